This design comes from an exercise in tuning for small area, a short achievable clock period and few clock cycles on the open sky130 flow, not from production work.
Where RTL was checked, it was by simulation tests only, not by an equivalence proof against the original.
Runs are listed by start time; runs that overlapped did not see each other's results, and the first one shown may already differ from the original design.
The series may have gaps, and a smaller design here may also do less where the tests do not look.
No functional check of the RTL was part of runs 24 and 25.
Power and IR drop assume default switching activity. No driver is modelled on the clock port, so clocking that relies on it looks cheaper here than on a real chip.

**design.v**
```verilog
module ledgrid_sync (
    input  wire        clk,
    input  wire        rst,
    input  wire        sel_n,
    input  wire        rx_valid,
    input  wire [7:0]  rx_data,
    output wire        render_req,
    output wire [7:0]  render_bright,
    input  wire [4:0]  pix_addr,
    output wire [23:0] pix_data,
    input  wire        render_done,
    input  wire [31:0] render_dur,
    output wire        busy,
    output reg         status,
    output reg         debug,
    output reg  [31:0] txn_count,
    output reg  [31:0] frame_count,
    output reg  [31:0] malformed_count,
    output reg  [31:0] zpay_count,
    output reg  [31:0] last_render_dur
);
    localparam MAX_STRIPS = 4;
    localparam MAX_LEDS   = 6;
    localparam NSLOTS     = MAX_STRIPS * MAX_LEDS;
    localparam RX_MAX     = 80;
    localparam [7:0] OP_SET_PIXEL  = 8'h01;
    localparam [7:0] OP_SET_BRIGHT = 8'h02;
    localparam [7:0] OP_RENDER     = 8'h03;
    localparam [7:0] OP_CLEAR      = 8'h04;
    localparam [7:0] OP_SET_RANGE  = 8'h05;
    localparam [7:0] OP_SET_ALL    = 8'h06;
    localparam [7:0] OP_RECONFIG   = 8'h07;
    localparam [7:0] OP_KEEPALIVE  = 8'hFF;
    reg        sel_q;
    reg        armed;         
    reg  [6:0] nb;            
    reg        rend;          
    assign busy       = rend;
    assign render_req = rend;
    wire sel_assert   = sel_q && !sel_n;
    wire sel_deassert = !sel_q && sel_n;
    wire take         = armed && !sel_n && rx_valid && (nb != RX_MAX);
    wire publish      = sel_deassert && armed && (nb != 7'd0);
    wire b0 = (nb == 7'd0);
    wire b1 = (nb == 7'd1);
    wire b2 = (nb == 7'd2);
    wire b3 = (nb == 7'd3);
    wire b4 = (nb == 7'd4);
    reg [2:0]  cfg_strips;    
    reg [2:0]  cfg_len;       
    reg [7:0]  bright;
    reg [23:0] fb  [0:NSLOTS-1];    
    reg [23:0] stg [0:NSLOTS-1];    
    reg [NSLOTS-1:0] blank;         
    reg [NSLOTS-1:0] pend;          
    wire [4:0] total = cfg_strips * cfg_len;
    reg o_pix, o_bri, o_ren, o_clr, o_rng, o_all, o_cfg, o_ka;
    reg        por;           
    reg        ok;            
    reg        oob;           
    reg  [2:0] w_strip;       
    reg  [2:0] w_off;         
    reg  [1:0] w_comp;        
    reg  [4:0] w_left;        
    reg  [2:0] n_strips;      
    reg  [2:0] n_len;
    reg        n_dbg;
    wire [4:0] xi     = rx_data[4:0];
    wire [4:0] xi_q   = xi / cfg_len;
    wire [4:0] xi_r   = xi % cfg_len;
    wire       xi_oob = (rx_data[7:5] != 3'd0) || (xi_q >= {2'd0, cfg_strips});
    wire data_ph = (o_pix && nb >= 7'd3) || (o_rng && nb >= 7'd4) || (o_all && !b0);
    wire in_grid = (w_strip < cfg_strips);
    wire step    = take && data_ph && (w_left != 5'd0);
    wire wr      = step && !oob && in_grid;
    reg  [23:0] pix_sel;
    always @(*) begin
        pix_sel = 24'd0;
        if (pix_addr < NSLOTS && !blank[pix_addr])
            pix_sel = fb[pix_addr];
    end
    assign render_bright = bright;
    assign pix_data      = pix_sel;
    wire malformed = (o_pix || o_bri || o_rng || o_all || o_cfg) && !ok;
    integer p;
    always @(posedge clk) begin
        for (p = 0; p < NSLOTS; p = p + 1) begin
            if (wr && w_strip == p / MAX_LEDS && w_off == p % MAX_LEDS) begin
                if (w_comp == 2'd0) stg[p][23:16] <= rx_data;
                if (w_comp == 2'd1) stg[p][15:8]  <= rx_data;
                if (w_comp == 2'd2) stg[p][7:0]   <= rx_data;
            end
        end
        if (!rst && publish && ok && (o_pix || o_rng || o_all)) begin
            for (p = 0; p < NSLOTS; p = p + 1)
                if (pend[p])
                    fb[p] <= stg[p];
        end
    end
    always @(posedge clk) begin
        if (rst) begin
            sel_q           <= 1'b1;
            armed           <= 1'b0;
            nb              <= 7'd0;
            rend            <= 1'b0;
            cfg_strips      <= MAX_STRIPS;
            cfg_len         <= MAX_LEDS;
            bright          <= 8'hFF;
            status          <= 1'b0;
            debug           <= 1'b0;
            txn_count       <= 32'd0;
            frame_count     <= 32'd0;
            malformed_count <= 32'd0;
            zpay_count      <= 32'd0;
            last_render_dur <= 32'd0;
            blank           <= {NSLOTS{1'b1}};
            pend            <= {NSLOTS{1'b0}};
            o_pix <= 1'b0; o_bri <= 1'b0; o_ren <= 1'b0; o_clr <= 1'b0;
            o_rng <= 1'b0; o_all <= 1'b0; o_cfg <= 1'b0; o_ka  <= 1'b0;
            por      <= 1'b0;
            ok       <= 1'b0;
            oob      <= 1'b0;
            w_strip  <= 3'd0;
            w_off    <= 3'd0;
            w_comp   <= 2'd0;
            w_left   <= 5'd0;
            n_strips <= 3'd0;
            n_len    <= 3'd0;
            n_dbg    <= 1'b0;
        end else begin
            sel_q <= sel_n;
            if (sel_assert) begin
                if (!rend) begin
                    armed <= 1'b1;
                    nb    <= 7'd0;
                end
            end else if (sel_deassert) begin
                armed <= 1'b0;
            end
            if (rend && render_done) begin
                rend            <= 1'b0;
                frame_count     <= frame_count + 32'd1;
                last_render_dur <= render_dur;
            end
            if (take) begin
                nb <= nb + 7'd1;
                if (!b0)
                    por <= por | (rx_data != 8'd0);
                if (b0) begin
                    o_pix <= (rx_data == OP_SET_PIXEL);
                    o_bri <= (rx_data == OP_SET_BRIGHT);
                    o_ren <= (rx_data == OP_RENDER);
                    o_clr <= (rx_data == OP_CLEAR);
                    o_rng <= (rx_data == OP_SET_RANGE);
                    o_all <= (rx_data == OP_SET_ALL);
                    o_cfg <= (rx_data == OP_RECONFIG);
                    o_ka  <= (rx_data == OP_KEEPALIVE);
                    por     <= 1'b0;
                    ok      <= 1'b0;
                    oob     <= 1'b0;
                    w_strip <= 3'd0;
                    w_off   <= 3'd0;
                    w_comp  <= 2'd0;
                    w_left  <= total;
                end
                if (b1) begin
                    if (o_pix || o_rng)
                        oob <= (rx_data != 8'd0);
                    if (o_bri) begin
                        bright <= rx_data;
                        ok     <= 1'b1;
                    end
                    if (o_cfg) begin
                        n_strips <= rx_data[2:0];
                        oob      <= (rx_data == 8'd0) || (rx_data > MAX_STRIPS);
                    end
                end
                if (b2) begin
                    if (o_pix || o_rng) begin
                        oob     <= oob || xi_oob;
                        w_strip <= xi_q[2:0];
                        w_off   <= xi_r[2:0];
                        w_comp  <= 2'd0;
                        w_left  <= 5'd1;
                    end
                    if (o_cfg && rx_data != 8'd0)
                        oob <= 1'b1;
                end
                if (b3) begin
                    if (o_rng) begin
                        w_left <= (rx_data[7:5] != 3'd0) ? 5'd31 : rx_data[4:0];
                        if (rx_data == 8'd0)
                            ok <= 1'b1;
                    end
                    if (o_cfg) begin
                        n_len <= rx_data[2:0];
                        ok    <= !oob && (rx_data != 8'd0) && (rx_data <= MAX_LEDS);
                    end
                end
                if (b4 && o_cfg)
                    n_dbg <= (rx_data != 8'd0);
                if (step) begin
                    if (w_comp == 2'd2) begin
                        w_comp <= 2'd0;
                        w_left <= w_left - 5'd1;
                        if (w_left == 5'd1)
                            ok <= 1'b1;
                        if (in_grid) begin
                            if (w_off == cfg_len - 3'd1) begin
                                w_off   <= 3'd0;
                                w_strip <= w_strip + 3'd1;
                            end else begin
                                w_off   <= w_off + 3'd1;
                            end
                        end
                    end else begin
                        w_comp <= w_comp + 2'd1;
                    end
                end
            end
            if (wr) begin
                for (p = 0; p < NSLOTS; p = p + 1)
                    if (w_strip == p / MAX_LEDS && w_off == p % MAX_LEDS)
                        pend[p] <= 1'b1;
            end
            if (sel_deassert)
                pend <= {NSLOTS{1'b0}};
            if (publish) begin
                txn_count <= txn_count + 32'd1;
                if (nb != 7'd1 && !por)
                    zpay_count <= zpay_count + 32'd1;
                if (malformed)
                    malformed_count <= malformed_count + 32'd1;
                if (o_ka)
                    status <= ~status;
                if (ok && (o_pix || o_rng))
                    blank <= blank & ~pend;
                if (ok && o_all) begin
                    blank <= ~pend;
                    rend  <= 1'b1;
                end
                if (o_ren)
                    rend <= 1'b1;
                if (o_clr) begin
                    blank <= {NSLOTS{1'b1}};
                    rend  <= 1'b1;
                end
                if (ok && o_cfg) begin
                    cfg_strips <= n_strips;
                    cfg_len    <= n_len;
                    if (nb >= 7'd5)
                        debug <= n_dbg;
                    for (p = 0; p < NSLOTS; p = p + 1)
                        if (!((p / MAX_LEDS) < n_strips && (p % MAX_LEDS) < n_len))
                            blank[p] <= 1'b1;
                    rend <= 1'b1;
                end
            end
        end
    end
endmodule
```
**run.sh**
```bash
#!/bin/bash
# synth_recipe.tcl (not shown) runs the flow's synth.tcl, then flattens the netlist and writes it again
# the make line also repeats each setting of config.mk as NAME=value (left out here)
make -C /OpenROAD-flow-scripts/flow DESIGN_CONFIG=/design/flow/config.mk WORK_HOME=/design/flow/orfs CLKGATE_MAP_FILE= SYNTH_SCRIPT=/design/flow/synth_recipe.tcl finish
```
**constraint.sdc**
```tcl
create_clock -name core_clock -period 12.0 [get_ports {clk}]
set_input_delay 2.4000 -clock core_clock [delete_from_list [all_inputs] [get_ports {clk}]]
set_output_delay 2.4000 -clock core_clock [all_outputs]
set_load 0.01 [all_outputs]
```
**config.mk**
```make
export PLATFORM = sky130hd
export DESIGN_NAME = ledgrid_sync
export DESIGN_NICKNAME = ledgrid_sync
export VERILOG_FILES = /design/flow/design.v
export SDC_FILE = /design/flow/constraint.sdc
export NUM_CORES = 4
export LEC_CHECK = 0
export CAP_MARGIN = 20
export CORE_MARGIN = 2
export CORE_UTILIZATION = 40
export SLEW_MARGIN = 20
```
==> metrics.md, run 1 <==
| Metric | Value |
|---|---|
| Num CTS Buffers | `147` |
| Layout cell share with drive strength beyond 1 | `roughly 10%` |
| CTS Root Cell | `clkbuf_16` |
| Clock tree buffer depth | `3` |
| Initial antenna violation count | `7` |
| Fmax | `0.116 GHz` |
| Area delta synth->final | `18.1%` |
| Count of input and output buffers | `245` |
| Worst path cell trace | `clkdlybuf4s50_1 -> or2_2 -> nor2_2 -> buf_4 -> buf_4 -> a22oi_1 -> nand4_1 -> nor3_1 -> nor3_1 -> clkdlybuf4s50_1` |
| Leak | `19.6 nW` |
| Largest net degree at the start of global routing | `80` |
| Post-synth EDFFs | `approximately 1200` |
| Top delay family on crit path | `simple AND/OR/NAND/NOR gates` |
| Max cap viols | `0` |
| CP max FO | `10` |
| Pwr/cell area | `163 mW/mm2` |
| Pre-antenna DRT Iters | `6` |
| # fillers | `approximately 11000` |
| Synth Warn # | `3` |
| CTS Hold Bufs | `0` |
| Critical Path End Type | `output port` |
| Crit Path Class | `in -> out` |
| Post-route cell area | `a little over 0.06 mm2` |
| DR DRC count | `0` |
| Num rows | `131` |
| Critical Path Source Type | `input port` |
| Library cells used by synthesis | `86` |
| Vias in the first global route | `30600` |
| Hold Vio Cnt, Final | `0` |
| VDD IR max | `0.000166 V` |
| R2R Setup Slk | `5210 ps` |
| Fin crit period | `8620 ps` |
| Routed Antenna Nets | `0` |
| Max-slew violations | `0` |
| Starting Density | `40.4%` |
| Global-route wire length before repair | `between 200000 and 250000 um` |
| Post-Route WL | `156000 um` |
| Worst min path class | `reg -> reg` |
| CTS tree | `done` |
| Placed Area | `0.0562 mm2` |
| Post-Layout Cell Count | `about 5500` |
| CP Data Arrival Time | `6220 ps` |
| CP peak stage delay | `about 690 ps` |
| Placed insts | `5249` |
| Core box area | `approximately 0.13 mm2` |
| Post-CTS sizing | `0` |
| Top FF cell, synth | `edfxtp_1` |
| Overflow after GRT | `0` |
| Placer Congestion | `0.877` |
| WL/cell | `around 28 um` |
| Status | `complete, no violations` |
| Final #Nets | `3833` |
| H-tree depth | `4` |
| Slew margin rel. | `18.4%` |
| Worst slew pin tran | `1220 ps` |
| Chip Height | `~360 um` |
| Clock latency (worst-skew pair) | `800 ps` |
| CTS clk-pin slew, worst paths | `60 ps` |
| Number of antenna diodes | `0` |
| I/O Pins | `around 250` |
| Synth Instances | `3402` |
| DIE AREA | `roughly 0.13 mm2` |
| Synthesized cell area | `0.0515 mm2` |
| Total setup buffers inserted after CTS | `0` |
| HPWL Detailed | `95400 um` |
| DR vias | `31600` |
| Setup Viol. Count Final | `0` |
| Yosys reg bits | `approximately 1400` |
| # clock sinks | `1417` |
| Worst Path Required | `roughly 9600 ps` |
| Final Skew | `53.2 ps` |
| Final Cycle Share | `71.8%` |
| Die X | `363 um` |
| Slowest cell on crit path | `nor2_2` |
| Setup tns final | `0 ps` |
| CP Buf/Inv Count | `4` |
| Async SR Flop Fraction | `0%` |
| Tot GR Track Use | `23.4%` |
| RSZ-0062 raised after global routing | `no` |
| Synthesized Nets | `3498` |
| DR iter-0 viols | `4074` |
| Avg Cell Area, Syn | `15.1 um2` |
| Avg Vias per Cell | `5.73` |
| Sequential share of the synthesized area | `77.4%` |
==> where the power goes <==
| part | total (mW) | switching [mW] | internal, mW | leakage [nW] |
|---|---|---|---|---|
| clock | 4.41 | 1.95 | 2.46 | 2.27 |
| combinational | 0.261 | 0.189 | 0.0725 | 4.85 |
| sequential | 5.28 | 0.00192 | 5.27 | 12.5 |
| total | 9.95 | 2.14 | 7.81 | 19.6 |
==> worst reg2reg max path, delay by kind of cell (launching register included) <==
kind            cells  cell delay [ps]
flops               1              590
mux                 1              400
fa+ha+maj           6             1810
compound gates     15             2510
simple gates        5              940
buf+inv             2              410
==> Yosys cell counts, types with 8 or more instances <==
library cell / number / area share [%]
a21oi_1: 167 / 1.6
a221o_1: 11 / 0.21
a221oi_1: 25 / 0.42
a22o_1: 24 / 0.41
a22oi_1: 227 / 3.3
a31oi_1: 11 / 0.13
and2_1: 17 / 0.21
and3_1: 48 / 0.58
and4_1: 11 / 0.19
buf_2: 13 / 0.13
clkbuf_1: 124 / 0.90
dfxtp_1: 265 / 10
edfxtp_1: 1152 / 67
ha_1: 43 / 1.0
inv_1: 44 / 0.32
mux2i_1: 8 / 0.16
nand2_1: 235 / 1.7
nand2b_1: 10 / 0.12
nand3_1: 95 / 0.92
nand4_1: 76 / 0.92
nor2_1: 347 / 2.5
nor2b_1: 10 / 0.12
nor3_1: 59 / 0.57
nor4_1: 17 / 0.21
o211ai_1: 14 / 0.20
o21ai_0: 74 / 0.72
or3_1: 32 / 0.39
xnor2_1: 39 / 0.66
xor2_1: 70 / 1.2
==> per-layer routing <==
metal | global-route usage (%) | vias to the layer above | share of wire, %
met4 | 7.27 | 4 | 2.9
li1 | - | 13700 | -
met1 | 32.2 | 15900 | 41
met5 | 0 | - | 0.017
met2 | 36.4 | 1771 | 46
met3 | 6.18 | 278 | 11
==> layout by cell type, fill, tap and decap left out, drive strengths merged, types with 39 or more instances in the layout <==
master and count:
o21ai 76, clkdlybuf4s50 236, nand3 96, nand2 237, and3 48, inv 50, nor2 348, a21oi 167
clkbuf 185, edfxtp 1152, nor3 64, a22oi 227, clkinv 61, xor2 70, nand4 76, buf 103
xnor2 39, dfxtp 265, ha 43
==> final timing paths <==
| path | from | endpoint | cells past startpoint |
|---|---|---|---|
| setup / recovery | pix_addr[0] | pix_data[13] | 10 |
| hold / removal | stg[15][10] | fb[15][10] | 0 |
| setup reg to reg | cfg_len[0] | oob | 29 |
| hold reg to reg | stg[15][10] | fb[15][10] | 0 |
==> layout make-up <==
type                       count  area, um2  area share (%)
clock inverter                78        758            1.25
multi-input combinational   1788      10900            18.0
inverter                      44        165           0.271
tap                         1662       2080            3.42
timing repair buffer         339       3140            5.16
sequential                  1417      39900            65.5
clock buffer                 185       3900            6.41
==> stage by stage <==
stage	hold WS, ps	util, %	setup slack, ps	power, mW
floorplan	400	-	4370	5.49
global placement	400	44.0	3220	5.64
detailed placement	405	44.0	3150	5.64
CTS	380	47.7	3140	10.0
global route	389	47.7	3260	10.2
finish	380	47.7	3380	9.95
==> sequential cells by signal (all words and copies together), names as in the netlist, 2 cells and up <==
signal and cells:
fb 576, stg 576, frame_count 32, last_render_dur 32, malformed_count 32, txn_count 32, zpay_count 32, blank 24
pend 24, bright 8, nb 7, w_left 5, cfg_len 3, cfg_strips 3, n_len 3, n_strips 3
w_off 3, w_strip 3, w_comp 2
==> logic make-up after synthesis <==
family                   synth area share [%]
multiplexers                            0.549
AO/OA/AOI/OAI                            8.21
buffers and inverters                    1.58
flip-flops                               77.4
AND/OR/NAND/NOR                          9.23
XOR/XNOR                                 1.85
adder cells (fa/ha/maj)                  1.16
Testbench counts, summed over its fixed seeds: cycles 21,798.
==> run 2: changes to the inputs <==
--- a/config.mk
+++ b/config.mk
@@ -7,5 +7,8 @@
 export LEC_CHECK = 0
 export CAP_MARGIN = 20
 export CORE_MARGIN = 2
-export CORE_UTILIZATION = 40
+export CORE_UTILIZATION = 60
+export CTS_CLUSTER_DIAMETER = 100
+export CTS_CLUSTER_SIZE = 20
+export SETUP_SLACK_MARGIN = 5
 export SLEW_MARGIN = 20
==> metrics.md, run 2 <==
| Metric | Value |
|---|---|
| Placed Area | `about 0.055 mm2` |
| DR DRC count | `0` |
| Pwr/cell area | `141 mW/mm2` |
| Hold Crit Start | `stg[14][23]` |
| Critical Path End Type | `output port` |
| Placer Congestion | `0.972` |
| Vias in the first global route | `about 31000` |
| Initial antenna violation count | `3` |
| Fin crit period | `7110 ps` |
| Hold Vio Cnt, Final | `0` |
| Overflow after GRT | `0` |
| WL/cell | `32.1 um` |
| Final #Nets | `3850` |
| Top delay family on crit path | `multiplexers` |
| Slew margin rel. | `between 10% and 20%` |
| Synth Warn # | `3` |
| Post-Route WL | `between 150000 and 200000 um` |
| Max-slew violations | `0` |
| Reg area | `0.0399 mm2` |
| Post-synth EDFFs | `1152` |
| HPWL Detailed | `95200 um` |
| Num rows | `107` |
| Synth area leaders | `edfxtp_1 (67%), dfxtp_1 (10%), a22oi_1 (3.3%)` |
| DIE AREA | `0.0883 mm2` |
| Post-Layout Cell Count | `4933` |
| Clock latency (worst-skew pair) | `a little under 700 ps` |
| Leak | `between 15 and 20 nW` |
| DR vias | `32700` |
| Biggest regs | `fb (576), stg (576)` |
| CP Data Arrival Time | `4710 ps` |
| Sequential share of the synthesized area | `77.4%` |
| Leading cell type in the layout, fill and taps excluded | `edfxtp_1` |
| Synthesized Nets | `roughly 3500` |
| Library cells used by synthesis | `86` |
| Synthesized cell area | `roughly 0.05 mm2` |
| Routed Antenna Nets | `0` |
| Chip Height | `a little under 300 um` |
| Yosys reg bits | `1417` |
| I/O Pins | `246` |
| CTS Root Cell | `clkbuf_16` |
| CTS clk-pin slew, worst paths | `80 ps` |
| Area of the multi-input gates | `0.0120 mm2` |
| Die X | `297 um` |
| # clock sinks | `roughly 1400` |
| Num CTS Buffers | `80` |
| Largest net degree at the start of global routing | `117` |
| H-tree depth | `3` |
| Max cap viols | `0` |
| Top FF cell, synth | `edfxtp_1` |
| Share of the synthesized area in the top cell type | `67.1%` |
| CTS tree | `done` |
| CP max FO | `7` |
| DP Worst Slack | `3260 ps` |
| Met2 wire len | `75700 um` |
| Worst min path class | `reg -> reg` |
| Count of input and output buffers | `about 250` |
| Crit Path Class | `in -> out` |
| CP peak stage delay | `roughly 500 ps` |
| Status | `complete, no violations` |
| VDD IR max | `0.000125 V` |
| Worst slew pin tran | `1240 ps` |
| Met3 wire length | `18800 um` |
| Total power draw | `about 8.4 mW` |
| Post-route cell area | `0.0597 mm2` |
| Pre-antenna DRT Iters | `8` |
| Core box area | `between 0.08 and 0.09 mm2` |
| Avg Cell Area, Syn | `15.1 um2` |
| Worst path cell trace | `buf_12 -> mux4_2 -> mux4_2 -> nor2b_4 -> a211o_4 -> buf_6 -> a211oi_4 -> buf_2` |
| R2R Setup Slk | `5850 ps` |
| Layout cell share with drive strength beyond 1 | `about an eighth` |
| Met1 wire length | `56700 um` |
| RSZ-0062 raised after global routing | `yes` |
| WHS Path Cells | `0` |
| Count leader, synth | `edfxtp_1` |
| CTS Hold Bufs | `0` |
| Post-synth top cells | `edfxtp_1 (1152), nor2_1 (347), dfxtp_1 (265), nand2_1 (235), a22oi_1 (227)` |
| Final core occ | `a little over two thirds` |
| Final Cycle Share | `59.2%` |
| Area delta synth->final | `15.8%` |
| Worst setup margin | `roughly 4900 ps` |
| Slowest cell on crit path | `mux4_2` |
| Setup Viol. Count Final | `0` |
| Async SR Flop Fraction | `0%` |
| Critical Path Source Type | `input port` |
| Setup tns final | `0 ps` |
| Final Skew | `37.0 ps` |
| R2r endpoint | `oob` |
| Worst r2r src | `cfg_len[0]` |
| CP Buf/Inv Count | `3` |
| Placed insts | `between 4000 and 5000` |
| Worst Path Required | `between 9000 and 10000 ps` |
| Largest area contributor in the netlist | `edfxtp_1` |
| Global-route wire length before repair | `223000 um` |
| Clock tree buffer depth | `3` |
| Hold Slack | `a little over 400 ps` |
| Tot GR Track Use | `35.2%` |
| Register-to-Register Path Depth | `31` |
| Max layer used | `met5` |
| Worst Hold Path EP | `fb[14][23]` |
| DR iter-0 viols | `4772` |
| Cell repeated most along the worst path | `mux4_2` |
| Starting Density | `roughly three fifths` |
| Avg Vias per Cell | `6.62` |
| Commonest cells after routing, fill and taps aside | `edfxtp_1 (1152), nor2_1 (309), dfxtp_1 (265)` |
| # fillers | `between 5000 and 6000` |
| Synth Instances | `3402` |
| Fmax | `0.141 GHz` |
run 2: cell counts after synthesis:
No cell type changed its count.
run 2: worst max path at each step:
stage | startpoint | to | slack, ps | cells after the start
after floorplan | rx_data[4] | oob | 4720 | 32
after global placement | pix_addr[0] | pix_data[15] | 3350 | 9
after detailed placement | pix_addr[0] | pix_data[15] | 3260 | 9
after CTS | pix_addr[0] | pix_data[9] | 4910 | 8
after global routing | rx_data[4] | oob | 4730 | 30
final | pix_addr[0] | pix_data[9] | 4890 | 8
run 2: logic make-up after synthesis:
| kind of cell | share of synthesized area, % |
|---|---|
| AOI/OAI and AO/OA | 8.21 |
| adders and majority gates | 1.16 |
| buffers and inverters | 1.58 |
| and+or+nand+nor | 9.23 |
| xor gates and xnor gates | 1.85 |
| muxes | 0.549 |
| DFF | 77.4 |
run 2: routing by layer:
metal / global-route usage, % / vias up
li1: - / 13600
met1: 46.8 / 16300
met2: 57.4 / 2291
met3: 7.86 / 412
met4: 13.0 / 2
met5: 0 / -
run 2: cell type report:
| type | count | share of cell area (%) |
|---|---|---|
| multi-input cells | 1802 | 20.0 |
| clock inverters | 7 | 0.229 |
| clock buffers | 109 | 3.57 |
| repair buffers | 409 | 6.64 |
| well taps | 1144 | 2.40 |
| diodes | 1 | 0.00419 |
| flip-flops and latches | 1417 | 66.8 |
| inverters | 44 | 0.277 |
run 2: where the power goes:
group          total, mW  switching [mW]  leakage [nW]  internal (mW)
Sequential          5.27         0.00183          12.5           5.26
Combinational      0.344           0.231          5.59          0.113
Clock               2.80            1.54          1.09           1.26
Total               8.41            1.77          19.2           6.64
run 2: worst register-to-register path, delay by kind of cell (launching register included):
family / cells / cell delay, ps
muxes: 1 / 340
buffers and inverters: 2 / 380
and+or+nand+nor: 8 / 1300
DFF: 1 / 590
adders and majority gates: 6 / 1470
AOI/OAI and AO/OA: 14 / 1980
run 2: timing repair:
action	in CTS	in global routing
setup buffers	62	31
resized for setup	189	112
endpoints found under the setup margin	25	25
cloned	13	3
pin swaps	48	42
hold endpoints to repair	0	0
==> run 3: changes to the inputs <==
--- a/config.mk
+++ b/config.mk
@@ -7,8 +7,6 @@
 export LEC_CHECK = 0
 export CAP_MARGIN = 20
 export CORE_MARGIN = 2
-export CORE_UTILIZATION = 60
-export CTS_CLUSTER_DIAMETER = 100
-export CTS_CLUSTER_SIZE = 20
+export CORE_UTILIZATION = 40
 export SETUP_SLACK_MARGIN = 5
 export SLEW_MARGIN = 20
==> metrics.md, run 3 <==
| Metric | Value |
|---|---|
| Crit path from | `pix_addr[0]` |
| Worst path cell trace | `buf_12 -> mux4_2 -> mux4_2 -> nor2b_4 -> a211o_4 -> buf_6 -> nor3_4 -> buf_2` |
| Biggest regs | `fb (576), stg (576)` |
| Worst Path Required | `9600 ps` |
| Global-route wire length before repair | `roughly 220000 um` |
| Final Skew | `67.7 ps` |
| Setup Viol. Count Final | `0` |
| VDD IR max | `0.000154 V` |
| Commonest cells after routing, fill and taps aside | `edfxtp_1 (1152), nor2_1 (306), dfxtp_1 (265)` |
| Cell repeated most along the worst path | `mux4_2` |
| RSZ-0062 raised after global routing | `yes` |
| CP Data Arrival Time | `about 4700 ps` |
| HPWL Detailed | `94200 um` |
| Count of input and output buffers | `245` |
| CTS clk-pin slew, worst paths | `60 ps` |
| Num rows | `131` |
| Die X | `363 um` |
| Library cells used by synthesis | `86` |
| Leak | `20.1 nW` |
| Synthesized Nets | `3498` |
| Fin crit period | `7080 ps` |
| Top FF cell, synth | `edfxtp_1` |
| Slowest cell on crit path | `mux4_2` |
| DR vias | `between 30000 and 40000` |
| CP peak stage delay | `500 ps` |
| Largest area contributor in the netlist | `edfxtp_1` |
| Leading cell type in the layout, fill and taps excluded | `edfxtp_1` |
| Hold Crit Start | `stg[10][1]` |
| Largest net degree at the start of global routing | `83` |
| Internal power | `8.08 mW` |
| Starting Density | `40.4%` |
| CTS Root Cell | `clkbuf_16` |
| Max cap viols | `0` |
| CTS Hold Bufs | `0` |
| Core box area | `0.128 mm2` |
| Final Cycle Share | `about three fifths` |
| Post-synth top cells | `edfxtp_1 (1152), nor2_1 (347), dfxtp_1 (265), nand2_1 (235), a22oi_1 (227)` |
| Yosys reg bits | `between 1000 and 1500` |
| WL/cell | `28.6 um` |
| Post-synth EDFFs | `roughly 1200` |
| Share of the synthesized area in the top cell type | `67.1%` |
| DR DRC count | `0` |
| H-tree depth | `4` |
| Pwr/cell area | `165 mW/mm2` |
| P_sw | `2.18 mW` |
| Clk pwr share | `between 40% and 50%` |
| Worst slew pin tran | `1260 ps` |
| Vias in the first global route | `30800` |
| Status | `complete, no violations` |
| Top delay family on crit path | `multiplexers` |
| Placed Area | `0.0562 mm2` |
| Sequential share of the synthesized area | `77.4%` |
| CTS tree | `done` |
| DIE AREA | `0.132 mm2` |
| Crit Path Class | `in -> out` |
| Max-slew violations | `0` |
| Pre-antenna DRT Iters | `6` |
| Avg Cell Area, Syn | `about 15 um2` |
| Area delta synth->final | `20.6%` |
| Final #Nets | `3853` |
| Num CTS Buffers | `about 150` |
| Clock tree buffer depth | `3` |
| Setup tns final | `0 ps` |
| Async SR Flop Fraction | `0%` |
| Initial antenna violation count | `9` |
| Slew margin rel. | `roughly 16%` |
| Synthesized cell area | `0.0515 mm2` |
| Fmax | `0.141 GHz` |
| # clock sinks | `1417` |
| Tot GR Track Use | `23.8%` |
| Final core occ | `48.7%` |
| Combinational Power Share | `just over 3%` |
| Post-route cell area | `0.0621 mm2` |
| Count leader, synth | `edfxtp_1` |
| Worst min path class | `reg -> reg` |
| Overflow after GRT | `0` |
| Hold Vio Cnt, Final | `0` |
| I/O Pins | `246` |
| Avg Vias per Cell | `5.78` |
| CP Buf/Inv Count | `3` |
| Post-Route WL | `159000 um` |
| Routed Antenna Nets | `0` |
| Synth Warn # | `3` |
| Seq pwr share | `about half` |
| Sw Share | `21.2%` |
| Worst r2r src | `cfg_len[0]` |
| Clock latency (worst-skew pair) | `800 ps` |
| Synth Instances | `3402` |
| Chip Height | `363 um` |
| Critical Path Source Type | `input port` |
| Placer Congestion | `0.846` |
| Synth area leaders | `edfxtp_1 (67%), dfxtp_1 (10%), a22oi_1 (3.3%)` |
| Critical Path End Type | `output port` |
| DR iter-0 viols | `4174` |
| Layout cell share with drive strength beyond 1 | `a little over an eighth` |
| CP max FO | `7` |
-- run 3: layer usage --
layer	vias to the layer above	share of wire, %	GRT usage, %
li1	13700	-	-
met1	16000	41	33.0
met2	1960	45	36.6
met3	276	12	6.69
met4	6	2.8	6.89
met5	-	0.029	0
-- run 3: per-stage QoR --
step / hold WS, ps / cells / setup slack, ps / power, mW
after floorplan: 400 / 3402 / 4720 / 5.49
after global placement: 400 / 5236 / 3390 / 5.64
after detailed placement: 405 / 5237 / 3390 / 5.64
after CTS: 355 / 5530 / 4940 / 10.3
after global routing: 364 / 5536 / 4860 / 10.5
final: 356 / 5538 / 4920 / 10.3
-- run 3: worst paths after layout --
kind	endpoint	slack (ps)	depth (start not counted)
max	pix_data[8]	4920	8
min	fb[10][1]	360	0
max reg2reg	oob	6050	30
min reg2reg	fb[10][1]	360	0
-- run 3: what timing repair did --
action / in CTS / in global routing
pin swaps: 24 / 16
endpoints found under the hold margin: 0 / 0
endpoints found under the setup margin: 25 / 24
setup buffers: 24 / 5
gates resized for setup: 245 / 29
gates cloned: 5 / 0
-- run 3: area by class of cell --
| class | instances | area, um2 |
|---|---|---|
| clock inverter | 84 | 1120 |
| tap | 1662 | 2080 |
| antenna | 2 | 5.00 |
| timing repair buffer | 358 | 3420 |
| inverter | 44 | 165 |
| fill | 10700 | 65500 |
| sequential | 1417 | 39900 |
| clock buffer | 180 | 3820 |
| multi-input combinational | 1791 | 11600 |
-- run 3: worst reg2reg max path, delay by kind of cell, from the launching register on --
family / cells / cell delay [ps]
AO/OA/AOI/OAI: 16 / 2170
adder cells (fa/ha/maj): 6 / 1520
AND/OR/NAND/NOR: 5 / 900
flip-flops: 1 / 530
buffers and inverters: 2 / 360
multiplexers: 1 / 350
-- run 3: power by group through the flow --
stage               Sequential (mW)  Combinational [mW]  Clock, mW
floorplan                      5.38               0.114          0
global placement               5.38               0.259          0
global route                   5.27               0.331       4.90
CTS                            5.27               0.303       4.71
finish                         5.27               0.315       4.66
detailed placement             5.38               0.260          0
-- run 3: logic make-up after synthesis --
group | after synthesis | synth area share, %
buf+inv | 197 | 1.58
xor+xnor | 109 | 1.85
fa+ha+maj | 46 | 1.16
mux | 17 | 0.549
simple gates | 996 | 9.23
compound gates | 620 | 8.21
flops | 1417 | 77.4
==> run 4: changes to the inputs <==
--- a/design.v
+++ b/design.v
@@ -65,19 +65,30 @@
     reg  [2:0] n_strips;      
     reg  [2:0] n_len;
     reg        n_dbg;
-    wire [4:0] xi     = rx_data[4:0];
-    wire [4:0] xi_q   = xi / cfg_len;
-    wire [4:0] xi_r   = xi % cfg_len;
-    wire       xi_oob = (rx_data[7:5] != 3'd0) || (xi_q >= {2'd0, cfg_strips});
+    wire [4:0] len1  = {2'd0, cfg_len};
+    wire [4:0] len2  = {1'b0, cfg_len, 1'b0};
+    wire [4:0] len3  = len1 + len2;
+    wire [4:0] xi    = rx_data[4:0];
+    wire       xi_g1 = (xi >= len1);
+    wire       xi_g2 = (xi >= len2);
+    wire       xi_g3 = (xi >= len3);
+    wire [4:0] xi_s1 = xi - len1;
+    wire [4:0] xi_s2 = xi - len2;
+    wire [4:0] xi_s3 = xi - len3;
+    wire [2:0] xi_strip = xi_g3 ? 3'd3 : xi_g2 ? 3'd2 : xi_g1 ? 3'd1 : 3'd0;
+    wire [2:0] xi_off   = xi_g3 ? xi_s3[2:0] : xi_g2 ? xi_s2[2:0] :
+                          xi_g1 ? xi_s1[2:0] : xi[2:0];
+    wire       xi_oob   = (rx_data[7:5] != 3'd0) || (xi >= total);
     wire data_ph = (o_pix && nb >= 7'd3) || (o_rng && nb >= 7'd4) || (o_all && !b0);
     wire in_grid = (w_strip < cfg_strips);
     wire step    = take && data_ph && (w_left != 5'd0);
     wire wr      = step && !oob && in_grid;
     reg  [23:0] pix_sel;
+    integer q;
     always @(*) begin
         pix_sel = 24'd0;
-        if (pix_addr < NSLOTS && !blank[pix_addr])
-            pix_sel = fb[pix_addr];
+        for (q = 0; q < NSLOTS; q = q + 1)
+            pix_sel = pix_sel | ({24{pix_addr == q && !blank[q]}} & fb[q]);
     end
     assign render_bright = bright;
     assign pix_data      = pix_sel;
@@ -178,8 +189,8 @@
                 if (b2) begin
                     if (o_pix || o_rng) begin
                         oob     <= oob || xi_oob;
-                        w_strip <= xi_q[2:0];
-                        w_off   <= xi_r[2:0];
+                        w_strip <= xi_strip;
+                        w_off   <= xi_off;
                         w_comp  <= 2'd0;
                         w_left  <= 5'd1;
                     end
--- a/config.mk
+++ b/config.mk
@@ -7,6 +7,8 @@
 export LEC_CHECK = 0
 export CAP_MARGIN = 20
 export CORE_MARGIN = 2
-export CORE_UTILIZATION = 40
+export CORE_UTILIZATION = 60
+export CTS_CLUSTER_DIAMETER = 100
+export CTS_CLUSTER_SIZE = 20
 export SETUP_SLACK_MARGIN = 5
 export SLEW_MARGIN = 20
==> metrics.md, run 4 <==
| Metric | Value |
|---|---|
| Status | `complete, no violations` |
| Initial antenna violation count | `1` |
| Library cells used by synthesis | `81` |
| Worst min path class | `reg -> reg` |
| Clk pwr share | `34.1%` |
| Placer Congestion | `between 0.8 and 0.9` |
| Total power draw | `8.19 mW` |
| Commonest cells after routing, fill and taps aside | `edfxtp_1 (1152), nor2_1 (266), dfxtp_1 (265)` |
| # fillers | `around 5700` |
| Count leader, synth | `edfxtp_1` |
| Clock tree buffer depth | `3` |
| Avg Vias per Cell | `between 6 and 7` |
| Global-route wire length before repair | `217000 um` |
| Synth area leaders | `edfxtp_1 (68%), dfxtp_1 (10%), a22oi_1 (3.6%)` |
| R2R Setup Slk | `approximately 8000 ps` |
| DR vias | `31600` |
| M2 GR Usage | `57.9%` |
| CP Data Arrival Time | `between 4000 and 5000 ps` |
| Worst slew pin tran | `1210 ps` |
| Post-synth EDFFs | `1152` |
| Die X | `296 um` |
| P_sw | `1.62 mW` |
| Pre-antenna DRT Iters | `8` |
| Largest area contributor in the netlist | `edfxtp_1` |
| WHS Path Cells | `0` |
| DR DRC count | `0` |
| Final Skew | `between 40 and 50 ps` |
| Crit Path Class | `in -> out` |
| Sequential share of the synthesized area | `between 70% and 80%` |
| CTS clk-pin slew, worst paths | `80 ps` |
| Critical Path Source Type | `input port` |
| H-tree depth | `3` |
| WL/cell | `between 30 and 40 um` |
| Seq pwr share | `between 60% and 70%` |
| Max-slew violations | `0` |
| Synth Instances | `3334` |
| Sw Share | `19.8%` |
| Critical Path End Type | `output port` |
| Overflow after GRT | `0` |
| VDD IR max | `0.000122 V` |
| I/O Pins | `246` |
| Setup tns final | `0 ps` |
| HPWL Detailed | `92900 um` |
| Worst setup margin | `between 4000 and 5000 ps` |
| DP Worst Slack | `around 3600 ps` |
| Num rows | `107` |
| Biggest regs | `fb (576), stg (576)` |
| Fmax | `0.142 GHz` |
| # clock sinks | `1417` |
| Async SR Flop Fraction | `0%` |
| Starting Density | `60.4%` |
| CTS Hold Bufs | `0` |
| Final Cycle Share | `58.7%` |
| Max cap viols | `0` |
| Register-to-Register Path Depth | `8` |
| Final #Nets | `3756` |
| Tot GR Track Use | `35.2%` |
| Combinational Power Share | `1.6%` |
| Post-synth top cells | `edfxtp_1 (1152), nor2_1 (277), dfxtp_1 (265), a22oi_1 (243), nand2_1 (206)` |
| Num CTS Buffers | `81` |
| Area delta synth->final | `14.7%` |
| Met1 usage | `47.7%` |
| Chip Height | `296 um` |
| DR iter-0 viols | `about 4400` |
| CTS tree | `done` |
| Slew margin rel. | `19.1%` |
| Pwr/cell area | `139 mW/mm2` |
| CP max FO | `12` |
| Synthesized Nets | `3434` |
| Core box area | `0.0849 mm2` |
| Reg area | `0.0399 mm2` |
| Area of the multi-input gates | `0.0109 mm2` |
| Met3 Use GR | `6.65%` |
| Synth Warn # | `3` |
| Worst Path Required | `9600 ps` |
| Leading cell type in the layout, fill and taps excluded | `edfxtp_1` |
| Routed Antenna Nets | `0` |
| Clock latency (worst-skew pair) | `670 ps` |
| Hold Vio Cnt, Final | `0` |
| Largest net degree at the start of global routing | `98` |
| Internal power | `6.57 mW` |
| Avg Cell Area, Syn | `15.4 um2` |
| Post-Route WL | `156000 um` |
| Vias in the first global route | `30300` |
| Layout cell share with drive strength beyond 1 | `9.38%` |
| GR peak layer | `met2` |
| Fin crit period | `7040 ps` |
| RSZ-0062 raised after global routing | `yes` |
| Synthesized cell area | `0.0512 mm2` |
| DIE AREA | `0.0877 mm2` |
| CTS Root Cell | `clkbuf_16` |
| Count of input and output buffers | `245` |
| Top FF cell, synth | `edfxtp_1` |
| Share of the synthesized area in the top cell type | `roughly two thirds` |
| Setup Viol. Count Final | `0` |
| Leak | `approximately 19 nW` |
| Yosys reg bits | `1417` |
run 4: changes by cell type after synthesis, sizes merged, moves of 18 or more:
| cell | previous run | this run |
|---|---|---|
| nor2 | 348 | 277 |
| a21oi | 167 | 116 |
| nand4 | 76 | 124 |
| nor3 | 64 | 104 |
| nand2 | 237 | 206 |
| nand3 | 96 | 73 |
| o21a | 0 | 22 |
| o21ai | 76 | 58 |
run 4: critical path, stage by stage:
cell and delay [ps]:
clkbuf_2 140, or3b_4 450, nor3_4 250, buf_12 150
bufbuf_16 330, a22oi_1 90, nand4_1 90, nor2_1 90
nand4_1 100, clkdlybuf4s50_1 540
run 4: repair_timing:
item,CTS,global route
setup endpoints to repair,24,21
gates cloned,6,2
pin swaps,15,8
setup buffers,22,6
resized for setup,125,28
run 4: path summary, 6_finish.rpt:
kind,startpoint,endpoint
worst max register to register,nb[5],stg[22][0]
worst min register to register,stg[10][20],fb[10][20]
worst min-delay path,stg[10][20],fb[10][20]
worst max-delay path,pix_addr[0],pix_data[15]
run 4: cell type report:
type                            count  area share [%]
Sequential cell                  1417            67.9
Inverter                           56           0.358
Tap cell                         1144            2.44
Antenna cell                        2         0.00852
Timing Repair Buffer              392            6.90
Clock buffer                      101            3.65
Clock inverter                      5           0.183
Multi-Input combinational cell   1708            18.6
run 4: routing by layer:
layer / vias up / share of wire, %
met4: 0 / 4.2
met5: - / 0
met1: 15900 / 37
li1: 13400 / -
met2: 2055 / 48
met3: 336 / 11
run 4: logic make-up (layout without fill, tap and decap cells):
group | after synthesis | after routing | synth area share [%]
xor gates and xnor gates | 112 | 112 | 1.91
muxes | 11 | 11 | 0.217
AOI/OAI and AO/OA | 578 | 578 | 7.93
buffers and inverters | 209 | 554 | 1.64
adders and majority gates | 50 | 50 | 1.31
other | 0 | 2 | 0
DFF | 1417 | 1417 | 77.9
and+or+nand+nor | 957 | 957 | 9.11
run 4: power by group through the flow:
stage / logic, mW / clock network, mW / registers (mW)
after floorplan: 0.0400 / 0 / 5.38
after global placement: 0.117 / 0 / 5.38
after detailed placement: 0.120 / 0 / 5.38
after CTS: 0.123 / 2.81 / 5.27
after global routing: 0.133 / 2.98 / 5.27
final: 0.127 / 2.80 / 5.27
run 4: stage by stage:
stage | cell area (um2) | std cells | hold WS [ps] | util (%)
2_1_floorplan | 51200 | 3334 | 400 | -
3_3_place_gp | 55500 | 4680 | 400 | 65.4
3_5_place_dp | 55500 | 4681 | 405 | 65.4
4_1_cts | 58600 | 4815 | 411 | 69.1
5_1_grt | 58800 | 4823 | 420 | 69.2
6_report | 58800 | 4825 | 406 | 69.2
Testbench counts for the RTL of run 4, summed over its fixed seeds: cycles 21,798.
==> run 5: changes to the inputs <==
--- a/config.mk
+++ b/config.mk
@@ -5,10 +5,10 @@
 export SDC_FILE = /design/flow/constraint.sdc
 export NUM_CORES = 4
 export LEC_CHECK = 0
-export CAP_MARGIN = 20
+export CAP_MARGIN = 10
 export CORE_MARGIN = 2
-export CORE_UTILIZATION = 60
+export CORE_UTILIZATION = 70
 export CTS_CLUSTER_DIAMETER = 100
 export CTS_CLUSTER_SIZE = 20
 export SETUP_SLACK_MARGIN = 5
-export SLEW_MARGIN = 20
+export SLEW_MARGIN = 10
==> metrics.md, run 5 <==
| Metric | Value |
|---|---|
| DR vias | `34300` |
| Fmax | `0.138 GHz` |
| Fin crit period | `between 7000 and 8000 ps` |
| Max cap viols | `0` |
| Chip Height | `275 um` |
| CP peak stage delay | `570 ps` |
| Yosys reg bits | `1417` |
| Synth Warn # | `3` |
| Avg Cell Area, Syn | `15.4 um2` |
| CTS clk-pin slew, worst paths | `about 90 ps` |
| Largest area contributor in the netlist | `edfxtp_1` |
| Synthesized cell area | `0.0512 mm2` |
| CTS Hold Bufs | `0` |
| Synth area leaders | `edfxtp_1 (68%), dfxtp_1 (10%), a22oi_1 (3.6%)` |
| Sequential share of the synthesized area | `77.9%` |
| Die X | `between 200 and 300 um` |
| Layout cell share with drive strength beyond 1 | `9.45%` |
| Top FF cell, synth | `edfxtp_1` |
| I/O Pins | `246` |
| Cell repeated most along the worst path | `nand4_1` |
| Pre-antenna DRT Iters | `6` |
| Avg Vias per Cell | `7.38` |
| Worst Path Required | `between 9000 and 10000 ps` |
| Commonest cells after routing, fill and taps aside | `edfxtp_1 (1152), nor2_1 (273), dfxtp_1 (265)` |
| DIE AREA | `0.0754 mm2` |
| Global-route wire length before repair | `238000 um` |
| Share of the synthesized area in the top cell type | `roughly 68%` |
| Biggest regs | `fb (576), stg (576)` |
| Clock latency (worst-skew pair) | `about 700 ps` |
| Crit Path Class | `in -> out` |
| Hold Vio Cnt, Final | `0` |
| CTS Root Cell | `clkbuf_16` |
| Count of input and output buffers | `245` |
| Leak | `18.9 nW` |
| Final Skew | `70.0 ps` |
| Pwr/cell area | `~140 mW/mm2` |
| CP Buf/Inv Count | `4` |
| Worst slew pin tran | `1370 ps` |
| Synth Instances | `3334` |
| Critical Path Source Type | `input port` |
| Initial antenna violation count | `11` |
| Max-slew violations | `0` |
| Placed Area | `0.0553 mm2` |
| DR DRC count | `0` |
| Post-synth EDFFs | `1152` |
| Count leader, synth | `edfxtp_1` |
| WL/cell | `37.0 um` |
| RSZ-0062 raised after global routing | `yes` |
| Final #Nets | `3755` |
| Starting Density | `70.5%` |
| Num rows | `about 100` |
| CP max FO | `24` |
| # fillers | `between 3000 and 4000` |
| Status | `complete, no violations` |
| CP Data Arrival Time | `4830 ps` |
| Tot GR Track Use | `between 40% and 50%` |
| Setup Viol. Count Final | `0` |
| Largest net degree at the start of global routing | `around 110` |
| Worst path cell trace | `clkbuf_2 -> nand3b_1 -> buf_4 -> nor3_2 -> buf_6 -> a22oi_1 -> nand4_1 -> nor2_4 -> nand4_1 -> clkdlybuf4s50_1` |
| Final Cycle Share | `60.3%` |
| Top delay family on crit path | `buffers and inverters` |
| # clock sinks | `approximately 1400` |
| Routed Antenna Nets | `0` |
| Slowest cell on crit path | `clkdlybuf4s50_1` |
| HPWL Detailed | `a little under 90000 um` |
| Post-Route WL | `172000 um` |
| Post-Layout Cell Count | `4648` |
| Setup tns final | `0 ps` |
| Post-route cell area | `0.0585 mm2` |
| Num CTS Buffers | `80` |
| H-tree depth | `3` |
| Worst min path class | `reg -> reg` |
| Vias in the first global route | `33200` |
| Overflow after GRT | `0` |
| DR iter-0 viols | `6844` |
| Library cells used by synthesis | `81` |
| Async SR Flop Fraction | `0%` |
| Leading cell type in the layout, fill and taps excluded | `edfxtp_1` |
| Placer Congestion | `0.885` |
| Area delta synth->final | `14.2%` |
| Slew margin rel. | `8.49%` |
| Clock tree buffer depth | `3` |
| Core box area | `0.0727 mm2` |
| Critical Path End Type | `output port` |
| Synthesized Nets | `3434` |
| VDD IR max | `0.000144 V` |
| Placed insts | `4492` |
| CTS tree | `done` |
| Post-synth top cells | `edfxtp_1 (1152), nor2_1 (277), dfxtp_1 (265), a22oi_1 (243), nand2_1 (206)` |
-- run 5: cell count changes in the layout (fill, tap and decap cells not counted), sizes merged --
| cell | delta |
|---|---|
| clkinv | +1 |
| clkdlybuf4s15 | -1 |
| dlygate4sd2 | +1 |
| dlymetal6s2s | +1 |
| buf | +3 |
| clkbuf | +2 |
| diode | +3 |
| clkdlybuf4s50 | -2 |
-- run 5: power breakdown --
part           total [mW]  internal, mW  switching, mW
combinational       0.128        0.0323         0.0953
sequential           5.27          5.27        0.00338
clock                2.90          1.26           1.64
-- run 5: area by class of cell --
type	count	area, um2	area share (%)
well taps	959	1200	2.05
repair buffers	392	4050	6.92
clock inverters	6	77.6	0.133
diodes	5	12.5	0.0214
multi-input cells	1708	10900	18.7
flip-flops and latches	1417	39900	68.2
inverters	56	210	0.359
clock buffers	105	2140	3.65
-- run 5: stage by stage --
stage               setup slack, ps  total power, mW  hold WS (ps)  util, %
detailed placement             3860             5.50           405     76.0
global route                   4860             8.41           414     80.5
CTS                            4760             8.18           409     80.3
global placement               3920             5.50           400     76.0
floorplan                      5580             5.42           400        -
finish                         4770             8.30           397     80.5
-- run 5: metal layers --
layer	up-vias	global-route usage, %	wire length [um]
met3	976	17.0	28200
met5	-	0	45
met2	3681	69.6	77100
met1	16300	55.0	52000
met4	6	30.3	14800
li1	13400	-	-
-- run 5: cells by family after synthesis --
group / after synthesis / share of synthesized area [%]
xor gates and xnor gates: 112 / 1.91
buffers and inverters: 209 / 1.64
AOI/OAI and AO/OA: 578 / 7.93
adders and majority gates: 50 / 1.31
and+or+nand+nor: 957 / 9.11
muxes: 11 / 0.217
DFF: 1417 / 77.9
-- run 5: worst paths after layout --
kind	slack (ps)	cells past startpoint	endpoint	from
min	400	0	fb[6][4]	stg[6][4]
max	4770	10	pix_data[16]	pix_addr[3]
min reg2reg	400	0	fb[6][4]	stg[6][4]
max reg2reg	8330	10	stg[14][15]	nb[0]
-- run 5: timing repair --
| action | in CTS | in global routing |
|---|---|---|
| gates resized for setup | 122 | 38 |
| pin swaps | 17 | 14 |
| endpoints found under the setup margin | 24 | 24 |
| gates cloned | 8 | 1 |
| setup buffers | 27 | 3 |
==> run 6: changes to the inputs <==
==> flow/run.sh (new file) <==
#!/bin/bash
# Own layout flow: the standard ORFS flow (standard.sh), with two changes to
# how the layout is made:
#  - the port buffers are plain sky130_fd_sc_hd__buf_1 cells (the resizer still
#    upsizes them where timing needs it) instead of the delay-cell buffers
#    buffer_ports picks by default;
#  - clock tree synthesis clusters up to 25 sinks per leaf buffer and inserts no
#    dummy loads.
# make's full output goes to flow_make.log in the work folder; ORFS keeps each
# step's own log under orfs/logs.
set -euo pipefail
bash standard.sh \
  "BUFFER_PORTS_ARGS=-buffer_cell sky130_fd_sc_hd__buf_1" \
  "CTS_ARGS=-sink_clustering_enable -repair_clock_nets -sink_clustering_size 25 -sink_clustering_max_diameter 100 -dont_use_dummy_load" \
  finish > flow_make.log 2>&1
==> standard.sh (new file) <==
#!/bin/bash
# synth_recipe.tcl (not shown) runs the flow's synth.tcl, then flattens the netlist and writes it again
# the make line also repeats each setting of config.mk as NAME=value (left out here)
make -C /OpenROAD-flow-scripts/flow DESIGN_CONFIG=/design/flow/config.mk WORK_HOME=/design/flow/orfs CLKGATE_MAP_FILE= SYNTH_SCRIPT=/design/flow/synth_recipe.tcl "${@:-finish}"
==> config.mk (replaced) <==
export PLATFORM = sky130hd
export DESIGN_NAME = ledgrid_sync
export DESIGN_NICKNAME = ledgrid_sync
export VERILOG_FILES = /design/flow/design.v
export SDC_FILE = /design/flow/constraint.sdc
export NUM_CORES = 4
export LEC_CHECK = 0
export CAP_MARGIN = 20
export CORE_MARGIN = 2
export CORE_UTILIZATION = 60
export SETUP_SLACK_MARGIN = 5
export SLEW_MARGIN = 20
removed: run.sh
==> metrics.md, run 6 <==
| Metric | Value |
|---|---|
| Avg Vias per Cell | `approximately 6.5` |
| Biggest regs | `fb (576), stg (576)` |
| Num CTS Buffers | `67` |
| DR vias | `31100` |
| CTS tree | `done` |
| Setup tns final | `0 ps` |
| Hold Slack | `379 ps` |
| Hold Crit Start | `stg[0][5]` |
| Final core occ | `around 66%` |
| Tot GR Track Use | `between 30% and 40%` |
| Synthesized Nets | `3434` |
| Final Cycle Share | `58.3%` |
| Synth area leaders | `edfxtp_1 (68%), dfxtp_1 (10%), a22oi_1 (3.6%)` |
| Library cells used by synthesis | `81` |
| Vias in the first global route | `roughly 30000` |
| Hold Vio Cnt, Final | `0` |
| Area delta synth->final | `9.15%` |
| Max-slew violations | `0` |
| Worst Hold Path EP | `fb[0][5]` |
| Adder-Cell Fraction of Synth Area | `roughly 1.3%` |
| Worst path cell trace | `buf_1 -> or3_1 -> nor3_2 -> buf_4 -> a22oi_1 -> nand4_1 -> nor2_1 -> nand4_1 -> buf_1` |
| Crit Path Class | `in -> out` |
| Status | `complete, no violations` |
| Avg Cell Area, Syn | `15.4 um2` |
| RSZ-0062 raised after global routing | `no` |
| Starting Density | `60.4%` |
| Critical Path End Type | `output port` |
| Post-synthesis mux area share | `less than 1%` |
| Global-route wire length before repair | `210000 um` |
| CP Data Arrival Time | `4600 ps` |
| Slew margin rel. | `19.7%` |
| Routed Antenna Nets | `0` |
| Worst slew pin tran | `about 1200 ps` |
| Worst r2r src | `nb[0]` |
| DR DRC count | `0` |
| Die X | `approximately 300 um` |
| Top FF cell, synth | `edfxtp_1` |
| CP max FO | `24` |
| Overflow after GRT | `0` |
| CTS Root Cell | `clkbuf_16` |
| Largest family of logic cells by synthesized area | `simple AND/OR/NAND/NOR gates` |
| Critical Path Source Type | `input port` |
| Synth Instances | `about 3300` |
| Post-synth top cells | `edfxtp_1 (1152), nor2_1 (277), dfxtp_1 (265), a22oi_1 (243), nand2_1 (206)` |
| Clock tree buffer depth | `3` |
| Max cap viols | `0` |
| Core box area | `0.0849 mm2` |
| DR iter-0 viols | `4241` |
| Pwr/cell area | `roughly 140 mW/mm2` |
| HPWL Detailed | `91700 um` |
| Largest area contributor in the netlist | `edfxtp_1` |
| Fin crit period | `7000 ps` |
| Layout cell share with drive strength beyond 1 | `around 7.6%` |
| CP Buf/Inv Count | `3` |
| Share of the synthesized area in the top cell type | `between 60 and 70%` |
| Leading cell type in the layout, fill and taps excluded | `edfxtp_1` |
| Compound-Gate Fraction of Synth Area | `between 7 and 8%` |
| Num rows | `107` |
| Chip Height | `296 um` |
| XOR/XNOR Fraction of Synth Area | `around 1.9%` |
| Number of antenna diodes | `0` |
| R2r endpoint | `stg[1][0]` |
| Final Skew | `56.3 ps` |
| Placer Congestion | `about 0.86` |
| Final #Nets | `3715` |
| Count of input and output buffers | `~250` |
| Initial antenna violation count | `1` |
| VDD IR max | `0.000111 V` |
| CTS clk-pin slew, worst paths | `90 ps` |
| WHS Path Cells | `0` |
| Yosys reg bits | `1417` |
| CTS Hold Bufs | `0` |
| Setup Viol. Count Final | `0` |
| DIE AREA | `0.0877 mm2` |
| Slowest cell on crit path | `or3_1` |
| Worst min path class | `reg -> reg` |
| Count leader, synth | `edfxtp_1` |
| Pre-antenna DRT Iters | `6` |
| Synth Warn # | `3` |
| Worst Path Required | `approximately 9600 ps` |
| WL/cell | `between 30 and 40 um` |
| Clock latency (worst-skew pair) | `~650 ps` |
| Commonest cells after routing, fill and taps aside | `edfxtp_1 (1152), nor2_1 (269), dfxtp_1 (265)` |
| CP peak stage delay | `between 500 and 600 ps` |
| R2R Setup Slk | `7520 ps` |
| Top delay family on crit path | `simple AND/OR/NAND/NOR gates` |
| Cell depth of the worst setup path | `9` |
| Largest net degree at the start of global routing | `98` |
| Simple-gate share of the synthesized area | `9.11%` |
| Register-to-Register Path Depth | `11` |
| Post-synth EDFFs | `1152` |
| Async SR Flop Fraction | `0%` |
| Leak | `17.6 nW` |
| # clock sinks | `~1400` |
| Synthesized cell area | `0.0512 mm2` |
| Sequential share of the synthesized area | `77.9%` |
| I/O Pins | `between 200 and 250` |
| H-tree depth | `3` |
| Post-Route WL | `150000 um` |
| Fmax | `0.143 GHz` |
## run 6: routing by layer
metal / track usage (%) / up-vias / part of all wire [%]
li1: - / 13300 / -
met1: 48.3 / 15700 / 38
met2: 54.8 / 1882 / 48
met3: 5.32 / 256 / 10
met4: 11.0 / 0 / 3.4
met5: 0 / - / 0
## run 6: worst register-to-register path: stages (launching register included)
cell and delay (ps):
dfxtp_1 450, inv_1 120, ha_1 310, nand4b_1 180, o31ai_2 70, buf_4 230
a311oi_2 210, buf_4 250, nand4_1 670, buf_4 480, nor3_1 930, buf_4 330
## run 6: through the flow
step                      setup slack [ps]  power (mW)  instance area [um2]  instances
after floorplan                       5580        5.42                51200       3334
final                                 5000        7.80                55900       4757
after global placement                4360        5.49                54000       4683
after detailed placement              4520        5.49                54100       4684
after global routing                  5000        7.99                55900       4757
after CTS                             5010        7.82                55800       4754
## run 6: what timing repair did
action | 4_1_cts | 5_1_grt
pin swaps | 2 | 0
setup endpoints to repair | 24 | 18
setup buffers | 3 | 0
resized for setup | 4 | 14
## run 6: worst max path at each step
stage,startpoint,to,slack [ps]
after floorplan,pix_addr[0],pix_data[13],5580
after global placement,pix_addr[0],pix_data[20],4360
after detailed placement,pix_addr[0],pix_data[0],4520
after CTS,pix_addr[0],pix_data[20],5010
after global routing,pix_addr[4],pix_data[9],5000
final,pix_addr[0],pix_data[8],5000
## run 6: layout make-up
cell class | count | area, um2
Clock buffer | 67 | 1680
Fill cell | 6124 | 29000
Inverter | 56 | 210
Multi-Input combinational cell | 1708 | 10800
Sequential cell | 1417 | 39900
Tap cell | 1144 | 1430
Timing Repair Buffer | 365 | 1940
## run 6: cell families (layout without fill, tap and decap cells)
group / after synthesis / count (layout)
and+or+nand+nor: 957 / 957
buffers and inverters: 209 / 488
DFF: 1417 / 1417
AOI/OAI and AO/OA: 578 / 578
muxes: 11 / 11
xor gates and xnor gates: 112 / 112
adders and majority gates: 50 / 50
## run 6: where the power goes
group | internal, mW | total [mW] | switching, mW
sequential | 5.27 | 5.27 | 0.00336
clock | 1.01 | 2.42 | 1.41
combinational | 0.0216 | 0.114 | 0.0921
==> run 7: changes to the inputs <==
--- a/flow/run.sh
+++ b/flow/run.sh
@@ -12,4 +12,5 @@
 bash standard.sh \
   "BUFFER_PORTS_ARGS=-buffer_cell sky130_fd_sc_hd__buf_1" \
   "CTS_ARGS=-sink_clustering_enable -repair_clock_nets -sink_clustering_size 25 -sink_clustering_max_diameter 100 -dont_use_dummy_load" \
+  "RECOVER_POWER=100" \
   finish > flow_make.log 2>&1
==> metrics.md, run 7 <==
| Metric | Value |
|---|---|
| Max-slew violations | `1560` |
| CP Data Arrival Time | `6150 ps` |
| Post-synth EDFFs | `1152` |
| Num rows | `107` |
| Commonest cells after routing, fill and taps aside | `edfxtp_1 (1152), nor2_1 (277), dfxtp_1 (265)` |
| Worst r2r src | `nb[0]` |
| Chip Height | `296 um` |
| Hold Crit Start | `stg[8][5]` |
| Vias in the first global route | `around 29000` |
| H-tree depth | `3` |
| Clock tree buffer depth | `3` |
| Library cells used by synthesis | `81` |
| Max cap viols | `51` |
| Num CTS Buffers | `between 60 and 70` |
| Routed Antenna Nets | `0` |
| CTS tree | `done` |
| CP max FO | `24` |
| Synth Warn # | `3` |
| Async SR Flop Fraction | `0%` |
| Crit path from | `pix_addr[0]` |
| Worst setup margin | `3450 ps` |
| Slew margin rel. | `-176%` |
| CTS Hold Bufs | `0` |
| Share of the synthesized area in the top cell type | `67.5%` |
| Worst Path Required | `about 9600 ps` |
| Largest net degree at the start of global routing | `98` |
| DR iter-0 viols | `4147` |
| DP Worst Slack | `4520 ps` |
| Hold Vio Cnt, Final | `0` |
| DR DRC count | `0` |
| Post-synth top cells | `edfxtp_1 (1152), nor2_1 (277), dfxtp_1 (265), a22oi_1 (243), nand2_1 (206)` |
| Final Skew | `51.1 ps` |
| Failed Checks | `max-capacitance violations, max-slew violations` |
| Leak | `17.2 nW` |
| Status | `complete, but fails checks` |
| Fmax | `0.117 GHz` |
| R2r endpoint | `stg[2][3]` |
| Largest area contributor in the netlist | `edfxtp_1` |
| Setup crit end | `pix_data[8]` |
| Yosys reg bits | `1417` |
| Placed Area | `0.0541 mm2` |
| HPWL Detailed | `~92000 um` |
| Count leader, synth | `edfxtp_1` |
| Avg Cell Area, Syn | `15.4 um2` |
| Setup tns final | `0 ps` |
| Synthesized Nets | `3434` |
| R2R Setup Slk | `6370 ps` |
| Global-route wire length before repair | `210000 um` |
| DIE AREA | `between 0.08 and 0.09 mm2` |
| Core box area | `0.0849 mm2` |
| Final Cycle Share | `71.3%` |
| Leading cell type in the layout, fill and taps excluded | `edfxtp_1` |
| Number of antenna diodes | `0` |
| Clock latency (worst-skew pair) | `650 ps` |
| Placer Congestion | `roughly 0.86` |
| GR peak layer | `met2` |
| Biggest regs | `fb (576), stg (576)` |
| Pwr/cell area | `141 mW/mm2` |
| Count of input and output buffers | `roughly 250` |
| Critical Path End Type | `output port` |
| WL/cell | `31.5 um` |
| Final core occ | `65.3%` |
| Overflow after GRT | `0` |
| DR vias | `31100` |
| Initial antenna violation count | `2` |
| Met3 Use GR | `approximately 5.3%` |
| Fin crit period | `8550 ps` |
| Crit Path Class | `in -> out` |
| Register-to-Register Path Depth | `10` |
| Die X | `296 um` |
| Tot GR Track Use | `34.1%` |
| Worst slew pin tran | `4140 ps` |
| Met1 usage | `48.3%` |
| Pre-antenna DRT Iters | `6` |
| # clock sinks | `1417` |
| I/O Pins | `246` |
| Synth area leaders | `edfxtp_1 (68%), dfxtp_1 (10%), a22oi_1 (3.6%)` |
| Final #Nets | `roughly 3700` |
| Setup Viol. Count Final | `0` |
| Area delta synth->final | `8.24%` |
| CTS Root Cell | `clkbuf_16` |
| Top FF cell, synth | `edfxtp_1` |
| Worst min path class | `reg -> reg` |
| Post-Route WL | `150000 um` |
| Total power draw | `approximately 8 mW` |
| Post-route cell area | `about 0.055 mm2` |
| M2 GR Usage | `~55%` |
| Synth Instances | `between 3000 and 4000` |
| Critical Path Source Type | `input port` |
| Sequential share of the synthesized area | `77.9%` |
| Starting Density | `60.4%` |
| Avg Vias per Cell | `around 6.5` |
| CTS clk-pin slew, worst paths | `90 ps` |
| Synthesized cell area | `~0.051 mm2` |
| RSZ-0062 raised after global routing | `no` |
| Layout cell share with drive strength beyond 1 | `4.40%` |
| VDD IR max | `0.000111 V` |
[run 7: cell counts after synthesis]
Identical to the previous run, type by type.
[run 7: worst min path at each step]
stage | to | slack, ps | cells past startpoint
global placement | fb[10][17] | 400 | 0
detailed placement | fb[0][0] | 400 | 0
finish | fb[8][5] | 380 | 0
CTS | fb[23][0] | 380 | 0
floorplan | fb[0][0] | 400 | 0
global route | fb[5][5] | 400 | 0
[run 7: stage by stage]
step | hold WS [ps] | std cells
4_1_cts | 380 | 4754
3_5_place_dp | 405 | 4684
2_1_floorplan | 400 | 3334
5_1_grt | 399 | 4757
3_3_place_gp | 400 | 4683
6_report | 381 | 4757
[run 7: layout make-up]
cell class | count | area, um2
flip-flops and latches | 1417 | 39900
fillers | 6225 | 29400
multi-input cells | 1708 | 10700
clock buffers | 67 | 1680
repair buffers | 365 | 1580
well taps | 1144 | 1430
inverters | 56 | 210
[run 7: cell families after synthesis]
kind of cell | after synthesis | synth area share, %
DFF | 1417 | 77.9
and+or+nand+nor | 957 | 9.11
AOI/OAI and AO/OA | 578 | 7.93
buffers and inverters | 209 | 1.64
xor gates and xnor gates | 112 | 1.91
adders and majority gates | 50 | 1.31
muxes | 11 | 0.217
[run 7: power by group]
part | switching (mW) | total (mW) | internal, mW
registers | 0.00335 | 5.27 | 5.27
logic | 0.0916 | 0.110 | 0.0185
clock network | 1.41 | 2.42 | 1.01
[run 7: repair_timing]
item                                   4_1_cts  5_1_grt
endpoints found under the hold margin        0        0
resized for setup                            4       14
setup endpoints to repair                   24       18
setup buffers                                3        0
pin swaps                                    2        0
[run 7: per-layer routing]
| layer | up-vias | wire (um) |
|---|---|---|
| met3 | 275 | 16700 |
| met1 | 15700 | 56400 |
| met4 | 2 | 5600 |
| met5 | - | 14 |
| met2 | 1893 | 71300 |
| li1 | 13200 | - |
[run 7: critical path: stages]
cell	delay (ps)
buf_1	120
or3_1	510
nor3_2	130
clkbuf_1	1730
a22oi_1	450
nand4_1	380
nor2_1	90
nand4_1	120
buf_1	170
==> run 8: changes to the inputs <==
--- a/flow/run.sh
+++ b/flow/run.sh
@@ -12,5 +12,5 @@
 bash standard.sh \
   "BUFFER_PORTS_ARGS=-buffer_cell sky130_fd_sc_hd__buf_1" \
   "CTS_ARGS=-sink_clustering_enable -repair_clock_nets -sink_clustering_size 25 -sink_clustering_max_diameter 100 -dont_use_dummy_load" \
-  "RECOVER_POWER=100" \
+  "SETUP_SLACK_MARGIN=6.5" \
   finish > flow_make.log 2>&1
==> metrics.md, run 8 <==
| Metric | Value |
|---|---|
| Status | `complete, no violations` |
| Sequential share of the synthesized area | `slightly below 80%` |
| Worst Path Required | `9600 ps` |
| WL/cell | `31.6 um` |
| R2R Setup Slk | `8480 ps` |
| Count leader, synth | `edfxtp_1` |
| Worst r2r src | `nb[0]` |
| DIE AREA | `0.0877 mm2` |
| Num CTS Buffers | `66` |
| Placer Congestion | `0.884` |
| CP Data Arrival Time | `about 4300 ps` |
| Worst slew pin tran | `between 1000 and 1500 ps` |
| # clock sinks | `1417` |
| Initial antenna violation count | `6` |
| CTS tree | `done` |
| Die X | `296 um` |
| Layout cell share with drive strength beyond 1 | `10.7%` |
| Count of input and output buffers | `245` |
| Synth Warn # | `3` |
| Post-Layout Cell Count | `4796` |
| Chip Height | `296 um` |
| Num rows | `107` |
| Crit Path Class | `in -> out` |
| Worst path cell trace | `buf_8 -> or3b_4 -> buf_6 -> nor3_4 -> buf_12 -> buf_12 -> a22oi_1 -> nand4_1 -> nor2_1 -> nand4_1 -> buf_2` |
| Avg Cell Area, Syn | `around 15 um2` |
| Fin crit period | `6710 ps` |
| Post-Route WL | `roughly 150000 um` |
| I/O Pins | `246` |
| Routed Antenna Nets | `0` |
| VDD IR max | `0.000109 V` |
| Cell depth of the worst setup path | `11` |
| Worst min path class | `reg -> reg` |
| Fmax | `0.149 GHz` |
| Clock latency (worst-skew pair) | `670 ps` |
| Synthesized cell area | `0.0512 mm2` |
| Slowest cell on crit path | `or3b_4` |
| Top FF cell, synth | `edfxtp_1` |
| Register-to-Register Path Depth | `8` |
| H-tree depth | `3` |
| Avg Vias per Cell | `6.53` |
| DR iter-0 viols | `4831` |
| Commonest cells after routing, fill and taps aside | `edfxtp_1 (1152), nor2_1 (265), dfxtp_1 (265)` |
| Pwr/cell area | `136 mW/mm2` |
| Synth area leaders | `edfxtp_1 (68%), dfxtp_1 (10%), a22oi_1 (3.6%)` |
| Post-synth EDFFs | `approximately 1200` |
| HPWL Detailed | `between 90000 and 100000 um` |
| Final Cycle Share | `about 56%` |
| Critical Path End Type | `output port` |
| Top delay family on crit path | `simple AND/OR/NAND/NOR gates` |
| Global-route wire length before repair | `211000 um` |
| Largest net degree at the start of global routing | `100` |
| Post-synth top cells | `edfxtp_1 (1152), nor2_1 (277), dfxtp_1 (265), a22oi_1 (243), nand2_1 (206)` |
| Setup Viol. Count Final | `0` |
| Vias in the first global route | `29800` |
| Tot GR Track Use | `approximately a third` |
| Total power draw | `7.79 mW` |
| Final #Nets | `roughly 3800` |
| Largest area contributor in the netlist | `edfxtp_1` |
| Biggest regs | `fb (576), stg (576)` |
| Placed insts | `4681` |
| Async SR Flop Fraction | `0%` |
| Pre-antenna DRT Iters | `6` |
| DR vias | `31300` |
| Synth Instances | `3334` |
| Library cells used by synthesis | `just over 80` |
| CP Buf/Inv Count | `5` |
| DR DRC count | `0` |
| RSZ-0062 raised after global routing | `yes` |
| CTS Root Cell | `clkbuf_16` |
| Leak | `18.4 nW` |
| Hold Vio Cnt, Final | `0` |
| Setup crit end | `pix_data[5]` |
| Core box area | `0.0849 mm2` |
| Final Skew | `just over 70 ps` |
| Area delta synth->final | `11.6%` |
| Setup tns final | `0 ps` |
| Clock tree buffer depth | `3` |
| Max cap viols | `0` |
| Crit path from | `pix_addr[0]` |
| Overflow after GRT | `0` |
| R2r endpoint | `fb[22][23]` |
| Max-slew violations | `0` |
| CTS Hold Bufs | `0` |
| Yosys reg bits | `around 1400` |
| Starting Density | `about three fifths` |
| Synthesized Nets | `between 3000 and 4000` |
| CP max FO | `6` |
| CTS clk-pin slew, worst paths | `100 ps` |
| Critical Path Source Type | `input port` |
| Leading cell type in the layout, fill and taps excluded | `edfxtp_1` |
| CP peak stage delay | `between 400 and 500 ps` |
| Share of the synthesized area in the top cell type | `roughly two thirds` |
| Slew margin rel. | `19.8%` |
## run 8: cell types whose count changed in the layout (fill, tap and decap cells not counted), sizes merged
cell,change
buf,+122
bufbuf,+1
clkbuf,-86
diode,+2
## run 8: how the worst min path moves through the flow
stage                           from   endpoint  cells past startpoint
after floorplan            stg[0][0]   fb[0][0]                      0
after global placement    stg[5][15]  fb[5][15]                      0
after detailed placement  stg[0][15]  fb[0][15]                      0
after CTS                  stg[5][1]   fb[5][1]                      0
after global routing       stg[5][1]   fb[5][1]                      0
final                      stg[5][1]   fb[5][1]                      0
## run 8: stage by stage
step | hold WS (ps) | utilization [%] | instance area, um2 | setup WS [ps]
after floorplan | 400 | - | 51800 | 5950
after CTS | 362 | 66.8 | 56700 | 5360
after global routing | 372 | 67.4 | 57200 | 5270
after global placement | 400 | 63.9 | 54200 | 5060
after detailed placement | 405 | 63.9 | 54200 | 5010
final | 363 | 67.4 | 57200 | 5290
## run 8: what timing repair did
item | 4_1_cts | 5_1_grt
gates resized for setup | 127 | 42
cloned | 7 | 3
setup buffers | 20 | 17
pin swaps | 45 | 41
setup endpoints to repair | 24 | 40
## run 8: final cells by class
type,instances,area [um2]
antenna,2,5.00
fill,5936,27700
timing repair buffer,403,2820
sequential,1417,39900
inverter,56,210
tap,1144,1430
multi-input combinational,1708,11200
clock buffer,66,1650
## run 8: power by group
group	internal (mW)	switching, mW
sequential	5.27	0.00346
combinational	0.0256	0.0955
clock	0.991	1.41
## run 8: metal layers
metal / GRT usage [%] / vias up / part of all wire, %
li1: - / 13300 / -
met1: 47.2 / 15700 / 37
met2: 55.6 / 2001 / 48
met3: 6.45 / 278 / 11
met4: 11.1 / 0 / 3.5
met5: 0 / - / 0
## run 8: worst register-to-register path: stages (launching register included)
cell,delay [ps]
dfxtp_1,430
inv_1,120
ha_1,310
nor2b_1,210
a21boi_4,200
and2_1,150
buf_4,380
and3_1,940
buf_4,470
## run 8: logic make-up (layout without fill, tap and decap cells)
| kind of cell | after synthesis | in the layout | synth area share, % |
|---|---|---|---|
| AO/OA/AOI/OAI | 578 | 578 | 7.93 |
| buffers and inverters | 209 | 525 | 1.64 |
| AND/OR/NAND/NOR | 957 | 957 | 9.11 |
| adder cells (fa/ha/maj) | 50 | 50 | 1.31 |
| flip-flops | 1417 | 1417 | 77.9 |
| XOR/XNOR | 112 | 112 | 1.91 |
| multiplexers | 11 | 11 | 0.217 |
| other | 0 | 2 | 0 |
==> run 9: changes to the inputs <==
--- a/design.v
+++ b/design.v
@@ -83,13 +83,25 @@
     wire in_grid = (w_strip < cfg_strips);
     wire step    = take && data_ph && (w_left != 5'd0);
     wire wr      = step && !oob && in_grid;
-    reg  [23:0] pix_sel;
-    integer q;
-    always @(*) begin
-        pix_sel = 24'd0;
-        for (q = 0; q < NSLOTS; q = q + 1)
-            pix_sel = pix_sel | ({24{pix_addr == q && !blank[q]}} & fb[q]);
-    end
+    wire [NSLOTS-1:0]    pix_hit;
+    wire [23:0]          pix_sel;
+    wire [NSLOTS*24-1:0] fb_flat;
+    genvar gq;
+    generate
+        for (gq = 0; gq < NSLOTS; gq = gq + 1) begin : g_fb
+            assign fb_flat[gq*24 +: 24] = fb[gq];
+        end
+    endgenerate
+    ledgrid_sync_pixdec u_pixdec (
+        .pix_addr (pix_addr),
+        .blank    (blank),
+        .hit      (pix_hit)
+    );
+    ledgrid_sync_pixsel u_pixsel (
+        .hit      (pix_hit),
+        .fb_flat  (fb_flat),
+        .pix_data (pix_sel)
+    );
     assign render_bright = bright;
     assign pix_data      = pix_sel;
     wire malformed = (o_pix || o_bri || o_rng || o_all || o_cfg) && !ok;
@@ -270,3 +282,25 @@
         end
     end
 endmodule
+module ledgrid_sync_pixdec (
+    input  wire [4:0]  pix_addr,
+    input  wire [23:0] blank,
+    output reg  [23:0] hit
+);
+    integer q;
+    always @(*)
+        for (q = 0; q < 24; q = q + 1)
+            hit[q] = (pix_addr == q) && !blank[q];
+endmodule
+module ledgrid_sync_pixsel (
+    input  wire [23:0]  hit,
+    input  wire [575:0] fb_flat,
+    output reg  [23:0]  pix_data
+);
+    integer q;
+    always @(*) begin
+        pix_data = 24'd0;
+        for (q = 0; q < 24; q = q + 1)
+            pix_data = pix_data | ({24{hit[q]}} & fb_flat[q*24 +: 24]);
+    end
+endmodule
--- a/config.mk
+++ b/config.mk
@@ -10,3 +10,5 @@
 export CORE_UTILIZATION = 60
 export SETUP_SLACK_MARGIN = 5
 export SLEW_MARGIN = 20
+export SYNTH_HIERARCHICAL = 1
+export SYNTH_MINIMUM_KEEP_SIZE = 0
==> metrics.md, run 9 <==
| Metric | Value |
|---|---|
| VDD IR max | `0.000108 V` |
| Initial antenna violation count | `2` |
| CP Data Arrival Time | `4320 ps` |
| CTS clk-pin slew, worst paths | `100 ps` |
| Clock tree buffer depth | `3` |
| CTS Root Cell | `clkbuf_16` |
| Layout cell share with drive strength beyond 1 | `a little over an eighth` |
| Vias in the first global route | `29900` |
| Num rows | `107` |
| DP Worst Slack | `4660 ps` |
| DIE AREA | `0.0877 mm2` |
| Count leader, synth | `edfxtp_1` |
| Setup Viol. Count Final | `0` |
| Crit Path Class | `in -> out` |
| Top FF cell, synth | `edfxtp_1` |
| DR iter-0 viols | `4581` |
| Synth Warn # | `11` |
| Fmax | `0.149 GHz` |
| Async SR Flop Fraction | `0%` |
| H-tree depth | `3` |
| CP max FO | `6` |
| Area delta synth->final | `13.0%` |
| Slew margin rel. | `15.7%` |
| Chip Height | `296 um` |
| Biggest regs | `fb (576), stg (576)` |
| Final core occ | `approximately 68%` |
| Library cells used by synthesis | `83` |
| Commonest cells after routing, fill and taps aside | `edfxtp_1 (1152), dfxtp_1 (265), nor2_1 (255)` |
| Final #Nets | `3739` |
| Hold Slack | `~390 ps` |
| Core box area | `0.0849 mm2` |
| Worst slew pin tran | `between 1000 and 1500 ps` |
| Critical Path End Type | `output port` |
| Synthesized cell area | `0.0512 mm2` |
| Sequential share of the synthesized area | `78.0%` |
| Clock latency (worst-skew pair) | `660 ps` |
| Share of the synthesized area in the top cell type | `67.6%` |
| Synth Instances | `about 3300` |
| Pre-antenna DRT Iters | `8` |
| Count of input and output buffers | `245` |
| Tot GR Track Use | `35.2%` |
| Hold Vio Cnt, Final | `0` |
| I/O Pins | `246` |
| Starting Density | `between 60 and 70%` |
| Synth area leaders | `edfxtp_1 (68%), dfxtp_1 (10%), a22oi_1 (4.2%)` |
| Final Cycle Share | `56.0%` |
| CTS tree | `done` |
| Leak | `approximately 18 nW` |
| Final Skew | `52.2 ps` |
| Placed Area | `0.0542 mm2` |
| RSZ-0062 raised after global routing | `yes` |
| Total power draw | `just under 8 mW` |
| Setup tns final | `0 ps` |
| Post-synth EDFFs | `1152` |
| Post-synth top cells | `edfxtp_1 (1152), a22oi_1 (289), nor2_1 (274), dfxtp_1 (265), nand2_1 (210)` |
| Leading cell type in the layout, fill and taps excluded | `edfxtp_1` |
| Placed insts | `4653` |
| Global-route wire length before repair | `roughly 220000 um` |
| Post-route cell area | `0.0578 mm2` |
| Worst setup margin | `5280 ps` |
| Worst min path class | `reg -> reg` |
| Num CTS Buffers | `66` |
| Yosys reg bits | `1417` |
| Die X | `296 um` |
| Fin crit period | `6720 ps` |
| Max-slew violations | `0` |
| Avg Cell Area, Syn | `15.5 um2` |
| Worst Path Required | `9600 ps` |
| # clock sinks | `1417` |
| Post-Layout Cell Count | `between 4000 and 5000` |
| Critical Path Source Type | `input port` |
| DR DRC count | `0` |
| DR vias | `31500` |
| Largest net degree at the start of global routing | `101` |
| Post-Route WL | `158000 um` |
| HPWL Detailed | `93300 um` |
| Max cap viols | `0` |
| Avg Vias per Cell | `6.60` |
| Routed Antenna Nets | `0` |
| Number of antenna diodes | `0` |
| Pwr/cell area | `~130 mW/mm2` |
| Overflow after GRT | `0` |
| Placer Congestion | `0.918` |
| Status | `complete, no violations` |
| WL/cell | `33.0 um` |
| Largest area contributor in the netlist | `edfxtp_1` |
| Synthesized Nets | `3397` |
run 9: cell count changes after synthesis, sizes merged, moves of 12 or more:
cell,delta
a22oi,+47
nor3,-42
clkbuf,-44
buf,+26
o21a,-21
nand2b,+15
and3,-34
a31oi,+17
or3,+23
and2,+21
a221oi,-26
nand4,-12
xor2,+12
a22o,-24
run 9: where the power goes:
part	internal, mW	total [mW]	switching (mW)
clock	0.991	2.41	1.42
combinational	0.0275	0.119	0.0915
sequential	5.27	5.27	0.00230
total	6.28	7.80	1.52
run 9: path summary, 6_finish.rpt:
path	from	end	slack [ps]	cells past startpoint
worst max register to register	nb[0]	stg[19][11]	7760	8
worst max-delay path	pix_addr[4]	pix_data[2]	5280	10
worst min register to register	stg[2][6]	fb[2][6]	390	0
worst min-delay path	stg[2][6]	fb[2][6]	390	0
run 9: layout make-up:
cell class              instances  area (um2)
multi-input cells            1698       11500
repair buffers                409        3160
inverters                      47         176
flip-flops and latches       1417       39900
clock buffers                  66        1650
well taps                    1144        1430
fillers                      5775       27000
run 9: per-module statistics from Yosys, one instance, submodules excluded:
module               times used  cells  area, um2  flip-flops and latches
ledgrid_sync                  1   2830      47900                    1417
ledgrid_sync_pixdec           1     35        216                       0
ledgrid_sync_pixsel           1    432       3050                       0
run 9: metal layers:
layer,part of all wire [%],GRT usage (%),routed length (um),vias to the layer above
li1,-,-,-,13200
met1,36,48.2,57300,15800
met2,47,56.3,73700,2168
met3,12,6.81,18600,360
met4,5.2,13.6,8180,2
met5,0.0082,0,13,-
run 9: kinds of logic (layout without fill, tap and decap cells):
| family | Yosys count | after routing | synth area share (%) |
|---|---|---|---|
| flip-flops | 1417 | 1417 | 78.0 |
| multiplexers | 9 | 9 | 0.178 |
| buffers and inverters | 182 | 522 | 1.58 |
| AND/OR/NAND/NOR | 943 | 943 | 9.21 |
| XOR/XNOR | 115 | 115 | 1.97 |
| adder cells (fa/ha/maj) | 50 | 50 | 1.31 |
| AO/OA/AOI/OAI | 581 | 581 | 7.79 |
run 9: timing repair:
item | CTS | global route
setup endpoints to repair | 24 | 24
hold buffers | 0 | 0
resized for setup | 144 | 97
setup buffers | 34 | 9
cloned | 8 | 11
pin swaps | 48 | 54
run 9: critical path, cell delays in order:
cell and delay [ps]:
buf_6 110, or3b_4 460, buf_6 150, nor3_4 240
buf_6 180, buf_6 240, a22oi_2 130, nand4_1 120
or3_4 130, buf_1 150
Testbench counts for the RTL of run 9, summed over its fixed seeds: cycles 21,798.
==> run 10: changes to the inputs <==
--- a/design.v
+++ b/design.v
@@ -114,7 +114,7 @@
                 if (w_comp == 2'd2) stg[p][7:0]   <= rx_data;
             end
         end
-        if (!rst && publish && ok && (o_pix || o_rng || o_all)) begin
+        if (!rst && publish && ok) begin
             for (p = 0; p < NSLOTS; p = p + 1)
                 if (pend[p])
                     fb[p] <= stg[p];
@@ -256,12 +256,10 @@
                     malformed_count <= malformed_count + 32'd1;
                 if (o_ka)
                     status <= ~status;
-                if (ok && (o_pix || o_rng))
+                if (ok)
                     blank <= blank & ~pend;
-                if (ok && o_all) begin
-                    blank <= ~pend;
+                if (ok && o_all)
                     rend  <= 1'b1;
-                end
                 if (o_ren)
                     rend <= 1'b1;
                 if (o_clr) begin
@@ -295,12 +293,32 @@
 module ledgrid_sync_pixsel (
     input  wire [23:0]  hit,
     input  wire [575:0] fb_flat,
-    output reg  [23:0]  pix_data
+    output wire [23:0]  pix_data
+);
+    wire [23:0] part_n [0:2];
+    genvar g;
+    generate
+        for (g = 0; g < 3; g = g + 1) begin : g_grp
+            ledgrid_sync_pixgrp u_grp (
+                .hit    (hit[g*8 +: 8]),
+                .fb8    (fb_flat[g*192 +: 192]),
+                .part_n (part_n[g])
+            );
+        end
+    endgenerate
+    assign pix_data = ~(part_n[0] & part_n[1] & part_n[2]);
+endmodule
+module ledgrid_sync_pixgrp (
+    input  wire [7:0]   hit,
+    input  wire [191:0] fb8,
+    output reg  [23:0]  part_n
 );
     integer q;
+    reg [23:0] acc;
     always @(*) begin
-        pix_data = 24'd0;
-        for (q = 0; q < 24; q = q + 1)
-            pix_data = pix_data | ({24{hit[q]}} & fb_flat[q*24 +: 24]);
+        acc = 24'd0;
+        for (q = 0; q < 8; q = q + 1)
+            acc = acc | ({24{hit[q]}} & fb8[q*24 +: 24]);
+        part_n = ~acc;
     end
 endmodule
==> metrics.md, run 10 <==
| Metric | Value |
|---|---|
| Status | `complete, no violations` |
| Count leader, synth | `edfxtp_1` |
| Num rows | `106` |
| Starting Density | `60.8%` |
| Synthesized cell area | `around 0.051 mm2` |
| Critical Path Source Type | `input port` |
| Clock latency (worst-skew pair) | `640 ps` |
| # clock sinks | `1417` |
| Core box area | `0.0840 mm2` |
| CP Data Arrival Time | `4170 ps` |
| Synthesized Nets | `3364` |
| Slew margin rel. | `a little under a quarter` |
| Num CTS Buffers | `66` |
| Compound-Gate Fraction of Synth Area | `7.45%` |
| Post-synth EDFFs | `between 1000 and 1500` |
| HPWL Detailed | `80700 um` |
| Worst slew pin tran | `~1100 ps` |
| Share of the synthesized area in the top cell type | `67.8%` |
| Max cap viols | `0` |
| R2r endpoint | `stg[10][14]` |
| DR DRC count | `0` |
| CP max FO | `6` |
| H-tree depth | `3` |
| DR vias | `29600` |
| Tot GR Track Use | `approximately 30%` |
| DR iter-0 viols | `3517` |
| WL/cell | `27.6 um` |
| Largest net degree at the start of global routing | `205` |
| Leading cell type in the layout, fill and taps excluded | `edfxtp_1` |
| Avg Vias per Cell | `6.31` |
| Critical Path End Type | `output port` |
| XOR/XNOR Fraction of Synth Area | `roughly 1.8%` |
| DIE AREA | `~0.09 mm2` |
| Post-Route WL | `129000 um` |
| VDD IR max | `around 0.00011 V` |
| Post-synthesis mux area share | `0.221%` |
| Synth Warn # | `12` |
| Simple-gate share of the synthesized area | `9.33%` |
| Routed Antenna Nets | `0` |
| Chip Height | `just under 300 um` |
| WHS Path Cells | `0` |
| Sequential share of the synthesized area | `78.1%` |
| Pwr/cell area | `137 mW/mm2` |
| Yosys reg bits | `1417` |
| Crit Path Class | `in -> out` |
| Async SR Flop Fraction | `0%` |
| Worst min path class | `reg -> reg` |
| Setup Viol. Count Final | `0` |
| RSZ-0062 raised after global routing | `yes` |
| Leak | `between 15 and 20 nW` |
| Hold Crit Start | `stg[8][15]` |
| Library cells used by synthesis | `77` |
| Worst r2r src | `nb[0]` |
| Adder-Cell Fraction of Synth Area | `approximately 1.3%` |
| Fmax | `0.152 GHz` |
| CTS Root Cell | `clkbuf_16` |
| CTS clk-pin slew, worst paths | `~90 ps` |
| Post-synth top cells | `edfxtp_1 (1152), a22oi_1 (297), nor2_1 (276), dfxtp_1 (265), nand2_1 (231)` |
| CTS tree | `done` |
| Pre-antenna DRT Iters | `6` |
| Worst Hold Path EP | `fb[8][15]` |
| Vias in the first global route | `between 20000 and 30000` |
| Met3 wire length | `between 10000 and 15000 um` |
| Area delta synth->final | `11.2%` |
| Placer Congestion | `0.909` |
| Layout cell share with drive strength beyond 1 | `11.0%` |
| Met2 wire len | `62200 um` |
| Max layer used | `met4` |
| Largest family of logic cells by synthesized area | `simple AND/OR/NAND/NOR gates` |
| CTS Hold Bufs | `0` |
| Synth Instances | `approximately 3300` |
| Met1 wire length | `51900 um` |
| Initial antenna violation count | `4` |
| Largest area contributor in the netlist | `edfxtp_1` |
| Final Skew | `59.0 ps` |
| Worst Path Required | `roughly 9600 ps` |
| Final #Nets | `3653` |
| Global-route wire length before repair | `188000 um` |
| I/O Pins | `246` |
| R2R Setup Slk | `7570 ps` |
| Clock tree buffer depth | `3` |
| Synth area leaders | `edfxtp_1 (68%), dfxtp_1 (10%), a22oi_1 (4.4%)` |
| Hold Vio Cnt, Final | `0` |
| Biggest regs | `fb (576), stg (576)` |
| Final Cycle Share | `about 55%` |
| Die X | `296 um` |
| Max-slew violations | `0` |
| Setup tns final | `0 ps` |
| Register-to-Register Path Depth | `9` |
| Fin crit period | `between 6000 and 7000 ps` |
| Hold Slack | `371 ps` |
| Commonest cells after routing, fill and taps aside | `edfxtp_1 (1152), a22oi_1 (282), dfxtp_1 (265)` |
| Top FF cell, synth | `edfxtp_1` |
| Count of input and output buffers | `245` |
| Overflow after GRT | `0` |
| Avg Cell Area, Syn | `15.6 um2` |
## run 10: what timing repair did
action / CTS / global route
setup buffers: 41 / 2
pin swaps: 45 / 36
endpoints found under the setup margin: 216 / 154
gates resized for setup: 192 / 65
gates cloned: 11 / 2
## run 10: how the worst max path moves through the flow
stage                 from      endpoint  slack [ps]  depth (start not counted)
2_1_floorplan  pix_addr[3]  pix_data[22]        5960                          6
3_3_place_gp   pix_addr[0]  pix_data[14]        4730                          7
3_5_place_dp   pix_addr[3]  pix_data[15]        4650                          7
4_1_cts        pix_addr[4]  pix_data[16]        5470                          9
5_1_grt        pix_addr[0]  pix_data[15]        5440                          9
6_report       pix_addr[0]  pix_data[15]        5430                          9
## run 10: report_power, final
group	total, mW	internal (mW)	switching, mW
Clock	2.39	0.991	1.39
Sequential	5.27	5.27	0.00190
Combinational	0.121	0.0248	0.0959
## run 10: worst max-delay path, cell delays in order
cell and delay [ps]:
buf_8 110, or3b_4 430, buf_12 160, nor3_4 310, clkbuf_16 220, a22oi_2 60
and4_4 260, nand3_4 100, buf_6 110
## run 10: final cells by class
cell class	instances	area (um2)
timing repair buffer	349	2430
fill	5734	27200
tap	1134	1420
inverter	52	195
sequential	1417	39900
multi-input combinational	1667	11200
antenna	2	5.00
clock buffer	66	1650
## run 10: kinds of logic after synthesis
kind of cell             after synthesis
AO/OA/AOI/OAI                        550
XOR/XNOR                             104
adder cells (fa/ha/maj)               50
buffers and inverters                187
flip-flops                          1417
multiplexers                          11
AND/OR/NAND/NOR                      945
## run 10: per-module statistics from Yosys, one instance, submodules excluded
module | times used | flops+latches | cells inside | area [um2]
ledgrid_sync | 1 | 1417 | 2797 | 47600
ledgrid_sync_pixgrp | 3 | 0 | 136 | 1040
ledgrid_sync_pixdec | 1 | 0 | 35 | 216
ledgrid_sync_pixsel | 1 | 0 | 24 | 120
## run 10: routing by layer
layer	global-route usage (%)	vias to the layer above
met5	0	-
li1	-	13000
met1	41.8	15000
met3	3.84	209
met2	48.2	1404
met4	9.21	0
## run 10: metrics by stage
stage          instances  total power, mW  area (um2)  utilization [%]  worst slack [ps]
2_1_floorplan       3264             5.42       51500                -              5960
3_3_place_gp        4557             5.49       53500             63.8              4730
3_5_place_dp        4562             5.49       53600             63.9              4650
4_1_cts             4680             7.81       56500             67.2              5470
5_1_grt             4685             7.97       56800             67.6              5440
6_report            4687             7.77       56800             67.6              5430
Testbench counts for the RTL of run 10, summed over its fixed seeds: cycles 21,798.
==> run 11: changes to the inputs <==
==> design.v: back to that of run 4 <==
==> flow/run.sh (replaced) <==
#!/bin/bash
# Own layout flow: the standard ORFS flow (standard.sh), with two changes to
# how the layout is made:
#  - the port buffers are plain sky130_fd_sc_hd__buf_1 cells (the resizer still
#    upsizes them where timing needs it) instead of the delay-cell buffers
#    buffer_ports picks by default;
#  - clock tree synthesis clusters up to 30 sinks per leaf buffer and inserts no
#    dummy loads.
# make's full output goes to flow_make.log in the work folder; ORFS keeps each
# step's own log under orfs/logs.
set -euo pipefail
bash standard.sh \
  "BUFFER_PORTS_ARGS=-buffer_cell sky130_fd_sc_hd__buf_1" \
  "CTS_ARGS=-sink_clustering_enable -repair_clock_nets -sink_clustering_size 30 -sink_clustering_max_diameter 100 -dont_use_dummy_load" \
  "SETUP_SLACK_MARGIN=6.5" \
  finish > flow_make.log 2>&1
--- a/config.mk
+++ b/config.mk
@@ -10,5 +10,3 @@
 export CORE_UTILIZATION = 60
 export SETUP_SLACK_MARGIN = 5
 export SLEW_MARGIN = 20
-export SYNTH_HIERARCHICAL = 1
-export SYNTH_MINIMUM_KEEP_SIZE = 0
==> metrics.md, run 11 <==
| Metric | Value |
|---|---|
| Async SR Flop Fraction | `0%` |
| DP Worst Slack | `5010 ps` |
| CP peak stage delay | `roughly 280 ps` |
| Layout cell share with drive strength beyond 1 | `10.3%` |
| Area delta synth->final | `11.0%` |
| CP Buf/Inv Count | `4` |
| Library cells used by synthesis | `81` |
| CTS tree | `done` |
| Final Skew | `117 ps` |
| DR DRC count | `0` |
| Setup Viol. Count Final | `0` |
| Fmax | `0.150 GHz` |
| Hold Slack | `338 ps` |
| # clock sinks | `1417` |
| DIE AREA | `between 0.08 and 0.09 mm2` |
| CP Data Arrival Time | `4270 ps` |
| # fillers | `5969` |
| Final Cycle Share | `a little under three fifths` |
| Clock latency (worst-skew pair) | `700 ps` |
| CTS Root Cell | `clkbuf_16` |
| Leak | `18.2 nW` |
| Pwr/cell area | `133 mW/mm2` |
| DR vias | `roughly 31000` |
| Num rows | `107` |
| Leading cell type in the layout, fill and taps excluded | `edfxtp_1` |
| Worst Path Required | `9600 ps` |
| CTS clk-pin slew, worst paths | `110 ps` |
| Status | `complete, no violations` |
| Worst min path class | `reg -> reg` |
| Worst r2r src | `nb[0]` |
| Biggest regs | `fb (576), stg (576)` |
| Crit path from | `pix_addr[1]` |
| Overflow after GRT | `0` |
| Placer Congestion | `0.884` |
| WL/cell | `about 32 um` |
| CP max FO | `24` |
| Setup crit end | `pix_data[19]` |
| HPWL Detailed | `90600 um` |
| R2R Setup Slk | `7940 ps` |
| Num CTS Buffers | `54` |
| Synthesized cell area | `0.0512 mm2` |
| Synthesized Nets | `3434` |
| Count of input and output buffers | `245` |
| WHS Path Cells | `0` |
| VDD IR max | `roughly 0.00012 V` |
| Avg Cell Area, Syn | `15.4 um2` |
| Vias in the first global route | `29700` |
| Global-route wire length before repair | `roughly 210000 um` |
| Post-synth EDFFs | `1152` |
| Cell depth of the worst setup path | `10` |
| Yosys reg bits | `~1400` |
| Critical Path End Type | `output port` |
| Worst setup margin | `5330 ps` |
| CTS Hold Bufs | `0` |
| Pre-antenna DRT Iters | `8` |
| Initial antenna violation count | `4` |
| Max cap viols | `0` |
| Slowest cell on crit path | `nand4_1` |
| Largest net degree at the start of global routing | `100` |
| Chip Height | `296 um` |
| Reg area | `about 0.04 mm2` |
| R2r endpoint | `stg[16][5]` |
| Core box area | `approximately 0.085 mm2` |
| Commonest cells after routing, fill and taps aside | `edfxtp_1 (1152), nor2_1 (265), dfxtp_1 (265)` |
| Hold Vio Cnt, Final | `0` |
| Setup tns final | `0 ps` |
| Avg Vias per Cell | `6.54` |
| Max-slew violations | `0` |
| Placed insts | `4681` |
| Share of the synthesized area in the top cell type | `between 60% and 70%` |
| Largest area contributor in the netlist | `edfxtp_1` |
| Area of the multi-input gates | `0.0112 mm2` |
| Routed Antenna Nets | `0` |
| Synth Warn # | `3` |
| Synth area leaders | `edfxtp_1 (68%), dfxtp_1 (10%), a22oi_1 (3.6%)` |
| DR iter-0 viols | `4703` |
| Starting Density | `60.4%` |
| Synth Instances | `approximately 3300` |
| Crit Path Class | `in -> out` |
| Clock tree buffer depth | `3` |
| Slew margin rel. | `21.3%` |
| Register-to-Register Path Depth | `10` |
| Top FF cell, synth | `edfxtp_1` |
| Sequential share of the synthesized area | `77.9%` |
| Total power draw | `7.58 mW` |
| Fin crit period | `6670 ps` |
| Worst path cell trace | `clkbuf_4 -> nand2b_4 -> buf_4 -> nor3_4 -> buf_8 -> a22oi_1 -> nand4_1 -> nor2_1 -> nand4_1 -> buf_2` |
| I/O Pins | `between 200 and 250` |
| Post-Route WL | `153000 um` |
| Post-synth top cells | `edfxtp_1 (1152), nor2_1 (277), dfxtp_1 (265), a22oi_1 (243), nand2_1 (206)` |
| Top delay family on crit path | `simple AND/OR/NAND/NOR gates` |
| Tot GR Track Use | `34.2%` |
| Worst slew pin tran | `about 1200 ps` |
| RSZ-0062 raised after global routing | `yes` |
| Final #Nets | `approximately 3700` |
| Post-Layout Cell Count | `4780` |
| H-tree depth | `2` |
| Critical Path Source Type | `input port` |
| Die X | `296 um` |
| Count leader, synth | `edfxtp_1` |
| Cell repeated most along the worst path | `nand4_1` |
[run 11: cell types whose count changed in the layout (fill, tap and decap cells not counted), moves of 24 or more]
cell,change
nand2_1,-24
a22oi_2,+26
nand4_1,+86
buf_4,+46
nor3_1,+31
and4_1,-24
a22o_1,+24
a22oi_1,-80
and4_4,-50
[run 11: stage by stage]
step / util, % / area (um2)
6_report: 67.0 / 56900
5_1_grt: 67.0 / 56900
4_1_cts: 66.5 / 56500
3_5_place_dp: 63.9 / 54200
3_3_place_gp: 63.9 / 54200
2_1_floorplan: - / 51800
[run 11: area by class of cell]
cell class                      count  area share [%]
Inverter                           56           0.370
Clock buffer                       54            2.38
Tap cell                         1144            2.52
Timing Repair Buffer              398            4.91
Multi-Input combinational cell   1708            19.6
Sequential cell                  1417            70.2
Antenna cell                        3          0.0132
[run 11: report_power, final]
part	switching [mW]	total [mW]	internal, mW
clock	1.38	2.19	0.811
sequential	0.00338	5.27	5.27
combinational	0.0953	0.121	0.0257
[run 11: timing repair]
item                       in CTS  in global routing
gates resized for setup       129                 48
setup buffers                  17                 12
cloned                          9                  4
pin swaps                      34                 31
setup endpoints to repair      24                 37
[run 11: logic make-up after synthesis]
group	after synthesis	share of synthesized area, %
flip-flops	1417	77.9
AND/OR/NAND/NOR	957	9.11
XOR/XNOR	112	1.91
AO/OA/AOI/OAI	578	7.93
buffers and inverters	209	1.64
multiplexers	11	0.217
adder cells (fa/ha/maj)	50	1.31
[run 11: routing by layer]
| layer | GRT usage, % | wire (um) | vias up |
|---|---|---|---|
| li1 | - | - | 13300 |
| met1 | 47.3 | 56700 | 15700 |
| met2 | 55.7 | 72700 | 1993 |
| met3 | 6.15 | 17000 | 296 |
| met4 | 11.1 | 6280 | 0 |
| met5 | 0 | 0 | - |
[run 11: how the worst min path moves through the flow]
stage	from	end	slack (ps)
after floorplan	stg[0][0]	fb[0][0]	400
after global placement	stg[5][15]	fb[5][15]	400
after detailed placement	stg[0][15]	fb[0][15]	400
after CTS	stg[5][1]	fb[5][1]	350
after global routing	stg[5][1]	fb[5][1]	360
final	stg[5][1]	fb[5][1]	340
[run 11: worst reg2reg max path, delay by kind of cell, from the launching register on]
kind | cells | cell delay, ps
compound gates | 2 | 270
simple gates | 3 | 1690
buf+inv | 4 | 1110
fa+ha+maj | 1 | 310
flops | 1 | 420
Testbench counts for the RTL of run 11, summed over its fixed seeds: cycles 21,798.
==> run 12: changes to the inputs <==
--- a/design.v
+++ b/design.v
@@ -83,13 +83,25 @@
     wire in_grid = (w_strip < cfg_strips);
     wire step    = take && data_ph && (w_left != 5'd0);
     wire wr      = step && !oob && in_grid;
-    reg  [23:0] pix_sel;
-    integer q;
-    always @(*) begin
-        pix_sel = 24'd0;
-        for (q = 0; q < NSLOTS; q = q + 1)
-            pix_sel = pix_sel | ({24{pix_addr == q && !blank[q]}} & fb[q]);
-    end
+    wire [NSLOTS-1:0]    pix_hit;
+    wire [23:0]          pix_sel;
+    wire [NSLOTS*24-1:0] fb_flat;
+    genvar gq;
+    generate
+        for (gq = 0; gq < NSLOTS; gq = gq + 1) begin : g_fb
+            assign fb_flat[gq*24 +: 24] = fb[gq];
+        end
+    endgenerate
+    ledgrid_sync_pixdec u_pixdec (
+        .pix_addr (pix_addr),
+        .blank    (blank),
+        .hit      (pix_hit)
+    );
+    ledgrid_sync_pixsel u_pixsel (
+        .hit      (pix_hit),
+        .fb_flat  (fb_flat),
+        .pix_data (pix_sel)
+    );
     assign render_bright = bright;
     assign pix_data      = pix_sel;
     wire malformed = (o_pix || o_bri || o_rng || o_all || o_cfg) && !ok;
@@ -102,7 +114,7 @@
                 if (w_comp == 2'd2) stg[p][7:0]   <= rx_data;
             end
         end
-        if (!rst && publish && ok && (o_pix || o_rng || o_all)) begin
+        if (!rst && publish && ok) begin
             for (p = 0; p < NSLOTS; p = p + 1)
                 if (pend[p])
                     fb[p] <= stg[p];
@@ -244,12 +256,10 @@
                     malformed_count <= malformed_count + 32'd1;
                 if (o_ka)
                     status <= ~status;
-                if (ok && (o_pix || o_rng))
+                if (ok)
                     blank <= blank & ~pend;
-                if (ok && o_all) begin
-                    blank <= ~pend;
+                if (ok && o_all)
                     rend  <= 1'b1;
-                end
                 if (o_ren)
                     rend <= 1'b1;
                 if (o_clr) begin
@@ -270,3 +280,83 @@
         end
     end
 endmodule
+module ledgrid_sync_pixdec (
+    input  wire [4:0]  pix_addr,
+    input  wire [23:0] blank,
+    output wire [23:0] hit
+);
+    wire [3:0] lo_n;
+    wire [5:0] hi_n;
+    ledgrid_sync_pixpre u_pre (
+        .pix_addr (pix_addr),
+        .lo_n     (lo_n),
+        .hi_n     (hi_n)
+    );
+    genvar q;
+    generate
+        for (q = 0; q < 24; q = q + 1) begin : g_hit
+            assign hit[q] = ~(lo_n[q % 4] | hi_n[q / 4] | blank[q]);
+        end
+    endgenerate
+endmodule
+module ledgrid_sync_pixpre (
+    input  wire [4:0] pix_addr,
+    output wire [3:0] lo_n,
+    output wire [5:0] hi_n
+);
+    wire [4:0] pa_n;
+    ledgrid_sync_pixinv u_inv (
+        .a   (pix_addr),
+        .a_n (pa_n)
+    );
+    genvar k;
+    generate
+        for (k = 0; k < 4; k = k + 1) begin : g_lo
+            assign lo_n[k] = ~((k & 1 ? pix_addr[0] : pa_n[0]) &
+                               (k & 2 ? pix_addr[1] : pa_n[1]));
+        end
+        for (k = 0; k < 6; k = k + 1) begin : g_hi
+            assign hi_n[k] = ~((k & 1 ? pix_addr[2] : pa_n[2]) &
+                               (k & 2 ? pix_addr[3] : pa_n[3]) &
+                               (k & 4 ? pix_addr[4] : pa_n[4]));
+        end
+    endgenerate
+endmodule
+module ledgrid_sync_pixinv (
+    input  wire [4:0] a,
+    output wire [4:0] a_n
+);
+    assign a_n = ~a;
+endmodule
+module ledgrid_sync_pixsel (
+    input  wire [23:0]  hit,
+    input  wire [575:0] fb_flat,
+    output wire [23:0]  pix_data
+);
+    wire [23:0] part_n [0:2];
+    genvar g;
+    generate
+        for (g = 0; g < 3; g = g + 1) begin : g_grp
+            ledgrid_sync_pixgrp u_grp (
+                .hit    (hit[g*8 +: 8]),
+                .fb8    (fb_flat[g*192 +: 192]),
+                .part_n (part_n[g])
+            );
+        end
+    endgenerate
+    assign pix_data = ~(part_n[0] & part_n[1] & part_n[2]);
+endmodule
+module ledgrid_sync_pixgrp (
+    input  wire [7:0]   hit,
+    input  wire [191:0] fb8,
+    output reg  [23:0]  part_n
+);
+    integer q;
+    reg [23:0] acc;
+    always @(*) begin
+        acc = 24'd0;
+        for (q = 0; q < 8; q = q + 1)
+            acc = acc | ({24{hit[q]}} & fb8[q*24 +: 24]);
+        part_n = ~acc;
+    end
+endmodule
==> flow/run.sh (replaced) <==
#!/bin/bash
# Own layout flow: the standard ORFS flow (standard.sh), with two changes to
# how the layout is made:
#  - the port buffers are plain sky130_fd_sc_hd__buf_1 cells (the resizer still
#    upsizes them where timing needs it) instead of the delay-cell buffers
#    buffer_ports picks by default;
#  - clock tree synthesis clusters up to 25 sinks per leaf buffer and inserts no
#    dummy loads.
# make's full output goes to flow_make.log in the work folder; ORFS keeps each
# step's own log under orfs/logs.
set -euo pipefail
bash standard.sh \
  "BUFFER_PORTS_ARGS=-buffer_cell sky130_fd_sc_hd__buf_1" \
  "CTS_ARGS=-sink_clustering_enable -repair_clock_nets -sink_clustering_size 25 -sink_clustering_max_diameter 100 -dont_use_dummy_load" \
  "SETUP_SLACK_MARGIN=6.5" \
  finish > flow_make.log 2>&1
--- a/config.mk
+++ b/config.mk
@@ -10,3 +10,5 @@
 export CORE_UTILIZATION = 60
 export SETUP_SLACK_MARGIN = 5
 export SLEW_MARGIN = 20
+export SYNTH_HIERARCHICAL = 1
+export SYNTH_MINIMUM_KEEP_SIZE = 0
==> metrics.md, run 12 <==
| Metric | Value |
|---|---|
| Hold Vio Cnt, Final | `0` |
| # clock sinks | `1417` |
| Critical Path End Type | `output port` |
| Worst min path class | `reg -> reg` |
| Worst Path Required | `9600 ps` |
| Num CTS Buffers | `66` |
| Area delta synth->final | `14.3%` |
| CP Data Arrival Time | `4120 ps` |
| Final Skew | `roughly 64 ps` |
| Post-Layout Cell Count | `4764` |
| Leading cell type in the layout, fill and taps excluded | `edfxtp_1` |
| WL/cell | `28.6 um` |
| Final core occ | `69.5%` |
| Largest area contributor in the netlist | `edfxtp_1` |
| Post-synth top cells | `edfxtp_1 (1152), a22oi_1 (297), nor2_1 (276), dfxtp_1 (265), nand2_1 (234)` |
| CTS tree | `done` |
| Synth area leaders | `edfxtp_1 (68%), dfxtp_1 (10%), a22oi_1 (4.4%)` |
| Slowest cell on crit path | `and4_4` |
| Async SR Flop Fraction | `0%` |
| Placed Area | `between 0.05 and 0.06 mm2` |
| Count leader, synth | `edfxtp_1` |
| Yosys reg bits | `1417` |
| Routed Antenna Nets | `0` |
| RSZ-0062 raised after global routing | `yes` |
| H-tree depth | `3` |
| Setup Viol. Count Final | `0` |
| Synthesized cell area | `0.0510 mm2` |
| Synth Instances | `3268` |
| Synth Warn # | `11` |
| CP max FO | `8` |
| Placer Congestion | `0.897` |
| I/O Pins | `~250` |
| Post-Route WL | `136000 um` |
| Initial antenna violation count | `3` |
| Starting Density | `60.8%` |
| Biggest regs | `fb (576), stg (576)` |
| Top FF cell, synth | `edfxtp_1` |
| Commonest cells after routing, fill and taps aside | `edfxtp_1 (1152), dfxtp_1 (265), nor2_1 (255)` |
| Num rows | `106` |
| Synthesized Nets | `3368` |
| VDD IR max | `0.000118 V` |
| Number of antenna diodes | `0` |
| Vias in the first global route | `29300` |
| Slew margin rel. | `22.9%` |
| Setup tns final | `0 ps` |
| Critical Path Source Type | `input port` |
| DR vias | `30200` |
| Global-route wire length before repair | `around 200000 um` |
| Share of the synthesized area in the top cell type | `between 60% and 70%` |
| CTS Root Cell | `clkbuf_16` |
| Largest net degree at the start of global routing | `96` |
| Fin crit period | `between 6000 and 7000 ps` |
| Pre-antenna DRT Iters | `6` |
| Post-route cell area | `0.0583 mm2` |
| Status | `complete, no violations` |
| Worst path cell trace | `buf_12 -> clkinvlp_4 -> buf_6 -> nand3_4 -> buf_12 -> buf_4 -> nor3_4 -> buf_6 -> a22oi_1 -> and4_4 -> nand3_2 -> buf_6` |
| Crit Path Class | `in -> out` |
| Layout cell share with drive strength beyond 1 | `16.2%` |
| Pwr/cell area | `roughly 130 mW/mm2` |
| Die X | `around 300 um` |
| DP Worst Slack | `between 4000 and 5000 ps` |
| Cell repeated most along the worst path | `buf_6` |
| Clock latency (worst-skew pair) | `approximately 660 ps` |
| DR iter-0 viols | `3397` |
| DR DRC count | `0` |
| Clock tree buffer depth | `3` |
| DIE AREA | `0.0874 mm2` |
| Chip Height | `approximately 300 um` |
| Worst setup margin | `5480 ps` |
| CP peak stage delay | `330 ps` |
| HPWL Detailed | `84500 um` |
| CTS Hold Bufs | `0` |
| Final Cycle Share | `54.3%` |
| Post-synth EDFFs | `1152` |
| Worst slew pin tran | `1150 ps` |
| CTS clk-pin slew, worst paths | `~90 ps` |
| Final #Nets | `approximately 3700` |
| Sequential share of the synthesized area | `between 70 and 80%` |
| Fmax | `0.153 GHz` |
| Leak | `18.6 nW` |
| Max cap viols | `0` |
| Library cells used by synthesis | `74` |
| Overflow after GRT | `0` |
| Placed insts | `between 4000 and 5000` |
| Core box area | `0.0840 mm2` |
| Count of input and output buffers | `around 250` |
| Avg Cell Area, Syn | `15.6 um2` |
| Avg Vias per Cell | `6.34` |
| Tot GR Track Use | `roughly 31%` |
| Max-slew violations | `0` |
run 12: changes by cell type after synthesis, sizes merged, moves of 31 or more:
cell    before  now
a22oi      243  297
and4        14   88
nand4      124   38
clkbuf     122   71
nor3       104   62
buf         31   62
run 12: metal layers:
metal  wire length (um)  GRT usage, %  part of all wire (%)
met1              55000          44.6                    40
met4               4900          10.6                   3.6
met3              12200          5.41                   9.0
met5                 13             0                0.0096
met2              64000          49.3                    47
run 12: worst paths after layout:
check | slack (ps) | cells past startpoint | end | from
setup / recovery | 5480 | 12 | pix_data[21] | pix_addr[4]
hold / removal | 390 | 0 | fb[4][0] | stg[4][0]
setup reg to reg | 7520 | 9 | stg[10][10] | nb[0]
hold reg to reg | 390 | 0 | fb[4][0] | stg[4][0]
run 12: through the flow:
stage | power [mW] | hold WS, ps
CTS | 7.83 | 383
global placement | 5.50 | 400
detailed placement | 5.50 | 405
finish | 7.81 | 388
floorplan | 5.42 | 400
global route | 8.00 | 399
run 12: kinds of logic after synthesis:
family,Yosys count,share of synthesized area (%)
DFF,1417,78.2
and+or+nand+nor,945,9.24
AOI/OAI and AO/OA,550,7.46
buffers and inverters,191,1.76
xor gates and xnor gates,104,1.81
adders and majority gates,50,1.31
muxes,11,0.221
run 12: power breakdown:
part / switching (mW) / internal (mW)
combinational: 0.114 / 0.0343
sequential: 0.00188 / 5.26
clock: 1.40 / 0.991
total: 1.52 / 6.29
run 12: worst max-delay path, delay by kind of cell:
family	cells	cell delay (ps)
buf+inv	7	950
simple gates	4	540
compound gates	1	230
run 12: timing repair:
action	4_1_cts	5_1_grt
resized for setup	322	72
pin swaps	111	57
setup endpoints to repair	136	152
cloned	19	1
setup buffers	108	6
run 12: area by class of cell:
class | instances | area, um2
multi-input combinational | 1676 | 12000
inverter | 57 | 233
timing repair buffer | 414 | 3110
fill | 5484 | 25600
sequential | 1417 | 39900
clock buffer | 66 | 1650
tap | 1134 | 1420
run 12: per-module statistics from Yosys, one instance, submodules excluded:
module               cells  area, um2  copies in the design  flip-flops and latches
ledgrid_sync_pixgrp    136       1040                     3                       0
ledgrid_sync_pixdec     24        120                     1                       0
ledgrid_sync_pixpre     10       45.0                     1                       0
ledgrid_sync          2797      47600                     1                    1417
ledgrid_sync_pixsel     24        120                     1                       0
ledgrid_sync_pixinv      5       18.8                     1                       0
Testbench counts for the RTL of run 12, summed over its fixed seeds: cycles 21,798.
==> run 13: changes to the inputs <==
--- a/flow/run.sh
+++ b/flow/run.sh
@@ -12,5 +12,5 @@
 bash standard.sh \
   "BUFFER_PORTS_ARGS=-buffer_cell sky130_fd_sc_hd__buf_1" \
   "CTS_ARGS=-sink_clustering_enable -repair_clock_nets -sink_clustering_size 25 -sink_clustering_max_diameter 100 -dont_use_dummy_load" \
-  "SETUP_SLACK_MARGIN=6.5" \
+  "SETUP_SLACK_MARGIN=5.2" \
   finish > flow_make.log 2>&1
==> metrics.md, run 13 <==
| Metric | Value |
|---|---|
| Chip Height | `296 um` |
| Worst Path Required | `9600 ps` |
| Synth area leaders | `edfxtp_1 (68%), dfxtp_1 (10%), a22oi_1 (4.4%)` |
| Synthesized Nets | `roughly 3400` |
| Share of the synthesized area in the top cell type | `67.8%` |
| Layout cell share with drive strength beyond 1 | `5.81%` |
| Synth Instances | `~3300` |
| Crit Path Class | `in -> out` |
| Leak | `16.9 nW` |
| Largest area contributor in the netlist | `edfxtp_1` |
| Avg Vias per Cell | `6.20` |
| Clk pwr share | `30.7%` |
| Placed insts | `4580` |
| Placer Congestion | `0.904` |
| Status | `complete, no violations` |
| Worst setup margin | `5230 ps` |
| Max cap viols | `0` |
| DIE AREA | `0.0874 mm2` |
| Synthesized cell area | `0.0510 mm2` |
| Internal power | `6.27 mW` |
| Routed Antenna Nets | `0` |
| Starting Density | `60.8%` |
| Num CTS Buffers | `between 60 and 70` |
| HPWL Detailed | `81000 um` |
| # clock sinks | `1417` |
| Hold Slack | `~400 ps` |
| Fmax | `0.148 GHz` |
| Library cells used by synthesis | `74` |
| Post-Layout Cell Count | `4649` |
| R2r endpoint | `stg[5][13]` |
| RSZ-0062 raised after global routing | `yes` |
| Final core occ | `65.6%` |
| Total setup buffers inserted after CTS | `0` |
| Count leader, synth | `edfxtp_1` |
| Post-synth EDFFs | `between 1000 and 1500` |
| Core box area | `~0.084 mm2` |
| Clock latency (worst-skew pair) | `640 ps` |
| Num rows | `106` |
| DP Worst Slack | `5130 ps` |
| Avg Cell Area, Syn | `15.6 um2` |
| Hold Vio Cnt, Final | `0` |
| Worst min path class | `reg -> reg` |
| CTS clk-pin slew, worst paths | `90 ps` |
| DR vias | `28800` |
| Critical Path Source Type | `input port` |
| WL/cell | `27.0 um` |
| DR DRC count | `0` |
| CTS Root Cell | `clkbuf_16` |
| I/O Pins | `246` |
| Fin crit period | `6770 ps` |
| Sequential share of the synthesized area | `between 70% and 80%` |
| Largest net degree at the start of global routing | `85` |
| P_sw | `approximately 1.5 mW` |
| Vias in the first global route | `roughly 28000` |
| CP max FO | `24` |
| DR iter-0 viols | `3165` |
| Slew margin rel. | `24.4%` |
| Worst slew pin tran | `between 1000 and 1500 ps` |
| Pwr/cell area | `between 100 and 150 mW/mm2` |
| Final #Nets | `3614` |
| Sw Share | `19.2%` |
| Tot GR Track Use | `between 20% and 30%` |
| Synth Warn # | `11` |
| H-tree depth | `3` |
| Global-route wire length before repair | `182000 um` |
| Async SR Flop Fraction | `0%` |
| Initial antenna violation count | `9` |
| Post-CTS sizing | `8` |
| R2R Setup Slk | `7270 ps` |
| Count of input and output buffers | `245` |
| Crit path from | `pix_addr[0]` |
| Setup tns final | `0 ps` |
| Leading cell type in the layout, fill and taps excluded | `edfxtp_1` |
| Total power draw | `7.76 mW` |
| Pre-antenna DRT Iters | `6` |
| Post-synth top cells | `edfxtp_1 (1152), a22oi_1 (297), nor2_1 (276), dfxtp_1 (265), nand2_1 (234)` |
| Register-to-Register Path Depth | `10` |
| Yosys reg bits | `1417` |
| Setup Viol. Count Final | `0` |
| Top FF cell, synth | `edfxtp_1` |
| CP Data Arrival Time | `4370 ps` |
| Die X | `296 um` |
| Placed Area | `0.0534 mm2` |
| Combinational Power Share | `1.4%` |
| Post-route cell area | `~0.055 mm2` |
| Seq pwr share | `67.9%` |
| Commonest cells after routing, fill and taps aside | `edfxtp_1 (1152), a22oi_1 (297), nor2_1 (276)` |
| Overflow after GRT | `0` |
| Setup crit end | `pix_data[1]` |
| Clock tree buffer depth | `3` |
| Biggest regs | `fb (576), stg (576)` |
| Final Skew | `47.8 ps` |
| Area delta synth->final | `7.98%` |
| VDD IR max | `0.000106 V` |
| Final Cycle Share | `~56%` |
| Critical Path End Type | `output port` |
| Max-slew violations | `0` |
| CTS tree | `done` |
| CTS Hold Bufs | `0` |
| Worst r2r src | `nb[0]` |
| Post-Route WL | `approximately 130000 um` |
[run 13: per-layer routing]
| layer | wire length, um | track usage, % | vias up |
|---|---|---|---|
| met4 | 3540 | 8.31 | 8 |
| li1 | - | - | 12900 |
| met2 | 60400 | 46.4 | 1170 |
| met1 | 51400 | 40.4 | 14600 |
| met3 | 9980 | 4.62 | 187 |
| met5 | 42 | 0 | - |
[run 13: power by group through the flow]
stage	Clock, mW	Sequential (mW)	Combinational (mW)
2_1_floorplan	0	5.38	0.0362
3_3_place_gp	0	5.38	0.105
3_5_place_dp	0	5.38	0.108
4_1_cts	2.43	5.27	0.108
5_1_grt	2.59	5.27	0.118
6_report	2.38	5.27	0.109
[run 13: logic make-up (layout without fill, tap and decap cells)]
logic type / Yosys count / in the layout / synth area share (%)
flops: 1417 / 1417 / 78.2
buf+inv: 191 / 435 / 1.76
fa+ha+maj: 50 / 50 / 1.31
simple gates: 945 / 945 / 9.24
other cells: 0 / 3 / 0
xor+xnor: 104 / 104 / 1.81
compound gates: 550 / 550 / 7.46
mux: 11 / 11 / 0.221
[run 13: worst min path at each step]
stage / from / endpoint / slack, ps / cells after the start
after CTS: stg[8][4] / fb[8][4] / 400 / 0
after global placement: stg[21][15] / fb[21][15] / 400 / 0
final: stg[7][14] / fb[7][14] / 400 / 0
after global routing: stg[8][4] / fb[8][4] / 410 / 0
after detailed placement: stg[0][20] / fb[0][20] / 400 / 0
after floorplan: stg[0][0] / fb[0][0] / 400 / 0
[run 13: cell type report]
type | count | area [um2]
flip-flops and latches | 1417 | 39900
fillers | 5937 | 28900
multi-input cells | 1660 | 10400
repair buffers | 312 | 1500
clock buffers | 66 | 1650
well taps | 1134 | 1420
diodes | 3 | 7.51
inverters | 57 | 214
[run 13: critical path, stage by stage]
cell      delay (ps)
clkbuf_2         160
inv_1            130
nand2_2          170
nor3_2           280
clkbuf_8         320
a22oi_1          120
and4_1           310
nand3_1          230
buf_1            210
[run 13: modules after synthesis, one instance, submodules excluded]
module	flops+latches	copies in the design	cells
ledgrid_sync_pixinv	0	1	5
ledgrid_sync_pixpre	0	1	10
ledgrid_sync_pixsel	0	1	24
ledgrid_sync_pixgrp	0	3	136
ledgrid_sync	1417	1	2797
ledgrid_sync_pixdec	0	1	24
==> run 14: changes to the inputs <==
--- a/flow/run.sh
+++ b/flow/run.sh
@@ -12,5 +12,5 @@
 bash standard.sh \
   "BUFFER_PORTS_ARGS=-buffer_cell sky130_fd_sc_hd__buf_1" \
   "CTS_ARGS=-sink_clustering_enable -repair_clock_nets -sink_clustering_size 25 -sink_clustering_max_diameter 100 -dont_use_dummy_load" \
-  "SETUP_SLACK_MARGIN=5.2" \
+  "SETUP_SLACK_MARGIN=5.8" \
   finish > flow_make.log 2>&1
==> metrics.md, run 14 <==
| Metric | Value |
|---|---|
| Status | `complete, no violations` |
| Routed Antenna Nets | `0` |
| Critical Path Source Type | `input port` |
| Initial antenna violation count | `3` |
| Worst Path Required | `9600 ps` |
| Die X | `296 um` |
| Placed insts | `4580` |
| Fmax | `between 0.15 and 0.2 GHz` |
| Layout cell share with drive strength beyond 1 | `roughly a tenth` |
| Synthesized cell area | `0.0510 mm2` |
| Async SR Flop Fraction | `0%` |
| Library cells used by synthesis | `74` |
| CTS tree | `done` |
| Final #Nets | `3658` |
| CTS Root Cell | `clkbuf_16` |
| DIE AREA | `~0.087 mm2` |
| DR DRC count | `0` |
| Setup Viol. Count Final | `0` |
| Sequential share of the synthesized area | `between 70 and 80%` |
| Placed Area | `about 0.053 mm2` |
| Biggest regs | `fb (576), stg (576)` |
| CTS clk-pin slew, worst paths | `90 ps` |
| Avg Cell Area, Syn | `15.6 um2` |
| DR iter-0 viols | `3419` |
| Total power draw | `7.78 mW` |
| Fin crit period | `6350 ps` |
| Starting Density | `60.8%` |
| # clock sinks | `1417` |
| Post-synth top cells | `edfxtp_1 (1152), a22oi_1 (297), nor2_1 (276), dfxtp_1 (265), nand2_1 (234)` |
| Synth Warn # | `11` |
| Count leader, synth | `edfxtp_1` |
| Tot GR Track Use | `29.6%` |
| Slew margin rel. | `between 20% and 30%` |
| Avg Vias per Cell | `6.27` |
| CP Data Arrival Time | `3950 ps` |
| Num rows | `106` |
| Vias in the first global route | `28600` |
| Chip Height | `296 um` |
| Placer Congestion | `0.904` |
| Worst min path class | `reg -> reg` |
| Register-to-Register Path Depth | `10` |
| CP max FO | `6` |
| Global-route wire length before repair | `about 190000 um` |
| Top FF cell, synth | `edfxtp_1` |
| Area delta synth->final | `11.2%` |
| Leak | `approximately 18 nW` |
| Worst slew pin tran | `1110 ps` |
| Crit Path Class | `in -> out` |
| Final core occ | `67.6%` |
| Final Skew | `around 51 ps` |
| Largest area contributor in the netlist | `edfxtp_1` |
| Post-route cell area | `0.0567 mm2` |
| I/O Pins | `246` |
| WL/cell | `28.1 um` |
| Pre-antenna DRT Iters | `6` |
| Post-Route WL | `approximately 130000 um` |
| Synth area leaders | `edfxtp_1 (68%), dfxtp_1 (10%), a22oi_1 (4.4%)` |
| Final Cycle Share | `52.9%` |
| Num CTS Buffers | `66` |
| Synthesized Nets | `3368` |
| DP Worst Slack | `5130 ps` |
| RSZ-0062 raised after global routing | `yes` |
| Share of the synthesized area in the top cell type | `67.8%` |
| Critical Path End Type | `output port` |
| Max-slew violations | `0` |
| Clock tree buffer depth | `3` |
| Synth Instances | `3268` |
| HPWL Detailed | `81000 um` |
| H-tree depth | `3` |
| Commonest cells after routing, fill and taps aside | `edfxtp_1 (1152), nor2_1 (276), dfxtp_1 (265)` |
| Post-Layout Cell Count | `approximately 4700` |
| Clock latency (worst-skew pair) | `roughly 650 ps` |
| Setup tns final | `0 ps` |
| Leading cell type in the layout, fill and taps excluded | `edfxtp_1` |
| Post-synth EDFFs | `between 1000 and 1500` |
| Overflow after GRT | `0` |
| Hold Vio Cnt, Final | `0` |
| Worst setup margin | `5650 ps` |
| Hold Slack | `396 ps` |
| Max cap viols | `0` |
| WHS Path Cells | `0` |
| Yosys reg bits | `1417` |
| VDD IR max | `0.000107 V` |
| Largest net degree at the start of global routing | `85` |
| Pwr/cell area | `137 mW/mm2` |
| DR vias | `29400` |
| Count of input and output buffers | `245` |
| Core box area | `roughly 0.084 mm2` |
| CTS Hold Bufs | `0` |
[run 14: changes by cell type in the layout (fill, tap and decap cells not counted), sizes merged]
cell    delta
inv        -2
clkbuf     +8
clkinv     +2
diode      -2
buf       +36
[run 14: cell type report]
class                   instances  area (um2)
diodes                          1        2.50
clock buffers                  66        1650
fillers                      5730       27200
inverters                      57         256
multi-input cells            1660       11000
flip-flops and latches       1417       39900
well taps                    1134        1420
repair buffers                356        2480
[run 14: per-layer routing]
layer  vias to the layer above  GRT usage, %  share of wire [%]
met5                         -             0             0.0099
met4                         2          8.56                2.6
met3                       168          5.02                8.5
met2                      1328          48.2                 48
met1                     14900          41.8                 41
li1                      13000             -                  -
[run 14: logic make-up (layout without fill, tap and decap cells)]
kind of cell | Yosys count | in the layout | synth area share (%)
AO/OA/AOI/OAI | 550 | 550 | 7.46
XOR/XNOR | 104 | 104 | 1.81
multiplexers | 11 | 11 | 0.221
buffers and inverters | 191 | 479 | 1.76
other | 0 | 1 | 0
adder cells (fa/ha/maj) | 50 | 50 | 1.31
flip-flops | 1417 | 1417 | 78.2
AND/OR/NAND/NOR | 945 | 945 | 9.24
[run 14: path summary, 6_finish.rpt]
path,start,endpoint,slack (ps)
hold / removal,stg[8][4],fb[8][4],400
hold reg to reg,stg[8][4],fb[8][4],400
setup / recovery,pix_addr[0],pix_data[2],5650
setup reg to reg,nb[0],stg[5][13],7280
[run 14: worst max-delay path, stage by stage]
cell and delay, ps:
buf_12 120, clkinv_8 70, nand2_8 120, nor3_4 70
buf_6 140, buf_12 140, buf_4 150, a22oi_2 150
and4_4 330, nand3_2 100, buf_6 130
[run 14: per-module statistics from Yosys (local to each module, per instance)]
module               flip-flops and latches  times used  cells  cell area [um2]
ledgrid_sync_pixpre                       0           1     10             45.0
ledgrid_sync_pixdec                       0           1     24              120
ledgrid_sync_pixinv                       0           1      5             18.8
ledgrid_sync_pixsel                       0           1     24              120
ledgrid_sync_pixgrp                       0           3    136             1040
ledgrid_sync                           1417           1   2797            47600
[run 14: repair_timing]
action | in CTS | in global routing
setup endpoints to repair | 24 | 24
resized for setup | 239 | 158
setup buffers | 18 | 3
pin swaps | 21 | 39
gates cloned | 16 | 7
[run 14: power breakdown]
| group | total, mW | switching [mW] | internal (mW) |
|---|---|---|---|
| Sequential | 5.27 | 0.00188 | 5.27 |
| Combinational | 0.120 | 0.0976 | 0.0225 |
| Clock | 2.39 | 1.40 | 0.991 |
==> run 15: changes to the inputs <==
--- a/flow/run.sh
+++ b/flow/run.sh
@@ -12,5 +12,5 @@
 bash standard.sh \
   "BUFFER_PORTS_ARGS=-buffer_cell sky130_fd_sc_hd__buf_1" \
   "CTS_ARGS=-sink_clustering_enable -repair_clock_nets -sink_clustering_size 25 -sink_clustering_max_diameter 100 -dont_use_dummy_load" \
-  "SETUP_SLACK_MARGIN=5.8" \
+  "SETUP_SLACK_MARGIN=6.0" \
   finish > flow_make.log 2>&1
==> metrics.md, run 15 <==
| Metric | Value |
|---|---|
| Simple-gate share of the synthesized area | `9.24%` |
| Top FF cell, synth | `edfxtp_1` |
| Starting Density | `60.8%` |
| # clock sinks | `1417` |
| Tot GR Track Use | `30.6%` |
| Final #Nets | `3680` |
| Avg Cell Area, Syn | `15.6 um2` |
| Largest area contributor in the netlist | `edfxtp_1` |
| Layout cell share with drive strength beyond 1 | `13.1%` |
| Max cap viols | `0` |
| Synthesized Nets | `3368` |
| Core box area | `0.0840 mm2` |
| Leading cell type in the layout, fill and taps excluded | `edfxtp_1` |
| Crit Path Class | `in -> out` |
| Setup tns final | `0 ps` |
| Clk pwr share | `30.7%` |
| Fmax | `between 0.15 and 0.2 GHz` |
| Share of the synthesized area in the top cell type | `67.8%` |
| Worst Path Required | `9600 ps` |
| I/O Pins | `246` |
| Sw Share | `19.3%` |
| Placer Congestion | `between 0.9 and 1` |
| Post-synthesis mux area share | `less than 1%` |
| Async SR Flop Fraction | `0%` |
| Setup Viol. Count Final | `0` |
| Num CTS Buffers | `66` |
| Leak | `18.1 nW` |
| Post-Route WL | `about 140000 um` |
| Initial antenna violation count | `0` |
| Synth Instances | `3268` |
| H-tree depth | `3` |
| Synth area leaders | `edfxtp_1 (68%), dfxtp_1 (10%), a22oi_1 (4.4%)` |
| Worst slew pin tran | `1110 ps` |
| CP max FO | `12` |
| VDD IR max | `0.000105 V` |
| Synthesized cell area | `0.0510 mm2` |
| Status | `complete, no violations` |
| Slew margin rel. | `25.6%` |
| Vias in the first global route | `between 20000 and 30000` |
| Largest family of logic cells by synthesized area | `simple AND/OR/NAND/NOR gates` |
| CP Data Arrival Time | `4000 ps` |
| Avg Vias per Cell | `approximately 6.4` |
| CTS Root Cell | `clkbuf_16` |
| Max-slew violations | `0` |
| Die X | `296 um` |
| HPWL Detailed | `89000 um` |
| Number of antenna diodes | `0` |
| Clock latency (worst-skew pair) | `660 ps` |
| Seq pwr share | `a little under 70%` |
| Clock tree buffer depth | `3` |
| Final Skew | `73.3 ps` |
| Commonest cells after routing, fill and taps aside | `edfxtp_1 (1152), nor2_1 (276), dfxtp_1 (265)` |
| RSZ-0062 raised after global routing | `yes` |
| R2R Setup Slk | `between 7000 and 8000 ps` |
| DR vias | `30300` |
| Internal power | `6.28 mW` |
| Post-synth top cells | `edfxtp_1 (1152), a22oi_1 (297), nor2_1 (276), dfxtp_1 (265), nand2_1 (234)` |
| Fin crit period | `6400 ps` |
| DR iter-0 viols | `4006` |
| Worst min path class | `reg -> reg` |
| Area delta synth->final | `12.4%` |
| Yosys reg bits | `roughly 1400` |
| CTS clk-pin slew, worst paths | `90 ps` |
| Count of input and output buffers | `about 250` |
| CTS tree | `done` |
| Library cells used by synthesis | `74` |
| Worst path cell trace | `buf_8 -> inv_8 -> nand2_8 -> buf_4 -> nor3_4 -> buf_6 -> buf_12 -> a22oi_1 -> and4_4 -> nand3_1 -> buf_1` |
| Routed Antenna Nets | `0` |
| Combinational Power Share | `under 10%` |
| Chip Height | `between 200 and 300 um` |
| Biggest regs | `fb (576), stg (576)` |
| Compound-Gate Fraction of Synth Area | `approximately 7.5%` |
| P_sw | `approximately 1.5 mW` |
| WL/cell | `around 30 um` |
| Global-route wire length before repair | `192000 um` |
| DR DRC count | `0` |
| Critical Path Source Type | `input port` |
| Synth Warn # | `11` |
| XOR/XNOR Fraction of Synth Area | `under 10%` |
| Pwr/cell area | `136 mW/mm2` |
| Num rows | `approximately 110` |
| DIE AREA | `0.0874 mm2` |
| Post-synth EDFFs | `1152` |
| Hold Vio Cnt, Final | `0` |
| Final Cycle Share | `between 50% and 60%` |
| Sequential share of the synthesized area | `between 70 and 80%` |
| Critical Path End Type | `output port` |
| Overflow after GRT | `0` |
| Adder-Cell Fraction of Synth Area | `~1.3%` |
| Total power draw | `7.78 mW` |
| Count leader, synth | `edfxtp_1` |
| Pre-antenna DRT Iters | `5` |
| Slowest cell on crit path | `and4_4` |
| Largest net degree at the start of global routing | `100` |
| CP peak stage delay | `340 ps` |
## run 15: cell counts after synthesis
No cell type changed its count.
## run 15: path summary, 6_finish.rpt
path / start / end / cells after the start
setup / recovery: pix_addr[0] / pix_data[10] / 11
hold / removal: stg[15][9] / fb[15][9] / 0
setup reg to reg: nb[0] / stg[5][16] / 10
hold reg to reg: stg[15][9] / fb[15][9] / 0
## run 15: power by group through the flow
stage | logic (mW) | registers [mW] | clock network [mW]
2_1_floorplan | 0.0375 | 5.38 | 0
5_1_grt | 0.134 | 5.27 | 2.57
6_report | 0.127 | 5.27 | 2.39
3_5_place_dp | 0.113 | 5.38 | 0
4_1_cts | 0.120 | 5.27 | 2.42
3_3_place_gp | 0.110 | 5.38 | 0
## run 15: cells by family after synthesis
logic type               count (synthesis)
AO/OA/AOI/OAI                          550
XOR/XNOR                               104
multiplexers                            11
buffers and inverters                  191
AND/OR/NAND/NOR                        945
adder cells (fa/ha/maj)                 50
flip-flops                            1417
## run 15: modules after synthesis (local to each module, per instance)
module               copies in the design  flops+latches
ledgrid_sync                            1           1417
ledgrid_sync_pixdec                     1              0
ledgrid_sync_pixpre                     1              0
ledgrid_sync_pixgrp                     3              0
ledgrid_sync_pixsel                     1              0
ledgrid_sync_pixinv                     1              0
## run 15: routing by layer
metal  up-vias  GRT usage [%]  routed length, um
li1      13000              -                  -
met3       187           6.60              15800
met4         0           6.83               3930
met2      1756           45.4              62800
met1     15300           47.0              57600
met5         -              0                  0
## run 15: metrics by stage
stage / util (%) / cell area, um2 / worst slack (ps) / cells / hold WS [ps]
2_1_floorplan: - / 51100 / 5990 / 3268 / 400
3_3_place_gp: 63.5 / 53300 / 5160 / 4577 / 400
3_5_place_dp: 63.6 / 53400 / 5220 / 4578 / 405
4_1_cts: 66.2 / 55600 / 5510 / 4663 / 384
5_1_grt: 68.3 / 57400 / 5550 / 4712 / 400
6_report: 68.3 / 57400 / 5600 / 4712 / 392
## run 15: final cells by class
cell class                      count  area (um2)
Tap cell                         1134        1420
Multi-Input combinational cell   1660       11400
Clock buffer                       66        1650
Fill cell                        5634       26600
Sequential cell                  1417       39900
Inverter                           57         244
Timing Repair Buffer              378        2740
## run 15: worst max-delay path: cells and delay by family
family / cells / cell delay [ps]
AO/OA/AOI/OAI: 1 / 250
buffers and inverters: 6 / 760
AND/OR/NAND/NOR: 4 / 590
## run 15: timing repair
| action | CTS | global route |
|---|---|---|
| setup buffers | 14 | 19 |
| hold buffers | 0 | 0 |
| resized for setup | 126 | 356 |
| gates cloned | 5 | 30 |
| endpoints found under the hold margin | 0 | 0 |
| endpoints found under the setup margin | 24 | 24 |
| pin swaps | 11 | 88 |
==> run 16: changes to the inputs <==
--- a/design.v
+++ b/design.v
@@ -83,7 +83,7 @@
     wire in_grid = (w_strip < cfg_strips);
     wire step    = take && data_ph && (w_left != 5'd0);
     wire wr      = step && !oob && in_grid;
-    wire [NSLOTS-1:0]    pix_hit;
+    wire [NSLOTS-1:0]    pix_hit [0:2];
     wire [23:0]          pix_sel;
     wire [NSLOTS*24-1:0] fb_flat;
     genvar gq;
@@ -91,14 +91,18 @@
         for (gq = 0; gq < NSLOTS; gq = gq + 1) begin : g_fb
             assign fb_flat[gq*24 +: 24] = fb[gq];
         end
+        for (gq = 0; gq < 3; gq = gq + 1) begin : g_dec
+            ledgrid_sync_pixdec u_pixdec (
+                .pix_addr (pix_addr),
+                .blank    (blank),
+                .hit      (pix_hit[gq])
+            );
+        end
     endgenerate
-    ledgrid_sync_pixdec u_pixdec (
-        .pix_addr (pix_addr),
-        .blank    (blank),
-        .hit      (pix_hit)
-    );
     ledgrid_sync_pixsel u_pixsel (
-        .hit      (pix_hit),
+        .hit_b0   (pix_hit[0]),
+        .hit_b1   (pix_hit[1]),
+        .hit_b2   (pix_hit[2]),
         .fb_flat  (fb_flat),
         .pix_data (pix_sel)
     );
@@ -329,34 +333,46 @@
     assign a_n = ~a;
 endmodule
 module ledgrid_sync_pixsel (
-    input  wire [23:0]  hit,
+    input  wire [23:0]  hit_b0,
+    input  wire [23:0]  hit_b1,
+    input  wire [23:0]  hit_b2,
     input  wire [575:0] fb_flat,
     output wire [23:0]  pix_data
 );
-    wire [23:0] part_n [0:2];
-    genvar g;
+    wire [23:0] hit [0:2];
+    assign hit[0] = hit_b0;
+    assign hit[1] = hit_b1;
+    assign hit[2] = hit_b2;
+    wire [7:0] part_n [0:2][0:2];
+    genvar g, k, q;
     generate
-        for (g = 0; g < 3; g = g + 1) begin : g_grp
-            ledgrid_sync_pixgrp u_grp (
-                .hit    (hit[g*8 +: 8]),
-                .fb8    (fb_flat[g*192 +: 192]),
-                .part_n (part_n[g])
-            );
+        for (k = 0; k < 3; k = k + 1) begin : g_byte
+            for (g = 0; g < 3; g = g + 1) begin : g_grp
+                wire [63:0] fb8;
+                for (q = 0; q < 8; q = q + 1) begin : g_slot
+                    assign fb8[q*8 +: 8] = fb_flat[(g*8+q)*24 + k*8 +: 8];
+                end
+                ledgrid_sync_pixgrp u_grp (
+                    .hit    (hit[k][g*8 +: 8]),
+                    .fb8    (fb8),
+                    .part_n (part_n[k][g])
+                );
+            end
+            assign pix_data[k*8 +: 8] = ~(part_n[k][0] & part_n[k][1] & part_n[k][2]);
         end
     endgenerate
-    assign pix_data = ~(part_n[0] & part_n[1] & part_n[2]);
 endmodule
 module ledgrid_sync_pixgrp (
-    input  wire [7:0]   hit,
-    input  wire [191:0] fb8,
-    output reg  [23:0]  part_n
+    input  wire [7:0]  hit,
+    input  wire [63:0] fb8,
+    output reg  [7:0]  part_n
 );
     integer q;
-    reg [23:0] acc;
+    reg [7:0] acc;
     always @(*) begin
-        acc = 24'd0;
+        acc = 8'd0;
         for (q = 0; q < 8; q = q + 1)
-            acc = acc | ({24{hit[q]}} & fb8[q*24 +: 24]);
+            acc = acc | ({8{hit[q]}} & fb8[q*8 +: 8]);
         part_n = ~acc;
     end
 endmodule
--- a/flow/run.sh
+++ b/flow/run.sh
@@ -12,5 +12,5 @@
 bash standard.sh \
   "BUFFER_PORTS_ARGS=-buffer_cell sky130_fd_sc_hd__buf_1" \
   "CTS_ARGS=-sink_clustering_enable -repair_clock_nets -sink_clustering_size 25 -sink_clustering_max_diameter 100 -dont_use_dummy_load" \
-  "SETUP_SLACK_MARGIN=6.0" \
+  "SETUP_SLACK_MARGIN=5.8" \
   finish > flow_make.log 2>&1
==> metrics.md, run 16 <==
| Metric | Value |
|---|---|
| Synthesized cell area | `0.0517 mm2` |
| DR vias | `30700` |
| Area of the multi-input gates | `0.0128 mm2` |
| Commonest cells after routing, fill and taps aside | `edfxtp_1 (1152), nor2_1 (282), dfxtp_1 (265)` |
| Hold Slack | `384 ps` |
| Biggest regs | `fb (576), stg (576)` |
| Critical Path End Type | `output port` |
| HPWL Detailed | `92600 um` |
| CP max FO | `7` |
| Clk pwr share | `between 30 and 40%` |
| # fillers | `5658` |
| Count of input and output buffers | `245` |
| Crit Path Class | `in -> out` |
| Sequential share of the synthesized area | `77.2%` |
| Initial antenna violation count | `4` |
| Final #Nets | `3768` |
| Avg Cell Area, Syn | `15.3 um2` |
| P_sw | `1.55 mW` |
| Synth Warn # | `13` |
| # clock sinks | `1417` |
| Final Cycle Share | `54.2%` |
| Setup crit end | `pix_data[2]` |
| Largest net degree at the start of global routing | `between 90 and 100` |
| Number of antenna diodes | `0` |
| CP Data Arrival Time | `between 4000 and 5000 ps` |
| Num rows | `107` |
| Post-Route WL | `143000 um` |
| Synthesized Nets | `3470` |
| Seq pwr share | `approximately two thirds` |
| Worst Path Required | `9600 ps` |
| Layout cell share with drive strength beyond 1 | `16.4%` |
| Num CTS Buffers | `66` |
| Starting Density | `between 60% and 70%` |
| RSZ-0062 raised after global routing | `yes` |
| Count leader, synth | `edfxtp_1` |
| Combinational Power Share | `between 2 and 2.5%` |
| Overflow after GRT | `0` |
| Library cells used by synthesis | `73` |
| Critical Path Source Type | `input port` |
| DR iter-0 viols | `3788` |
| Max-slew violations | `0` |
| Clock latency (worst-skew pair) | `670 ps` |
| Sw Share | `between 10% and 20%` |
| Leak | `18.8 nW` |
| Worst r2r src | `nb[0]` |
| Chip Height | `298 um` |
| H-tree depth | `3` |
| WL/cell | `between 20 and 30 um` |
| Core box area | `0.0853 mm2` |
| Fin crit period | `between 6000 and 7000 ps` |
| Tot GR Track Use | `31.9%` |
| Area delta synth->final | `13.9%` |
| Largest area contributor in the netlist | `edfxtp_1` |
| Final core occ | `between 60 and 70%` |
| DR DRC count | `0` |
| Worst slew pin tran | `roughly 1200 ps` |
| Global-route wire length before repair | `205000 um` |
| CTS tree | `done` |
| R2r endpoint | `stg[23][22]` |
| Setup tns final | `0 ps` |
| Clock tree buffer depth | `3` |
| Reg area | `0.0399 mm2` |
| DIE AREA | `around 0.089 mm2` |
| Internal power | `6.29 mW` |
| Fmax | `around 0.15 GHz` |
| Crit path from | `pix_addr[2]` |
| Post-synth EDFFs | `~1200` |
| CTS Root Cell | `clkbuf_16` |
| Final Skew | `around 66 ps` |
| Setup Viol. Count Final | `0` |
| Leading cell type in the layout, fill and taps excluded | `edfxtp_1` |
| Async SR Flop Fraction | `0%` |
| Top FF cell, synth | `edfxtp_1` |
| I/O Pins | `246` |
| Vias in the first global route | `around 30000` |
| Synth area leaders | `edfxtp_1 (67%), dfxtp_1 (10%), a22oi_1 (4.0%)` |
| Yosys reg bits | `~1400` |
| WHS Path Cells | `0` |
| Placer Congestion | `1.01` |
| Synth Instances | `between 3000 and 4000` |
| R2R Setup Slk | `7320 ps` |
| Post-synth top cells | `edfxtp_1 (1152), nor2_1 (282), a22oi_1 (273), dfxtp_1 (265), nand2_1 (241)` |
| Max cap viols | `0` |
| Routed Antenna Nets | `0` |
| VDD IR max | `0.000128 V` |
| Hold Vio Cnt, Final | `0` |
| Pwr/cell area | `133 mW/mm2` |
| Share of the synthesized area in the top cell type | `66.9%` |
| Slew margin rel. | `21.8%` |
| Status | `complete, no violations` |
| Worst min path class | `reg -> reg` |
| CTS clk-pin slew, worst paths | `roughly 100 ps` |
| Pre-antenna DRT Iters | `8` |
| Register-to-Register Path Depth | `8` |
| Die X | `298 um` |
| Avg Vias per Cell | `6.38` |
==> run 16: changes by cell type after synthesis, sizes merged, moves of 6 or more <==
cell,before,now
buf,62,81
nand3,99,107
a31oi,15,7
nor3,62,115
nor4,12,19
or3,32,17
a22oi,297,291
nand2,234,241
a21oi,115,130
xor2,56,63
inv,56,74
xnor2,47,60
==> run 16: cell type report <==
cell class | instances | share of cell area [%]
clock buffers | 66 | 2.81
well taps | 1144 | 2.43
repair buffers | 379 | 4.79
flip-flops and latches | 1417 | 67.8
inverters | 74 | 0.540
multi-input cells | 1730 | 21.7
==> run 16: worst min-delay path by stage <==
stage           endpoint       start
5_1_grt         fb[2][3]   stg[2][3]
4_1_cts        fb[21][7]  stg[21][7]
3_5_place_dp   fb[0][17]  stg[0][17]
2_1_floorplan   fb[0][0]   stg[0][0]
6_report       fb[21][7]  stg[21][7]
3_3_place_gp   fb[10][0]  stg[10][0]
==> run 16: layer usage <==
metal  GRT usage [%]  vias to the layer above  share of wire, %
met5               0                        -            0.0091
met4            11.5                        2               4.0
met3            5.55                      330               9.2
met2            51.3                     1718                47
met1            44.4                    15400                39
li1                -                    13300                 -
==> run 16: power by group through the flow <==
| stage | logic (mW) | clock network (mW) | registers [mW] |
|---|---|---|---|
| floorplan | 0.0411 | 0 | 5.38 |
| global placement | 0.124 | 0 | 5.38 |
| detailed placement | 0.126 | 0 | 5.38 |
| CTS | 0.155 | 2.43 | 5.27 |
| global route | 0.177 | 2.59 | 5.27 |
| finish | 0.170 | 2.41 | 5.27 |
==> run 16: what timing repair did <==
item	4_1_cts	5_1_grt
setup endpoints to repair	24	24
pin swaps	74	101
setup buffers	60	21
cloned	0	0
endpoints found under the hold margin	0	0
resized for setup	341	191
hold buffers	0	0
==> run 16: per-stage QoR <==
stage                     setup WS (ps)  instance area [um2]  instances  power (mW)
after floorplan                    6240                51700       3370        5.42
after global placement             4390                53600       4662        5.50
after detailed placement           4460                53700       4662        5.51
after CTS                          5490                57800       4788        7.85
after global routing               5470                58900       4810        8.04
final                              5490                58900       4810        7.84
==> run 16: worst max-delay path: stages <==
cell	delay, ps
buf_8	80
buf_12	140
clkinvlp_4	120
buf_4	150
nand3_4	170
nor3_4	90
buf_12	180
a22oi_2	210
and4_1	280
nand3_4	120
buf_6	140
==> run 16: Yosys stat by module (local to each module, per instance) <==
module,area [um2],cells,flops+latches
ledgrid_sync,47500,2797,1417
ledgrid_sync_pixdec,120,24,0
ledgrid_sync_pixgrp,388,48,0
ledgrid_sync_pixinv,18.8,5,0
ledgrid_sync_pixpre,45.0,10,0
ledgrid_sync_pixsel,120,24,0
==> run 16: logic make-up (layout without fill, tap and decap cells) <==
logic type	count (synthesis)	after routing	synth area share [%]
and+or+nand+nor	1011	1011	9.72
adders and majority gates	50	50	1.30
muxes	9	9	0.174
xor gates and xnor gates	123	123	2.08
DFF	1417	1417	77.2
AOI/OAI and AO/OA	537	537	7.22
buffers and inverters	223	519	2.32
Testbench counts for the RTL of run 16, summed over its fixed seeds: cycles 21,798.
==> run 17: changes to the inputs <==
--- a/flow/run.sh
+++ b/flow/run.sh
@@ -12,5 +12,5 @@
 bash standard.sh \
   "BUFFER_PORTS_ARGS=-buffer_cell sky130_fd_sc_hd__buf_1" \
   "CTS_ARGS=-sink_clustering_enable -repair_clock_nets -sink_clustering_size 25 -sink_clustering_max_diameter 100 -dont_use_dummy_load" \
-  "SETUP_SLACK_MARGIN=5.8" \
+  "SETUP_SLACK_MARGIN=6.2" \
   finish > flow_make.log 2>&1
==> metrics.md, run 17 <==
| Metric | Value |
|---|---|
| Placed Area | `0.0537 mm2` |
| Worst path cell trace | `buf_8 -> buf_12 -> clkinvlp_4 -> buf_4 -> nand3_4 -> nor3_4 -> buf_12 -> a22oi_2 -> and4_1 -> nand3_4 -> buf_6` |
| Layout cell share with drive strength beyond 1 | `between 15 and 20%` |
| Worst Path Required | `9600 ps` |
| Count of input and output buffers | `245` |
| Placer Congestion | `around 1.0` |
| Post-route cell area | `0.0589 mm2` |
| CTS Hold Bufs | `0` |
| CTS Root Cell | `clkbuf_16` |
| Synth Instances | `3370` |
| Global-route wire length before repair | `205000 um` |
| # fillers | `between 5000 and 6000` |
| Critical Path Source Type | `input port` |
| Worst min path class | `reg -> reg` |
| Chip Height | `a little under 300 um` |
| Library cells used by synthesis | `73` |
| Routed Antenna Nets | `0` |
| Setup tns final | `0 ps` |
| Leak | `between 15 and 20 nW` |
| Top FF cell, synth | `edfxtp_1` |
| Compound-Gate Fraction of Synth Area | `7.22%` |
| Final Cycle Share | `54.3%` |
| Worst slew pin tran | `1240 ps` |
| VDD IR max | `0.000127 V` |
| Final Skew | `65.4 ps` |
| Hold Vio Cnt, Final | `0` |
| Sequential share of the synthesized area | `77.2%` |
| Num CTS Buffers | `66` |
| Synthesized cell area | `0.0517 mm2` |
| CP Data Arrival Time | `approximately 4100 ps` |
| Hold Crit Start | `stg[21][7]` |
| Commonest cells after routing, fill and taps aside | `edfxtp_1 (1152), nor2_1 (271), dfxtp_1 (265)` |
| Number of antenna diodes | `0` |
| Adder-Cell Fraction of Synth Area | `roughly 1.3%` |
| CTS clk-pin slew, worst paths | `roughly 100 ps` |
| M2 GR Usage | `51.3%` |
| Status | `complete, no violations` |
| Count leader, synth | `edfxtp_1` |
| Largest net degree at the start of global routing | `96` |
| DR DRC count | `0` |
| Vias in the first global route | `just under 30000` |
| H-tree depth | `3` |
| Avg Vias per Cell | `approximately 6.4` |
| Num rows | `around 110` |
| Post-synth EDFFs | `between 1000 and 1500` |
| GR peak layer | `met2` |
| Overflow after GRT | `0` |
| Slew margin rel. | `16.9%` |
| Leading cell type in the layout, fill and taps excluded | `edfxtp_1` |
| Largest family of logic cells by synthesized area | `simple AND/OR/NAND/NOR gates` |
| Synth Warn # | `13` |
| XOR/XNOR Fraction of Synth Area | `2.08%` |
| Area delta synth->final | `14.0%` |
| Slowest cell on crit path | `and4_1` |
| Worst r2r src | `nb[0]` |
| Max-slew violations | `0` |
| Async SR Flop Fraction | `0%` |
| Biggest regs | `fb (576), stg (576)` |
| RSZ-0062 raised after global routing | `yes` |
| Met3 Use GR | `under 10%` |
| Fmax | `0.154 GHz` |
| Synthesized Nets | `~3500` |
| Largest area contributor in the netlist | `edfxtp_1` |
| Clock tree buffer depth | `3` |
| Max cap viols | `0` |
| Share of the synthesized area in the top cell type | `66.9%` |
| Core box area | `approximately 0.085 mm2` |
| Starting Density | `60.6%` |
| Pre-antenna DRT Iters | `9` |
| Synth area leaders | `edfxtp_1 (67%), dfxtp_1 (10%), a22oi_1 (4.0%)` |
| Setup Viol. Count Final | `0` |
| CTS tree | `done` |
| Fin crit period | `6510 ps` |
| Post-Route WL | `143000 um` |
| Met1 usage | `44.4%` |
| Post-synthesis mux area share | `0.174%` |
| Final #Nets | `3768` |
| # clock sinks | `1417` |
| DR iter-0 viols | `about 4000` |
| Post-synth top cells | `edfxtp_1 (1152), nor2_1 (282), a22oi_1 (273), dfxtp_1 (265), nand2_1 (241)` |
| Initial antenna violation count | `4` |
| Pwr/cell area | `133 mW/mm2` |
| Simple-gate share of the synthesized area | `9.72%` |
| WL/cell | `29.7 um` |
| I/O Pins | `246` |
| Placed insts | `4662` |
| CP max FO | `7` |
| Clock latency (worst-skew pair) | `670 ps` |
| Total power draw | `7.85 mW` |
| Crit path from | `pix_addr[2]` |
| Crit Path Class | `in -> out` |
| DIE AREA | `0.0885 mm2` |
| Die X | `298 um` |
| Post-Layout Cell Count | `4810` |
| Tot GR Track Use | `31.9%` |
| HPWL Detailed | `92600 um` |
| Avg Cell Area, Syn | `15.3 um2` |
| Critical Path End Type | `output port` |
| DR vias | `30900` |
| CP peak stage delay | `280 ps` |
| Yosys reg bits | `1417` |
==> run 17: cell counts after synthesis <==
Identical to the previous run, type by type.
==> run 17: through the flow <==
stage,hold slack (ps),worst slack (ps),util [%]
after floorplan,400,6240,-
after global placement,400,4390,62.9
after detailed placement,405,4460,62.9
after CTS,387,5490,67.8
after global routing,397,5460,69.1
final,392,5490,69.1
==> run 17: worst max-delay path: cells and delay by family <==
kind,cells,cell delay [ps]
simple gates,4,640
compound gates,1,230
buf+inv,6,820
==> run 17: path summary, 6_finish.rpt <==
check / to / slack, ps / cells past startpoint
setup / recovery: pix_data[4] / 5490 / 11
hold / removal: fb[21][7] / 390 / 0
setup reg to reg: stg[16][11] / 7260 / 8
hold reg to reg: fb[21][7] / 390 / 0
==> run 17: cells by family after synthesis <==
kind of cell / Yosys count
buffers and inverters: 223
adder cells (fa/ha/maj): 50
XOR/XNOR: 123
flip-flops: 1417
AO/OA/AOI/OAI: 537
multiplexers: 9
AND/OR/NAND/NOR: 1011
==> run 17: per-module statistics from Yosys (local to each module, per instance) <==
module,flip-flops and latches,cells inside,copies in the design,cell area (um2)
ledgrid_sync,1417,2797,1,47500
ledgrid_sync_pixdec,0,24,3,120
ledgrid_sync_pixgrp,0,48,9,388
ledgrid_sync_pixinv,0,5,3,18.8
ledgrid_sync_pixpre,0,10,3,45.0
ledgrid_sync_pixsel,0,24,1,120
==> run 17: what timing repair did <==
item / in CTS / in global routing
gates resized for setup: 341 / 203
setup endpoints to repair: 24 / 112
setup buffers: 60 / 21
pin swaps: 74 / 101
==> run 17: area by class of cell <==
| cell class | count | area, um2 | area share, % |
|---|---|---|---|
| Inverter | 74 | 318 | 0.539 |
| Tap cell | 1144 | 1430 | 2.43 |
| Clock buffer | 66 | 1650 | 2.80 |
| Timing Repair Buffer | 379 | 2820 | 4.79 |
| Multi-Input combinational cell | 1730 | 12800 | 21.7 |
| Sequential cell | 1417 | 39900 | 67.7 |
==> run 17: power by group <==
part | internal [mW] | switching [mW] | total (mW)
Sequential | 5.26 | 0.00195 | 5.27
Combinational | 0.0360 | 0.134 | 0.170
Clock | 0.990 | 1.42 | 2.41
==> run 17: metal layers <==
metal	up-vias	wire [um]
li1	13300	-
met1	15500	56000
met2	1839	67600
met3	318	13600
met4	2	5450
met5	-	13
==> run 18: changes to the inputs <==
==> design.v: back to that of run 12 <==
==> flow/run.sh (replaced) <==
#!/bin/bash
# Own layout flow: the standard ORFS flow (standard.sh), with two changes to
# how the layout is made:
#  - the port buffers are plain sky130_fd_sc_hd__buf_1 cells (the resizer still
#    upsizes them where timing needs it) instead of the delay-cell buffers
#    buffer_ports picks by default;
#  - clock tree synthesis clusters up to 30 sinks per leaf buffer and inserts no
#    dummy loads.
# make's full output goes to flow_make.log in the work folder; ORFS keeps each
# step's own log under orfs/logs.
set -euo pipefail
bash standard.sh \
  "BUFFER_PORTS_ARGS=-buffer_cell sky130_fd_sc_hd__buf_1" \
  "CTS_ARGS=-sink_clustering_enable -repair_clock_nets -sink_clustering_size 30 -sink_clustering_max_diameter 100 -dont_use_dummy_load" \
  "SETUP_SLACK_MARGIN=5.8" \
  finish > flow_make.log 2>&1
==> metrics.md, run 18 <==
| Metric | Value |
|---|---|
| Status | `complete, no violations` |
| DR vias | `29400` |
| Register-to-Register Path Depth | `10` |
| Worst Path Required | `9600 ps` |
| Setup Viol. Count Final | `0` |
| Top FF cell, synth | `edfxtp_1` |
| CP peak stage delay | `310 ps` |
| Core box area | `between 0.08 and 0.09 mm2` |
| HPWL Detailed | `81000 um` |
| Die X | `296 um` |
| Largest area contributor in the netlist | `edfxtp_1` |
| Tot GR Track Use | `29.2%` |
| Max cap viols | `0` |
| GR peak layer | `met2` |
| R2R Setup Slk | `7360 ps` |
| Synth area leaders | `edfxtp_1 (68%), dfxtp_1 (10%), a22oi_1 (4.4%)` |
| Placed insts | `4580` |
| Library cells used by synthesis | `74` |
| Slew margin rel. | `27.3%` |
| Sequential share of the synthesized area | `78.2%` |
| Fmax | `0.157 GHz` |
| DIE AREA | `0.0874 mm2` |
| Critical Path Source Type | `input port` |
| Share of the synthesized area in the top cell type | `67.8%` |
| Area delta synth->final | `11.7%` |
| CTS tree | `done` |
| Final #Nets | `between 3000 and 4000` |
| Num rows | `106` |
| Worst Hold Path EP | `fb[23][2]` |
| Chip Height | `296 um` |
| Met1 usage | `just over 40%` |
| Placer Congestion | `0.904` |
| WL/cell | `28.3 um` |
| Post-Route WL | `approximately 130000 um` |
| Crit Path Class | `in -> out` |
| Count leader, synth | `edfxtp_1` |
| Pre-antenna DRT Iters | `6` |
| RSZ-0062 raised after global routing | `yes` |
| Post-synth EDFFs | `approximately 1200` |
| Worst min path class | `reg -> reg` |
| Avg Cell Area, Syn | `15.6 um2` |
| Synth Instances | `about 3300` |
| Async SR Flop Fraction | `0%` |
| Yosys reg bits | `between 1000 and 1500` |
| I/O Pins | `between 200 and 250` |
| Cell repeated most along the worst path | `buf_6` |
| CP Data Arrival Time | `3950 ps` |
| Leak | `17.9 nW` |
| Worst r2r src | `nb[0]` |
| VDD IR max | `about 0.00013 V` |
| CP Buf/Inv Count | `6` |
| Critical Path End Type | `output port` |
| Starting Density | `60.8%` |
| Slowest cell on crit path | `and4_4` |
| Hold Vio Cnt, Final | `0` |
| Hold Crit Start | `stg[23][2]` |
| Vias in the first global route | `between 20000 and 30000` |
| Final Cycle Share | `53.0%` |
| Commonest cells after routing, fill and taps aside | `edfxtp_1 (1152), nor2_1 (276), dfxtp_1 (265)` |
| WHS Path Cells | `0` |
| M2 GR Usage | `47.5%` |
| Clock tree buffer depth | `3` |
| Clock latency (worst-skew pair) | `660 ps` |
| Post-synth top cells | `edfxtp_1 (1152), a22oi_1 (297), nor2_1 (276), dfxtp_1 (265), nand2_1 (234)` |
| Overflow after GRT | `0` |
| Fin crit period | `6350 ps` |
| H-tree depth | `2` |
| Synthesized Nets | `3368` |
| Initial antenna violation count | `5` |
| Pwr/cell area | `132 mW/mm2` |
| Biggest regs | `fb (576), stg (576)` |
| Synthesized cell area | `about 0.05 mm2` |
| DR iter-0 viols | `3421` |
| Top delay family on crit path | `buffers and inverters` |
| Worst path cell trace | `buf_12 -> clkinv_8 -> nand3_4 -> nor3_4 -> buf_6 -> buf_6 -> clkbuf_16 -> a22oi_2 -> and4_4 -> nand3_4 -> buf_6` |
| Leading cell type in the layout, fill and taps excluded | `edfxtp_1` |
| Routed Antenna Nets | `0` |
| CP max FO | `6` |
| Global-route wire length before repair | `186000 um` |
| CTS Root Cell | `clkbuf_16` |
| Count of input and output buffers | `245` |
| Final Skew | `53.6 ps` |
| Setup tns final | `0 ps` |
| Post-Layout Cell Count | `4687` |
| Num CTS Buffers | `53` |
| Layout cell share with drive strength beyond 1 | `about an eighth` |
| Max-slew violations | `0` |
| # clock sinks | `about 1400` |
| R2r endpoint | `stg[5][14]` |
| DR DRC count | `0` |
| Worst slew pin tran | `between 1000 and 1500 ps` |
| Avg Vias per Cell | `6.28` |
| CTS Hold Bufs | `0` |
| Synth Warn # | `11` |
| CTS clk-pin slew, worst paths | `110 ps` |
| Largest net degree at the start of global routing | `85` |
| Met3 Use GR | `between 4 and 5%` |
## run 18: cell count changes after synthesis, moves of 14 or more
cell     change
buf_6       -24
inv_1       -18
a22oi_1     +24
a21oi_1     -14
nor3_1      -49
or3_1       +15
a22oi_2     -18
## run 18: metal layers
metal	vias up	wire length (um)
met5	-	26
met4	4	4150
met3	194	10900
met2	1310	63900
met1	15000	53800
li1	13000	-
## run 18: modules after synthesis (local to each module, per instance)
module / cells / copies in the design / flops+latches
ledgrid_sync_pixgrp: 136 / 3 / 0
ledgrid_sync_pixdec: 24 / 1 / 0
ledgrid_sync_pixinv: 5 / 1 / 0
ledgrid_sync: 2797 / 1 / 1417
ledgrid_sync_pixsel: 24 / 1 / 0
ledgrid_sync_pixpre: 10 / 1 / 0
## run 18: through the flow
stage | hold slack (ps) | util (%) | total power, mW | cell area [um2] | setup WS, ps
2_1_floorplan | 400 | - | 5.42 | 51000 | 5870
3_3_place_gp | 400 | 63.6 | 5.48 | 53400 | 5120
3_5_place_dp | 405 | 63.6 | 5.49 | 53400 | 5130
4_1_cts | 374 | 66.3 | 7.57 | 55700 | 5610
5_1_grt | 381 | 67.9 | 7.73 | 57000 | 5630
6_report | 374 | 67.9 | 7.54 | 57000 | 5650
## run 18: worst register-to-register path, cell delays in order (launching register included)
cell and delay [ps]:
dfxtp_1 430, inv_1 120, ha_1 250, nor4b_2 210, buf_4 220, a21boi_0 560, o31ai_4 230, nor4b_4 670
nand2_1 430, buf_4 340, nor2_1 850
## run 18: timing repair
item                                   in CTS  in global routing
endpoints found under the hold margin       0                  0
setup buffers                              12                  9
gates resized for setup                   213                277
cloned                                     16                 15
pin swaps                                  15                 72
setup endpoints to repair                  24                 24
## run 18: cell families (layout without fill, tap and decap cells)
logic type | after synthesis | after routing | synth area share (%)
flip-flops | 1417 | 1417 | 78.2
AND/OR/NAND/NOR | 945 | 945 | 9.24
AO/OA/AOI/OAI | 550 | 550 | 7.46
buffers and inverters | 191 | 474 | 1.76
XOR/XNOR | 104 | 104 | 1.81
adder cells (fa/ha/maj) | 50 | 50 | 1.31
multiplexers | 11 | 11 | 0.221
other | 0 | 2 | 0
## run 18: cell type report
type                            count  area (um2)
Multi-Input combinational cell   1660       11400
Sequential cell                  1417       39900
Timing Repair Buffer              364        2710
Fill cell                        5687       27000
Clock buffer                       53        1330
Tap cell                         1134        1420
Inverter                           57         259
Antenna cell                        2        5.00
## run 18: report_power, final
group	switching, mW	total [mW]	leakage, nW	internal, mW
registers	0.00187	5.27	12.5	5.27
logic	0.0979	0.121	4.78	0.0234
clock network	1.35	2.15	0.653	0.797
## run 18: how the worst max path moves through the flow
stage                start            to  depth (start not counted)
6_report       pix_addr[4]   pix_data[1]                         11
3_3_place_gp   pix_addr[0]   pix_data[9]                          9
2_1_floorplan  pix_addr[3]   pix_data[2]                          7
5_1_grt        pix_addr[4]   pix_data[1]                         11
3_5_place_dp   pix_addr[0]   pix_data[9]                          9
4_1_cts        pix_addr[4]  pix_data[20]                          9
Testbench counts for the RTL of run 18, summed over its fixed seeds: cycles 21,798.
==> run 19: changes to the inputs <==
==> flow/run.sh (replaced) <==
#!/bin/bash
# Own layout flow: the standard ORFS flow (standard.sh), with two changes to
# how the layout is made:
#  - the port buffers are plain sky130_fd_sc_hd__buf_1 cells (the resizer still
#    upsizes them where timing needs it) instead of the delay-cell buffers
#    buffer_ports picks by default;
#  - clock tree synthesis clusters up to 25 sinks per leaf buffer and inserts no
#    dummy loads.
# make's full output goes to flow_make.log in the work folder; ORFS keeps each
# step's own log under orfs/logs.
set -euo pipefail
bash standard.sh \
  "BUFFER_PORTS_ARGS=-buffer_cell sky130_fd_sc_hd__buf_1" \
  "CTS_ARGS=-sink_clustering_enable -repair_clock_nets -sink_clustering_size 25 -sink_clustering_max_diameter 100 -dont_use_dummy_load" \
  "SETUP_SLACK_MARGIN=5.8" \
  finish > flow_make.log 2>&1
--- a/config.mk
+++ b/config.mk
@@ -7,7 +7,7 @@
 export LEC_CHECK = 0
 export CAP_MARGIN = 20
 export CORE_MARGIN = 2
-export CORE_UTILIZATION = 60
+export CORE_UTILIZATION = 65
 export SETUP_SLACK_MARGIN = 5
 export SLEW_MARGIN = 20
 export SYNTH_HIERARCHICAL = 1
==> metrics.md, run 19 <==
| Metric | Value |
|---|---|
| Combinational Power Share | `1.6%` |
| Chip Height | `284 um` |
| H-tree depth | `3` |
| Synthesized Nets | `about 3400` |
| WHS Path Cells | `0` |
| CTS tree | `done` |
| WL/cell | `29.4 um` |
| Critical Path Source Type | `input port` |
| Register-to-Register Path Depth | `10` |
| Avg Cell Area, Syn | `~16 um2` |
| Yosys reg bits | `1417` |
| DR iter-0 viols | `4104` |
| Top FF cell, synth | `edfxtp_1` |
| Num CTS Buffers | `66` |
| Area of the multi-input gates | `0.0113 mm2` |
| Count of input and output buffers | `245` |
| Library cells used by synthesis | `74` |
| Layout cell share with drive strength beyond 1 | `between 10% and 20%` |
| Critical Path End Type | `output port` |
| CTS Hold Bufs | `0` |
| Starting Density | `65.8%` |
| Tot GR Track Use | `33.6%` |
| CTS Root Cell | `clkbuf_16` |
| Max-slew violations | `0` |
| Vias in the first global route | `28700` |
| Final #Nets | `3693` |
| Synth Instances | `3268` |
| Post-synth EDFFs | `1152` |
| I/O Pins | `246` |
| DIE AREA | `roughly 0.081 mm2` |
| Seq pwr share | `about two thirds` |
| Placer Congestion | `roughly 0.93` |
| Global-route wire length before repair | `197000 um` |
| VDD IR max | `0.0000943 V` |
| Sequential share of the synthesized area | `about four fifths` |
| Reg area | `0.0399 mm2` |
| Initial antenna violation count | `6` |
| CP Data Arrival Time | `4060 ps` |
| DR vias | `30400` |
| Crit Path Class | `in -> out` |
| Hold Vio Cnt, Final | `0` |
| Max cap viols | `0` |
| Leading cell type in the layout, fill and taps excluded | `edfxtp_1` |
| Leak | `18.2 nW` |
| Pwr/cell area | `between 100 and 150 mW/mm2` |
| Clock latency (worst-skew pair) | `650 ps` |
| Post-synth top cells | `edfxtp_1 (1152), a22oi_1 (297), nor2_1 (276), dfxtp_1 (265), nand2_1 (234)` |
| Post-Route WL | `between 100000 and 150000 um` |
| Routed Antenna Nets | `0` |
| Worst min path class | `reg -> reg` |
| Num rows | `102` |
| Final Skew | `approximately 60 ps` |
| Share of the synthesized area in the top cell type | `roughly two thirds` |
| Synthesized cell area | `roughly 0.051 mm2` |
| Async SR Flop Fraction | `0%` |
| CTS clk-pin slew, worst paths | `100 ps` |
| Status | `complete, no violations` |
| Internal power | `6.28 mW` |
| Total power draw | `a little under 8 mW` |
| HPWL Detailed | `between 80000 and 90000 um` |
| # fillers | `4818` |
| Slew margin rel. | `28.9%` |
| Sw Share | `roughly a fifth` |
| Synth Warn # | `11` |
| DR DRC count | `0` |
| Avg Vias per Cell | `6.57` |
| Biggest regs | `fb (576), stg (576)` |
| Largest area contributor in the netlist | `edfxtp_1` |
| Largest net degree at the start of global routing | `between 90 and 100` |
| Fin crit period | `6460 ps` |
| P_sw | `1.50 mW` |
| Commonest cells after routing, fill and taps aside | `edfxtp_1 (1152), nor2_1 (276), dfxtp_1 (265)` |
| Worst Path Required | `9600 ps` |
| Area delta synth->final | `12.7%` |
| CP max FO | `6` |
| Setup Viol. Count Final | `0` |
| # clock sinks | `1417` |
| Setup tns final | `0 ps` |
| Count leader, synth | `edfxtp_1` |
| Clock tree buffer depth | `3` |
| Clk pwr share | `between 30% and 40%` |
| Die X | `284 um` |
| Fmax | `about 0.15 GHz` |
| Synth area leaders | `edfxtp_1 (68%), dfxtp_1 (10%), a22oi_1 (4.4%)` |
| Pre-antenna DRT Iters | `6` |
| Worst slew pin tran | `1070 ps` |
| RSZ-0062 raised after global routing | `yes` |
| Core box area | `0.0776 mm2` |
| Final Cycle Share | `~54%` |
| Overflow after GRT | `0` |
-- run 19: cell counts after synthesis --
Identical to the previous run, type by type.
-- run 19: path summary, 6_finish.rpt --
path	from	to	slack (ps)
worst max-delay path	pix_addr[4]	pix_data[23]	5540
worst max register to register	nb[0]	stg[5][0]	7520
worst min register to register	stg[18][3]	fb[18][3]	390
worst min-delay path	stg[18][3]	fb[18][3]	390
-- run 19: kinds of logic (layout without fill, tap and decap cells) --
logic type / count (synthesis) / after routing / share of synthesized area, %
xor gates and xnor gates: 104 / 104 / 1.81
other: 0 / 1 / 0
buffers and inverters: 191 / 514 / 1.76
and+or+nand+nor: 945 / 945 / 9.24
DFF: 1417 / 1417 / 78.2
muxes: 11 / 11 / 0.221
AOI/OAI and AO/OA: 550 / 550 / 7.46
adders and majority gates: 50 / 50 / 1.31
-- run 19: per-module statistics from Yosys (local to each module, per instance) --
module / times used / flip-flops and latches / area, um2 / cells inside
ledgrid_sync_pixinv: 1 / 0 / 18.8 / 5
ledgrid_sync: 1 / 1417 / 47600 / 2797
ledgrid_sync_pixpre: 1 / 0 / 45.0 / 10
ledgrid_sync_pixsel: 1 / 0 / 120 / 24
ledgrid_sync_pixgrp: 3 / 0 / 1040 / 136
ledgrid_sync_pixdec: 1 / 0 / 120 / 24
-- run 19: layout make-up --
class,count,area share (%)
well taps,1040,2.26
diodes,1,0.00435
inverters,57,0.442
repair buffers,391,5.31
clock buffers,66,2.87
multi-input cells,1660,19.7
flip-flops and latches,1417,69.4
-- run 19: what timing repair did --
item / CTS / global route
setup buffers: 53 / 7
pin swaps: 66 / 43
hold endpoints to repair: 0 / 0
resized for setup: 386 / 55
cloned: 22 / 2
endpoints found under the setup margin: 24 / 24
-- run 19: worst max-delay path, stage by stage --
cell     delay [ps]
buf_12          120
nand3_4         140
nor3_4           70
buf_12          150
buf_12          130
buf_16          130
a22oi_2         330
and4_4          350
nand3_2          90
buf_6           130
-- run 19: per-layer routing --
layer | track usage [%] | vias to the layer above | share of wire [%]
met2 | 53.1 | 1862 | 47
met1 | 48.9 | 15300 | 38
met4 | 8.51 | 4 | 2.8
met5 | 0 | - | 0.017
met3 | 6.44 | 234 | 12
li1 | - | 13100 | -
-- run 19: per-stage QoR --
stage          area (um2)  setup slack, ps  hold WS (ps)  util, %  instances
3_3_place_gp        53200             5210           400     68.6       4480
6_report            57500             5540           387     74.1       4632
4_1_cts             57100             5570           377     73.6       4621
5_1_grt             57500             5550           406     74.1       4631
3_5_place_dp        53200             5250           405     68.6       4480
2_1_floorplan       51000             5870           400        -       3268
-- run 19: power by group through the flow --
stage / Combinational (mW) / Clock (mW) / Sequential [mW]
6_report: 0.128 / 2.38 / 5.27
5_1_grt: 0.135 / 2.56 / 5.27
4_1_cts: 0.125 / 2.40 / 5.27
3_5_place_dp: 0.111 / 0 / 5.38
3_3_place_gp: 0.108 / 0 / 5.38
2_1_floorplan: 0.0362 / 0 / 5.38
==> run 20: changes to the inputs <==
--- a/flow/run.sh
+++ b/flow/run.sh
@@ -12,5 +12,5 @@
 bash standard.sh \
   "BUFFER_PORTS_ARGS=-buffer_cell sky130_fd_sc_hd__buf_1" \
   "CTS_ARGS=-sink_clustering_enable -repair_clock_nets -sink_clustering_size 25 -sink_clustering_max_diameter 100 -dont_use_dummy_load" \
-  "SETUP_SLACK_MARGIN=5.8" \
+  "SETUP_SLACK_MARGIN=5.7" \
   finish > flow_make.log 2>&1
--- a/config.mk
+++ b/config.mk
@@ -7,7 +7,7 @@
 export LEC_CHECK = 0
 export CAP_MARGIN = 20
 export CORE_MARGIN = 2
-export CORE_UTILIZATION = 65
+export CORE_UTILIZATION = 60
 export SETUP_SLACK_MARGIN = 5
 export SLEW_MARGIN = 20
 export SYNTH_HIERARCHICAL = 1
==> metrics.md, run 20 <==
| Metric | Value |
|---|---|
| Status | `complete, no violations` |
| DR vias | `29600` |
| Starting Density | `60.8%` |
| Crit Path Class | `in -> out` |
| CTS Root Cell | `clkbuf_16` |
| RSZ-0062 raised after global routing | `yes` |
| Biggest regs | `fb (576), stg (576)` |
| Largest area contributor in the netlist | `edfxtp_1` |
| Register-to-Register Path Depth | `10` |
| Avg Vias per Cell | `6.30` |
| Overflow after GRT | `0` |
| Setup tns final | `0 ps` |
| Hold Crit Start | `stg[8][4]` |
| Pre-antenna DRT Iters | `6` |
| Yosys reg bits | `between 1000 and 1500` |
| Library cells used by synthesis | `74` |
| Pwr/cell area | `137 mW/mm2` |
| Post-Route WL | `133000 um` |
| Worst slew pin tran | `between 1000 and 1500 ps` |
| DR iter-0 viols | `3561` |
| WHS Path Cells | `0` |
| Global-route wire length before repair | `188000 um` |
| Max cap viols | `0` |
| Worst min path class | `reg -> reg` |
| CP Data Arrival Time | `3950 ps` |
| Area delta synth->final | `11.7%` |
| Final Skew | `between 50 and 60 ps` |
| Top FF cell, synth | `edfxtp_1` |
| Core box area | `0.0840 mm2` |
| Share of the synthesized area in the top cell type | `about two thirds` |
| CP max FO | `6` |
| Sequential share of the synthesized area | `78.2%` |
| Num rows | `106` |
| Slew margin rel. | `between 20% and 30%` |
| Critical Path Source Type | `input port` |
| Avg Cell Area, Syn | `15.6 um2` |
| Leak | `18.0 nW` |
| H-tree depth | `3` |
| Post-Layout Cell Count | `4701` |
| Final Cycle Share | `52.9%` |
| Final #Nets | `between 3000 and 4000` |
| Initial antenna violation count | `4` |
| Critical Path End Type | `output port` |
| Count leader, synth | `edfxtp_1` |
| Die X | `296 um` |
| Cell repeated most along the worst path | `buf_12` |
| Slowest cell on crit path | `nor3_4` |
| Top delay family on crit path | `buffers and inverters` |
| Clock latency (worst-skew pair) | `between 600 and 700 ps` |
| CP Buf/Inv Count | `6` |
| Routed Antenna Nets | `0` |
| Setup Viol. Count Final | `0` |
| Hold Vio Cnt, Final | `0` |
| Synth Warn # | `11` |
| R2r endpoint | `stg[5][13]` |
| Synthesized Nets | `3368` |
| Synth area leaders | `edfxtp_1 (68%), dfxtp_1 (10%), a22oi_1 (4.4%)` |
| Worst Path Required | `9600 ps` |
| # clock sinks | `1417` |
| Layout cell share with drive strength beyond 1 | `between 10% and 20%` |
| DIE AREA | `0.0874 mm2` |
| Clock tree buffer depth | `3` |
| Tot GR Track Use | `29.6%` |
| DR DRC count | `0` |
| Synth Instances | `about 3300` |
| VDD IR max | `~0.00011 V` |
| Worst Hold Path EP | `fb[8][4]` |
| Fin crit period | `6350 ps` |
| Count of input and output buffers | `about 250` |
| Leading cell type in the layout, fill and taps excluded | `edfxtp_1` |
| WL/cell | `28.4 um` |
| Max-slew violations | `0` |
| Placed insts | `4580` |
| I/O Pins | `246` |
| Post-synth EDFFs | `about 1200` |
| HPWL Detailed | `81000 um` |
| Num CTS Buffers | `66` |
| Chip Height | `296 um` |
| Worst path cell trace | `buf_12 -> clkinv_8 -> nand3_4 -> buf_12 -> nor3_4 -> buf_6 -> buf_12 -> a22oi_2 -> and4_1 -> nand3_1 -> buf_2` |
| Synthesized cell area | `0.0510 mm2` |
| Vias in the first global route | `28600` |
| Worst r2r src | `nb[0]` |
| Async SR Flop Fraction | `0%` |
| Post-synth top cells | `edfxtp_1 (1152), a22oi_1 (297), nor2_1 (276), dfxtp_1 (265), nand2_1 (234)` |
| Fmax | `0.158 GHz` |
| Commonest cells after routing, fill and taps aside | `edfxtp_1 (1152), nor2_1 (276), dfxtp_1 (265)` |
| Placer Congestion | `0.904` |
| CTS tree | `done` |
| Largest net degree at the start of global routing | `85` |
| CP peak stage delay | `230 ps` |
| R2R Setup Slk | `7320 ps` |
| CTS clk-pin slew, worst paths | `90 ps` |
==> run 20: logic make-up (layout without fill, tap and decap cells) <==
logic type      count (synthesis)  in the layout  synth area share (%)
simple gates                  945            945                  9.24
buf+inv                       191            488                  1.76
flops                        1417           1417                  78.2
mux                            11             11                 0.221
xor+xnor                      104            104                  1.81
compound gates                550            550                  7.46
fa+ha+maj                      50             50                  1.31
other cells                     0              2                     0
==> run 20: power by group <==
group          total [mW]  leakage, nW  internal [mW]  switching (mW)
Combinational       0.122         4.71         0.0236          0.0981
Sequential           5.27         12.5           5.27         0.00189
Clock                2.40        0.813          0.991            1.41
==> run 20: stage by stage <==
| stage | setup WS, ps | hold WS (ps) | cell area (um2) | power [mW] | util [%] |
|---|---|---|---|---|---|
| after floorplan | 5870 | 400 | 51000 | 5.42 | - |
| after global placement | 5120 | 400 | 53400 | 5.48 | 63.6 |
| after detailed placement | 5130 | 405 | 53400 | 5.49 | 63.6 |
| after CTS | 5570 | 397 | 56000 | 7.81 | 66.7 |
| after global routing | 5640 | 405 | 57000 | 7.99 | 67.9 |
| final | 5650 | 398 | 57000 | 7.79 | 67.9 |
==> run 20: final cells by class <==
class | instances | area, um2
antenna | 2 | 5.00
clock buffer | 66 | 1650
fill | 5686 | 26900
inverter | 57 | 264
multi-input combinational | 1660 | 11100
sequential | 1417 | 39900
tap | 1134 | 1420
timing repair buffer | 365 | 2650
==> run 20: how the worst max path moves through the flow <==
stage / startpoint / to / slack, ps / cells past startpoint
after global placement: pix_addr[0] / pix_data[9] / 5120 / 9
after CTS: pix_addr[3] / pix_data[15] / 5570 / 10
after global routing: pix_addr[2] / pix_data[18] / 5640 / 11
after floorplan: pix_addr[3] / pix_data[2] / 5870 / 7
final: pix_addr[2] / pix_data[18] / 5650 / 11
after detailed placement: pix_addr[0] / pix_data[9] / 5130 / 9
==> run 20: Yosys stat by module (local to each module, per instance) <==
module | flops+latches | cells | area, um2
ledgrid_sync_pixgrp | 0 | 136 | 1040
ledgrid_sync_pixdec | 0 | 24 | 120
ledgrid_sync | 1417 | 2797 | 47600
ledgrid_sync_pixpre | 0 | 10 | 45.0
ledgrid_sync_pixinv | 0 | 5 | 18.8
ledgrid_sync_pixsel | 0 | 24 | 120
==> run 20: per-layer routing <==
layer	wire length [um]	global-route usage, %	vias up
met5	13	0	-
met4	3540	8.95	2
met3	12300	4.80	197
met2	64500	48.2	1431
met1	53000	41.8	15000
li1	-	-	13000
==> run 20: repair_timing <==
item / 4_1_cts / 5_1_grt
endpoints found under the setup margin: 24 / 24
hold buffers: 0 / 0
pin swaps: 12 / 54
setup buffers: 16 / 9
cloned: 15 / 13
gates resized for setup: 223 / 211
==> run 20: worst register-to-register path: stages (launching register included) <==
cell and delay, ps:
dfxtp_1 430, inv_1 120, ha_1 250, nor4b_2 200, buf_4 220, a21boi_0 560
o31ai_4 240, nor4b_4 680, nand2_1 430, buf_4 340, nor2_1 860
==> run 21: changes to the inputs <==
--- a/flow/run.sh
+++ b/flow/run.sh
@@ -12,5 +12,5 @@
 bash standard.sh \
   "BUFFER_PORTS_ARGS=-buffer_cell sky130_fd_sc_hd__buf_1" \
   "CTS_ARGS=-sink_clustering_enable -repair_clock_nets -sink_clustering_size 25 -sink_clustering_max_diameter 100 -dont_use_dummy_load" \
-  "SETUP_SLACK_MARGIN=5.7" \
+  "SETUP_SLACK_MARGIN=5.9" \
   finish > flow_make.log 2>&1
==> metrics.md, run 21 <==
| Metric | Value |
|---|---|
| # fillers | `5639` |
| Post-synth EDFFs | `1152` |
| Layout cell share with drive strength beyond 1 | `12.7%` |
| DR iter-0 viols | `about 3200` |
| Slew margin rel. | `25.7%` |
| Met3 wire length | `10500 um` |
| Post-synth top cells | `edfxtp_1 (1152), a22oi_1 (297), nor2_1 (276), dfxtp_1 (265), nand2_1 (234)` |
| Final Cycle Share | `53.1%` |
| # clock sinks | `1417` |
| R2R Setup Slk | `between 7000 and 8000 ps` |
| Worst Path Required | `roughly 9600 ps` |
| Met2 wire len | `65600 um` |
| Async SR Flop Fraction | `0%` |
| Post-Route WL | `134000 um` |
| Placed insts | `roughly 4600` |
| Die X | `about 300 um` |
| Post-route cell area | `0.0575 mm2` |
| CP Data Arrival Time | `~4000 ps` |
| DR vias | `29900` |
| DR DRC count | `0` |
| Chip Height | `296 um` |
| Setup Viol. Count Final | `0` |
| Library cells used by synthesis | `74` |
| CTS clk-pin slew, worst paths | `100 ps` |
| Routed Antenna Nets | `0` |
| CP peak stage delay | `approximately 360 ps` |
| DIE AREA | `0.0874 mm2` |
| Synth Warn # | `11` |
| Leak | `about 18 nW` |
| Worst slew pin tran | `1110 ps` |
| Final #Nets | `3681` |
| Clock latency (worst-skew pair) | `roughly 640 ps` |
| Met1 wire length | `53800 um` |
| Hold Vio Cnt, Final | `0` |
| Yosys reg bits | `1417` |
| Pwr/cell area | `between 100 and 150 mW/mm2` |
| Crit Path Class | `in -> out` |
| Count of input and output buffers | `245` |
| Worst path cell trace | `buf_8 -> inv_6 -> nand3_4 -> nor3_4 -> buf_12 -> buf_4 -> a22oi_1 -> and4_4 -> nand3_1 -> buf_2` |
| Max-slew violations | `0` |
| Post-Layout Cell Count | `4713` |
| Tot GR Track Use | `30.2%` |
| Count leader, synth | `edfxtp_1` |
| Register-to-Register Path Depth | `10` |
| Final Skew | `roughly 44 ps` |
| Hold Slack | `between 300 and 400 ps` |
| Starting Density | `60.8%` |
| Crit path from | `pix_addr[2]` |
| Area delta synth->final | `12.7%` |
| DP Worst Slack | `just under 5000 ps` |
| Pre-antenna DRT Iters | `5` |
| Biggest regs | `fb (576), stg (576)` |
| Worst min path class | `reg -> reg` |
| Largest net degree at the start of global routing | `93` |
| HPWL Detailed | `81000 um` |
| Global-route wire length before repair | `191000 um` |
| H-tree depth | `3` |
| Synthesized Nets | `3368` |
| I/O Pins | `246` |
| Placed Area | `0.0534 mm2` |
| Max cap viols | `0` |
| Synth area leaders | `edfxtp_1 (68%), dfxtp_1 (10%), a22oi_1 (4.4%)` |
| Num CTS Buffers | `between 60 and 70` |
| Fin crit period | `6370 ps` |
| Clock tree buffer depth | `3` |
| CTS tree | `done` |
| CTS Root Cell | `clkbuf_16` |
| Leading cell type in the layout, fill and taps excluded | `edfxtp_1` |
| Setup crit end | `pix_data[1]` |
| Slowest cell on crit path | `and4_4` |
| Initial antenna violation count | `3` |
| Avg Vias per Cell | `6.33` |
| RSZ-0062 raised after global routing | `yes` |
| Largest area contributor in the netlist | `edfxtp_1` |
| Hold Crit Start | `stg[16][22]` |
| CP max FO | `6` |
| Synthesized cell area | `0.0510 mm2` |
| CP Buf/Inv Count | `5` |
| CTS Hold Bufs | `0` |
| Core box area | `0.0840 mm2` |
| Status | `complete, no violations` |
| R2r endpoint | `stg[22][14]` |
| Top FF cell, synth | `edfxtp_1` |
| Critical Path End Type | `output port` |
| Worst r2r src | `nb[0]` |
| Synth Instances | `3268` |
| Overflow after GRT | `0` |
| Num rows | `between 100 and 150` |
| Placer Congestion | `0.870` |
| Number of antenna diodes | `0` |
| Final core occ | `between 60 and 70%` |
| Vias in the first global route | `28700` |
| Setup tns final | `0 ps` |
| Max layer used | `met4` |
| Sequential share of the synthesized area | `between 70% and 80%` |
| Worst setup margin | `5630 ps` |
| VDD IR max | `0.000128 V` |
| Share of the synthesized area in the top cell type | `around two thirds` |
| Commonest cells after routing, fill and taps aside | `edfxtp_1 (1152), nor2_1 (276), dfxtp_1 (265)` |
| Cell depth of the worst setup path | `10` |
| Fmax | `0.157 GHz` |
| Total power draw | `7.78 mW` |
| WL/cell | `28.5 um` |
| Avg Cell Area, Syn | `15.6 um2` |
| Critical Path Source Type | `input port` |
| Top delay family on crit path | `simple AND/OR/NAND/NOR gates` |
-- run 21: cell types whose count changed in the layout (fill, tap and decap cells not counted), moves of 5 or more --
cell	delta
buf_16	+5
a22oi_1	-27
buf_2	-7
buf_6	+5
a22oi_2	+27
nand3_4	+5
buf_4	+7
buf_12	+6
-- run 21: worst min-delay path by stage --
stage / cells past startpoint / end
final: 0 / fb[16][22]
after detailed placement: 0 / fb[0][13]
after CTS: 0 / fb[17][19]
after global routing: 0 / fb[17][19]
after global placement: 0 / fb[1][6]
after floorplan: 0 / fb[0][0]
-- run 21: cells by family after synthesis --
logic type                 count (synthesis)  synth area share, %
buffers and inverters                    191                 1.76
muxes                                     11                0.221
xor gates and xnor gates                 104                 1.81
adders and majority gates                 50                 1.31
and+or+nand+nor                          945                 9.24
DFF                                     1417                 78.2
AOI/OAI and AO/OA                        550                 7.46
-- run 21: where the power goes --
| part | leakage [nW] | switching [mW] | internal (mW) |
|---|---|---|---|
| Combinational | 4.90 | 0.100 | 0.0251 |
| Clock | 0.813 | 1.40 | 0.991 |
| Sequential | 12.5 | 0.00179 | 5.27 |
-- run 21: final cells by class --
cell class	count	area, um2	share of cell area (%)
clock buffer	66	1650	2.87
tap	1134	1420	2.47
multi-input combinational	1660	11300	19.7
sequential	1417	39900	69.4
inverter	57	254	0.442
timing repair buffer	379	2930	5.09
-- run 21: per-module statistics from Yosys, one instance, submodules excluded --
module	cells	flip-flops and latches
ledgrid_sync	2797	1417
ledgrid_sync_pixdec	24	0
ledgrid_sync_pixgrp	136	0
ledgrid_sync_pixinv	5	0
ledgrid_sync_pixpre	10	0
ledgrid_sync_pixsel	24	0
-- run 21: what timing repair did --
item | 4_1_cts | 5_1_grt
pin swaps | 55 | 53
resized for setup | 366 | 95
setup endpoints to repair | 24 | 24
gates cloned | 24 | 7
setup buffers | 29 | 4
-- run 21: metal layers --
metal | global-route usage, % | up-vias
li1 | - | 13000
met1 | 42.7 | 15200
met2 | 49.9 | 1382
met3 | 4.00 | 213
met4 | 8.98 | 0
met5 | 0 | -
==> run 22: changes to the inputs <==
--- a/flow/run.sh
+++ b/flow/run.sh
@@ -12,5 +12,5 @@
 bash standard.sh \
   "BUFFER_PORTS_ARGS=-buffer_cell sky130_fd_sc_hd__buf_1" \
   "CTS_ARGS=-sink_clustering_enable -repair_clock_nets -sink_clustering_size 25 -sink_clustering_max_diameter 100 -dont_use_dummy_load" \
-  "SETUP_SLACK_MARGIN=5.9" \
+  "SETUP_SLACK_MARGIN=6.5" \
   finish > flow_make.log 2>&1
--- a/config.mk
+++ b/config.mk
@@ -12,3 +12,4 @@
 export SLEW_MARGIN = 20
 export SYNTH_HIERARCHICAL = 1
 export SYNTH_MINIMUM_KEEP_SIZE = 0
+export TNS_END_PERCENT = 5
==> metrics.md, run 22 <==
| Metric | Value |
|---|---|
| CTS clk-pin slew, worst paths | `100 ps` |
| RSZ-0062 raised after global routing | `yes` |
| Hold Vio Cnt, Final | `0` |
| Biggest regs | `fb (576), stg (576)` |
| Final core occ | `67.7%` |
| Fmax | `0.154 GHz` |
| Overflow after GRT | `0` |
| Final #Nets | `3670` |
| Chip Height | `296 um` |
| Critical Path End Type | `output port` |
| Library cells used by synthesis | `74` |
| R2r endpoint | `stg[4][3]` |
| Synth Warn # | `11` |
| Crit Path Class | `in -> out` |
| Synth Instances | `3268` |
| Max-slew violations | `0` |
| Critical Path Source Type | `input port` |
| WL/cell | `28.8 um` |
| Synthesized cell area | `0.0510 mm2` |
| Die X | `approximately 300 um` |
| Initial antenna violation count | `2` |
| Synthesized Nets | `3368` |
| Core box area | `about 0.084 mm2` |
| Starting Density | `60.8%` |
| Register-to-Register Path Depth | `10` |
| CTS Hold Bufs | `0` |
| Max cap viols | `0` |
| Layout cell share with drive strength beyond 1 | `11.7%` |
| DIE AREA | `0.0874 mm2` |
| Slew margin rel. | `19.9%` |
| H-tree depth | `3` |
| Sequential share of the synthesized area | `approximately four fifths` |
| Setup Viol. Count Final | `0` |
| Vias in the first global route | `about 28000` |
| DR iter-0 viols | `between 3000 and 4000` |
| Setup tns final | `0 ps` |
| I/O Pins | `246` |
| Routed Antenna Nets | `0` |
| Commonest cells after routing, fill and taps aside | `edfxtp_1 (1152), nor2_1 (276), dfxtp_1 (265)` |
| Avg Vias per Cell | `between 6 and 7` |
| Tot GR Track Use | `30.1%` |
| CP Data Arrival Time | `4080 ps` |
| Post-synth EDFFs | `1152` |
| Num CTS Buffers | `66` |
| DR DRC count | `0` |
| Avg Cell Area, Syn | `around 16 um2` |
| Count of input and output buffers | `245` |
| Worst r2r src | `nb[0]` |
| Worst slew pin tran | `~1200 ps` |
| Global-route wire length before repair | `roughly 190000 um` |
| Num rows | `106` |
| # fillers | `5772` |
| Clock tree buffer depth | `3` |
| Post-Route WL | `135000 um` |
| HPWL Detailed | `just under 90000 um` |
| Placed insts | `4573` |
| Post-Layout Cell Count | `4703` |
| Clock latency (worst-skew pair) | `670 ps` |
| Leak | `17.9 nW` |
| Setup crit end | `pix_data[19]` |
| Top FF cell, synth | `edfxtp_1` |
| Share of the synthesized area in the top cell type | `67.8%` |
| Crit path from | `pix_addr[2]` |
| Worst Path Required | `9600 ps` |
| Pre-antenna DRT Iters | `6` |
| Worst min path class | `reg -> reg` |
| Synth area leaders | `edfxtp_1 (68%), dfxtp_1 (10%), a22oi_1 (4.4%)` |
| # clock sinks | `1417` |
| Post-route cell area | `between 0.05 and 0.06 mm2` |
| CTS Root Cell | `clkbuf_16` |
| Fin crit period | `6480 ps` |
| Placer Congestion | `0.916` |
| CP max FO | `12` |
| VDD IR max | `0.0000982 V` |
| Status | `complete, no violations` |
| R2R Setup Slk | `7210 ps` |
| Final Cycle Share | `54.0%` |
| Final Skew | `around 81 ps` |
| Largest net degree at the start of global routing | `87` |
| Yosys reg bits | `1417` |
| Hold Crit Start | `stg[13][5]` |
| Leading cell type in the layout, fill and taps excluded | `edfxtp_1` |
| Count leader, synth | `edfxtp_1` |
| Largest area contributor in the netlist | `edfxtp_1` |
| CTS tree | `done` |
| Pwr/cell area | `~140 mW/mm2` |
| DR vias | `29900` |
| Area delta synth->final | `11.4%` |
| Async SR Flop Fraction | `0%` |
| Placed Area | `0.0533 mm2` |
| Post-synth top cells | `edfxtp_1 (1152), a22oi_1 (297), nor2_1 (276), dfxtp_1 (265), nand2_1 (234)` |
run 22: cell counts after synthesis:
No cell type changed its count.
run 22: cells by family (layout without fill, tap and decap cells):
logic type / after synthesis / count (layout) / share of synthesized area (%)
other: 0 / 1 / 0
AOI/OAI and AO/OA: 550 / 550 / 7.46
buffers and inverters: 191 / 491 / 1.76
DFF: 1417 / 1417 / 78.2
xor gates and xnor gates: 104 / 104 / 1.81
adders and majority gates: 50 / 50 / 1.31
and+or+nand+nor: 945 / 945 / 9.24
muxes: 11 / 11 / 0.221
run 22: layout make-up:
type | count | area [um2] | share of cell area, %
diodes | 1 | 2.50 | 0.00440
clock buffers | 66 | 1650 | 2.91
inverters | 57 | 233 | 0.410
multi-input cells | 1660 | 11100 | 19.6
flip-flops and latches | 1417 | 39900 | 70.2
well taps | 1134 | 1420 | 2.50
repair buffers | 368 | 2490 | 4.38
run 22: timing repair:
item                       4_1_cts  5_1_grt
resized for setup              190      170
setup endpoints to repair       90      161
cloned                          14       19
pin swaps                       18       37
setup buffers                   19       10
run 22: worst min-delay path by stage:
| stage | depth (start not counted) | end | slack [ps] |
|---|---|---|---|
| 5_1_grt | 0 | fb[14][14] | 380 |
| 4_1_cts | 0 | fb[9][7] | 380 |
| 3_5_place_dp | 0 | fb[0][11] | 400 |
| 2_1_floorplan | 0 | fb[0][0] | 400 |
| 6_report | 0 | fb[13][5] | 390 |
| 3_3_place_gp | 0 | fb[6][18] | 400 |
run 22: report_power, final:
| part | switching, mW | total, mW | internal, mW |
|---|---|---|---|
| Combinational | 0.101 | 0.125 | 0.0238 |
| Clock | 1.40 | 2.39 | 0.990 |
| Sequential | 0.00186 | 5.27 | 5.27 |
| Total | 1.50 | 7.78 | 6.28 |
run 22: per-module statistics from Yosys (local to each module, per instance):
module               cell area, um2  copies in the design  flip-flops and latches  cells inside
ledgrid_sync                  47600                     1                    1417          2797
ledgrid_sync_pixdec             120                     1                       0            24
ledgrid_sync_pixgrp            1040                     3                       0           136
ledgrid_sync_pixinv            18.8                     1                       0             5
ledgrid_sync_pixpre            45.0                     1                       0            10
ledgrid_sync_pixsel             120                     1                       0            24
run 22: routing by layer:
layer  up-vias  GRT usage [%]  share of wire, %
li1      13000              -                 -
met3       215           5.46               9.6
met4         4           8.52               3.2
met1     15100           44.7                41
met2      1550           46.3                46
met5         -              0             0.020
run 22: worst max-delay path: stages:
cell,delay (ps)
buf_6,120
inv_4,90
nand3_4,130
buf_4,180
nor3_4,250
buf_6,210
a22oi_1,110
and4_2,300
nand3_1,110
buf_1,160
run 22: metrics by stage:
step | setup WS (ps) | power (mW) | hold slack [ps]
after floorplan | 5990 | 5.42 | 400
after global placement | 5210 | 5.49 | 400
after detailed placement | 5200 | 5.49 | 405
after CTS | 5510 | 7.81 | 379
after global routing | 5490 | 7.98 | 382
final | 5520 | 7.78 | 387
==> run 23: changes to the inputs <==
--- a/flow/run.sh
+++ b/flow/run.sh
@@ -12,5 +12,5 @@
 bash standard.sh \
   "BUFFER_PORTS_ARGS=-buffer_cell sky130_fd_sc_hd__buf_1" \
   "CTS_ARGS=-sink_clustering_enable -repair_clock_nets -sink_clustering_size 25 -sink_clustering_max_diameter 100 -dont_use_dummy_load" \
-  "SETUP_SLACK_MARGIN=6.5" \
+  "SETUP_SLACK_MARGIN=5.8" \
   finish > flow_make.log 2>&1
==> metrics.md, run 23 <==
| Metric | Value |
|---|---|
| Hold Crit Start | `stg[8][4]` |
| DP Worst Slack | `between 5000 and 6000 ps` |
| DR iter-0 viols | `3495` |
| Async SR Flop Fraction | `0%` |
| Commonest cells after routing, fill and taps aside | `edfxtp_1 (1152), nor2_1 (276), dfxtp_1 (265)` |
| # clock sinks | `about 1400` |
| CP peak stage delay | `310 ps` |
| Die X | `296 um` |
| Setup Viol. Count Final | `0` |
| Initial antenna violation count | `4` |
| DR DRC count | `0` |
| Worst slew pin tran | `1100 ps` |
| Top FF cell, synth | `edfxtp_1` |
| Global-route wire length before repair | `184000 um` |
| Starting Density | `between 60% and 70%` |
| Status | `complete, no violations` |
| Synth Warn # | `11` |
| CTS Root Cell | `clkbuf_16` |
| Adder-Cell Fraction of Synth Area | `about 1.3%` |
| Max cap viols | `0` |
| Layout cell share with drive strength beyond 1 | `10.9%` |
| Placer Congestion | `0.904` |
| Crit Path Class | `in -> out` |
| Post-Layout Cell Count | `4692` |
| Simple-gate share of the synthesized area | `9.24%` |
| Pre-antenna DRT Iters | `6` |
| Worst min path class | `reg -> reg` |
| Num CTS Buffers | `66` |
| Synthesized Nets | `3368` |
| Share of the synthesized area in the top cell type | `between 60 and 70%` |
| Internal power | `6.28 mW` |
| Pwr/cell area | `137 mW/mm2` |
| DR vias | `29600` |
| VDD IR max | `between 0.0001 and 0.00015 V` |
| Biggest regs | `fb (576), stg (576)` |
| I/O Pins | `246` |
| Count leader, synth | `edfxtp_1` |
| Clk pwr share | `30.8%` |
| CTS tree | `done` |
| Overflow after GRT | `0` |
| Slowest cell on crit path | `and4_4` |
| Combinational Power Share | `1.5%` |
| P_sw | `between 1.5 and 2 mW` |
| Vias in the first global route | `around 28000` |
| Largest family of logic cells by synthesized area | `simple AND/OR/NAND/NOR gates` |
| Clock tree buffer depth | `3` |
| Clock latency (worst-skew pair) | `650 ps` |
| Placed insts | `4580` |
| Post-Route WL | `132000 um` |
| Largest net degree at the start of global routing | `85` |
| Routed Antenna Nets | `0` |
| CP Data Arrival Time | `3920 ps` |
| Library cells used by synthesis | `74` |
| Area delta synth->final | `11.2%` |
| Yosys reg bits | `about 1400` |
| Critical Path End Type | `output port` |
| Worst Path Required | `9600 ps` |
| CP Buf/Inv Count | `5` |
| Fin crit period | `6320 ps` |
| Largest area contributor in the netlist | `edfxtp_1` |
| Avg Vias per Cell | `6.30` |
| Compound-Gate Fraction of Synth Area | `7.46%` |
| Fmax | `0.158 GHz` |
| HPWL Detailed | `just over 80000 um` |
| RSZ-0062 raised after global routing | `yes` |
| Leak | `between 15 and 20 nW` |
| Worst path cell trace | `buf_6 -> inv_6 -> nand2_8 -> nor3_4 -> buf_12 -> clkbuf_16 -> a22oi_1 -> and4_4 -> nand3_4 -> buf_4` |
| Count of input and output buffers | `245` |
| Hold Slack | `400 ps` |
| Final #Nets | `between 3000 and 4000` |
| Hold Vio Cnt, Final | `0` |
| CP max FO | `12` |
| Top delay family on crit path | `buffers and inverters` |
| Tot GR Track Use | `28.9%` |
| DIE AREA | `0.0874 mm2` |
| Slew margin rel. | `between 20% and 30%` |
| Final Cycle Share | `approximately 53%` |
| Worst setup margin | `5680 ps` |
| Chip Height | `296 um` |
| Setup tns final | `0 ps` |
| Final Skew | `45.1 ps` |
| Post-synth top cells | `edfxtp_1 (1152), a22oi_1 (297), nor2_1 (276), dfxtp_1 (265), nand2_1 (234)` |
| Critical Path Source Type | `input port` |
| Max-slew violations | `0` |
| Sequential share of the synthesized area | `78.2%` |
| Post-synth EDFFs | `1152` |
| Seq pwr share | `67.7%` |
| Synth Instances | `3268` |
| XOR/XNOR Fraction of Synth Area | `1.81%` |
| Synth area leaders | `edfxtp_1 (68%), dfxtp_1 (10%), a22oi_1 (4.4%)` |
| Synthesized cell area | `about 0.051 mm2` |
| CTS clk-pin slew, worst paths | `100 ps` |
| WL/cell | `28.2 um` |
| Post-synthesis mux area share | `0.221%` |
| Num rows | `106` |
| Core box area | `0.0840 mm2` |
| CTS Hold Bufs | `0` |
| Avg Cell Area, Syn | `15.6 um2` |
| Sw Share | `19.3%` |
| Leading cell type in the layout, fill and taps excluded | `edfxtp_1` |
| Worst r2r src | `nb[0]` |
| Crit path from | `pix_addr[1]` |
| Final core occ | `67.6%` |
| H-tree depth | `3` |
## run 23: layout make-up
class                           instances  area (um2)
Antenna cell                            2        5.00
Clock buffer                           66        1650
Multi-Input combinational cell       1660       11100
Sequential cell                      1417       39900
Inverter                               57         246
Timing Repair Buffer                  356        2410
Fill cell                            5715       27200
Tap cell                             1134        1420
## run 23: power by group through the flow
stage	clock [mW]	combinational (mW)	sequential [mW]
floorplan	0	0.0362	5.38
global placement	0	0.105	5.38
detailed placement	0	0.108	5.38
CTS	2.43	0.110	5.27
global route	2.59	0.128	5.27
finish	2.39	0.119	5.27
## run 23: worst paths after layout
kind | to | slack (ps) | depth (start not counted)
max | pix_data[1] | 5680 | 10
min | fb[8][4] | 400 | 0
max reg2reg | stg[5][13] | 7330 | 10
min reg2reg | fb[8][4] | 400 | 0
## run 23: layer usage
metal	GRT usage, %	share of wire, %	vias up
li1	-	-	13000
met1	40.6	40	15000
met2	47.3	48	1401
met3	4.76	8.9	194
met4	8.36	2.6	2
met5	0	0.0098	-
## run 23: modules after synthesis (local to each module, per instance)
module / times used / flip-flops and latches / cells inside / area [um2]
ledgrid_sync: 1 / 1417 / 2797 / 47600
ledgrid_sync_pixdec: 1 / 0 / 24 / 120
ledgrid_sync_pixgrp: 3 / 0 / 136 / 1040
ledgrid_sync_pixinv: 1 / 0 / 5 / 18.8
ledgrid_sync_pixpre: 1 / 0 / 10 / 45.0
ledgrid_sync_pixsel: 1 / 0 / 24 / 120
## run 23: kinds of logic after synthesis
group	after synthesis
flops	1417
simple gates	945
compound gates	550
buf+inv	191
xor+xnor	104
fa+ha+maj	50
mux	11
## run 23: metrics by stage
step,total power [mW],instance area (um2)
after CTS,7.81,55300
after detailed placement,5.49,53400
final,7.78,56700
after global placement,5.48,53400
after floorplan,5.42,51000
after global routing,7.99,56700
## run 23: repair_timing
| action | 4_1_cts | 5_1_grt |
|---|---|---|
| endpoints found under the setup margin | 24 | 24 |
| cloned | 6 | 20 |
| pin swaps | 5 | 46 |
| gates resized for setup | 73 | 354 |
| setup buffers | 6 | 12 |
| endpoints found under the hold margin | 0 | 0 |
## run 23: worst reg2reg max path: stages (launching register included)
cell      delay (ps)
dfxtp_1          430
inv_1            120
ha_1             250
nor4b_2          200
buf_4            220
a21boi_0         550
o31ai_4          240
nor4b_4          670
nand2_1          440
buf_4            340
nor2_1           850
==> run 24: changes to the inputs <==
--- a/design.v
+++ b/design.v
@@ -83,22 +83,34 @@
     wire in_grid = (w_strip < cfg_strips);
     wire step    = take && data_ph && (w_left != 5'd0);
     wire wr      = step && !oob && in_grid;
-    wire [NSLOTS-1:0]    pix_hit;
+    wire [3:0]           pix_lo_n;
+    wire [5:0]           pix_hi_n;
+    wire [NSLOTS-1:0]    pix_hit [0:2];
     wire [23:0]          pix_sel;
     wire [NSLOTS*24-1:0] fb_flat;
     genvar gq;
+    ledgrid_sync_pixpre u_pixpre (
+        .pix_addr (pix_addr),
+        .lo_n     (pix_lo_n),
+        .hi_n     (pix_hi_n)
+    );
     generate
         for (gq = 0; gq < NSLOTS; gq = gq + 1) begin : g_fb
             assign fb_flat[gq*24 +: 24] = fb[gq];
         end
+        for (gq = 0; gq < 3; gq = gq + 1) begin : g_hit
+            ledgrid_sync_pixhit u_pixhit (
+                .lo_n  (pix_lo_n),
+                .hi_n  (pix_hi_n),
+                .blank (blank),
+                .hit   (pix_hit[gq])
+            );
+        end
     endgenerate
-    ledgrid_sync_pixdec u_pixdec (
-        .pix_addr (pix_addr),
-        .blank    (blank),
-        .hit      (pix_hit)
-    );
     ledgrid_sync_pixsel u_pixsel (
-        .hit      (pix_hit),
+        .hit_b0   (pix_hit[0]),
+        .hit_b1   (pix_hit[1]),
+        .hit_b2   (pix_hit[2]),
         .fb_flat  (fb_flat),
         .pix_data (pix_sel)
     );
@@ -280,18 +292,12 @@
         end
     end
 endmodule
-module ledgrid_sync_pixdec (
-    input  wire [4:0]  pix_addr,
+module ledgrid_sync_pixhit (
+    input  wire [3:0]  lo_n,
+    input  wire [5:0]  hi_n,
     input  wire [23:0] blank,
     output wire [23:0] hit
 );
-    wire [3:0] lo_n;
-    wire [5:0] hi_n;
-    ledgrid_sync_pixpre u_pre (
-        .pix_addr (pix_addr),
-        .lo_n     (lo_n),
-        .hi_n     (hi_n)
-    );
     genvar q;
     generate
         for (q = 0; q < 24; q = q + 1) begin : g_hit
@@ -329,34 +335,46 @@
     assign a_n = ~a;
 endmodule
 module ledgrid_sync_pixsel (
-    input  wire [23:0]  hit,
+    input  wire [23:0]  hit_b0,
+    input  wire [23:0]  hit_b1,
+    input  wire [23:0]  hit_b2,
     input  wire [575:0] fb_flat,
     output wire [23:0]  pix_data
 );
-    wire [23:0] part_n [0:2];
-    genvar g;
+    wire [23:0] hit [0:2];
+    assign hit[0] = hit_b0;
+    assign hit[1] = hit_b1;
+    assign hit[2] = hit_b2;
+    wire [7:0] part_n [0:2][0:2];
+    genvar g, k, q;
     generate
-        for (g = 0; g < 3; g = g + 1) begin : g_grp
-            ledgrid_sync_pixgrp u_grp (
-                .hit    (hit[g*8 +: 8]),
-                .fb8    (fb_flat[g*192 +: 192]),
-                .part_n (part_n[g])
-            );
+        for (k = 0; k < 3; k = k + 1) begin : g_byte
+            for (g = 0; g < 3; g = g + 1) begin : g_grp
+                wire [63:0] fb8;
+                for (q = 0; q < 8; q = q + 1) begin : g_slot
+                    assign fb8[q*8 +: 8] = fb_flat[(g*8+q)*24 + k*8 +: 8];
+                end
+                ledgrid_sync_pixgrp u_grp (
+                    .hit    (hit[k][g*8 +: 8]),
+                    .fb8    (fb8),
+                    .part_n (part_n[k][g])
+                );
+            end
+            assign pix_data[k*8 +: 8] = ~(part_n[k][0] & part_n[k][1] & part_n[k][2]);
         end
     endgenerate
-    assign pix_data = ~(part_n[0] & part_n[1] & part_n[2]);
 endmodule
 module ledgrid_sync_pixgrp (
-    input  wire [7:0]   hit,
-    input  wire [191:0] fb8,
-    output reg  [23:0]  part_n
+    input  wire [7:0]  hit,
+    input  wire [63:0] fb8,
+    output reg  [7:0]  part_n
 );
     integer q;
-    reg [23:0] acc;
+    reg [7:0] acc;
     always @(*) begin
-        acc = 24'd0;
+        acc = 8'd0;
         for (q = 0; q < 8; q = q + 1)
-            acc = acc | ({24{hit[q]}} & fb8[q*24 +: 24]);
+            acc = acc | ({8{hit[q]}} & fb8[q*8 +: 8]);
         part_n = ~acc;
     end
 endmodule
--- a/config.mk
+++ b/config.mk
@@ -12,4 +12,3 @@
 export SLEW_MARGIN = 20
 export SYNTH_HIERARCHICAL = 1
 export SYNTH_MINIMUM_KEEP_SIZE = 0
-export TNS_END_PERCENT = 5
==> metrics.md, run 24 <==
| Metric | Value |
|---|---|
| Slew margin rel. | `between 30% and 40%` |
| DIE AREA | `0.0883 mm2` |
| Layout cell share with drive strength beyond 1 | `between 10% and 20%` |
| Overflow after GRT | `0` |
| Commonest cells after routing, fill and taps aside | `edfxtp_1 (1152), nor2_1 (282), dfxtp_1 (265)` |
| Pwr/cell area | `132 mW/mm2` |
| Avg Vias per Cell | `6.40` |
| Final Skew | `51.2 ps` |
| Yosys reg bits | `1417` |
| Setup tns final | `0 ps` |
| Final core occ | `69.7%` |
| Synth Warn # | `13` |
| Post-synth EDFFs | `1152` |
| Placed insts | `4642` |
| Share of the synthesized area in the top cell type | `between 60% and 70%` |
| Synth area leaders | `edfxtp_1 (67%), dfxtp_1 (10%), a22oi_1 (4.0%)` |
| H-tree depth | `3` |
| CTS tree | `done` |
| Largest area contributor in the netlist | `edfxtp_1` |
| Worst slew pin tran | `1040 ps` |
| CTS Root Cell | `clkbuf_16` |
| Cell repeated most along the worst path | `buf_12` |
| Setup Viol. Count Final | `0` |
| # clock sinks | `1417` |
| Fmax | `0.155 GHz` |
| Fin crit period | `6470 ps` |
| Post-Route WL | `approximately 140000 um` |
| Slowest cell on crit path | `and4_4` |
| Async SR Flop Fraction | `0%` |
| Max-slew violations | `0` |
| # fillers | `5590` |
| Critical Path End Type | `output port` |
| Starting Density | `between 60% and 70%` |
| CTS clk-pin slew, worst paths | `90 ps` |
| Die X | `297 um` |
| Global-route wire length before repair | `around 210000 um` |
| Worst path cell trace | `buf_12 -> inv_8 -> nand2_4 -> buf_12 -> buf_16 -> nor3_4 -> buf_12 -> buf_4 -> a22oi_2 -> and4_4 -> nand3_2 -> buf_6` |
| Number of antenna diodes | `0` |
| Final Cycle Share | `53.9%` |
| Count of input and output buffers | `245` |
| Core box area | `0.0851 mm2` |
| Num rows | `107` |
| CP max FO | `8` |
| Status | `complete, no violations` |
| Chip Height | `297 um` |
| DR DRC count | `0` |
| I/O Pins | `between 200 and 250` |
| Library cells used by synthesis | `73` |
| Hold Vio Cnt, Final | `0` |
| Worst Path Required | `9600 ps` |
| Biggest regs | `fb (576), stg (576)` |
| Final #Nets | `3793` |
| CP Data Arrival Time | `about 4000 ps` |
| WL/cell | `29.9 um` |
| Num CTS Buffers | `66` |
| HPWL Detailed | `93700 um` |
| Top FF cell, synth | `edfxtp_1` |
| DR vias | `approximately 31000` |
| Vias in the first global route | `30000` |
| CP Buf/Inv Count | `7` |
| Max cap viols | `0` |
| Synth Instances | `3340` |
| Routed Antenna Nets | `0` |
| Post-synth top cells | `edfxtp_1 (1152), nor2_1 (282), a22oi_1 (273), dfxtp_1 (265), nand2_1 (233)` |
| DR iter-0 viols | `just over 4000` |
| Placer Congestion | `1.26` |
| RSZ-0062 raised after global routing | `yes` |
| Leading cell type in the layout, fill and taps excluded | `edfxtp_1` |
| Clock tree buffer depth | `3` |
| Area delta synth->final | `15.1%` |
| Avg Cell Area, Syn | `15.4 um2` |
| Top delay family on crit path | `buffers and inverters` |
| CP peak stage delay | `310 ps` |
| Count leader, synth | `edfxtp_1` |
| Post-Layout Cell Count | `4835` |
| Tot GR Track Use | `between 30 and 40%` |
| Sequential share of the synthesized area | `between 70 and 80%` |
| Clock latency (worst-skew pair) | `around 650 ps` |
| Worst min path class | `reg -> reg` |
| VDD IR max | `0.000141 V` |
| Leak | `between 15 and 20 nW` |
| Crit Path Class | `in -> out` |
| Critical Path Source Type | `input port` |
| Largest net degree at the start of global routing | `84` |
| Initial antenna violation count | `1` |
| Synthesized cell area | `approximately 0.052 mm2` |
| Synthesized Nets | `3440` |
| Pre-antenna DRT Iters | `11` |
[run 24: changes by cell type after synthesis, sizes merged, moves of 6 or more]
| cell | before | now |
|---|---|---|
| buf | 62 | 81 |
| nor3 | 62 | 115 |
| xor2 | 56 | 63 |
| nor4 | 12 | 19 |
| or3 | 32 | 17 |
| a22oi | 297 | 291 |
| inv | 56 | 64 |
| a21oi | 115 | 130 |
| xnor2 | 47 | 60 |
| a31oi | 15 | 7 |
[run 24: final cells by class]
cell class                 instances  area, um2  share of cell area [%]
inverter                          64        293                   0.493
timing repair buffer             434       3440                    5.79
multi-input combinational       1710      12600                    21.3
sequential                      1417      39900                    67.2
tap                             1144       1430                    2.41
clock buffer                      66       1650                    2.78
[run 24: worst reg2reg max path: cells and delay by family, from the launching register on]
| kind | cells | cell delay (ps) |
|---|---|---|
| AOI/OAI and AO/OA | 1 | 190 |
| adders and majority gates | 1 | 250 |
| buffers and inverters | 1 | 100 |
| DFF | 1 | 450 |
| and+or+nand+nor | 5 | 3090 |
[run 24: worst paths after layout]
kind	endpoint	slack (ps)	start	cells after the start
max	pix_data[14]	5530	pix_addr[1]	12
min	fb[8][20]	390	stg[8][20]	0
max reg2reg	stg[0][11]	7560	nb[0]	8
min reg2reg	fb[8][20]	390	stg[8][20]	0
[run 24: cells by family (layout without fill, tap and decap cells)]
family                   after synthesis  in the layout  synth area share (%)
flip-flops                          1417           1417                  77.4
AND/OR/NAND/NOR                      991            991                  9.57
AO/OA/AOI/OAI                        537            537                  7.24
buffers and inverters                213            564                  2.25
XOR/XNOR                             123            123                  2.09
adder cells (fa/ha/maj)               50             50                  1.30
multiplexers                           9              9                 0.175
[run 24: routing by layer]
metal	vias up	track usage (%)	wire (um)
met3	357	6.28	13100
li1	13300	-	-
met5	-	0	0
met4	0	14.6	7200
met2	1756	53.4	70000
met1	15500	42.9	54300
[run 24: Yosys stat by module (local to each module, per instance)]
module / area [um2] / cells inside
ledgrid_sync_pixinv: 18.8 / 5
ledgrid_sync_pixpre: 45.0 / 10
ledgrid_sync_pixgrp: 388 / 48
ledgrid_sync_pixhit: 120 / 24
ledgrid_sync_pixsel: 120 / 24
ledgrid_sync: 47500 / 2797
[run 24: metrics by stage]
stage	area (um2)	total power [mW]	hold WS (ps)	worst slack (ps)
2_1_floorplan	51600	5.42	400	6060
3_3_place_gp	53500	5.50	400	4420
3_5_place_dp	53600	5.50	405	4430
4_1_cts	58800	7.85	393	5610
5_1_grt	59300	8.04	405	5560
6_report	59300	7.85	392	5530
[run 24: report_power, final]
part	internal [mW]	switching, mW	total, mW
Clock	0.991	1.41	2.40
Sequential	5.26	0.00198	5.27
Combinational	0.0483	0.133	0.181
[run 24: what timing repair did]
action                                  4_1_cts  5_1_grt
hold buffers                                  0        0
endpoints found under the setup margin       24       24
gates cloned                                  4        1
setup buffers                                99       22
pin swaps                                   134       69
resized for setup                           510       71
==> run 25: changes to the inputs <==
--- a/flow/run.sh
+++ b/flow/run.sh
@@ -12,5 +12,5 @@
 bash standard.sh \
   "BUFFER_PORTS_ARGS=-buffer_cell sky130_fd_sc_hd__buf_1" \
   "CTS_ARGS=-sink_clustering_enable -repair_clock_nets -sink_clustering_size 25 -sink_clustering_max_diameter 100 -dont_use_dummy_load" \
-  "SETUP_SLACK_MARGIN=5.8" \
+  "SETUP_SLACK_MARGIN=5.5" \
   finish > flow_make.log 2>&1
==> metrics.md, run 25 <==
| Metric | Value |
|---|---|
| Total power draw | `7.82 mW` |
| Hold Slack | `between 300 and 400 ps` |
| Num CTS Buffers | `66` |
| Biggest regs | `fb (576), stg (576)` |
| Worst slew pin tran | `just over 1000 ps` |
| Fmax | `0.153 GHz` |
| Setup Viol. Count Final | `0` |
| CTS clk-pin slew, worst paths | `roughly 90 ps` |
| Slowest cell on crit path | `a22oi_1` |
| Layout cell share with drive strength beyond 1 | `between 10% and 20%` |
| HPWL Detailed | `around 94000 um` |
| CP Data Arrival Time | `4140 ps` |
| Critical Path End Type | `output port` |
| Worst path cell trace | `clkbuf_4 -> inv_2 -> nand2_4 -> clkbuf_16 -> buf_4 -> nor3_4 -> buf_4 -> a22oi_1 -> and4_1 -> nand3_2 -> clkbuf_2` |
| Pwr/cell area | `134 mW/mm2` |
| Initial antenna violation count | `3` |
| Area of the multi-input gates | `0.0121 mm2` |
| Avg Cell Area, Syn | `around 15 um2` |
| Largest family of logic cells by synthesized area | `simple AND/OR/NAND/NOR gates` |
| Synthesized Nets | `around 3400` |
| Yosys reg bits | `1417` |
| Die X | `around 300 um` |
| DR iter-0 viols | `4002` |
| Core box area | `0.0851 mm2` |
| Max cap viols | `0` |
| Area delta synth->final | `13.1%` |
| Num rows | `107` |
| Status | `complete, no violations` |
| Clock latency (worst-skew pair) | `about 650 ps` |
| Synth area leaders | `edfxtp_1 (67%), dfxtp_1 (10%), a22oi_1 (4.0%)` |
| Slew margin rel. | `31.8%` |
| Post-synth top cells | `edfxtp_1 (1152), nor2_1 (282), a22oi_1 (273), dfxtp_1 (265), nand2_1 (233)` |
| P_sw | `1.52 mW` |
| # fillers | `5779` |
| Final Skew | `50.5 ps` |
| Sequential share of the synthesized area | `77.4%` |
| Setup tns final | `0 ps` |
| Fin crit period | `approximately 6500 ps` |
| H-tree depth | `3` |
| Reg area | `about 0.040 mm2` |
| XOR/XNOR Fraction of Synth Area | `under 10%` |
| Synthesized cell area | `0.0516 mm2` |
| Chip Height | `297 um` |
| RSZ-0062 raised after global routing | `yes` |
| Global-route wire length before repair | `205000 um` |
| Hold Vio Cnt, Final | `0` |
| Count leader, synth | `edfxtp_1` |
| Largest net degree at the start of global routing | `84` |
| Avg Vias per Cell | `6.37` |
| Crit Path Class | `in -> out` |
| Library cells used by synthesis | `73` |
| Final #Nets | `3778` |
| Internal power | `~6.3 mW` |
| DIE AREA | `0.0883 mm2` |
| Commonest cells after routing, fill and taps aside | `edfxtp_1 (1152), nor2_1 (282), dfxtp_1 (265)` |
| CP peak stage delay | `250 ps` |
| Top FF cell, synth | `edfxtp_1` |
| Async SR Flop Fraction | `0%` |
| Worst min path class | `reg -> reg` |
| Worst Path Required | `9600 ps` |
| Cell repeated most along the worst path | `buf_4` |
| Placer Congestion | `1.26` |
| DR DRC count | `0` |
| Post-synthesis mux area share | `0.175%` |
| Synth Instances | `3340` |
| Count of input and output buffers | `245` |
| Clock tree buffer depth | `3` |
| CP Buf/Inv Count | `6` |
| Compound-Gate Fraction of Synth Area | `~7.2%` |
| WL/cell | `29.6 um` |
| Sw Share | `19.4%` |
| VDD IR max | `about 0.00013 V` |
| Simple-gate share of the synthesized area | `a little under a tenth` |
| Leading cell type in the layout, fill and taps excluded | `edfxtp_1` |
| Routed Antenna Nets | `0` |
| Seq pwr share | `between 60% and 70%` |
| DR vias | `30700` |
| Overflow after GRT | `0` |
| Post-Layout Cell Count | `around 4800` |
| Starting Density | `60.6%` |
| CTS Root Cell | `clkbuf_16` |
| Placed insts | `4642` |
| Share of the synthesized area in the top cell type | `67.1%` |
| Max-slew violations | `0` |
| # clock sinks | `~1400` |
| Adder-Cell Fraction of Synth Area | `roughly 1.3%` |
| CP max FO | `8` |
| Tot GR Track Use | `32.1%` |
| Post-Route WL | `143000 um` |
| Largest area contributor in the netlist | `edfxtp_1` |
| Vias in the first global route | `~30000` |
| Combinational Power Share | `between 2 and 2.5%` |
| I/O Pins | `between 200 and 250` |
| CTS tree | `done` |
| Leak | `18.8 nW` |
| Synth Warn # | `13` |
| Pre-antenna DRT Iters | `8` |
| Clk pwr share | `30.4%` |
| Post-synth EDFFs | `approximately 1200` |
| Final Cycle Share | `approximately 54%` |
| Critical Path Source Type | `input port` |
| Top delay family on crit path | `buffers and inverters` |
run 25: cell counts after synthesis:
No cell type changed its count.
run 25: worst register-to-register path, delay by kind of cell, from the launching register on:
family / cells / cell delay [ps]
flops: 1 / 460
simple gates: 5 / 3050
buf+inv: 1 / 100
fa+ha+maj: 1 / 260
compound gates: 1 / 190
run 25: final timing paths:
kind / slack, ps / to / from / cells past startpoint
setup reg to reg: 7560 / stg[0][4] / nb[0] / 8
hold / removal: 400 / fb[8][20] / stg[8][20] / 0
setup / recovery: 5460 / pix_data[2] / pix_addr[1] / 11
hold reg to reg: 400 / fb[8][20] / stg[8][20] / 0
run 25: cells by family after synthesis:
family                     after synthesis
adders and majority gates               50
DFF                                   1417
and+or+nand+nor                        991
AOI/OAI and AO/OA                      537
muxes                                    9
buffers and inverters                  213
xor gates and xnor gates               123
run 25: final cells by class:
cell class              instances  area share (%)
multi-input cells            1710            20.8
well taps                    1144            2.45
inverters                      64           0.438
clock buffers                  66            2.83
diodes                          1         0.00429
repair buffers                419            5.10
flip-flops and latches       1417            68.4
run 25: metal layers:
layer	vias to the layer above	share of wire, %	wire length [um]	global-route usage [%]
li1	13300	-	-	-
met5	-	0.0077	11	0
met3	349	9.7	13900	5.71
met1	15300	37	53000	43.0
met4	2	5.2	7480	13.9
met2	1774	48	68400	52.3
run 25: Yosys stat by module (local to each module, per instance):
| module | flip-flops and latches | cell area (um2) |
|---|---|---|
| ledgrid_sync_pixinv | 0 | 18.8 |
| ledgrid_sync | 1417 | 47500 |
| ledgrid_sync_pixgrp | 0 | 388 |
| ledgrid_sync_pixpre | 0 | 45.0 |
| ledgrid_sync_pixhit | 0 | 120 |
| ledgrid_sync_pixsel | 0 | 120 |
run 25: timing repair:
action	in CTS	in global routing
hold buffers	0	0
gates resized for setup	307	95
setup endpoints to repair	24	24
setup buffers	70	36
cloned	1	4
pin swaps	65	39
run 25: per-stage QoR:
step                      utilization (%)  cell area [um2]  setup slack [ps]
after detailed placement             63.0            53600              4430
after CTS                            67.6            57500              5460
after global placement               62.9            53500              4420
final                                68.5            58300              5460
after global routing                 68.5            58300              5450
after floorplan                         -            51600              6060
run 25: power by group through the flow:
stage          Sequential, mW  Combinational [mW]  Clock, mW
2_1_floorplan            5.38              0.0390          0
3_3_place_gp             5.38               0.123          0
3_5_place_dp             5.38               0.125          0
4_1_cts                  5.27               0.154       2.41
5_1_grt                  5.27               0.176       2.58
6_report                 5.27               0.169       2.38
==> run 26: changes to the inputs <==
==> design.v: back to that of run 12 <==
--- a/flow/run.sh
+++ b/flow/run.sh
@@ -12,5 +12,5 @@
 bash standard.sh \
   "BUFFER_PORTS_ARGS=-buffer_cell sky130_fd_sc_hd__buf_1" \
   "CTS_ARGS=-sink_clustering_enable -repair_clock_nets -sink_clustering_size 25 -sink_clustering_max_diameter 100 -dont_use_dummy_load" \
-  "SETUP_SLACK_MARGIN=5.5" \
+  "SETUP_SLACK_MARGIN=5.8" \
   finish > flow_make.log 2>&1
--- a/config.mk
+++ b/config.mk
@@ -8,6 +8,7 @@
 export CAP_MARGIN = 20
 export CORE_MARGIN = 2
 export CORE_UTILIZATION = 60
+export GPL_TIMING_DRIVEN = 0
 export SETUP_SLACK_MARGIN = 5
 export SLEW_MARGIN = 20
 export SYNTH_HIERARCHICAL = 1
==> metrics.md, run 26 <==
| Metric | Value |
|---|---|
| Core box area | `approximately 0.084 mm2` |
| Count of input and output buffers | `between 200 and 250` |
| Post-synth top cells | `edfxtp_1 (1152), a22oi_1 (297), nor2_1 (276), dfxtp_1 (265), nand2_1 (234)` |
| Final Skew | `68.3 ps` |
| Yosys reg bits | `1417` |
| Worst setup margin | `about 5700 ps` |
| Worst min path class | `reg -> reg` |
| Slowest cell on crit path | `and4_1` |
| DR vias | `roughly 30000` |
| Synth area leaders | `edfxtp_1 (68%), dfxtp_1 (10%), a22oi_1 (4.4%)` |
| Clock latency (worst-skew pair) | `650 ps` |
| Largest net degree at the start of global routing | `41` |
| Final Cycle Share | `52.7%` |
| Max cap viols | `0` |
| CTS tree | `done` |
| Cell repeated most along the worst path | `buf_12` |
| Cell depth of the worst setup path | `10` |
| Synth Instances | `3268` |
| Vias in the first global route | `29200` |
| CTS Root Cell | `clkbuf_16` |
| Share of the synthesized area in the top cell type | `67.8%` |
| CP Buf/Inv Count | `5` |
| Count leader, synth | `edfxtp_1` |
| Leading cell type in the layout, fill and taps excluded | `edfxtp_1` |
| DR iter-0 viols | `between 3000 and 4000` |
| Leak | `18.3 nW` |
| DIE AREA | `between 0.08 and 0.09 mm2` |
| Critical Path End Type | `output port` |
| Max-slew violations | `0` |
| Num rows | `approximately 110` |
| Fin crit period | `6320 ps` |
| WL/cell | `27.1 um` |
| Total power draw | `7.82 mW` |
| Worst path cell trace | `buf_12 -> inv_8 -> nand3_4 -> nor3_4 -> buf_12 -> buf_12 -> a22oi_1 -> and4_1 -> nand3_1 -> buf_2` |
| # clock sinks | `between 1000 and 1500` |
| Chip Height | `296 um` |
| Top FF cell, synth | `edfxtp_1` |
| Final #Nets | `between 3000 and 4000` |
| Setup tns final | `0 ps` |
| Final core occ | `69.1%` |
| WHS Path Cells | `0` |
| Layout cell share with drive strength beyond 1 | `13.3%` |
| Critical Path Source Type | `input port` |
| Post-synth EDFFs | `1152` |
| Fmax | `0.158 GHz` |
| Crit Path Class | `in -> out` |
| Synthesized cell area | `0.0510 mm2` |
| Synthesized Nets | `3368` |
| I/O Pins | `246` |
| Largest area contributor in the netlist | `edfxtp_1` |
| Tot GR Track Use | `29.5%` |
| Avg Vias per Cell | `approximately 6.3` |
| Sequential share of the synthesized area | `78.2%` |
| Synth Warn # | `11` |
| HPWL Detailed | `87700 um` |
| Placer Congestion | `0.932` |
| Register-to-Register Path Depth | `10` |
| Post-Layout Cell Count | `4789` |
| H-tree depth | `3` |
| DR DRC count | `0` |
| VDD IR max | `0.000167 V` |
| CP peak stage delay | `260 ps` |
| Hold Slack | `375 ps` |
| Worst Path Required | `9600 ps` |
| CP max FO | `6` |
| Biggest regs | `fb (576), stg (576)` |
| Status | `complete, no violations` |
| Area delta synth->final | `13.6%` |
| Setup Viol. Count Final | `0` |
| Slew margin rel. | `between 30 and 40%` |
| CP Data Arrival Time | `3920 ps` |
| Die X | `296 um` |
| Top delay family on crit path | `simple AND/OR/NAND/NOR gates` |
| Commonest cells after routing, fill and taps aside | `edfxtp_1 (1152), nor2_1 (276), dfxtp_1 (265)` |
| Global-route wire length before repair | `188000 um` |
| Pwr/cell area | `135 mW/mm2` |
| Num CTS Buffers | `67` |
| Pre-antenna DRT Iters | `6` |
| Async SR Flop Fraction | `0%` |
| Initial antenna violation count | `4` |
| RSZ-0062 raised after global routing | `yes` |
| Starting Density | `60.8%` |
| Clock tree buffer depth | `3` |
| Worst slew pin tran | `1030 ps` |
| Placed insts | `about 4700` |
| Overflow after GRT | `0` |
| Post-Route WL | `about 130000 um` |
| DP Worst Slack | `approximately 4500 ps` |
| Placed Area | `0.0538 mm2` |
| Hold Vio Cnt, Final | `0` |
| Avg Cell Area, Syn | `15.6 um2` |
| CTS clk-pin slew, worst paths | `around 90 ps` |
| Routed Antenna Nets | `0` |
| Post-route cell area | `between 0.05 and 0.06 mm2` |
| Library cells used by synthesis | `74` |
==> run 26: cell types whose count changed after synthesis, sizes merged, moves of 8 or more <==
cell / previous run / this run
inv: 64 / 56
a21oi: 130 / 115
or3: 17 / 32
nor3: 115 / 62
a31oi: 7 / 15
xnor2: 60 / 47
buf: 81 / 62
==> run 26: path summary, 6_finish.rpt <==
check	from	to	slack [ps]
max	pix_addr[4]	pix_data[5]	5680
min	stg[1][11]	fb[1][11]	370
max reg2reg	nb[0]	stg[4][15]	7490
min reg2reg	stg[1][11]	fb[1][11]	370
==> run 26: final cells by class <==
class / count / area (um2)
flip-flops and latches: 1417 / 39900
fillers: 5667 / 26000
multi-input cells: 1660 / 11500
repair buffers: 319 / 2210
clock buffers: 67 / 1680
well taps: 1134 / 1420
plain buffers: 134 / 1060
inverters: 57 / 249
diodes: 1 / 2.50
==> run 26: power by group <==
part | total [mW] | leakage, nW | internal [mW] | switching [mW]
sequential | 5.27 | 12.5 | 5.26 | 0.00148
combinational | 0.136 | 5.03 | 0.0333 | 0.102
clock | 2.42 | 0.826 | 1.01 | 1.42
==> run 26: layer usage <==
metal	vias to the layer above	track usage, %	share of wire (%)
met5	-	0	0.020
met2	1264	47.4	48
met1	15300	41.9	41
met4	4	9.16	3.1
met3	196	4.76	8.0
li1	13200	-	-
==> run 26: cells by family after synthesis <==
logic type,count (synthesis),share of synthesized area (%)
compound gates,550,7.46
xor+xnor,104,1.81
fa+ha+maj,50,1.31
buf+inv,191,1.76
flops,1417,78.2
mux,11,0.221
simple gates,945,9.24
==> run 26: repair_timing <==
item	in CTS	in global routing
setup buffers	46	4
gates resized for setup	443	53
pin swaps	95	33
setup endpoints to repair	24	24
hold buffers	0	0
gates cloned	4	4
==> run 26: per-module statistics from Yosys (local to each module, per instance) <==
module,area [um2],copies in the design,flip-flops and latches
ledgrid_sync_pixinv,18.8,1,0
ledgrid_sync_pixsel,120,1,0
ledgrid_sync,47600,1,1417
ledgrid_sync_pixpre,45.0,1,0
ledgrid_sync_pixgrp,1040,3,0
ledgrid_sync_pixdec,120,1,0
Testbench counts for the RTL of run 26, summed over its fixed seeds: cycles 21,798.
==> run 27: changes to the inputs <==
==> flow/run.sh (replaced) <==
#!/bin/bash
set -euo pipefail
bash standard.sh \
  "BUFFER_PORTS_ARGS=-buffer_cell sky130_fd_sc_hd__buf_1" \
  "CTS_ARGS=-sink_clustering_enable -repair_clock_nets -sink_clustering_size 25 -sink_clustering_max_diameter 100 -dont_use_dummy_load" \
  "SETUP_SLACK_MARGIN=5.8" \
  finish > flow_make.log 2>&1
--- a/config.mk
+++ b/config.mk
@@ -8,7 +8,6 @@
 export CAP_MARGIN = 20
 export CORE_MARGIN = 2
 export CORE_UTILIZATION = 60
-export GPL_TIMING_DRIVEN = 0
 export SETUP_SLACK_MARGIN = 5
 export SLEW_MARGIN = 20
 export SYNTH_HIERARCHICAL = 1
==> metrics.md, run 27 <==
| Metric | Value |
|---|---|
| Commonest cells after routing, fill and taps aside | `edfxtp_1 (1152), nor2_1 (276), dfxtp_1 (265)` |
| Hold Vio Cnt, Final | `0` |
| DR iter-0 viols | `3419` |
| VDD IR max | `around 0.00011 V` |
| Core box area | `0.0840 mm2` |
| Leak | `17.9 nW` |
| Sequential share of the synthesized area | `78.2%` |
| DIE AREA | `0.0874 mm2` |
| Initial antenna violation count | `3` |
| Layout cell share with drive strength beyond 1 | `10.6%` |
| Critical Path Source Type | `input port` |
| Max cap viols | `0` |
| Final #Nets | `approximately 3700` |
| Overflow after GRT | `0` |
| Global-route wire length before repair | `188000 um` |
| Count leader, synth | `edfxtp_1` |
| CTS tree | `done` |
| Placer Congestion | `0.904` |
| Worst Path Required | `9600 ps` |
| H-tree depth | `3` |
| Synth Instances | `3268` |
| Routed Antenna Nets | `0` |
| Biggest regs | `fb (576), stg (576)` |
| Final Cycle Share | `between 50% and 60%` |
| CP Data Arrival Time | `~4000 ps` |
| Fin crit period | `6350 ps` |
| # clock sinks | `1417` |
| Share of the synthesized area in the top cell type | `67.8%` |
| Avg Cell Area, Syn | `15.6 um2` |
| Vias in the first global route | `between 20000 and 30000` |
| Synthesized cell area | `0.0510 mm2` |
| RSZ-0062 raised after global routing | `yes` |
| CTS Root Cell | `clkbuf_16` |
| Synth area leaders | `edfxtp_1 (68%), dfxtp_1 (10%), a22oi_1 (4.4%)` |
| Pre-antenna DRT Iters | `6` |
| DR vias | `29400` |
| Library cells used by synthesis | `74` |
| Die X | `296 um` |
| Status | `complete, no violations` |
| Max-slew violations | `0` |
| Setup tns final | `0 ps` |
| Post-Route WL | `between 100000 and 150000 um` |
| Register-to-Register Path Depth | `10` |
| Slew margin rel. | `26.0%` |
| Num rows | `106` |
| # fillers | `5730` |
| DR DRC count | `0` |
| Tot GR Track Use | `29.6%` |
| Count of input and output buffers | `245` |
| WHS Path Cells | `0` |
| CP max FO | `6` |
| Critical Path End Type | `output port` |
| Setup Viol. Count Final | `0` |
| Largest net degree at the start of global routing | `85` |
| I/O Pins | `246` |
| Reg area | `0.0399 mm2` |
| Area delta synth->final | `11.2%` |
| Pwr/cell area | `approximately 140 mW/mm2` |
| Leading cell type in the layout, fill and taps excluded | `edfxtp_1` |
| Yosys reg bits | `1417` |
| HPWL Detailed | `around 81000 um` |
| Synth Warn # | `11` |
| Final Skew | `51.3 ps` |
| Hold Slack | `396 ps` |
| CTS clk-pin slew, worst paths | `90 ps` |
| Synthesized Nets | `roughly 3400` |
| Async SR Flop Fraction | `0%` |
| Top FF cell, synth | `edfxtp_1` |
| Clock latency (worst-skew pair) | `~650 ps` |
| Worst min path class | `reg -> reg` |
| Post-synth EDFFs | `1152` |
| Fmax | `0.157 GHz` |
| Crit Path Class | `in -> out` |
| Starting Density | `60.8%` |
| Worst slew pin tran | `1110 ps` |
| Post-synth top cells | `edfxtp_1 (1152), a22oi_1 (297), nor2_1 (276), dfxtp_1 (265), nand2_1 (234)` |
| Largest area contributor in the netlist | `edfxtp_1` |
| Chip Height | `296 um` |
| Area of the multi-input gates | `0.0110 mm2` |
| Num CTS Buffers | `66` |
| Clock tree buffer depth | `3` |
| Avg Vias per Cell | `around 6.3` |
| WL/cell | `~28 um` |
## run 27: per-stage QoR
step / cells / util [%] / setup WS, ps / cell area [um2] / power [mW]
2_1_floorplan: 3268 / - / 5870 / 51000 / 5.42
3_3_place_gp: 4580 / 63.6 / 5120 / 53400 / 5.48
3_5_place_dp: 4580 / 63.6 / 5130 / 53400 / 5.49
4_1_cts: 4680 / 66.8 / 5570 / 56100 / 7.81
5_1_grt: 4690 / 67.6 / 5640 / 56700 / 7.99
6_report: 4691 / 67.6 / 5650 / 56700 / 7.78
## run 27: routing by layer
| layer | up-vias | part of all wire (%) | track usage, % |
|---|---|---|---|
| met3 | 168 | 8.5 | 5.02 |
| met4 | 2 | 2.6 | 8.56 |
| met5 | - | 0.0099 | 0 |
| met2 | 1328 | 48 | 48.2 |
| met1 | 14900 | 41 | 41.8 |
| li1 | 13000 | - | - |
## run 27: worst paths after layout
path | slack [ps] | to | from
setup / recovery | 5650 | pix_data[2] | pix_addr[0]
hold / removal | 400 | fb[8][4] | stg[8][4]
setup reg to reg | 7280 | stg[5][13] | nb[0]
hold reg to reg | 400 | fb[8][4] | stg[8][4]
## run 27: cell families (layout without fill, tap and decap cells)
logic type,count (synthesis),count (layout),synth area share (%)
DFF,1417,1417,78.2
and+or+nand+nor,945,945,9.24
AOI/OAI and AO/OA,550,550,7.46
buffers and inverters,191,479,1.76
xor gates and xnor gates,104,104,1.81
adders and majority gates,50,50,1.31
muxes,11,11,0.221
other,0,1,0
## run 27: area by class of cell
class / instances / area share (%)
timing repair buffer: 356 / 4.37
antenna: 1 / 0.00441
clock buffer: 66 / 2.91
multi-input combinational: 1660 / 19.4
inverter: 57 / 0.452
sequential: 1417 / 70.3
tap: 1134 / 2.50
## run 27: per-module statistics from Yosys (local to each module, per instance)
module | area [um2] | flip-flops and latches
ledgrid_sync | 47600 | 1417
ledgrid_sync_pixgrp | 1040 | 0
ledgrid_sync_pixsel | 120 | 0
ledgrid_sync_pixinv | 18.8 | 0
ledgrid_sync_pixpre | 45.0 | 0
ledgrid_sync_pixdec | 120 | 0
## run 27: what timing repair did
action / in CTS / in global routing
setup endpoints to repair: 24 / 24
hold buffers: 0 / 0
pin swaps: 21 / 39
setup buffers: 18 / 3
gates resized for setup: 239 / 158
hold endpoints to repair: 0 / 0
cloned: 16 / 7
## run 27: where the power goes
part,total (mW),internal (mW),switching [mW]
combinational,0.120,0.0225,0.0976
clock,2.39,0.991,1.40
sequential,5.27,5.27,0.00188
total,7.78,6.28,1.50
## run 27: critical path, cell delays in order
cell	delay (ps)
buf_12	120
clkinv_8	70
nand2_8	120
nor3_4	70
buf_6	140
buf_12	140
buf_4	150
a22oi_2	150
and4_4	330
nand3_2	100
buf_6	130

[port drivers added, routing unchanged]
How much do the figures lean on ideal ports? The routed layouts below were timed once more, with nothing changed but the port constraints. Step 1 sets driving cells, clkbuf_16 on the clock port and buf_2 on the other inputs (assumed; they add their load-dependent delay and slew). Step 2, shift: input delay + t, output delay - t, t = (earliest + latest rising clock arrival at the registers) / 2. This alone moves slack from input paths to output paths. Slacks: ideal ports / drivers / drivers and shift; pairs: ideal ports / drivers.
run	t, ns	setup WS [ns]	worst setup path after step 2	latest minus earliest clock arrival (ns)	pins driven straight from the clock port
run 1	0.844	3.383 / 3.314 / 3.314	input to output	0.060 / 0.060	1
run 2	0.734	4.894 / 4.778 / 4.220	input to register	0.037 / 0.037	1
run 3	0.843	4.916 / 4.805 / 4.021	input to register	0.068 / 0.068	1
run 4	0.728	4.957 / 4.923 / 4.923	input to output	0.043 / 0.043	1
run 5	0.738	4.767 / 4.742 / 4.742	input to output	0.077 / 0.077	1
run 6	0.686	5.004 / 4.974 / 4.974	input to output	0.082 / 0.082	1
run 7	0.685	3.446 / 3.416 / 3.416	input to output	0.079 / 0.079	1
run 8	0.706	5.291 / 5.242 / 5.242	input to output	0.072 / 0.071	1
run 9	0.689	5.280 / 5.199 / 5.199	input to output	0.073 / 0.073	1
run 10	0.682	5.431 / 5.322 / 5.322	input to output	0.068 / 0.068	1
run 11	0.720	5.331 / 5.298 / 5.298	input to output	0.117 / 0.118	1
run 12	0.700	5.478 / 5.319 / 5.319	input to output	0.065 / 0.064	1
run 13	0.689	5.231 / 5.182 / 5.182	input to output	0.052 / 0.051	1
run 14	0.692	5.651 / 5.509 / 5.509	input to output	0.054 / 0.055	1
run 15	0.692	5.599 / 5.471 / 5.471	input to output	0.073 / 0.073	1
run 16	0.701	5.490 / 5.366 / 5.366	input to output	0.071 / 0.071	1
run 17	0.701	5.490 / 5.351 / 5.351	input to output	0.071 / 0.071	1
run 18	0.707	5.645 / 5.490 / 5.490	input to output	0.054 / 0.054	1
run 19	0.697	5.541 / 5.407 / 5.407	input to output	0.063 / 0.063	1
run 20	0.695	5.654 / 5.531 / 5.531	input to output	0.058 / 0.058	1
run 21	0.693	5.627 / 5.489 / 5.489	input to output	0.050 / 0.050	1
run 22	0.700	5.515 / 5.378 / 5.378	input to output	0.085 / 0.085	1
run 23	0.694	5.683 / 5.554 / 5.554	input to output	0.049 / 0.049	1
run 24	0.693	5.528 / 5.435 / 5.435	input to output	0.051 / 0.051	1
run 25	0.692	5.461 / 5.371 / 5.371	input to output	0.051 / 0.051	1
run 26	0.691	5.676 / 5.526 / 5.526	input to output	0.068 / 0.069	1
run 27	0.692	5.651 / 5.509 / 5.509	input to output	0.054 / 0.055	1
The setup slack of run 3, which loses most, moves by -0.111 ns with the drivers and by -0.895 ns with both steps.
